From an optimization exercise on the open Yosys and OpenROAD flow, aimed at small area, a short achievable clock period and few clock cycles per item; shortcuts taken in it are not production practice. RTL that was checked went through simulation tests only; none was proved equivalent to the original. Runs are listed by start time; runs that overlapped did not see each other's results, and the first one shown may already differ from the original design. The series may have gaps, and a smaller design here may also do less where the tests do not look. Function not checked in runs 2, 4 to 7, 9 to 11, 14, 18 and 23 to 26: the RTL went through the layout flow alone.

File: flow/run.sh
#!/bin/bash
# synth_recipe.tcl (not shown) runs the flow's synth.tcl, then flattens the netlist and writes it again
# the make line also repeats each setting of config.mk as NAME=value (left out here)
make -C /OpenROAD-flow-scripts/flow DESIGN_CONFIG=/design/flow/config.mk WORK_HOME=/design/flow/orfs CLKGATE_MAP_FILE= SYNTH_SCRIPT=/design/flow/synth_recipe.tcl finish
File: flow/config.mk
export PLATFORM = sky130hd
export DESIGN_NAME = tea_core
export DESIGN_NICKNAME = tea_core
export VERILOG_FILES = /design/flow/design.v
export SDC_FILE = /design/flow/constraint.sdc
export NUM_CORES = 4
export LEC_CHECK = 0
export CAP_MARGIN = 20
export CORE_MARGIN = 2
export CORE_UTILIZATION = 40
export SLEW_MARGIN = 20
File: flow/constraint.sdc
create_clock -name core_clock -period 12.0 [get_ports {clk}]
set_input_delay 2.4000 -clock core_clock [delete_from_list [all_inputs] [get_ports {clk}]]
set_output_delay 2.4000 -clock core_clock [all_outputs]
set_load 0.01 [all_outputs]
File: flow/design.v
module tea_mix (
    input  wire [31:0] v,
    input  wire [31:0] acc,
    input  wire [31:0] a,
    input  wire [31:0] b,
    output wire [31:0] f
);
    wire [31:0] t0 = {v[27:0], 4'b0000} + a;
    wire [31:0] t1 = v + acc;
    wire [31:0] t2 = {5'b00000, v[31:5]} + b;
    assign f = t0 ^ t1 ^ t2;
endmodule
module tea_core (
    input  wire        clk,
    input  wire        rst,           
    input  wire        in_valid,
    output wire        in_ready,
    input  wire        in_decrypt,    
    input  wire [63:0] in_key,
    input  wire [63:0] in_block,
    output wire        out_valid,
    input  wire        out_ready,
    output wire [63:0] out_block
);
    localparam integer    ROUNDS = 32;
    localparam [31:0]     DELTA  = 32'h9E3779B9;
    localparam [31:0]     C0 = 32'h0, C1 = 32'h0, C2 = 32'h0, C3 = 32'h0;
    localparam [31:0]     ACC_DEC_INIT = DELTA * ROUNDS;
    localparam [1:0] S_IDLE = 2'd0, S_RUN = 2'd1, S_DONE = 2'd2;
    reg  [1:0]  state;
    reg  [5:0]  round;
    reg         dec;
    reg  [63:0] key;
    reg  [31:0] s, y, acc;
    wire [31:0] a0 = C0 + key[63:32];
    wire [31:0] a1 = C1 + key[31:0];
    wire [31:0] a2 = C2 + key[63:32];
    wire [31:0] a3 = C3 + key[31:0];
    wire [31:0] acc_e = acc + DELTA;
    wire [31:0] f_e0, f_e1;
    tea_mix u_mix_e0 (.v(y),   .acc(acc_e), .a(a0), .b(a1), .f(f_e0));
    wire [31:0] s_e = s + f_e0;
    tea_mix u_mix_e1 (.v(s_e), .acc(acc_e), .a(a2), .b(a3), .f(f_e1));
    wire [31:0] y_e = y + f_e1;
    wire [31:0] f_d0, f_d1;
    tea_mix u_mix_d0 (.v(s),   .acc(acc), .a(a2), .b(a3), .f(f_d0));
    wire [31:0] y_d = y - f_d0;
    tea_mix u_mix_d1 (.v(y_d), .acc(acc), .a(a0), .b(a1), .f(f_d1));
    wire [31:0] s_d = s - f_d1;
    wire [31:0] acc_d = acc - DELTA;
    assign in_ready  = (state == S_IDLE);
    assign out_valid = (state == S_DONE);
    assign out_block = {s, y};
    always @(posedge clk) begin
        if (rst) begin
            state <= S_IDLE;
            round <= 6'd0;
        end else begin
            case (state)
                S_IDLE: begin
                    if (in_valid) begin
                        key   <= in_key;
                        dec   <= in_decrypt;
                        s     <= in_block[63:32];
                        y     <= in_block[31:0];
                        acc   <= in_decrypt ? ACC_DEC_INIT : 32'h0;
                        round <= 6'd0;
                        state <= S_RUN;
                    end
                end
                S_RUN: begin
                    if (dec) begin
                        s   <= s_d;
                        y   <= y_d;
                        acc <= acc_d;
                    end else begin
                        s   <= s_e;
                        y   <= y_e;
                        acc <= acc_e;
                    end
                    round <= round + 6'd1;
                    if (round == ROUNDS - 1)
                        state <= S_DONE;
                end
                S_DONE: begin
                    if (out_ready)
                        state <= S_IDLE;
                end
                default: state <= S_IDLE;
            endcase
        end
    end
endmodule
==> results of run 1 <==
## logic make-up after synthesis
family	after synthesis
AOI/OAI and AO/OA	1285
xor gates and xnor gates	746
adders and majority gates	498
buffers and inverters	186
DFF	169
muxes	21
and+or+nand+nor	1015
## sequential cells by signal, indices dropped and copies added (netlist names)
signal	flops
key	64
acc	32
s	32
y	32
round	6
state	2
dec	1
## cell type report
type	instances	area [um^2]	share of cell area
multi-input combinational	3565	26420	0.7247
sequential	169	4995	0.1370
timing repair buffer	298	2736	0.07505
tap	1050	1314	0.03603
clock buffer	25	539.3	0.01479
inverter	107	401.6	0.01102
clock inverter	7	47.55	0.001304
antenna	2	5.005	0.0001373
## final timing paths
path | startpoint | end | slack (ps)
setup / recovery | s[5]$_DFFE_PP_ | s[31]$_DFFE_PP_ | 710
hold / removal | round[1]$_SDFFE_PP0P_ | round[1]$_SDFFE_PP0P_ | 550
setup reg to reg | s[5]$_DFFE_PP_ | s[31]$_DFFE_PP_ | 710
hold reg to reg | round[1]$_SDFFE_PP0P_ | round[1]$_SDFFE_PP0P_ | 550
## timing repair
| item | in CTS | in global routing |
|---|---|---|
| setup endpoints to repair | 0 | 4 |
| resized for setup | 0 | 15 |
| setup buffers | 0 | 4 |
| endpoints found under the hold margin | 0 | 0 |
| hold buffers | 0 | 0 |
## per-stage QoR
step | setup slack (ps) | std cells | cell area (um^2) | hold slack, ps | utilization
3_5_place_dp | 252.3 | 5185 | 35760 | 531.1 | 0.4519
6_report | 707.4 | 5223 | 36460 | 548.3 | 0.4608
3_3_place_gp | 287.1 | 5185 | 35760 | 526.5 | 0.4519
2_1_floorplan | 2387 | 3920 | 32050 | 492.4 | -
5_1_grt | 14.40 | 5221 | 36460 | 613.4 | 0.4607
4_1_cts | 196.4 | 5217 | 36350 | 552.4 | 0.4593
## worst min-delay path, delay by kind of cell (launching register included)
family          cells  cell delay (ps)
compound gates      1               80
flops               1              360
simple gates        1               80
## cell usage in the layout, fill, tap and decap left out, types with 48 or more instances in the layout
cell             instances
clkdlybuf4s50_1        198
xnor2_1                580
o21a_1                  60
nand3_1                 87
ha_1                   482
o21ai_0                214
o21bai_1                54
a21oi_1                400
nand2b_1                52
nor3_1                  81
a31oi_1                 48
edfxtp_1               161
a21o_1                 236
buf_4                   99
nor2_1                 292
nor2b_1                 51
xor2_1                 151
inv_1                  106
nand2_1                283
## layer usage
metal,vias up,GRT usage
met5,-,0
met4,0,0.08268
met1,15514,0.5043
met3,152,0.09190
li1,14880,-
met2,1681,0.4896
==> impl_metrics.ini, run 1 <==
[run_status]
status = no timing/DRC/antenna violations

[global_route]
grt_pass1_wl_mm = 204.1
globalRouteOverflowTotal = 0
grt_pass1_vias = 30329
grt_use_total = 0.3427
grt_max_degree = 65
grt_antenna_before_repair = 8

[drt]
drc_errors = 0
dr.pass1.iters = 8
num_vias = 32227
wl_per_cell_um = 27.57
met2_wirelength_mm = 57.89
vias_per_cell = 6.170
wirelength_mm = 144.0
drtAntennaViolNets = 0
wl_met3_mm = 18.43
top_layer = met4
drt_iter0_markers = 3857
m1WireLength_mm = 64.69

[synth]
ys_warn_count = 1
syn_inst = 3920
synth_comb_area_leader = compound AO/OA/AOI/OAI gates
synth_commonest_cells = 583 x xnor2_1, 482 x ha_1, 400 x a21oi_1
synth-compound-area-share = 0.2593
yosysMostFrequentCell = xnor2_1
synthFlopType = edfxtp_1
yosysTopAreaCell = ha_1
synth_fp_nets = 4551
synth_simple_gate_area_frac = 0.1494
synthArstFlopShare = 0
synth.area.top_cells = ha_1 19%, xnor2_1 16%, edfxtp_1 15%
yosysSeqAreaShare = 0.1559
synthMuxAreaShare = 0.006677
ys_types = 98
synth_xor_area_frac = 0.2076
ys_seq_elements = 169
synth_fa_ha_area_frac = 0.1982
syn_area_mm2 = 0.03205
synth_top_area_share = 0.1882
avgSynthCellArea_um2 = 8.175
synth_edf_count = 161

[cts]
insertion_delay_ps = 550
cts_sinks = 169
clock_path_buffers = 2
cts_htree_levels = 4
cts_made_buffers = 17
cts_tree = built
clock_tree.root_cell = clkbuf_16
cts.clk_slew.worst_paths_ps = 90

[floorplan]
die_width_um = 287.0
num_rows = 103
core_mm2 = 0.07913
pin_count = 199
initial_utilization = 0.4050
die_area_mm2 = 0.08239
die_h_um = 287.0

[worst_hold_path]
hp-class = flip-flop to flip-flop
holdPathStages = 2

[placement]
dp_hpwl_mm = 120.2
gp_congestion = 1.060
io_buffers = 198

[worst_setup_path]
cp-end-kind = flip-flop
crit_fanout = 6
r2r_cells = 43
cp-start-kind = flip-flop
crit_family = compound AO/OA/AOI/OAI gates
worstPathArrival_ps = 11600
cp_num_cells = 43
cpPeakStageDelay_ps = 720
worst-path-buf-inv = 1
crit_required_ps = 12300
crit_slowest_cell = a2111oi_1
worst_path_most_repeated_cell = a21oi_1
worstSetupPathType = flip-flop to flip-flop

[sta]
clock.fmax_mhz = 88.55
fin_tns_setup_ps = 0
clock_skew_ps = 20.17
hold_viol = 0
grt_setup_unrepaired = false
slew_violations = 0
setup-violations-final = 0
relSlewSlack = 0.1840
tightestPinTransition_ps = 1211
period_needed_ps = 11290
min_period_over_period = 0.9410

[cells_and_area]
fillerInstances = 7946
areaGrowthSynthToFinish_pct = 13.77
drive_above_1_share = 0.04915
final_nets = 4789

[job]
drv_cap = 0
Testbench counts, summed over its fixed seeds: cycles 34,816, items 1,024.
Power of run 1 is left out: the tool's default activity adds up to more than one toggle a clock period on the data nets, which glitch-free logic cannot reach.
==> inputs of run 2 (changes only) <==
==> flow/design.v (replaced) <==
module tea_mix (
    input  wire [31:0] v,
    input  wire [31:0] acc,
    input  wire [31:0] a,
    input  wire [31:0] b,
    output wire [31:0] f
);
    wire [31:0] t0 = {v[27:0], 4'b0000} + a;
    wire [31:0] t1 = v + acc;
    wire [31:0] t2 = {5'b00000, v[31:5]} + b;
    assign f = t0 ^ t1 ^ t2;
endmodule
module tea_core (
    input  wire        clk,
    input  wire        rst,           
    input  wire        in_valid,
    output wire        in_ready,
    input  wire        in_decrypt,    
    input  wire [63:0] in_key,
    input  wire [63:0] in_block,
    output wire        out_valid,
    input  wire        out_ready,
    output wire [63:0] out_block
);
    localparam [31:0] DELTA = 32'h9E3779B9;
    reg         busy;       
    reg         vld;        
    reg  [6:0]  cnt;        
    reg         dec;
    reg  [63:0] key;
    reg  [31:0] a, b;
    wire [4:0]  m = cnt[5:1] ^ {5{dec}};
    reg  [31:0] acc;
    always @(*) begin
        case (m)
            5'd0: acc = 32'h9E3779B9;
            5'd1: acc = 32'h3C6EF372;
            5'd2: acc = 32'hDAA66D2B;
            5'd3: acc = 32'h78DDE6E4;
            5'd4: acc = 32'h1715609D;
            5'd5: acc = 32'hB54CDA56;
            5'd6: acc = 32'h5384540F;
            5'd7: acc = 32'hF1BBCDC8;
            5'd8: acc = 32'h8FF34781;
            5'd9: acc = 32'h2E2AC13A;
            5'd10: acc = 32'hCC623AF3;
            5'd11: acc = 32'h6A99B4AC;
            5'd12: acc = 32'h08D12E65;
            5'd13: acc = 32'hA708A81E;
            5'd14: acc = 32'h454021D7;
            5'd15: acc = 32'hE3779B90;
            5'd16: acc = 32'h81AF1549;
            5'd17: acc = 32'h1FE68F02;
            5'd18: acc = 32'hBE1E08BB;
            5'd19: acc = 32'h5C558274;
            5'd20: acc = 32'hFA8CFC2D;
            5'd21: acc = 32'h98C475E6;
            5'd22: acc = 32'h36FBEF9F;
            5'd23: acc = 32'hD5336958;
            5'd24: acc = 32'h736AE311;
            5'd25: acc = 32'h11A25CCA;
            5'd26: acc = 32'hAFD9D683;
            5'd27: acc = 32'h4E11503C;
            5'd28: acc = 32'hEC48C9F5;
            5'd29: acc = 32'h8A8043AE;
            5'd30: acc = 32'h28B7BD67;
            5'd31: acc = 32'hC6EF3720;
        endcase
    end
    wire [31:0] f;
    tea_mix u_mix (.v(a), .acc(acc), .a(key[63:32]), .b(key[31:0]), .f(f));
    wire [31:0] a_step = b + (f ^ {32{dec}}) + {31'd0, dec};
    wire        swp    = cnt[6];
    wire        last   = dec ? cnt[6] & ~cnt[0] : (cnt[5:0] == 6'd63);
    assign in_ready  = ~busy & (~vld | out_ready);
    assign out_valid = vld;
    assign out_block = {b, a};
    wire accept = in_valid & in_ready;
    always @(posedge clk) begin
        if (rst) begin
            busy <= 1'b0;
            vld  <= 1'b0;
        end else begin
            if (accept) begin
                busy <= 1'b1;
                vld  <= 1'b0;
            end else if (busy) begin
                if (last) begin
                    busy <= 1'b0;
                    vld  <= 1'b1;
                end
            end else if (out_ready) begin
                vld <= 1'b0;
            end
        end
    end
    always @(posedge clk) begin
        if (accept) begin
            key <= in_key;
            dec <= in_decrypt;
            cnt <= {7{in_decrypt}};
            a   <= in_block[31:0];
            b   <= in_block[63:32];
        end else if (busy) begin
            cnt <= cnt + 7'd1;
            a   <= swp ? b : a_step;
            b   <= a;
        end
    end
endmodule
--- a/flow/config.mk
+++ b/flow/config.mk
@@ -5,6 +5,7 @@
 export SDC_FILE = /design/flow/constraint.sdc
 export NUM_CORES = 4
 export LEC_CHECK = 0
+export ABC_AREA = 1
 export CAP_MARGIN = 20
 export CORE_MARGIN = 2
 export CORE_UTILIZATION = 40
==> run 2 against run 1 <==
Compared with the run above:
- clock skew shrank 11 ps
- worst setup slack gained 4300 ps
- synthesized area shrank 57%
- critical path type unchanged
- die area shrank 57%
- final cell count shrank 53%
- critical endpoint is now a[29]$_DFFE_PP_
- maximum frequency grew 62%
- hold slack gained 1.3 ps
- via count shrank 59%
- largest cell class unchanged
==> impl_metrics.ini, run 2 <==
[synth]
yosysSeqAreaShare = 0.3002
ys_types = 60
synth.area.top_cells = edfxtp_1 30%, nand2_1 14%, ha_1 12%
synth_commonest_cells = 515 x nand2_1, 183 x inv_1, 147 x a21oi_1
synth_top_area_share = 0.2973
ys_seq_elements = 138
syn_area_mm2 = 0.01374
avgSynthCellArea_um2 = 7.490
synth_edf_count = 136
ys_warn_count = 1
synthArstFlopShare = 0
synthFlopType = edfxtp_1
synth_fp_nets = 2102
syn_inst = 1834
yosysTopAreaCell = edfxtp_1
yosysMostFrequentCell = nand2_1

[sta]
min_period_over_period = 0.5826
relSlewSlack = 0.3138
setup-violations-final = 0
clock.fmax_mhz = 143.0
whs_ps = 549.6
tightestPinTransition_ps = 1029
slew_violations = 0
fin_ws_ps = 5009
period_needed_ps = 6991
hold_viol = 0
fin_tns_setup_ps = 0
grt_setup_unrepaired = false
clock_skew_ps = 9.398

[cts]
cts_made_buffers = 17
clock_tree.root_cell = clkbuf_16
cts_htree_levels = 4
cts.clk_slew.worst_paths_ps = 60
insertion_delay_ps = 460
post_cts_buffers = 0
clock_path_buffers = 2
hold_buffers = 0
cts_sinks = 138
cts_tree = built
post_cts_resized = 0

[floorplan]
die_h_um = 189.3
core_mm2 = 0.03370
initial_utilization = 0.4076
die_width_um = 189.3
num_rows = 67
die_area_mm2 = 0.03584
pin_count = 199

[drt]
drc_errors = 0
drt_iter0_markers = 1077
num_vias = 13267
wirelength_mm = 49.27
wl_per_cell_um = 19.89
dr.pass1.iters = 5
vias_per_cell = 5.356
drtAntennaViolNets = 0

[cells_and_area]
largest_registers = key x64, a x32, b x32
areaGrowthSynthToFinish_pct = 21.84
fillerInstances = 3352
final_common_cell = nand2_1
drive_above_1_share = 0.04731
final_area_mm2 = 0.01674
final_cell_mix = 513 x nand2_1, 198 x clkdlybuf4s50_1, 182 x inv_1
final_nets = 2284
antenna_cells = 0
largest_reg_flops = 64
regMostFlops = key

[worst_hold_path]
hp-class = flip-flop to flip-flop
holdPathStages = 4

[placement]
gp_congestion = 0.9412
io_buffers = 198
placed_cell_area_mm2 = 0.01615
dp_hpwl_mm = 39.64
place_ws_ps = 5086

[job]
drv_cap = 0

[worst_setup_path]
worst_path_most_repeated_cell = nand2_1
crit_start = dec$_DFFE_PP_
cp-end-kind = flip-flop
r2r_end = a[29]$_DFFE_PP_
cp_num_cells = 33
reg2reg_from = dec$_DFFE_PP_
worst-path-buf-inv = 7
cp-start-kind = flip-flop
crit_fanout = 35
worstSetupPathType = flip-flop to flip-flop
crit_required_ps = 12150
cpPeakStageDelay_ps = 690
crit_slowest_cell = inv_1
endpoint = a[29]$_DFFE_PP_
crit_family = compound AO/OA/AOI/OAI gates
worstPathArrival_ps = 7140
r2r_setup_slack_ps = 5010
r2r_cells = 33

[global_route]
grt_pass1_vias = 12797
grt_antenna_before_repair = 1
grt_pass1_wl_mm = 73.95
grt_max_degree = 82
globalRouteOverflowTotal = 0
grt_use_total = 0.2761

[run_status]
status = no timing/DRC/antenna violations
[run 2: changes by cell type after synthesis, moves of 104 or more]
cell / change
a21o_1: -224
ha_1: -351
nor2_1: -166
a21oi_1: -253
nand2_1: +232
xnor2_1: -511
o21ai_0: -104
[run 2: layout make-up]
type	instances	area, um^2	share of cell area
sequential	138	4124	0.2464
clock buffer	18	429.2	0.02564
inverter	189	716.9	0.04283
multi-input combinational	1466	8725	0.5213
clock inverter	14	155.1	0.009270
tap	448	560.5	0.03349
timing repair buffer	204	2027	0.1211
[run 2: cell families (layout without fill, tap and decap cells)]
family | count (synthesis) | in the layout | synth area share
AOI/OAI and AO/OA | 373 | 373 | 0.1588
xor gates and xnor gates | 186 | 186 | 0.1210
adders and majority gates | 135 | 135 | 0.1251
buffers and inverters | 230 | 425 | 0.06540
DFF | 138 | 138 | 0.3002
and+or+nand+nor | 772 | 772 | 0.2294
[run 2: worst min path at each step]
stage | start | endpoint | slack (ps)
2_1_floorplan | busy$_SDFF_PP0_ | vld$_SDFFE_PP0P_ | 530
3_3_place_gp | vld$_SDFFE_PP0P_ | vld$_SDFFE_PP0P_ | 530
3_5_place_dp | vld$_SDFFE_PP0P_ | vld$_SDFFE_PP0P_ | 540
4_1_cts | vld$_SDFFE_PP0P_ | vld$_SDFFE_PP0P_ | 560
5_1_grt | vld$_SDFFE_PP0P_ | vld$_SDFFE_PP0P_ | 590
6_report | vld$_SDFFE_PP0P_ | vld$_SDFFE_PP0P_ | 550
[run 2: stage by stage]
step | utilization | instances
6_report | 0.4967 | 2477
3_3_place_gp | 0.4793 | 2445
5_1_grt | 0.4967 | 2477
3_5_place_dp | 0.4793 | 2445
4_1_cts | 0.4967 | 2477
2_1_floorplan | - | 1834
[run 2: worst min-delay path, stage by stage (launching register included)]
cell	delay, ps
dfxtp_1	310
inv_1	60
nand2_1	50
nand3_1	60
inv_1	30
[run 2: layer usage]
| layer | share of wire | GRT usage |
|---|---|---|
| met5 | 0.00026 | 0 |
| met4 | 0.019 | 0.07692 |
| met3 | 0.064 | 0.04968 |
| met2 | 0.46 | 0.4473 |
| met1 | 0.46 | 0.3775 |
Power of run 2 is left out for the same reason.
==> inputs of run 3 (changes only) <==
==> flow/design.v (replaced) <==
module tea_mix #(parameter integer ARCH = 1) (
    input  wire [31:0] v,
    input  wire [31:0] acc,
    input  wire [31:0] a,
    input  wire [31:0] b,
    output wire [31:0] f
);
    wire [31:0] t0, t1, t2;
    tea_add #(.ARCH(ARCH)) u0 (.x({v[27:0], 4'b0000}), .y(a), .ci(1'b0), .s(t0));
    tea_add #(.ARCH(ARCH)) u1 (.x(v), .y(acc), .ci(1'b0), .s(t1));
    tea_add #(.ARCH(ARCH)) u2 (.x({5'b00000, v[31:5]}), .y(b), .ci(1'b0), .s(t2));
    assign f = t0 ^ t1 ^ t2;
endmodule
module tea_add #(parameter integer ARCH = 1) (
    input  wire [31:0] x,
    input  wire [31:0] y,
    input  wire        ci,
    output wire [31:0] s
);
    wire [31:0] p = x ^ y;
    wire [31:0] g0 = x & y;
    wire [31:0] G [0:10];
    wire [31:0] P [0:10];
    assign G[0] = {g0[31:1], g0[0] | (p[0] & ci)};
    assign P[0] = p;
    genvar l, i;
    generate
        if (ARCH == 9) begin : beh
            assign s = x + y + {31'd0, ci};
        end else if (ARCH == 0) begin : rip
            assign P[1] = P[0];
            assign G[1][0] = G[0][0];
            for (i = 1; i < 32; i = i + 1) begin : r
                assign G[1][i] = G[0][i] | (P[0][i] & G[1][i-1]);
            end
            assign s = p ^ {G[1][30:0], ci};
        end else if (ARCH == 2) begin : skl
            for (l = 0; l < 5; l = l + 1) begin : lv
                for (i = 0; i < 32; i = i + 1) begin : b
                    if ((i >> l) & 1) begin : op
                        assign G[l+1][i] = G[l][i] | (P[l][i] & G[l][((i >> l) << l) - 1]);
                        assign P[l+1][i] = P[l][i] & P[l][((i >> l) << l) - 1];
                    end else begin : pass
                        assign G[l+1][i] = G[l][i];
                        assign P[l+1][i] = P[l][i];
                    end
                end
            end
            assign s = p ^ {G[5][30:0], ci};
        end else if (ARCH == 3) begin : ks
            for (l = 0; l < 5; l = l + 1) begin : lv
                for (i = 0; i < 32; i = i + 1) begin : b
                    if (i >= (1 << l)) begin : op
                        assign G[l+1][i] = G[l][i] | (P[l][i] & G[l][i - (1 << l)]);
                        assign P[l+1][i] = P[l][i] & P[l][i - (1 << l)];
                    end else begin : pass
                        assign G[l+1][i] = G[l][i];
                        assign P[l+1][i] = P[l][i];
                    end
                end
            end
            assign s = p ^ {G[5][30:0], ci};
        end else begin : bk
            for (l = 0; l < 5; l = l + 1) begin : up
                for (i = 0; i < 32; i = i + 1) begin : b
                    if ((i % (2 << l)) == (2 << l) - 1) begin : op
                        assign G[l+1][i] = G[l][i] | (P[l][i] & G[l][i - (1 << l)]);
                        assign P[l+1][i] = P[l][i] & P[l][i - (1 << l)];
                    end else begin : pass
                        assign G[l+1][i] = G[l][i];
                        assign P[l+1][i] = P[l][i];
                    end
                end
            end
            for (l = 3; l >= 0; l = l - 1) begin : dn
                for (i = 0; i < 32; i = i + 1) begin : b
                    if ((i % (2 << l)) == (1 << l) - 1 && i >= (2 << l)) begin : op
                        assign G[9-l][i] = G[8-l][i] | (P[8-l][i] & G[8-l][i - (1 << l)]);
                        assign P[9-l][i] = P[8-l][i] & P[8-l][i - (1 << l)];
                    end else begin : pass
                        assign G[9-l][i] = G[8-l][i];
                        assign P[9-l][i] = P[8-l][i];
                    end
                end
            end
            assign s = p ^ {G[9][30:0], ci};
        end
    endgenerate
endmodule
module tea_core #(parameter integer ARCH = 1) (
    input  wire        clk,
    input  wire        rst,           
    input  wire        in_valid,
    output wire        in_ready,
    input  wire        in_decrypt,    
    input  wire [63:0] in_key,
    input  wire [63:0] in_block,
    output wire        out_valid,
    input  wire        out_ready,
    output wire [63:0] out_block
);
    reg         busy;       
    reg         vld;        
    reg  [6:0]  cnt;        
    reg         dec;
    reg  [63:0] key;
    reg  [31:0] a, b;
    reg  [31:0] acc;        
    function [31:0] acc_of(input [4:0] m);
        case (m)
            5'd0: acc_of = 32'h9E3779B9;
            5'd1: acc_of = 32'h3C6EF372;
            5'd2: acc_of = 32'hDAA66D2B;
            5'd3: acc_of = 32'h78DDE6E4;
            5'd4: acc_of = 32'h1715609D;
            5'd5: acc_of = 32'hB54CDA56;
            5'd6: acc_of = 32'h5384540F;
            5'd7: acc_of = 32'hF1BBCDC8;
            5'd8: acc_of = 32'h8FF34781;
            5'd9: acc_of = 32'h2E2AC13A;
            5'd10: acc_of = 32'hCC623AF3;
            5'd11: acc_of = 32'h6A99B4AC;
            5'd12: acc_of = 32'h08D12E65;
            5'd13: acc_of = 32'hA708A81E;
            5'd14: acc_of = 32'h454021D7;
            5'd15: acc_of = 32'hE3779B90;
            5'd16: acc_of = 32'h81AF1549;
            5'd17: acc_of = 32'h1FE68F02;
            5'd18: acc_of = 32'hBE1E08BB;
            5'd19: acc_of = 32'h5C558274;
            5'd20: acc_of = 32'hFA8CFC2D;
            5'd21: acc_of = 32'h98C475E6;
            5'd22: acc_of = 32'h36FBEF9F;
            5'd23: acc_of = 32'hD5336958;
            5'd24: acc_of = 32'h736AE311;
            5'd25: acc_of = 32'h11A25CCA;
            5'd26: acc_of = 32'hAFD9D683;
            5'd27: acc_of = 32'h4E11503C;
            5'd28: acc_of = 32'hEC48C9F5;
            5'd29: acc_of = 32'h8A8043AE;
            5'd30: acc_of = 32'h28B7BD67;
            5'd31: acc_of = 32'hC6EF3720;
        endcase
    endfunction
    wire        accept = in_valid & in_ready;
    wire        swp    = cnt[6];
    wire        last   = dec ? cnt[6] & ~cnt[0] : (cnt[5:0] == 6'd63);
    wire [6:0]  cnt_nx = accept ? {7{in_decrypt}} : cnt + 7'd1;
    wire        dec_nx = accept ? in_decrypt : dec;
    wire [31:0] f;
    tea_mix #(.ARCH(ARCH)) u_mix (.v(a), .acc(acc), .a(key[63:32]), .b(key[31:0]), .f(f));
    wire [31:0] a_step;
    tea_add #(.ARCH(ARCH)) u_add (.x(b), .y(f ^ {32{dec}}), .ci(dec), .s(a_step));
    assign in_ready  = ~busy & (~vld | out_ready);
    assign out_valid = vld;
    assign out_block = {b, a};
    always @(posedge clk) begin
        if (rst) begin
            busy <= 1'b0;
            vld  <= 1'b0;
        end else begin
            if (accept) begin
                busy <= 1'b1;
                vld  <= 1'b0;
            end else if (busy) begin
                if (last) begin
                    busy <= 1'b0;
                    vld  <= 1'b1;
                end
            end else if (out_ready) begin
                vld <= 1'b0;
            end
        end
    end
    always @(posedge clk) begin
        cnt <= cnt_nx;
        acc <= acc_of(cnt_nx[5:1] ^ {5{dec_nx}});
        if (accept) begin
            key <= in_key;
            dec <= in_decrypt;
            a   <= in_block[31:0];
            b   <= in_block[63:32];
        end else if (busy) begin
            a   <= swp ? b : a_step;
            b   <= a;
        end
    end
endmodule
==> run 3 against run 2 <==
Compared with the run above:
- still clean on timing, DRC and antenna
- global-route usage shrank 4.5 points
- maximum frequency increased by 15%
- first-iteration DRC count is 27% lower
- final cell count is 16% lower
- synthesized area down 5.5%
- non-clock buffer count decreased by 1
- clock skew increased by 3.3 ps
- wire length fell by 23%
- die area shrank 5.4%
- critical path depth down 27
- highest routed layer is now met4
==> impl_metrics.ini, run 3 <==
[run_status]
status = no timing/DRC/antenna violations

[cts]
cts_sinks = 170
post_cts_resized = 0
cts.clk_slew.worst_paths_ps = 60
insertion_delay_ps = 450
cts_made_buffers = 17
post_cts_buffers = 0
cts_htree_levels = 4
cts_tree = built
clock_tree.root_cell = clkbuf_16
clock_path_buffers = 2
hold_buffers = 0

[synth]
avgSynthCellArea_um2 = 8.980
ys_types = 43
synth.area.top_cells = edfxtp_1 30%, ha_1 12%, nand2_1 11%
synthArstFlopShare = 0
yosysSeqAreaShare = 0.3608
syn_inst = 1446
synth_fa_ha_area_frac = 0.2120
synth_edf_count = 128
synth_top_area_share = 0.2960
ys_warn_count = 2
yosysTopAreaCell = edfxtp_1
synth_simple_gate_area_frac = 0.1825
synth-compound-area-share = 0.07738
yosysMostFrequentCell = nand2_1
synth_commonest_cells = 380 x nand2_1, 158 x inv_1, 128 x edfxtp_1
synth_fp_nets = 1763
syn_area_mm2 = 0.01298
ys_seq_elements = 170
synth_comb_area_leader = adder cells
synthMuxAreaShare = 0
synthFlopType = edfxtp_1
synth_xor_area_frac = 0.1045

[global_route]
grt_pass1_wl_mm = 58.44
globalRouteOverflowTotal = 0
grt_max_degree = 92
grt_use_total = 0.2308
grt_pass1_vias = 10423
grt_antenna_before_repair = 1

[drt]
drtAntennaViolNets = 0
drt_iter0_markers = 781
wirelength_mm = 37.93
dr.pass1.iters = 6
drc_errors = 0
num_vias = 10367
wl_per_cell_um = 18.22
vias_per_cell = 4.982

[worst_setup_path]
r2r_end = a[31]$_DFFE_PP_
cp_cell_sequence = clkdlybuf4s50_1 > inv_1 > nand2_2 > nand2_1 > inv_1 > clkdlybuf4s50_1
crit_required_ps = 9600
crit_slowest_cell = clkdlybuf4s50_1
r2r_cells = 37
r2r_setup_slack_ps = 5950
worstPathArrival_ps = 3660
worstSetupPathType = input pin to output pin
reg2reg_from = a[5]$_DFFE_PP_
cp-end-kind = output pin
cpPeakStageDelay_ps = 530
cp-start-kind = input pin
crit_fanout = 4

[sta]
hold_viol = 0
period_needed_ps = 6061
min_period_over_period = 0.5051
fin_tns_setup_ps = 0
setup-violations-final = 0
slew_violations = 0
clock_skew_ps = 12.71
relSlewSlack = 0.3025
clock.fmax_mhz = 165.0
grt_setup_unrepaired = false
tightestPinTransition_ps = 1046

[cells_and_area]
final_nets = 1950
fin_cells = 2081
final_cell_mix = 379 x nand2_1, 198 x clkdlybuf4s50_1, 158 x inv_1
areaGrowthSynthToFinish_pct = 23.33
final_common_cell = nand2_1
largest_reg_flops = 64
final_area_mm2 = 0.01601
drive_above_1_share = 0.04313
regMostFlops = key
utilization = 0.5036
antenna_cells = 0

[floorplan]
die_width_um = 184.2
die_area_mm2 = 0.03392
die_h_um = 184.2
initial_utilization = 0.4083
core_mm2 = 0.03180
pin_count = 199
num_rows = 65

[placement]
dp_hpwl_mm = 29.52
placed_cell_area_mm2 = 0.01536
gp_congestion = 0.8895
placedCellCount = 2049
io_buffers = 198

[worst_hold_path]
holdPathStages = 2
min_from = vld$_SDFFE_PP0P_
hp-class = flip-flop to flip-flop
min_to = vld$_SDFFE_PP0P_

[job]
drv_cap = 0
## run 3: changes by cell type after synthesis, moves of 33 or more
cell     previous run  this run
dfxtp_1             2        42
xnor2_1            72       118
nor2_1            132        54
a21oi_1           147        41
xor2_1            112        37
o21ai_0           111        78
nand2_1           515       380
fa_1                4        60
## run 3: layer usage
| layer | track usage | vias to the layer above | wire [um] |
|---|---|---|---|
| met3 | 0.03853 | 36 | 2340 |
| met5 | 0 | - | 0 |
| met4 | 0.07232 | 0 | 792 |
| li1 | - | 5121 | - |
| met1 | 0.3236 | 4914 | 17610 |
| met2 | 0.3650 | 296 | 17180 |
## run 3: final cells by class
class / count / area [um^2]
Fill cell: 2958 / 15790
Timing Repair Buffer: 203 / 2019
Inverter: 164 / 623.1
Clock inverter: 10 / 191.4
Clock buffer: 22 / 464.2
Multi-Input combinational cell: 1077 / 7487
Sequential cell: 170 / 4684
Tap cell: 435 / 544.3
## run 3: worst max-delay path by stage
stage	cells past startpoint	from	slack (ps)	end
after global placement	6	out_ready	5930	in_ready
after detailed placement	6	out_ready	5930	in_ready
after global routing	37	a[5]$_DFFE_PP_	5340	a[31]$_DFFE_PP_
final	6	out_ready	5940	in_ready
after floorplan	6	out_ready	6710	key[0]$_DFFE_PP_
after CTS	6	out_ready	5930	in_ready
## run 3: worst max-delay path, delay by kind of cell
kind | cells | cell delay, ps
buf+inv | 4 | 1080
simple gates | 2 | 180
## run 3: kinds of logic (layout without fill, tap and decap cells)
| kind of cell | count (synthesis) | count (layout) |
|---|---|---|
| compound gates | 178 | 178 |
| xor+xnor | 155 | 155 |
| fa+ha+maj | 184 | 184 |
| buf+inv | 199 | 399 |
| flops | 170 | 170 |
| simple gates | 560 | 560 |
## run 3: per-stage QoR
stage / hold slack [ps] / worst slack [ps]
6_report: 544.7 / 5939
5_1_grt: 568.7 / 5344
4_1_cts: 547.8 / 5933
3_5_place_dp: 530.1 / 5932
3_3_place_gp: 534.6 / 5931
2_1_floorplan: 483.0 / 6710
Testbench counts for the RTL of run 3, summed over its fixed seeds: cycles 67,562, items 1,024.
Power of run 3 is left out for the same reason.
==> inputs of run 4 (changes only) <==
==> flow/design.v (replaced) <==
module tea_step (
    input  wire [31:0] b,
    input  wire [31:0] f,
    input  wire        dec,
    input  wire [31:0] acc,
    input  wire [31:0] kh,
    input  wire [31:0] kl,
    output wire [31:0] a_nx,
    output wire [31:0] f_nx
);
    wire [31:0] fd = f ^ {32{dec}};
    wire        o1;
    tea_add #(.W(32)) u_a (.x(b), .y(fd), .ci(dec), .s(a_nx), .co(o1));
    wire [27:0] s0 = b[27:0] ^ fd[27:0] ^ kh[31:4];
    wire [27:0] c0 = (b[27:0] & fd[27:0]) | (b[27:0] & kh[31:4]) | (fd[27:0] & kh[31:4]);
    wire [27:0] t0h;
    tea_add #(.W(28)) u_t0 (.x(s0), .y({c0[26:0], dec}), .ci(1'b0), .s(t0h), .co());
    wire [31:0] t0 = {t0h, kh[3:0]};
    wire [31:0] s1 = b ^ fd ^ acc;
    wire [31:0] c1 = (b & fd) | (b & acc) | (fd & acc);
    wire [31:0] t1;
    tea_add #(.W(32)) u_t1 (.x(s1), .y({c1[30:0], dec}), .ci(1'b0), .s(t1), .co());
    wire [4:0]  c5v;
    assign c5v[0] = (b[0] & fd[0]) | (b[0] & dec) | (fd[0] & dec);
    genvar i;
    generate
        for (i = 1; i < 5; i = i + 1) begin : c5c
            assign c5v[i] = (b[i] & fd[i]) | (b[i] & c5v[i-1]) | (fd[i] & c5v[i-1]);
        end
    endgenerate
    wire        c5 = c5v[4];
    wire [26:0] s2 = b[31:5] ^ fd[31:5] ^ kl[26:0];
    wire [26:0] c2 = (b[31:5] & fd[31:5]) | (b[31:5] & kl[26:0]) | (fd[31:5] & kl[26:0]);
    wire [26:0] t2l;
    wire        ca;
    tea_add #(.W(27)) u_t2 (.x(s2), .y({c2[25:0], c5}), .ci(1'b0), .s(t2l), .co(ca));
    wire        inc = ca ^ c2[26] ^ o1;
    wire [4:0]  klh = kl[31:27];
    wire [4:0]  klh1 = kl[31:27] + 5'd1;
    wire [31:0] t2 = {inc ? klh1 : klh, t2l};
    assign f_nx = t0 ^ t1 ^ t2;
endmodule
module tea_add #(parameter integer W = 32) (
    input  wire [W-1:0] x,
    input  wire [W-1:0] y,
    input  wire         ci,
    output wire [W-1:0] s,
    output wire         co
);
    localparam integer L = $clog2(W);
    wire [W-1:0] p = x ^ y;
    wire [W-1:0] g0 = x & y;
    wire [W-1:0] G [0:2*L];
    wire [W-1:0] P [0:2*L];
    assign G[0] = {g0[W-1:1], g0[0] | (p[0] & ci)};
    assign P[0] = p;
    genvar l, i;
    generate
        for (l = 0; l < L; l = l + 1) begin : up
            for (i = 0; i < W; i = i + 1) begin : b
                if ((i % (2 << l)) == (2 << l) - 1) begin : op
                    assign G[l+1][i] = G[l][i] | (P[l][i] & G[l][i - (1 << l)]);
                    assign P[l+1][i] = P[l][i] & P[l][i - (1 << l)];
                end else begin : pass
                    assign G[l+1][i] = G[l][i];
                    assign P[l+1][i] = P[l][i];
                end
            end
        end
        for (l = L - 2; l >= 0; l = l - 1) begin : dn
            for (i = 0; i < W; i = i + 1) begin : b
                if ((i % (2 << l)) == (1 << l) - 1 && i >= (2 << l)) begin : op
                    assign G[2*L-1-l][i] = G[2*L-2-l][i] | (P[2*L-2-l][i] & G[2*L-2-l][i - (1 << l)]);
                    assign P[2*L-1-l][i] = P[2*L-2-l][i] & P[2*L-2-l][i - (1 << l)];
                end else begin : pass
                    assign G[2*L-1-l][i] = G[2*L-2-l][i];
                    assign P[2*L-1-l][i] = P[2*L-2-l][i];
                end
            end
        end
    endgenerate
    assign s  = p ^ {G[2*L-1][W-2:0], ci};
    assign co = G[2*L-1][W-1];
endmodule
module tea_core (
    input  wire        clk,
    input  wire        rst,           
    input  wire        in_valid,
    output wire        in_ready,
    input  wire        in_decrypt,    
    input  wire [63:0] in_key,
    input  wire [63:0] in_block,
    output wire        out_valid,
    input  wire        out_ready,
    output wire [63:0] out_block
);
    reg         busy;       
    reg         vld;        
    reg  [6:0]  cnt;        
    reg         dec;
    reg  [63:0] key;
    reg  [31:0] a, b;
    reg  [31:0] fr;         
    function [31:0] acc_of(input [4:0] m);
        case (m)
            5'd0: acc_of = 32'h9E3779B9;
            5'd1: acc_of = 32'h3C6EF372;
            5'd2: acc_of = 32'hDAA66D2B;
            5'd3: acc_of = 32'h78DDE6E4;
            5'd4: acc_of = 32'h1715609D;
            5'd5: acc_of = 32'hB54CDA56;
            5'd6: acc_of = 32'h5384540F;
            5'd7: acc_of = 32'hF1BBCDC8;
            5'd8: acc_of = 32'h8FF34781;
            5'd9: acc_of = 32'h2E2AC13A;
            5'd10: acc_of = 32'hCC623AF3;
            5'd11: acc_of = 32'h6A99B4AC;
            5'd12: acc_of = 32'h08D12E65;
            5'd13: acc_of = 32'hA708A81E;
            5'd14: acc_of = 32'h454021D7;
            5'd15: acc_of = 32'hE3779B90;
            5'd16: acc_of = 32'h81AF1549;
            5'd17: acc_of = 32'h1FE68F02;
            5'd18: acc_of = 32'hBE1E08BB;
            5'd19: acc_of = 32'h5C558274;
            5'd20: acc_of = 32'hFA8CFC2D;
            5'd21: acc_of = 32'h98C475E6;
            5'd22: acc_of = 32'h36FBEF9F;
            5'd23: acc_of = 32'hD5336958;
            5'd24: acc_of = 32'h736AE311;
            5'd25: acc_of = 32'h11A25CCA;
            5'd26: acc_of = 32'hAFD9D683;
            5'd27: acc_of = 32'h4E11503C;
            5'd28: acc_of = 32'hEC48C9F5;
            5'd29: acc_of = 32'h8A8043AE;
            5'd30: acc_of = 32'h28B7BD67;
            5'd31: acc_of = 32'hC6EF3720;
        endcase
    endfunction
    wire        idle   = ~busy & ~vld;
    wire        accept = in_valid & idle;
    wire        last   = dec ? (cnt == 7'd65) : (cnt == 7'd64);
    wire        zero   = dec & ((cnt == 7'd127) | (cnt == 7'd64));
    wire [31:0] a_nx, f_nx;
    tea_step u_step (.b(b), .f(fr), .dec(dec), .acc(acc_of(cnt[5:1] ^ {5{dec}})),
                     .kh(key[63:32]), .kl(key[31:0]), .a_nx(a_nx), .f_nx(f_nx));
    assign in_ready  = idle;
    assign out_valid = vld;
    assign out_block = {b, a};
    always @(posedge clk) begin
        if (rst) begin
            busy <= 1'b0;
            vld  <= 1'b0;
        end else begin
            if (accept) begin
                busy <= 1'b1;
                vld  <= 1'b0;
            end else if (busy) begin
                if (last) begin
                    busy <= 1'b0;
                    vld  <= 1'b1;
                end
            end else if (out_ready) begin
                vld <= 1'b0;
            end
        end
    end
    always @(posedge clk) begin
        cnt <= idle ? {7{in_decrypt}} : cnt + 7'd1;
        fr  <= (idle | zero) ? 32'd0 : f_nx;
        if (idle) begin
            key <= in_key;
            dec <= in_decrypt;
            a   <= in_block[63:32];
            b   <= in_block[31:0];
        end else if (busy) begin
            a   <= a_nx;
            b   <= a;
        end
    end
endmodule
==> run 4 against run 3 <==
Compared with the run above:
- highest routed layer unchanged
- flip-flop and latch count unchanged
- synthesized area increased by 17%
- synthesized cell count increased by 17%
==> impl_metrics.ini, run 4 <==
[placement]
placedCellCount = 2371
gp_congestion = 0.8897
dp_hpwl_mm = 32.08
io_buffers = 198

[cells_and_area]
multi_input_area_mm2 = 0.009011
largest_reg_flops = 64
fin_cells = 2403
regMostFlops = key
fillerInstances = 3665
final_common_cell = inv_1
register_area_mm2 = 0.004695
final_nets = 2282
antenna_cells = 0
final_cell_mix = 355 x inv_1, 351 x nand2_1, 198 x clkdlybuf4s50_1
drive_above_1_share = 0.03541
areaGrowthSynthToFinish_pct = 19.93

[sta]
period_needed_ps = 6771
whs_ps = 520.2
min_period_over_period = 0.5642
grt_setup_unrepaired = false
hold_viol = 0
tightestPinTransition_ps = 1090
slew_violations = 0
fin_tns_setup_ps = 0
clock.fmax_mhz = 147.7
clock_skew_ps = 11.80
relSlewSlack = 0.2733
setup-violations-final = 0

[synth]
ys_seq_elements = 170
synth_fp_nets = 2096
synth_edf_count = 129
ys_types = 48
synth.area.top_cells = edfxtp_1 25%, fa_1 19%, ha_1 10%
synth_top_area_share = 0.2544
syn_area_mm2 = 0.01523
synthArstFlopShare = 0
synthFlopType = edfxtp_1
yosysSeqAreaShare = 0.3082
syn_inst = 1693
avgSynthCellArea_um2 = 8.996
yosysTopAreaCell = edfxtp_1
yosysMostFrequentCell = inv_1
synth_commonest_cells = 355 x inv_1, 351 x nand2_1, 145 x fa_1
ys_warn_count = 4

[cts]
clock_tree.root_cell = clkbuf_16
cts_tree = built
insertion_delay_ps = 470
hold_buffers = 0
cts_sinks = 170
post_cts_resized = 0
clock_path_buffers = 2
cts.clk_slew.worst_paths_ps = 70
post_cts_buffers = 0
cts_htree_levels = 4
cts_made_buffers = 17

[drt]
wirelength_mm = 40.03
dr.pass1.iters = 5
drt_iter0_markers = 526
drtAntennaViolNets = 0
wl_met3_mm = 1.537
vias_per_cell = 4.758
drc_errors = 0
wl_per_cell_um = 16.66
num_vias = 11433
m1WireLength_mm = 18.15
met2_wirelength_mm = 19.77
top_layer = met4

[worst_hold_path]
min_to = busy$_SDFF_PP0_
min_from = busy$_SDFF_PP0_
hp-class = flip-flop to flip-flop
holdPathStages = 2

[worst_setup_path]
cpPeakStageDelay_ps = 950
cp-start-kind = flip-flop
worstPathArrival_ps = 7180
worstSetupPathType = flip-flop to flip-flop
reg2reg_from = dec$_DFFE_PP_
crit_required_ps = 12410
cp-end-kind = flip-flop
worst_path_most_repeated_cell = nand2_1
r2r_cells = 32
r2r_end = fr[31]$_SDFF_PP0_
crit_fanout = 44
crit_slowest_cell = inv_1
r2r_setup_slack_ps = 5230

[run_status]
status = no timing/DRC/antenna violations

[floorplan]
die_width_um = 199.1
die_area_mm2 = 0.03965
initial_utilization = 0.4053
core_mm2 = 0.03758
num_rows = 71
die_h_um = 199.1
pin_count = 199

[job]
drv_cap = 0

[global_route]
grt_use_total = 0.2112
grt_max_degree = 81
grt_antenna_before_repair = 0
grt_pass1_vias = 12013
globalRouteOverflowTotal = 0
grt_pass1_wl_mm = 62.99
-- run 4: worst max-delay path: cells and delay by family, from the launching register on --
kind	cells	cell delay, ps
buffers and inverters	6	1990
and+or+nand+nor	14	1790
adders and majority gates	3	1220
AOI/OAI and AO/OA	6	810
xor gates and xnor gates	3	550
DFF	1	320
-- run 4: stage by stage --
step | instance area, um^2 | util | setup slack (ps)
6_report | 18270 | 0.4861 | 5229
5_1_grt | 18270 | 0.4861 | 4414
4_1_cts | 18270 | 0.4861 | 5145
3_5_place_dp | 17700 | 0.4711 | 5177
3_3_place_gp | 17700 | 0.4711 | 5349
2_1_floorplan | 15230 | - | 6625
-- run 4: cells by family (layout without fill, tap and decap cells) --
kind of cell	after synthesis	after routing	synth area share
AO/OA/AOI/OAI	205	205	0.07673
XOR/XNOR	146	146	0.08717
adder cells (fa/ha/maj)	270	270	0.2933
buffers and inverters	394	593	0.1007
flip-flops	170	170	0.3082
AND/OR/NAND/NOR	508	508	0.1338
-- run 4: layer usage --
| metal | global-route usage | up-vias |
|---|---|---|
| li1 | - | 5654 |
| met1 | 0.2734 | 5496 |
| met2 | 0.3679 | 254 |
| met3 | 0.03595 | 29 |
| met4 | 0.05030 | 0 |
| met5 | 0 | - |
-- run 4: area by class of cell --
type / count / area share
Multi-Input combinational cell: 1129 / 0.4934
Tap cell: 511 / 0.03500
Sequential cell: 170 / 0.2570
Clock buffer: 18 / 0.02404
Clock inverter: 14 / 0.006645
Inverter: 359 / 0.07378
Timing Repair Buffer: 202 / 0.1102
-- run 4: how the worst max path moves through the flow --
stage                                 from                end  slack, ps  cells after the start
after floorplan           vld$_SDFFE_PP0P_           in_ready       6630                      3
after global placement       dec$_DFFE_PP_  fr[31]$_SDFF_PP0_       5350                     32
after detailed placement     dec$_DFFE_PP_  fr[31]$_SDFF_PP0_       5180                     32
after CTS                    dec$_DFFE_PP_  fr[31]$_SDFF_PP0_       5140                     32
after global routing         dec$_DFFE_PP_  fr[31]$_SDFF_PP0_       4410                     32
final                        dec$_DFFE_PP_  fr[31]$_SDFF_PP0_       5230                     32
Power of run 4 is not shown: the default activity estimate is doubtful for this run.
==> inputs of run 5 (changes only) <==
==> flow/flow/run.sh (new file) <==
#!/bin/bash
# Standard ORFS layout, with 1x port buffers and a timing-repair target
# tighter than the clock (the clock and the SDC are unchanged).
set -euo pipefail
bash standard.sh synth > synth.log 2>&1
bash standard.sh SETUP_SLACK_MARGIN=8 BUFFER_PORTS_ARGS="-buffer_cell sky130_fd_sc_hd__buf_1" finish > layout.log 2>&1
==> flow/standard.sh (new file) <==
#!/bin/bash
# synth_recipe.tcl (not shown) runs the flow's synth.tcl, then flattens the netlist and writes it again
# the make line also repeats each setting of config.mk as NAME=value (left out here)
make -C /OpenROAD-flow-scripts/flow DESIGN_CONFIG=/design/flow/config.mk WORK_HOME=/design/flow/orfs CLKGATE_MAP_FILE= SYNTH_SCRIPT=/design/flow/synth_recipe.tcl "${@:-finish}"
removed: flow/run.sh
==> run 5 against run 4 <==
Compared with the run above:
- final cell count increased by 3.0%
- critical endpoint is now fr[22]$_SDFF_PP0_
- first-iteration DRC count increased by 9.5%
- global-route usage increased by 0.78 points
- still clean
- synthesized area unchanged
- highest routed layer unchanged
- die area unchanged
- flip-flop and latch count unchanged
==> impl_metrics.ini, run 5 <==
[run_status]
status = no timing/DRC/antenna violations

[sta]
clock_skew_ps = 9.866
relSlewSlack = 0.2736
grt_setup_unrepaired = true
hold_viol = 0
fin_ws_ps = 7025
period_needed_ps = 4975
fin_tns_setup_ps = 0
whs_ps = 531.3
min_period_over_period = 0.4146
clock.fmax_mhz = 201.0
setup-violations-final = 0
tightestPinTransition_ps = 1090
slew_violations = 0

[cts]
cts_htree_levels = 4
cts_tree = built
clock_tree.root_cell = clkbuf_16
hold_buffers = 0
clock_path_buffers = 2
cts_made_buffers = 17
cts.clk_slew.worst_paths_ps = 80
insertion_delay_ps = 460
cts_sinks = 170

[drt]
vias_per_cell = 4.840
drt_iter0_markers = 576
drtAntennaViolNets = 0
num_vias = 11984
wl_per_cell_um = 17.02
drc_errors = 0
wirelength_mm = 42.15
dr.pass1.iters = 5

[worst_setup_path]
cp-start-kind = flip-flop
worstSetupPathType = flip-flop to flip-flop
r2r_cells = 27
cp-end-kind = flip-flop
r2r_end = fr[22]$_SDFF_PP0_
cpPeakStageDelay_ps = 540
crit_fanout = 6
worstPathArrival_ps = 5360
crit_slowest_cell = fa_2
crit_family = adder cells
crit_required_ps = 12380
reg2reg_from = dec$_DFFE_PP_
worst-path-buf-inv = 7
r2r_setup_slack_ps = 7020

[cells_and_area]
register_area_mm2 = 0.004695
final_area_mm2 = 0.01906
final_common_cell = inv_1
final_nets = 2355
final_cell_mix = 339 x inv_1, 327 x nand2_1, 198 x buf_1
multi_input_area_mm2 = 0.01023
regMostFlops = key
antenna_cells = 0
drive_above_1_share = 0.1613
fillerInstances = 3503
areaGrowthSynthToFinish_pct = 25.16
largest_reg_flops = 64

[global_route]
grt_max_degree = 77
grt_use_total = 0.2189
grt_pass1_vias = 12256
globalRouteOverflowTotal = 0
grt_antenna_before_repair = 0
grt_pass1_wl_mm = 65.52

[synth]
ys_seq_elements = 170
synthArstFlopShare = 0
syn_inst = 1693
synthFlopType = edfxtp_1
avgSynthCellArea_um2 = 8.996
yosysMostFrequentCell = inv_1
yosysSeqAreaShare = 0.3082
synth_comb_area_leader = adder cells
ys_warn_count = 4
synth_fa_ha_area_frac = 0.2933
synth_commonest_cells = 355 x inv_1, 351 x nand2_1, 145 x fa_1
synthMuxAreaShare = 0
synth.area.top_cells = edfxtp_1 25%, fa_1 19%, ha_1 10%
synth_top_area_share = 0.2544
synth_edf_count = 129
yosysTopAreaCell = edfxtp_1
syn_area_mm2 = 0.01523
synth-compound-area-share = 0.07673
synth_simple_gate_area_frac = 0.1338
ys_types = 48
synth_fp_nets = 2096
synth_xor_area_frac = 0.08717

[placement]
io_buffers = 198
place_ws_ps = 5725
dp_hpwl_mm = 31.91
gp_congestion = 0.8699
placed_cell_area_mm2 = 0.01672

[worst_hold_path]
hp-class = flip-flop to flip-flop
min_from = busy$_SDFF_PP0_
min_to = busy$_SDFF_PP0_
holdPathStages = 2

[floorplan]
die_area_mm2 = 0.03965
core_mm2 = 0.03758
die_h_um = 199.1
pin_count = 199
num_rows = 71
die_width_um = 199.1
initial_utilization = 0.4053

[job]
drv_cap = 0
## run 5: changes by cell type in the layout (fill, tap and decap cells not counted), moves of 16 or more
| cell | change |
|---|---|
| buf_1 | +198 |
| clkdlybuf4s50_1 | -198 |
| buf_4 | +56 |
| xnor2_1 | -55 |
| xnor2_2 | +41 |
| nand2_1 | -24 |
| a21oi_1 | -23 |
| a21oi_2 | +22 |
| fa_1 | -17 |
| fa_2 | +17 |
| nand2_2 | +17 |
| ha_1 | -16 |
| inv_1 | -16 |
## run 5: worst max path at each step
stage                       start           endpoint  slack, ps  depth (start not counted)
floorplan           dec$_DFFE_PP_  fr[31]$_SDFF_PP0_       7340                         33
global placement    dec$_DFFE_PP_  fr[31]$_SDFF_PP0_       5920                         34
detailed placement  dec$_DFFE_PP_  fr[31]$_SDFF_PP0_       5720                         34
CTS                 dec$_DFFE_PP_  fr[31]$_SDFF_PP0_       7220                         31
global route        dec$_DFFE_PP_  fr[31]$_SDFF_PP0_       6690                         31
finish              dec$_DFFE_PP_  fr[22]$_SDFF_PP0_       7020                         27
## run 5: routing by layer
layer  up-vias  GRT usage  part of all wire
li1       5797          -                 -
met1      5846     0.2790              0.43
met2       307     0.3923              0.51
met3        34    0.03392             0.043
met4         0    0.04561             0.013
met5         -          0                 0
## run 5: what timing repair did
item,CTS,global route
setup buffers,45,19
gates resized for setup,127,71
gates cloned,6,0
endpoints found under the setup margin,40,30
pin swaps,53,56
## run 5: tightest hold or removal path: cells and delay by family, from the launching register on
kind | cells | cell delay (ps)
simple gates | 1 | 80
compound gates | 1 | 50
flops | 1 | 360
## run 5: stage by stage
stage,util,cells
floorplan,-,1693
global placement,0.4449,2374
detailed placement,0.4449,2374
CTS,0.4932,2457
global route,0.5072,2476
finish,0.5072,2476
## run 5: area by class of cell
type / count / area share
clock inverters: 15 / 0.01109
repair inverters: 1 / 0.0003939
repair buffers: 274 / 0.07798
clock buffers: 17 / 0.02232
well taps: 511 / 0.03354
inverters: 359 / 0.07168
multi-input cells: 1129 / 0.5367
flip-flops and latches: 170 / 0.2463
## run 5: cells by family after synthesis
group / Yosys count
AND/OR/NAND/NOR: 508
buffers and inverters: 394
adder cells (fa/ha/maj): 270
AO/OA/AOI/OAI: 205
flip-flops: 170
XOR/XNOR: 146
Power of run 5 is not shown: the default activity estimate is doubtful for this run.
==> inputs of run 6 (changes only) <==
==> flow/design.v (replaced) <==
module tea_mix #(parameter integer ARCH = 1) (
    input  wire [31:0] v,
    input  wire [31:0] acc,
    input  wire [31:0] a,
    input  wire [31:0] b,
    output wire [31:0] f
);
    wire [31:0] t0, t1, t2;
    tea_add #(.ARCH(ARCH)) u0 (.x({v[27:0], 4'b0000}), .y(a), .ci(1'b0), .s(t0));
    tea_add #(.ARCH(ARCH)) u1 (.x(v), .y(acc), .ci(1'b0), .s(t1));
    tea_add #(.ARCH(ARCH)) u2 (.x({5'b00000, v[31:5]}), .y(b), .ci(1'b0), .s(t2));
    assign f = t0 ^ t1 ^ t2;
endmodule
module tea_add #(parameter integer ARCH = 1) (
    input  wire [31:0] x,
    input  wire [31:0] y,
    input  wire        ci,
    output wire [31:0] s
);
    wire [31:0] p = x ^ y;
    wire [31:0] g0 = x & y;
    wire [31:0] G [0:10];
    wire [31:0] P [0:10];
    assign G[0] = {g0[31:1], g0[0] | (p[0] & ci)};
    assign P[0] = p;
    genvar l, i;
    generate
        if (ARCH == 9) begin : beh
            assign s = x + y + {31'd0, ci};
        end else if (ARCH == 0) begin : rip
            assign P[1] = P[0];
            assign G[1][0] = G[0][0];
            for (i = 1; i < 32; i = i + 1) begin : r
                assign G[1][i] = G[0][i] | (P[0][i] & G[1][i-1]);
            end
            assign s = p ^ {G[1][30:0], ci};
        end else if (ARCH == 2) begin : skl
            for (l = 0; l < 5; l = l + 1) begin : lv
                for (i = 0; i < 32; i = i + 1) begin : b
                    if ((i >> l) & 1) begin : op
                        assign G[l+1][i] = G[l][i] | (P[l][i] & G[l][((i >> l) << l) - 1]);
                        assign P[l+1][i] = P[l][i] & P[l][((i >> l) << l) - 1];
                    end else begin : pass
                        assign G[l+1][i] = G[l][i];
                        assign P[l+1][i] = P[l][i];
                    end
                end
            end
            assign s = p ^ {G[5][30:0], ci};
        end else if (ARCH == 3) begin : ks
            for (l = 0; l < 5; l = l + 1) begin : lv
                for (i = 0; i < 32; i = i + 1) begin : b
                    if (i >= (1 << l)) begin : op
                        assign G[l+1][i] = G[l][i] | (P[l][i] & G[l][i - (1 << l)]);
                        assign P[l+1][i] = P[l][i] & P[l][i - (1 << l)];
                    end else begin : pass
                        assign G[l+1][i] = G[l][i];
                        assign P[l+1][i] = P[l][i];
                    end
                end
            end
            assign s = p ^ {G[5][30:0], ci};
        end else if (ARCH == 4 || ARCH == 5) begin : hc
            for (i = 0; i < 32; i = i + 1) begin : l0
                if (i % 2 == 1) begin : op
                    assign G[1][i] = G[0][i] | (P[0][i] & G[0][i-1]);
                    assign P[1][i] = P[0][i] & P[0][i-1];
                end else begin : pass
                    assign G[1][i] = G[0][i];
                    assign P[1][i] = P[0][i];
                end
            end
            for (l = 1; l < 5; l = l + 1) begin : lv
                for (i = 0; i < 32; i = i + 1) begin : b
                    if (i % 2 == 1 && ARCH == 4 && i >= (1 << l) + 1) begin : opk
                        assign G[l+1][i] = G[l][i] | (P[l][i] & G[l][i - (1 << l)]);
                        assign P[l+1][i] = P[l][i] & P[l][i - (1 << l)];
                    end else if (i % 2 == 1 && ARCH == 5 && ((i >> l) & 1)) begin : ops
                        assign G[l+1][i] = G[l][i] | (P[l][i] & G[l][((i >> l) << l) - 1]);
                        assign P[l+1][i] = P[l][i] & P[l][((i >> l) << l) - 1];
                    end else begin : pass
                        assign G[l+1][i] = G[l][i];
                        assign P[l+1][i] = P[l][i];
                    end
                end
            end
            for (i = 0; i < 32; i = i + 1) begin : l5
                if (i % 2 == 0 && i > 0) begin : op
                    assign G[6][i] = G[5][i] | (P[5][i] & G[5][i-1]);
                    assign P[6][i] = P[5][i] & P[5][i-1];
                end else begin : pass
                    assign G[6][i] = G[5][i];
                    assign P[6][i] = P[5][i];
                end
            end
            assign s = p ^ {G[6][30:0], ci};
        end else begin : bk
            for (l = 0; l < 5; l = l + 1) begin : up
                for (i = 0; i < 32; i = i + 1) begin : b
                    if ((i % (2 << l)) == (2 << l) - 1) begin : op
                        assign G[l+1][i] = G[l][i] | (P[l][i] & G[l][i - (1 << l)]);
                        assign P[l+1][i] = P[l][i] & P[l][i - (1 << l)];
                    end else begin : pass
                        assign G[l+1][i] = G[l][i];
                        assign P[l+1][i] = P[l][i];
                    end
                end
            end
            for (l = 3; l >= 0; l = l - 1) begin : dn
                for (i = 0; i < 32; i = i + 1) begin : b
                    if ((i % (2 << l)) == (1 << l) - 1 && i >= (2 << l)) begin : op
                        assign G[9-l][i] = G[8-l][i] | (P[8-l][i] & G[8-l][i - (1 << l)]);
                        assign P[9-l][i] = P[8-l][i] & P[8-l][i - (1 << l)];
                    end else begin : pass
                        assign G[9-l][i] = G[8-l][i];
                        assign P[9-l][i] = P[8-l][i];
                    end
                end
            end
            assign s = p ^ {G[9][30:0], ci};
        end
    endgenerate
endmodule
module tea_core #(parameter integer ARCH = 1) (
    input  wire        clk,
    input  wire        rst,           
    input  wire        in_valid,
    output wire        in_ready,
    input  wire        in_decrypt,    
    input  wire [63:0] in_key,
    input  wire [63:0] in_block,
    output wire        out_valid,
    input  wire        out_ready,
    output wire [63:0] out_block
);
    reg         busy;       
    reg         vld;        
    reg  [6:0]  cnt;        
    reg         dec;
    reg  [63:0] key;
    reg  [31:0] a, b;
    reg  [31:0] acc;        
    function [31:0] acc_of(input [4:0] m);
        case (m)
            5'd0: acc_of = 32'h9E3779B9;
            5'd1: acc_of = 32'h3C6EF372;
            5'd2: acc_of = 32'hDAA66D2B;
            5'd3: acc_of = 32'h78DDE6E4;
            5'd4: acc_of = 32'h1715609D;
            5'd5: acc_of = 32'hB54CDA56;
            5'd6: acc_of = 32'h5384540F;
            5'd7: acc_of = 32'hF1BBCDC8;
            5'd8: acc_of = 32'h8FF34781;
            5'd9: acc_of = 32'h2E2AC13A;
            5'd10: acc_of = 32'hCC623AF3;
            5'd11: acc_of = 32'h6A99B4AC;
            5'd12: acc_of = 32'h08D12E65;
            5'd13: acc_of = 32'hA708A81E;
            5'd14: acc_of = 32'h454021D7;
            5'd15: acc_of = 32'hE3779B90;
            5'd16: acc_of = 32'h81AF1549;
            5'd17: acc_of = 32'h1FE68F02;
            5'd18: acc_of = 32'hBE1E08BB;
            5'd19: acc_of = 32'h5C558274;
            5'd20: acc_of = 32'hFA8CFC2D;
            5'd21: acc_of = 32'h98C475E6;
            5'd22: acc_of = 32'h36FBEF9F;
            5'd23: acc_of = 32'hD5336958;
            5'd24: acc_of = 32'h736AE311;
            5'd25: acc_of = 32'h11A25CCA;
            5'd26: acc_of = 32'hAFD9D683;
            5'd27: acc_of = 32'h4E11503C;
            5'd28: acc_of = 32'hEC48C9F5;
            5'd29: acc_of = 32'h8A8043AE;
            5'd30: acc_of = 32'h28B7BD67;
            5'd31: acc_of = 32'hC6EF3720;
        endcase
    endfunction
    wire        idle   = ~busy & ~vld;
    wire        accept = in_valid & idle;
    wire        swp    = cnt[6];
    wire        last   = dec ? cnt[6] & ~cnt[0] : (cnt[5:0] == 6'd63);
    wire [6:0]  cnt_nx = idle ? {7{in_decrypt}} : cnt + 7'd1;
    wire [31:0] f;
    tea_mix #(.ARCH(ARCH)) u_mix (.v(a), .acc(acc), .a(key[63:32]), .b(key[31:0]), .f(f));
    wire [31:0] a_step;
    tea_add #(.ARCH(ARCH)) u_add (.x(b), .y(f ^ {32{dec}}), .ci(dec), .s(a_step));
    assign in_ready  = idle;
    assign out_valid = vld;
    assign out_block = {b, a};
    always @(posedge clk) begin
        if (rst) begin
            busy <= 1'b0;
            vld  <= 1'b0;
        end else begin
            if (accept) begin
                busy <= 1'b1;
                vld  <= 1'b0;
            end else if (busy) begin
                if (last) begin
                    busy <= 1'b0;
                    vld  <= 1'b1;
                end
            end else if (out_ready) begin
                vld <= 1'b0;
            end
        end
    end
    always @(posedge clk) begin
        cnt <= cnt_nx;
        acc <= idle ? acc_of(5'd0) : acc_of(cnt_nx[5:1] ^ {5{dec}});
        if (idle) begin
            key <= in_key;
            dec <= in_decrypt;
            a   <= in_block[31:0];
            b   <= in_block[63:32];
        end else if (busy) begin
            a   <= swp ? b : a_step;
            b   <= a;
        end
    end
endmodule
==> run 6 against run 5 <==
Compared with the run above:
- sequential share of layout area is 5.2 points higher
- worst setup slack worse by 300 ps
- first-iteration DRC count is 30% higher
- final area is 17% lower
- die area is 14% lower
- via count is 11% lower
- critical path type unchanged
- critical endpoint is now a[31]$_DFFE_PP_
==> impl_metrics.ini, run 6 <==
[worst_setup_path]
crit_fanout = 4
crit_slowest_cell = edfxtp_1
worstSetupPathType = flip-flop to flip-flop
worstPathArrival_ps = 5490
crit_required_ps = 12210
cpPeakStageDelay_ps = 400
cp-start-kind = flip-flop
worst_path_most_repeated_cell = nand2_1
worst-path-buf-inv = 4
crit_family = adder cells
cp-end-kind = flip-flop

[sta]
tightestPinTransition_ps = 1024
clock_skew_ps = 15.48
min_period_over_period = 0.4399
clock.fmax_mhz = 189.4
setup-violations-final = 0
fin_ws_ps = 6721
relSlewSlack = 0.3169
grt_setup_unrepaired = true
hold_viol = 0
slew_violations = 0
period_needed_ps = 5279
fin_tns_setup_ps = 0

[synth]
synthMuxAreaShare = 0
synth_fp_nets = 1750
ys_seq_elements = 170
ys_types = 39
synth_commonest_cells = 291 x nand2_1, 149 x inv_1, 129 x edfxtp_1
avgSynthCellArea_um2 = 9.140
synth_simple_gate_area_frac = 0.1729
synthArstFlopShare = 0
synth_fa_ha_area_frac = 0.2113
yosysSeqAreaShare = 0.3587
ys_warn_count = 2
syn_area_mm2 = 0.01309
synth_comb_area_leader = adder cells
synth.area.top_cells = edfxtp_1 30%, ha_1 12%, fa_1 9.2%
synthFlopType = edfxtp_1
synth-compound-area-share = 0.1001
synth_edf_count = 129
syn_inst = 1432
synth_top_area_share = 0.2960
yosysTopAreaCell = edfxtp_1
yosysMostFrequentCell = nand2_1
synth_xor_area_frac = 0.09703

[global_route]
use_met3 = 0.03107
grt_max_degree = 76
met2_usage = 0.3778
grt_use_met1 = 0.2922
grt_busiest_layer = met2
grt_use_total = 0.2207
grt_pass1_vias = 10791
globalRouteOverflowTotal = 0
grt_antenna_before_repair = 0
grt_pass1_wl_mm = 57.59

[floorplan]
die_h_um = 184.9
initial_utilization = 0.4043
pin_count = 199
die_area_mm2 = 0.03418
die_width_um = 184.9
core_mm2 = 0.03237
num_rows = 66

[cts]
cts_made_buffers = 17
cts_htree_levels = 4
hold_buffers = 0
clock_path_buffers = 2
cts.clk_slew.worst_paths_ps = 70
cts_tree = built
insertion_delay_ps = 460
cts_sinks = 170
clock_tree.root_cell = clkbuf_16

[drt]
wirelength_mm = 37.58
vias_per_cell = 5.057
drc_errors = 0
drt_iter0_markers = 749
drtAntennaViolNets = 0
dr.pass1.iters = 5
num_vias = 10675
wl_per_cell_um = 17.80

[cells_and_area]
final_common_cell = nand2_1
final_cell_mix = 269 x nand2_1, 198 x buf_1, 142 x inv_1
final_nets = 1976
regMostFlops = key
areaGrowthSynthToFinish_pct = 20.42
antenna_cells = 0
drive_above_1_share = 0.1564
largest_reg_flops = 64
fin_cells = 2111

[placement]
io_buffers = 198
placedCellCount = 2041
dp_hpwl_mm = 26.96
place_ws_ps = 6392
gp_congestion = 0.8941

[run_status]
status = no timing/DRC/antenna violations

[worst_hold_path]
hp-class = flip-flop to flip-flop

[job]
drv_cap = 0
## run 6: cell types whose count changed after synthesis, sizes merged, moves of 3 or more
cell   change
inv      -204
nor2      -14
nand3     +57
fa        -85
a21oi     +32
a31oi      -3
xor2      -18
o31ai      -4
xnor2     +17
or2       -14
o22ai      -3
nand2     -33
a21o       +8
nand4      +6
## run 6: path summary, 6_finish.rpt
path	slack (ps)	startpoint	cells after the start	endpoint
max	6720	a[5]$_DFFE_PP_	35	a[31]$_DFFE_PP_
min	560	cnt[0]$_DFF_P_	1	cnt[0]$_DFF_P_
max reg2reg	6720	a[5]$_DFFE_PP_	35	a[31]$_DFFE_PP_
min reg2reg	560	cnt[0]$_DFF_P_	1	cnt[0]$_DFF_P_
## run 6: worst reg2reg max path: cells and delay by family (launching register included)
family | cells | cell delay, ps
xor+xnor | 5 | 900
buf+inv | 4 | 240
compound gates | 5 | 490
flops | 1 | 400
fa+ha+maj | 5 | 1580
simple gates | 16 | 1440
## run 6: metrics by stage
stage                     hold WS, ps  cell area (um^2)  utilization
final                           561.8             15760       0.4869
after CTS                       557.0             15310       0.4729
after global routing            570.2             15760       0.4869
after global placement          523.2             14350       0.4431
after floorplan                 485.1             13190            -
after detailed placement        536.3             14350       0.4431
## run 6: logic make-up after synthesis
kind of cell	Yosys count
AND/OR/NAND/NOR	504
AO/OA/AOI/OAI	234
buffers and inverters	194
adder cells (fa/ha/maj)	185
flip-flops	170
XOR/XNOR	145
## run 6: cell type report
type / count / area [um^2]
fill: 3123 / 16610
multi-input combinational: 1070 / 8269
sequential: 170 / 4695
timing repair buffer: 244 / 1104
inverter: 155 / 581.8
tap: 442 / 553.0
clock buffer: 20 / 436.7
clock inverter: 10 / 122.6
## run 6: layer usage
layer,vias up,share of wire
li1,5222,-
met5,-,0
met1,5148,0.44
met4,0,0.016
met2,272,0.49
met3,33,0.050
## run 6: repair_timing
action	4_1_cts	5_1_grt
setup buffers	21	17
setup endpoints to repair	31	35
pin swaps	38	54
gates resized for setup	61	77
cloned	2	0
Power of run 6 is left out: the tool's default activity adds up to more than one toggle a clock period on the data nets, which glitch-free logic cannot reach.
==> inputs of run 7 (changes only) <==
==> flow/flow/run.sh (replaced) <==
#!/bin/bash
# Standard ORFS layout, with 1x port buffers and a timing-repair target
# tighter than the clock (the clock and the SDC are unchanged).
set -euo pipefail
bash standard.sh synth > synth.log 2>&1
bash standard.sh SETUP_SLACK_MARGIN=9 BUFFER_PORTS_ARGS="-buffer_cell sky130_fd_sc_hd__buf_1" finish > layout.log 2>&1
==> run 7 against run 6 <==
Compared with the run above:
- first-iteration DRC count decreased by 12%
- critical path depth shrank 2
- flip-flop and latch count stayed put
- still clean
==> impl_metrics.ini, run 7 <==
[synth]
synth_commonest_cells = 291 x nand2_1, 149 x inv_1, 129 x edfxtp_1
yosysSeqAreaShare = 0.3587
yosysTopAreaCell = edfxtp_1
synthFlopType = edfxtp_1
synth_edf_count = 129
syn_area_mm2 = 0.01309
synth_fp_nets = 1750
avgSynthCellArea_um2 = 9.140
yosysMostFrequentCell = nand2_1
syn_inst = 1432
ys_types = 39
synth_top_area_share = 0.2960
synthArstFlopShare = 0
synth.area.top_cells = edfxtp_1 30%, ha_1 12%, fa_1 9.2%
ys_warn_count = 2
ys_seq_elements = 170

[cells_and_area]
final_common_cell = nand2_1
final_cell_mix = 235 x nand2_1, 151 x buf_1, 136 x inv_1
drive_above_1_share = 0.2731
register_area_mm2 = 0.004700
areaGrowthSynthToFinish_pct = 34.27
multi_input_area_mm2 = 0.008924
regMostFlops = key
fillerInstances = 2951
final_nets = 2082
utilization = 0.5429
largest_reg_flops = 64
antenna_cells = 0

[cts]
cts_htree_levels = 4
clock_path_buffers = 2
insertion_delay_ps = 450
cts_sinks = 170
cts_tree = built
clock_tree.root_cell = clkbuf_16
cts_made_buffers = 17
hold_buffers = 0
cts.clk_slew.worst_paths_ps = 70

[placement]
gp_congestion = 0.8960
place_ws_ps = 6402
io_buffers = 198
dp_hpwl_mm = 27.03

[worst_hold_path]
min_to = cnt[0]$_DFF_P_
min_from = cnt[0]$_DFF_P_
holdPathStages = 1
hp-class = flip-flop to flip-flop

[sta]
grt_setup_unrepaired = true
hold_viol = 0
period_needed_ps = 5247
setup-violations-final = 0
fin_ws_ps = 6753
fin_tns_setup_ps = 0
clock_skew_ps = 10.64
clock.fmax_mhz = 190.6
relSlewSlack = 0.3112
tightestPinTransition_ps = 1033
min_period_over_period = 0.4373
whs_ps = 536.0
slew_violations = 0

[drt]
drt_iter0_markers = 660
drc_errors = 0
wl_per_cell_um = 17.70
drtAntennaViolNets = 0
num_vias = 11109
dr.pass1.iters = 5
wirelength_mm = 39.25
vias_per_cell = 5.009

[worst_setup_path]
cp-start-kind = flip-flop
r2r_end = a[31]$_DFFE_PP_
reg2reg_from = a[5]$_DFFE_PP_
r2r_cells = 33
worstSetupPathType = flip-flop to flip-flop
crit_slowest_cell = edfxtp_1
r2r_setup_slack_ps = 6750
cpPeakStageDelay_ps = 370
worst-path-buf-inv = 3
crit_fanout = 4
crit_required_ps = 12210
crit_family = adder cells
cp-end-kind = flip-flop
worstPathArrival_ps = 5450

[global_route]
grt_pass1_vias = 11207
grt_max_degree = 93
grt_antenna_before_repair = 0
globalRouteOverflowTotal = 0
grt_use_total = 0.2262
grt_pass1_wl_mm = 59.17

[floorplan]
pin_count = 199
die_h_um = 184.9
num_rows = 66
core_mm2 = 0.03237
die_area_mm2 = 0.03418
initial_utilization = 0.4043
die_width_um = 184.9

[job]
drv_cap = 0

[run_status]
status = no timing/DRC/antenna violations
## run 7: cell counts after synthesis
Identical to the previous run, type by type.
## run 7: per-stage QoR
| stage | cell area (um^2) | std cells |
|---|---|---|
| after CTS | 16870 | 2179 |
| after floorplan | 13660 | 1432 |
| final | 17570 | 2218 |
| after global placement | 14770 | 2041 |
| after global routing | 17570 | 2218 |
| after detailed placement | 14770 | 2041 |
## run 7: area by class of cell
type                       instances  share of cell area
clock inverter                    11            0.008472
inverter                         155             0.03588
sequential                       170              0.2674
timing repair buffer             348              0.1242
multi-input combinational       1072              0.5078
tap                              442             0.03147
clock buffer                      20             0.02485
## run 7: how the worst max path moves through the flow
stage / startpoint / endpoint / slack, ps / depth (start not counted)
finish: a[5]$_DFFE_PP_ / a[31]$_DFFE_PP_ / 6750 / 33
global route: a[5]$_DFFE_PP_ / a[31]$_DFFE_PP_ / 6380 / 33
CTS: a[5]$_DFFE_PP_ / a[31]$_DFFE_PP_ / 6730 / 33
detailed placement: a[5]$_DFFE_PP_ / a[31]$_DFFE_PP_ / 6400 / 33
global placement: a[5]$_DFFE_PP_ / a[31]$_DFFE_PP_ / 6540 / 33
floorplan: a[5]$_DFFE_PP_ / a[31]$_DFFE_PP_ / 7100 / 33
## run 7: cell families (layout without fill, tap and decap cells)
kind of cell | count (synthesis) | after routing | synth area share
AND/OR/NAND/NOR | 504 | 508 | 0.1729
AO/OA/AOI/OAI | 234 | 234 | 0.1001
buffers and inverters | 194 | 534 | 0.06003
adder cells (fa/ha/maj) | 185 | 185 | 0.2113
flip-flops | 170 | 170 | 0.3587
XOR/XNOR | 145 | 145 | 0.09703
## run 7: layer usage
| metal | up-vias | global-route usage | share of wire |
|---|---|---|---|
| li1 | 5458 | - | - |
| met4 | 0 | 0.06762 | 0.022 |
| met5 | - | 0 | 0 |
| met2 | 305 | 0.3946 | 0.50 |
| met3 | 58 | 0.03225 | 0.046 |
| met1 | 5288 | 0.2905 | 0.43 |
## run 7: repair_timing
| item | 4_1_cts | 5_1_grt |
|---|---|---|
| gates resized for setup | 174 | 127 |
| pin swaps | 104 | 70 |
| endpoints found under the setup margin | 128 | 127 |
| setup buffers | 105 | 37 |
| gates cloned | 2 | 2 |
Power of run 7 is left out for the same reason.
==> inputs of run 8 (changes only) <==
==> flow/design.v: back to that of run 3 <==
==> flow/flow/run.sh (replaced) <==
#!/bin/bash
# Standard ORFS layout, with 1x port buffers and a timing-repair target
# tighter than the clock (the clock and the SDC are unchanged).
set -euo pipefail
bash standard.sh synth > synth.log 2>&1
bash standard.sh SETUP_SLACK_MARGIN=7 BUFFER_PORTS_ARGS="-buffer_cell sky130_fd_sc_hd__buf_1" finish > layout.log 2>&1
==> run 8 against run 7 <==
Compared with the run above:
- sequential share of layout area rose by 3.6 points
- worst setup slack improved by 54 ps
- flip-flop and latch count did not move
- clock skew rose by 0.78 ps
- die area fell by 0.77%
- clock-buffer cell count fell by 1
- final cell count fell by 4.7%
- critical endpoint is now in_ready
- largest cell class unchanged
==> impl_metrics.ini, run 8 <==
[synth]
ys_warn_count = 2
ys_seq_elements = 170
yosysTopAreaCell = edfxtp_1
yosysMostFrequentCell = nand2_1
avgSynthCellArea_um2 = 8.980
synth_top_area_share = 0.2960
syn_area_mm2 = 0.01298
synth_fp_nets = 1763
yosysSeqAreaShare = 0.3608
syn_inst = 1446
ys_types = 43
synth.area.top_cells = edfxtp_1 30%, ha_1 12%, nand2_1 11%
synthFlopType = edfxtp_1
synth_edf_count = 128
synthArstFlopShare = 0
synth_commonest_cells = 380 x nand2_1, 158 x inv_1, 128 x edfxtp_1

[cts]
clock_tree.root_cell = clkbuf_16
cts_sinks = 170
clock_path_buffers = 2
cts.clk_slew.worst_paths_ps = 60
cts_htree_levels = 4
cts_tree = built
hold_buffers = 0
cts_made_buffers = 17
insertion_delay_ps = 450

[cells_and_area]
regMostFlops = key
drive_above_1_share = 0.1191
final_common_cell = nand2_1
final_cell_mix = 360 x nand2_1, 196 x buf_1, 149 x inv_1
final_nets = 1983
largest_reg_flops = 64
antenna_cells = 0
utilization = 0.4861
areaGrowthSynthToFinish_pct = 19.03

[sta]
hold_viol = 0
clock.fmax_mhz = 192.6
period_needed_ps = 5193
grt_setup_unrepaired = true
tightestPinTransition_ps = 1007
min_period_over_period = 0.4328
relSlewSlack = 0.3283
slew_violations = 0
clock_skew_ps = 11.42
whs_ps = 565.9
setup-violations-final = 0
fin_tns_setup_ps = 0

[floorplan]
die_h_um = 184.2
die_area_mm2 = 0.03392
num_rows = 65
pin_count = 199
initial_utilization = 0.4083
core_mm2 = 0.03180
die_width_um = 184.2

[worst_setup_path]
worstPathArrival_ps = 2790
r2r_cells = 37
reg2reg_from = a[5]$_DFFE_PP_
worstSetupPathType = input pin to output pin
crit_required_ps = 9600
r2r_end = a[31]$_DFFE_PP_
crit_fanout = 2
cp-end-kind = output pin
r2r_setup_slack_ps = 6820
cp-start-kind = input pin

[drt]
wl_per_cell_um = 18.40
met2_wirelength_mm = 18.09
drc_errors = 0
top_layer = met4
drtAntennaViolNets = 0
m1WireLength_mm = 18.10
drt_iter0_markers = 793
wl_met3_mm = 2.165
num_vias = 10724
wirelength_mm = 38.89
vias_per_cell = 5.073
dr.pass1.iters = 6

[worst_hold_path]
holdPathStages = 1
min_from = cnt[0]$_DFF_P_
min_to = cnt[0]$_DFF_P_
hp-class = flip-flop to flip-flop

[global_route]
grt_max_degree = 92
grt_pass1_wl_mm = 58.63
grt_use_total = 0.2314
grt_pass1_vias = 10480
globalRouteOverflowTotal = 0
grt_antenna_before_repair = 0

[placement]
dp_hpwl_mm = 29.95
io_buffers = 198
gp_congestion = 0.9351

[run_status]
status = no timing/DRC/antenna violations

[job]
drv_cap = 0
-- run 8: cell count changes after synthesis, moves of 9 or more --
| cell | before | now |
|---|---|---|
| nor2_1 | 70 | 54 |
| a31oi_1 | 9 | 20 |
| a21oi_1 | 107 | 41 |
| o21ai_0 | 61 | 78 |
| inv_1 | 149 | 158 |
| nand2_1 | 291 | 380 |
-- run 8: worst max-delay path by stage --
| stage | from | to | cells past startpoint |
|---|---|---|---|
| detailed placement | a[5]$_DFFE_PP_ | a[31]$_DFFE_PP_ | 34 |
| finish | out_ready | in_ready | 6 |
| global placement | a[5]$_DFFE_PP_ | a[31]$_DFFE_PP_ | 34 |
| floorplan | out_ready | in_ready | 4 |
| CTS | a[5]$_DFFE_PP_ | a[31]$_DFFE_PP_ | 37 |
| global route | a[5]$_DFFE_PP_ | a[31]$_DFFE_PP_ | 37 |
-- run 8: layer usage --
| layer | vias up | GRT usage |
|---|---|---|
| li1 | 5186 | - |
| met1 | 5186 | 0.3264 |
| met4 | 0 | 0.04800 |
| met5 | - | 0 |
| met3 | 31 | 0.03813 |
| met2 | 321 | 0.3752 |
-- run 8: critical path: stages --
cell	delay, ps
buf_8	110
inv_12	50
nand2_8	40
nand2_4	60
inv_2	30
buf_6	100
-- run 8: kinds of logic (layout without fill, tap and decap cells) --
logic type                 after synthesis  count (layout)  share of synthesized area
AOI/OAI and AO/OA                      178             178                    0.07738
xor gates and xnor gates               155             155                     0.1045
adders and majority gates              184             184                     0.2120
buffers and inverters                  199             432                    0.06282
DFF                                    170             170                     0.3608
and+or+nand+nor                        560             560                     0.1825
-- run 8: what timing repair did --
action,in CTS,in global routing
resized for setup,33,73
setup buffers,19,15
pin swaps,22,45
endpoints found under the setup margin,10,19
-- run 8: layout make-up --
class / instances / area (um^2)
fillers: 3042 / 16340
multi-input cells: 1077 / 7960
flip-flops and latches: 170 / 4684
repair buffers: 236 / 1055
inverters: 164 / 635.6
well taps: 435 / 544.3
clock buffers: 19 / 432.9
clock inverters: 13 / 143.9
-- run 8: stage by stage --
stage	std cells	cell area, um^2	worst slack (ps)
after floorplan	1446	13040	7000
final	2114	15460	6807
after global placement	2048	14170	6517
after global routing	2114	15460	6454
after CTS	2099	15010	6782
after detailed placement	2048	14170	6394
Testbench counts for the RTL of run 8, summed over its fixed seeds: cycles 67,562, items 1,024.
Power of run 8 is left out for the same reason.
==> inputs of run 9 (changes only) <==
==> flow/design.v: back to that of run 6 <==
==> flow/flow/run.sh (replaced) <==
#!/bin/bash
# Standard ORFS layout, with 1x port buffers and a timing-repair target
# tighter than the clock (the clock and the SDC are unchanged).
set -euo pipefail
bash standard.sh synth > synth.log 2>&1
bash standard.sh SETUP_SLACK_MARGIN=8 BUFFER_PORTS_ARGS="-buffer_cell sky130_fd_sc_hd__buf_1" finish > layout.log 2>&1
--- a/flow/config.mk
+++ b/flow/config.mk
@@ -5,7 +5,7 @@
 export SDC_FILE = /design/flow/constraint.sdc
 export NUM_CORES = 4
 export LEC_CHECK = 0
-export ABC_AREA = 1
+export ABC_AREA = 0
 export CAP_MARGIN = 20
 export CORE_MARGIN = 2
 export CORE_UTILIZATION = 40
==> run 9 against run 8 <==
Compared with the run above:
- clock-buffer cell count decreased by 1
- register-to-register slack got worse by 730 ps
- global-route usage decreased by 0.94 points
- hold slack got worse by 36 ps
- critical endpoint is now a[31]$_DFFE_PP_
- largest cell class unchanged
==> impl_metrics.ini, run 9 <==
[sta]
slew_violations = 0
clock_skew_ps = 15.64
period_needed_ps = 5906
fin_ws_ps = 6094
clock.fmax_mhz = 169.3
grt_setup_unrepaired = true
relSlewSlack = 0.3231
hold_viol = 0
tightestPinTransition_ps = 1015
min_period_over_period = 0.4922
setup-violations-final = 0
fin_tns_setup_ps = 0

[drt]
top_layer = met4
drc_errors = 0
drtAntennaViolNets = 0
vias_per_cell = 5.289
drt_iter0_markers = 644
num_vias = 10313
wirelength_mm = 37.57
dr.pass1.iters = 5
m1WireLength_mm = 16.79
met2_wirelength_mm = 18.51
wl_met3_mm = 1.628
wl_per_cell_um = 19.26

[worst_setup_path]
worst-path-buf-inv = 0
crit_family = adder cells
cp_cell_sequence = ha_1 > nand4_1 > or4_1 > o211ai_1 > and2_1 > a21o_1 > fa_1 > xor2_1 > xnor2_1 > ha_1 > and4_4 > a221oi_4 > o21ai_1 > o21ai_1 > a31o_2 > fa_2 > xnor2_2 > xnor2_1 > xnor2_1 > xnor2_1 > nor2_1 > xnor2_1 > o21ai_0
endpoint = a[31]$_DFFE_PP_
r2r_setup_slack_ps = 6090
worstSetupPathType = flip-flop to flip-flop
r2r_cells = 23
crit_required_ps = 12200
cpPeakStageDelay_ps = 540
crit_start = a[8]$_DFFE_PP_
cp-end-kind = flip-flop
r2r_end = a[31]$_DFFE_PP_
worstPathArrival_ps = 6110
cp_num_cells = 23
cp-start-kind = flip-flop
reg2reg_from = a[8]$_DFFE_PP_
crit_slowest_cell = edfxtp_1
worst_path_most_repeated_cell = xnor2_1
crit_fanout = 5

[global_route]
grt_pass1_wl_mm = 56.69
grt_use_total = 0.2220
globalRouteOverflowTotal = 0
grt_max_degree = 91
grt_pass1_vias = 10261
grt_antenna_before_repair = 0

[cells_and_area]
final_common_cell = buf_1
regMostFlops = key
largest_reg_flops = 64
final_cell_mix = 196 x buf_1, 132 x nand2_1, 129 x edfxtp_1
areaGrowthSynthToFinish_pct = 24.93
drive_above_1_share = 0.1757
antenna_cells = 0
final_nets = 1853

[cts]
cts_tree = built
hold_buffers = 0
clock_path_buffers = 2
cts_made_buffers = 17
cts.clk_slew.worst_paths_ps = 70
cts_htree_levels = 4
cts_sinks = 170
insertion_delay_ps = 460
clock_tree.root_cell = clkbuf_16

[floorplan]
initial_utilization = 0.4076
die_h_um = 183.6
pin_count = 199
die_area_mm2 = 0.03369
num_rows = 65
core_mm2 = 0.03164
die_width_um = 183.6

[synth]
synth_commonest_cells = 137 x nand2_1, 129 x edfxtp_1, 129 x xnor2_1
synth.area.top_cells = edfxtp_1 30%, ha_1 12%, fa_1 9.3%
yosysMostFrequentCell = nand2_1
synth_fp_nets = 1589
ys_types = 69
synth_top_area_share = 0.3004
yosysTopAreaCell = edfxtp_1
synth_edf_count = 129
syn_area_mm2 = 0.01290
syn_inst = 1271
synthArstFlopShare = 0
ys_warn_count = 2
synthFlopType = edfxtp_1
avgSynthCellArea_um2 = 10.15
yosysSeqAreaShare = 0.3640
ys_seq_elements = 170

[worst_hold_path]
min_from = busy$_SDFF_PP0_
hp-class = flip-flop to flip-flop
holdPathStages = 2

[placement]
io_buffers = 198
place_ws_ps = 5842
dp_hpwl_mm = 26.27
gp_congestion = 0.8814

[job]
drv_cap = 0

[run_status]
status = no timing/DRC/antenna violations
-- run 9: final cells by class --
class	instances	area [um^2]
fill	2905	15520
multi-input combinational	964	8416
sequential	170	4697
timing repair buffer	289	1544
tap	402	503.0
clock buffer	18	429.2
inverter	90	372.9
clock inverter	14	123.9
timing repair inverter	3	26.28
-- run 9: per-layer routing --
layer | track usage | vias up
met1 | 0.2948 | 5047
li1 | - | 4967
met2 | 0.3737 | 257
met3 | 0.04041 | 42
met4 | 0.05760 | 0
met5 | 0 | -
-- run 9: cell families (layout without fill, tap and decap cells) --
group,count (synthesis),in the layout,synth area share
simple gates,301,301,0.1028
compound gates,287,287,0.1415
fa+ha+maj,185,185,0.2144
xor+xnor,172,172,0.1191
flops,170,170,0.3640
buf+inv,137,414,0.04211
mux,19,19,0.01601
-- run 9: timing repair --
action	CTS	global route
endpoints found under the setup margin	50	41
pin swaps	39	32
setup buffers	51	27
gates cloned	5	0
endpoints found under the hold margin	0	0
gates resized for setup	70	65
-- run 9: worst reg2reg max path, cell delays in order (launching register included) --
cell and delay [ps]:
edfxtp_1 540, ha_1 380, nand4_1 190, or4_1 540, o211ai_1 250, and2_1 180, a21o_1 130, fa_1 420
xor2_1 300, xnor2_1 200, ha_1 350, and4_4 280, a221oi_4 90, o21ai_1 120, o21ai_1 90, a31o_2 260
fa_2 360, xnor2_2 190, xnor2_1 160, xnor2_1 160, xnor2_1 140, nor2_1 70, xnor2_1 160, o21ai_0 90
-- run 9: metrics by stage --
stage                       util  cells  hold WS, ps  cell area (um^2)
final                     0.5093   1950        529.5             16110
after global routing      0.5093   1950        565.8             16110
after floorplan                -   1271        468.0             13220
after detailed placement  0.4530   1835        526.5             14330
after CTS                 0.4939   1923        533.4             15630
after global placement    0.4530   1835        509.0             14330
-- run 9: worst min path at each step --
stage,endpoint,slack [ps]
2_1_floorplan,vld$_SDFFE_PP0P_,470
3_3_place_gp,vld$_SDFFE_PP0P_,510
3_5_place_dp,vld$_SDFFE_PP0P_,530
4_1_cts,vld$_SDFFE_PP0P_,530
5_1_grt,vld$_SDFFE_PP0P_,570
6_report,vld$_SDFFE_PP0P_,530
Power of run 9 is left out for the same reason.
==> inputs of run 10 (changes only) <==
--- a/flow/design.v
+++ b/flow/design.v
@@ -27,6 +27,27 @@
     generate
         if (ARCH == 9) begin : beh
             assign s = x + y + {31'd0, ci};
+        end else if (ARCH >= 10) begin : blk
+            localparam integer K = ARCH - 10;
+            wire [32:0] c;
+            assign c[0] = ci;
+            for (i = 0; i < 32; i = i + 1) begin : r
+                if (i % K == K - 1) begin : bo
+                    wire [K:0] gg;
+                    wire [K:0] pp;
+                    assign gg[0] = 1'b0;
+                    assign pp[0] = 1'b1;
+                    for (l = 0; l < K; l = l + 1) begin : q
+                        assign gg[l+1] = g0[i-K+1+l] | (p[i-K+1+l] & gg[l]);
+                        assign pp[l+1] = pp[l] & p[i-K+1+l];
+                    end
+                    assign c[i+1] = gg[K] | (pp[K] & c[i-K+1]);
+                end else begin : bi
+                    assign c[i+1] = g0[i] | (p[i] & c[i]);
+                end
+            end
+            assign G[1] = c[32:1];
+            assign s = p ^ c[31:0];
         end else if (ARCH == 0) begin : rip
             assign P[1] = P[0];
             assign G[1][0] = G[0][0];
@@ -121,7 +142,7 @@
         end
     endgenerate
 endmodule
-module tea_core #(parameter integer ARCH = 1) (
+module tea_core #(parameter integer ARCH = 13) (
     input  wire        clk,
     input  wire        rst,           
     input  wire        in_valid,
--- a/flow/config.mk
+++ b/flow/config.mk
@@ -5,7 +5,7 @@
 export SDC_FILE = /design/flow/constraint.sdc
 export NUM_CORES = 4
 export LEC_CHECK = 0
-export ABC_AREA = 0
+export ABC_AREA = 1
 export CAP_MARGIN = 20
 export CORE_MARGIN = 2
 export CORE_UTILIZATION = 40
==> run 10 against run 9 <==
Compared with the run above:
- hold slack better by 1.7 ps
- sequential share of layout area is 0.36 points higher
- final cell count is 3.4% higher
- register-to-register slack better by 120 ps
- highest routed layer unchanged
- synthesized area is 0.58% higher
- via count is 0.96% lower
- clock skew is 0.54 ps higher
- core utilization is 0.77 points lower
- critical path depth is 15 higher
- critical endpoint unchanged
- maximum frequency is 2.1% higher
- die area is 0.57% higher
==> impl_metrics.ini, run 10 <==
[run_status]
status = no timing/DRC/antenna violations

[synth]
syn_area_mm2 = 0.01297
synth_edf_count = 129
ys_warn_count = 2
yosysMostFrequentCell = inv_1
synth.area.top_cells = edfxtp_1 30%, ha_1 13%, fa_1 12%
syn_inst = 1366
synthFlopType = edfxtp_1
ys_seq_elements = 170
synth_commonest_cells = 225 x inv_1, 213 x nand2_1, 135 x ha_1
synth_fp_nets = 1711
ys_types = 50
yosysTopAreaCell = edfxtp_1
synthArstFlopShare = 0
yosysSeqAreaShare = 0.3619
synth_top_area_share = 0.2986
avgSynthCellArea_um2 = 9.496

[drt]
drt_iter0_markers = 570
drc_errors = 0
vias_per_cell = 5.064
wl_per_cell_um = 18.04
wirelength_mm = 36.38
dr.pass1.iters = 5
num_vias = 10214
drtAntennaViolNets = 0

[sta]
hold_viol = 0
clock.fmax_mhz = 172.8
slew_violations = 0
whs_ps = 531.2
period_needed_ps = 5787
tightestPinTransition_ps = 1081
fin_tns_setup_ps = 0
setup-violations-final = 0
min_period_over_period = 0.4822
clock_skew_ps = 16.18
grt_setup_unrepaired = true
relSlewSlack = 0.2787

[placement]
gp_congestion = 0.8521
io_buffers = 198
dp_hpwl_mm = 26.80
placed_cell_area_mm2 = 0.01442

[worst_setup_path]
crit_start = a[5]$_DFFE_PP_
cpPeakStageDelay_ps = 360
r2r_setup_slack_ps = 6210
worstSetupPathType = flip-flop to flip-flop
worst_path_most_repeated_cell = nand2_2
crit_slowest_cell = edfxtp_1
reg2reg_from = a[5]$_DFFE_PP_
crit_fanout = 3
r2r_end = a[31]$_DFFE_PP_
crit_required_ps = 12180
cp-start-kind = flip-flop
r2r_cells = 38
worstPathArrival_ps = 5970
cp-end-kind = flip-flop
worst-path-buf-inv = 4
crit_family = adder cells
endpoint = a[31]$_DFFE_PP_
cp_num_cells = 38

[cells_and_area]
areaGrowthSynthToFinish_pct = 22.64
final_area_mm2 = 0.01591
final_cell_mix = 203 x inv_1, 197 x buf_1, 183 x nand2_1
antenna_cells = 0
final_nets = 1947
regMostFlops = key
final_common_cell = inv_1
largest_reg_flops = 64
drive_above_1_share = 0.1926

[cts]
insertion_delay_ps = 450
cts_sinks = 170
clock_path_buffers = 2
hold_buffers = 0
cts_made_buffers = 17
cts_tree = built
cts_htree_levels = 4
clock_tree.root_cell = clkbuf_16
cts.clk_slew.worst_paths_ps = 70

[floorplan]
num_rows = 65
die_area_mm2 = 0.03388
die_width_um = 184.1
pin_count = 199
initial_utilization = 0.4090
die_h_um = 184.1
core_mm2 = 0.03172

[global_route]
grt_pass1_wl_mm = 56.06
grt_use_total = 0.2177
grt_pass1_vias = 10405
grt_antenna_before_repair = 0
grt_max_degree = 86
globalRouteOverflowTotal = 0

[worst_hold_path]
hp-class = flip-flop to flip-flop

[job]
drv_cap = 0
run 10: cell count changes in the layout (fill, tap and decap cells not counted), sizes merged, moves of 13 or more:
cell	delta
a21o	-26
a221oi	+13
buf	-32
fa	+17
inv	+148
mux2i	-15
nand2	+81
nor3	-13
xnor2	-36
run 10: worst min path at each step:
| stage | from | cells past startpoint | slack, ps | end |
|---|---|---|---|---|
| final | cnt[0]$_DFF_P_ | 1 | 530 | cnt[0]$_DFF_P_ |
| after global routing | cnt[0]$_DFF_P_ | 1 | 580 | cnt[0]$_DFF_P_ |
| after CTS | cnt[0]$_DFF_P_ | 1 | 540 | cnt[0]$_DFF_P_ |
| after detailed placement | cnt[0]$_DFF_P_ | 1 | 520 | cnt[0]$_DFF_P_ |
| after global placement | cnt[0]$_DFF_P_ | 1 | 510 | cnt[0]$_DFF_P_ |
| after floorplan | cnt[0]$_DFF_P_ | 1 | 490 | cnt[0]$_DFF_P_ |
run 10: layer usage:
layer | wire length, um | vias to the layer above | track usage
met3 | 1953 | 34 | 0.04041
li1 | - | 4954 | -
met2 | 17620 | 280 | 0.3638
met4 | 558 | 0 | 0.05312
met1 | 16250 | 4946 | 0.2924
met5 | 0 | - | 0
run 10: repair_timing:
item | in CTS | in global routing
resized for setup | 106 | 67
pin swaps | 79 | 39
endpoints found under the setup margin | 55 | 41
setup buffers | 34 | 17
endpoints found under the hold margin | 0 | 0
cloned | 1 | 0
run 10: area by class of cell:
cell class	count	area, um^2
Clock inverter	14	135.1
Multi-Input combinational cell	923	8039
Fill cell	2988	15810
Timing Repair Buffer	255	1202
Tap cell	402	503.0
Sequential cell	170	4695
Inverter	235	904.6
Clock buffer	18	429.2
run 10: kinds of logic after synthesis:
group / after synthesis / synth area share
and+or+nand+nor: 338 / 0.1064
buffers and inverters: 274 / 0.08267
AOI/OAI and AO/OA: 238 / 0.1066
adders and majority gates: 212 / 0.2491
DFF: 170 / 0.3619
xor gates and xnor gates: 134 / 0.09337
run 10: through the flow:
step / util / instances / worst slack [ps]
finish: 0.5015 / 2017 / 6213
CTS: 0.4906 / 2000 / 6223
detailed placement: 0.4548 / 1933 / 5842
floorplan: - / 1366 / 6526
global placement: 0.4548 / 1933 / 5961
global route: 0.5015 / 2017 / 5888
run 10: worst register-to-register path, delay by kind of cell (launching register included):
family          cells  cell delay (ps)
simple gates       18             1560
xor+xnor            7             1120
flops               1              360
buf+inv             4              220
compound gates      2              130
fa+ha+maj           7             2190
Power of run 10 is left out for the same reason.
==> inputs of run 11 (changes only) <==
--- a/flow/design.v
+++ b/flow/design.v
@@ -142,7 +142,7 @@
         end
     endgenerate
 endmodule
-module tea_core #(parameter integer ARCH = 13) (
+module tea_core #(parameter integer ARCH = 12) (
     input  wire        clk,
     input  wire        rst,           
     input  wire        in_valid,
==> run 11 against run 10 <==
Compared with the run above:
- still clean
- synthesized cell count is 0.29% lower
- worst setup slack worse by 24 ps
- core utilization rose by 0.80 points
- hold slack improved by 25 ps
- clock-buffer cell count did not move
- flip-flop and latch count is the same
- highest routed layer unchanged
==> impl_metrics.ini, run 11 <==
[synth]
ys_seq_elements = 170
synth_simple_gate_area_frac = 0.1171
synth-compound-area-share = 0.1102
yosysMostFrequentCell = nand2_1
synth_comb_area_leader = adder cells
synth_edf_count = 129
yosysSeqAreaShare = 0.3753
avgSynthCellArea_um2 = 9.184
syn_inst = 1362
synth_fp_nets = 1681
synthFlopType = edfxtp_1
syn_area_mm2 = 0.01251
synthArstFlopShare = 0
synth_fa_ha_area_frac = 0.2215
synth.area.top_cells = edfxtp_1 31%, ha_1 13%, fa_1 9.4%
synthMuxAreaShare = 0
ys_warn_count = 2
synth_commonest_cells = 228 x nand2_1, 200 x inv_1, 143 x a21oi_1
ys_types = 34
synth_top_area_share = 0.3097
synth_xor_area_frac = 0.1029
yosysTopAreaCell = edfxtp_1

[worst_setup_path]
endpoint = a[31]$_DFFE_PP_
r2r_cells = 42
crit_slowest_cell = edfxtp_1
worst_path_most_repeated_cell = nand2_2
crit_fanout = 3
crit_required_ps = 12160
worstSetupPathType = flip-flop to flip-flop
crit_start = a[0]$_DFFE_PP_
cp-start-kind = flip-flop
reg2reg_from = a[0]$_DFFE_PP_
cp-end-kind = flip-flop
r2r_end = a[31]$_DFFE_PP_
worstPathArrival_ps = 5970
cpPeakStageDelay_ps = 400
r2r_setup_slack_ps = 6190

[cells_and_area]
regMostFlops = key
largest_reg_flops = 64
final_cell_mix = 197 x buf_1, 189 x nand2_1, 183 x inv_1
final_nets = 1924
final_common_cell = buf_1
multi_input_area_mm2 = 0.007687
fillerInstances = 2876
areaGrowthSynthToFinish_pct = 24.94
drive_above_1_share = 0.1848
register_area_mm2 = 0.004696

[global_route]
grt_pass1_vias = 10117
grt_max_degree = 79
grt_antenna_before_repair = 1
grt_use_total = 0.2168
grt_pass1_wl_mm = 55.19
globalRouteOverflowTotal = 0

[floorplan]
initial_utilization = 0.4078
num_rows = 64
core_mm2 = 0.03067
pin_count = 199
die_width_um = 180.8
die_area_mm2 = 0.03270
die_h_um = 180.8

[sta]
period_needed_ps = 5810
hold_viol = 0
slew_violations = 0
setup-violations-final = 0
fin_tns_setup_ps = 0
clock_skew_ps = 13.88
clock.fmax_mhz = 172.1
min_period_over_period = 0.4842
tightestPinTransition_ps = 1007
grt_setup_unrepaired = true
relSlewSlack = 0.3288

[drt]
drt_iter0_markers = 644
num_vias = 10165
dr.pass1.iters = 6
drtAntennaViolNets = 0
wirelength_mm = 35.51
drc_errors = 0
vias_per_cell = 5.045
wl_per_cell_um = 17.62

[placement]
io_buffers = 198
dp_hpwl_mm = 25.74
gp_congestion = 0.8533

[cts]
cts_tree = built
cts.clk_slew.worst_paths_ps = 70
clock_tree.root_cell = clkbuf_16
hold_buffers = 0
cts_htree_levels = 4
insertion_delay_ps = 450
clock_path_buffers = 2
cts_sinks = 170
cts_made_buffers = 17

[job]
drv_cap = 0

[run_status]
status = no timing/DRC/antenna violations

[worst_hold_path]
hp-class = flip-flop to flip-flop
==> run 11: worst min-delay path by stage <==
stage                         from              to  slack [ps]  depth (start not counted)
floorplan           cnt[0]$_DFF_P_  cnt[0]$_DFF_P_         480                          1
global placement    cnt[0]$_DFF_P_  cnt[0]$_DFF_P_         520                          1
detailed placement  cnt[0]$_DFF_P_  cnt[0]$_DFF_P_         540                          1
CTS                 cnt[0]$_DFF_P_  cnt[0]$_DFF_P_         560                          1
global route        cnt[0]$_DFF_P_  cnt[0]$_DFF_P_         620                          1
finish              cnt[0]$_DFF_P_  cnt[0]$_DFF_P_         560                          1
==> run 11: cell type report <==
cell class / count / share of cell area
multi-input cells: 952 / 0.4919
flip-flops and latches: 170 / 0.3005
repair buffers: 260 / 0.08239
inverters: 202 / 0.04948
well taps: 396 / 0.03171
clock buffers: 18 / 0.02746
clock inverters: 14 / 0.01545
repair inverters: 2 / 0.0009608
diodes: 1 / 0.0001601
==> run 11: logic make-up after synthesis <==
logic type / count (synthesis)
simple gates: 357
compound gates: 261
buf+inv: 241
fa+ha+maj: 186
flops: 170
xor+xnor: 147
==> run 11: worst max-delay path, delay by kind of cell (launching register included) <==
kind                     cells  cell delay, ps
buffers and inverters        6             440
XOR/XNOR                     7            1190
AO/OA/AOI/OAI                4             410
adder cells (fa/ha/maj)      5            1550
flip-flops                   1             400
AND/OR/NAND/NOR             20            1530
==> run 11: through the flow <==
stage,hold slack (ps),instance area [um^2],utilization,setup slack [ps],std cells
floorplan,484.5,12760,-,6784,1362
CTS,555.5,15100,0.4922,6118,1992
detailed placement,539.4,13930,0.4541,5980,1928
finish,556.0,15630,0.5095,6190,2015
global route,621.4,15630,0.5095,5756,2015
global placement,518.5,13920,0.4537,6105,1927
==> run 11: timing repair <==
action,in CTS,in global routing
endpoints found under the setup margin,51,52
pin swaps,48,64
gates resized for setup,71,99
setup buffers,29,21
endpoints found under the hold margin,0,0
gates cloned,3,1
==> run 11: routing by layer <==
metal	GRT usage	vias to the layer above	wire [um]
met5	0	-	0
met4	0.06226	0	612
met3	0.03951	37	1902
met2	0.3545	313	16950
met1	0.2943	4862	16040
li1	-	4953	-
Power of run 11 is left out for the same reason.
==> inputs of run 12 (changes only) <==
==> flow/design.v: back to that of run 3 <==
==> flow/flow/run.sh (replaced) <==
#!/bin/bash
# Standard ORFS layout, with 1x port buffers and a timing-repair target
# tighter than the clock (the clock and the SDC are unchanged).
set -euo pipefail
bash standard.sh synth > synth.log 2>&1
bash standard.sh SETUP_SLACK_MARGIN=7 BUFFER_PORTS_ARGS="-buffer_cell sky130_fd_sc_hd__buf_1" finish > layout.log 2>&1
--- a/flow/config.mk
+++ b/flow/config.mk
@@ -9,4 +9,5 @@
 export CAP_MARGIN = 20
 export CORE_MARGIN = 2
 export CORE_UTILIZATION = 40
+export CTS_BUF_LIST = sky130_fd_sc_hd__clkbuf_4 sky130_fd_sc_hd__clkbuf_8
 export SLEW_MARGIN = 20
==> run 12 against run 11 <==
Compared with the run above:
- synthesized cell count increased by 6.2%
- clock-buffer cell count increased by 1
- die area increased by 3.7%
- via count increased by 4.9%
- global-route usage increased by 1.4 points
- final area decreased by 2.1%
- synthesized area increased by 3.8%
- worst setup slack improved by 620 ps
- non-clock buffer count decreased by 22
- register-to-register slack improved by 640 ps
- wire length increased by 9.6%
==> impl_metrics.ini, run 12 <==
[run_status]
status = no timing/DRC/antenna violations

[drt]
drc_errors = 0
wl_per_cell_um = 18.39
vias_per_cell = 5.041
wirelength_mm = 38.91
dr.pass1.iters = 5
drtAntennaViolNets = 0
num_vias = 10667
drt_iter0_markers = 855

[worst_setup_path]
crit_required_ps = 9600
r2r_cells = 31
reg2reg_from = a[14]$_DFFE_PP_
worstPathArrival_ps = 2790
worstSetupPathType = input pin to output pin
cp-start-kind = input pin
crit_fanout = 2
crit_start = out_ready
endpoint = in_ready
r2r_setup_slack_ps = 6830
cp-end-kind = output pin
r2r_end = a[31]$_DFFE_PP_

[global_route]
globalRouteOverflowTotal = 0
met2_usage = 0.3712
grt_use_met1 = 0.3245
grt_busiest_layer = met2
grt_antenna_before_repair = 0
grt_max_degree = 92
grt_pass1_wl_mm = 58.33
grt_use_total = 0.2307
use_met3 = 0.03260
grt_pass1_vias = 10499

[sta]
slew_violations = 0
clock_skew_ps = 13.83
setup-violations-final = 0
min_period_over_period = 0.4327
grt_setup_unrepaired = true
period_needed_ps = 5193
fin_tns_setup_ps = 0
fin_ws_ps = 6807
clock.fmax_mhz = 192.6
hold_viol = 0
tightestPinTransition_ps = 1025
relSlewSlack = 0.3168

[cells_and_area]
regMostFlops = key
drive_above_1_share = 0.1220
utilization = 0.4811
final_area_mm2 = 0.01530
largest_reg_flops = 64
final_nets = 1985
antenna_cells = 0
areaGrowthSynthToFinish_pct = 17.81
final_cell_mix = 360 x nand2_1, 196 x buf_1, 149 x inv_1
final_common_cell = nand2_1

[synth]
synth_commonest_cells = 380 x nand2_1, 158 x inv_1, 128 x edfxtp_1
synth_edf_count = 128
ys_seq_elements = 170
ys_warn_count = 2
syn_area_mm2 = 0.01298
yosysTopAreaCell = edfxtp_1
yosysSeqAreaShare = 0.3608
synthFlopType = edfxtp_1
synthArstFlopShare = 0
avgSynthCellArea_um2 = 8.980
synth.area.top_cells = edfxtp_1 30%, ha_1 12%, nand2_1 11%
synth_top_area_share = 0.2960
yosysMostFrequentCell = nand2_1
syn_inst = 1446
synth_fp_nets = 1763
ys_types = 43

[floorplan]
die_width_um = 184.2
num_rows = 65
die_h_um = 184.2
initial_utilization = 0.4083
core_mm2 = 0.03180
pin_count = 199
die_area_mm2 = 0.03392

[cts]
clock_path_buffers = 2
cts_tree = built
cts_sinks = 170
clock_tree.root_cell = clkbuf_8
insertion_delay_ps = 500
cts_htree_levels = 4
cts.clk_slew.worst_paths_ps = 90
hold_buffers = 0
cts_made_buffers = 17

[worst_hold_path]
hp-class = flip-flop to flip-flop

[placement]
dp_hpwl_mm = 29.95
io_buffers = 198
gp_congestion = 0.9351
place_ws_ps = 6394
placed_cell_area_mm2 = 0.01417

[job]
drv_cap = 0
## run 12: changes by cell type after synthesis, moves of 7 or more
cell | previous run | this run
nand2_1 | 228 | 380
nand3_1 | 24 | 84
a21o_1 | 2 | 13
nor2_1 | 67 | 54
nand4_1 | 1 | 11
clkbuf_1 | 36 | 20
a31oi_1 | 5 | 20
xor2_1 | 26 | 37
nand2_2 | 25 | 11
a21oi_1 | 143 | 41
o21ai_0 | 87 | 78
o21bai_1 | 0 | 7
inv_1 | 200 | 158
## run 12: stage by stage
stage	instances	hold slack [ps]
floorplan	1446	483.0
detailed placement	2048	527.0
global route	2116	640.5
global placement	2048	548.9
CTS	2097	572.4
finish	2116	569.8
## run 12: critical path, stage by stage
cell	delay [ps]
buf_8	110
inv_12	50
nand2_8	40
nand2_4	60
inv_2	30
buf_6	100
## run 12: logic make-up after synthesis
| logic type | synth area share |
|---|---|
| simple gates | 0.1825 |
| buf+inv | 0.06282 |
| fa+ha+maj | 0.2120 |
| compound gates | 0.07738 |
| flops | 0.3608 |
| xor+xnor | 0.1045 |
## run 12: timing repair
action	4_1_cts	5_1_grt
pin swaps	22	44
setup buffers	17	19
gates resized for setup	33	70
gates cloned	0	0
endpoints found under the setup margin	10	18
## run 12: layout make-up
cell class                 count  area, um^2
clock buffer                  19       249.0
clock inverter                13       143.9
fill                        3053       16500
inverter                     164       635.6
multi-input combinational   1077        7974
sequential                   170        4684
tap                          435       544.3
timing repair buffer         238        1066
## run 12: worst min path at each step
stage / startpoint / end / slack, ps / cells past startpoint
after floorplan: cnt[0]$_DFF_P_ / cnt[0]$_DFF_P_ / 480 / 1
after global placement: cnt[0]$_DFF_P_ / cnt[0]$_DFF_P_ / 550 / 1
after detailed placement: cnt[0]$_DFF_P_ / cnt[0]$_DFF_P_ / 530 / 1
after CTS: cnt[0]$_DFF_P_ / cnt[0]$_DFF_P_ / 570 / 1
after global routing: cnt[0]$_DFF_P_ / cnt[0]$_DFF_P_ / 640 / 1
final: cnt[0]$_DFF_P_ / cnt[0]$_DFF_P_ / 570 / 1
## run 12: layer usage
| layer | up-vias | routed length, um |
|---|---|---|
| met5 | - | 0 |
| met3 | 29 | 2117 |
| met1 | 5133 | 18030 |
| met2 | 314 | 18160 |
| li1 | 5191 | - |
| met4 | 0 | 604 |
Testbench counts for the RTL of run 12, summed over its fixed seeds: cycles 67,562, items 1,024.
Power of run 12 is left out for the same reason.
==> inputs of run 13 (changes only) <==
--- a/flow/config.mk
+++ b/flow/config.mk
@@ -8,6 +8,5 @@
 export ABC_AREA = 1
 export CAP_MARGIN = 20
 export CORE_MARGIN = 2
-export CORE_UTILIZATION = 40
-export CTS_BUF_LIST = sky130_fd_sc_hd__clkbuf_4 sky130_fd_sc_hd__clkbuf_8
+export CORE_UTILIZATION = 60
 export SLEW_MARGIN = 20
==> run 13 against run 12 <==
Compared with the run above:
- wire length decreased by 2.8%
- via count increased by 2.4%
- flip-flop and latch count unchanged
- first-iteration DRC count decreased by 4.3%
- final cell count decreased by 6.9%
- synthesized cell count unchanged
- clock skew increased by 3.8 ps
- largest cell class unchanged
- worst setup slack got worse by 170 ps
- non-clock buffer count increased by 11
- register-to-register slack got worse by 190 ps
- critical path depth increased by 25
==> impl_metrics.ini, run 13 <==
[worst_setup_path]
r2r_setup_slack_ps = 6640
reg2reg_from = a[0]$_DFFE_PP_
r2r_end = a[31]$_DFFE_PP_
r2r_cells = 31
cpPeakStageDelay_ps = 440
crit_slowest_cell = fa_1
worstPathArrival_ps = 5550
worstSetupPathType = flip-flop to flip-flop
cp-end-kind = flip-flop
crit_required_ps = 12190
worst_path_most_repeated_cell = nand2_4
crit_fanout = 3
cp-start-kind = flip-flop

[cells_and_area]
regMostFlops = key
final_nets = 1998
largest_reg_flops = 64
final_cell_mix = 361 x nand2_1, 195 x buf_1, 150 x inv_1
final_common_cell = nand2_1
antenna_cells = 0
multi_input_area_mm2 = 0.007908
register_area_mm2 = 0.004684
final_area_mm2 = 0.01529
areaGrowthSynthToFinish_pct = 17.79
fin_cells = 1969
drive_above_1_share = 0.1163
fillerInstances = 1669

[drt]
drtAntennaViolNets = 0
wl_per_cell_um = 19.21
wirelength_mm = 37.83
dr.pass1.iters = 5
drc_errors = 0
vias_per_cell = 5.545
num_vias = 10919
drt_iter0_markers = 818

[global_route]
grt_pass1_wl_mm = 55.14
globalRouteOverflowTotal = 0
grt_antenna_before_repair = 0
grt_max_degree = 93
grt_use_total = 0.3265
grt_pass1_vias = 10367

[sta]
clock_skew_ps = 17.67
min_period_over_period = 0.4465
clock.fmax_mhz = 186.6
fin_tns_setup_ps = 0
tightestPinTransition_ps = 982.9
relSlewSlack = 0.3447
hold_viol = 0
period_needed_ps = 5358
setup-violations-final = 0
grt_setup_unrepaired = true
slew_violations = 0

[placement]
gp_congestion = 0.9174
dp_hpwl_mm = 27.39
placed_cell_area_mm2 = 0.01397
io_buffers = 198
placedCellCount = 1889

[synth]
synth_commonest_cells = 380 x nand2_1, 158 x inv_1, 128 x edfxtp_1
synth_fp_nets = 1763
syn_inst = 1446
ys_types = 43
synthArstFlopShare = 0
yosysMostFrequentCell = nand2_1
synth.area.top_cells = edfxtp_1 30%, ha_1 12%, nand2_1 11%
synth_edf_count = 128
synth_top_area_share = 0.2960
synthFlopType = edfxtp_1
yosysSeqAreaShare = 0.3608
ys_seq_elements = 170
ys_warn_count = 2
yosysTopAreaCell = edfxtp_1
avgSynthCellArea_um2 = 8.980
syn_area_mm2 = 0.01298

[cts]
clock_tree.root_cell = clkbuf_16
cts_htree_levels = 4
insertion_delay_ps = 450
hold_buffers = 0
clock_path_buffers = 2
cts.clk_slew.worst_paths_ps = 80
cts_sinks = 170
cts_tree = built
cts_made_buffers = 17

[floorplan]
die_h_um = 151.1
initial_utilization = 0.6138
core_mm2 = 0.02115
die_area_mm2 = 0.02283
num_rows = 53
pin_count = 199
die_width_um = 151.1

[worst_hold_path]
min_from = cnt[0]$_DFF_P_
hp-class = flip-flop to flip-flop
holdPathStages = 1
min_to = cnt[0]$_DFF_P_

[run_status]
status = no timing/DRC/antenna violations

[job]
drv_cap = 0
==> run 13: what timing repair did <==
action	in CTS	in global routing
pin swaps	41	51
gates resized for setup	52	52
cloned	0	2
endpoints found under the hold margin	0	0
setup endpoints to repair	12	30
setup buffers	27	19
==> run 13: layout make-up <==
class / count / area share
multi-input cells: 1079 / 0.5170
flip-flops and latches: 170 / 0.3063
inverters: 164 / 0.04172
clock buffers: 18 / 0.02806
well taps: 275 / 0.02250
clock inverters: 14 / 0.008917
repair buffers: 249 / 0.07551
==> run 13: worst max-delay path by stage <==
stage               slack [ps]             start  cells past startpoint         endpoint
finish                    6640    a[0]$_DFFE_PP_                     31  a[31]$_DFFE_PP_
global route              6390   a[11]$_DFFE_PP_                     33  a[31]$_DFFE_PP_
CTS                       6740  key[0]$_DFFE_PP_                     37  a[31]$_DFFE_PP_
detailed placement        6320    a[5]$_DFFE_PP_                     37  a[31]$_DFFE_PP_
global placement          6490    a[5]$_DFFE_PP_                     37  a[31]$_DFFE_PP_
floorplan                 7000         out_ready                      4         in_ready
==> run 13: worst max-delay path, delay by kind of cell, from the launching register on <==
kind	cells	cell delay, ps
flops	1	400
xor+xnor	3	800
buf+inv	4	300
fa+ha+maj	5	1540
simple gates	16	1610
compound gates	3	450
==> run 13: kinds of logic after synthesis <==
family / after synthesis / share of synthesized area
AO/OA/AOI/OAI: 178 / 0.07738
AND/OR/NAND/NOR: 560 / 0.1825
adder cells (fa/ha/maj): 184 / 0.2120
flip-flops: 170 / 0.3608
buffers and inverters: 199 / 0.06282
XOR/XNOR: 155 / 0.1045
==> run 13: through the flow <==
step | hold slack (ps) | utilization | setup slack [ps]
final | 556.4 | 0.7230 | 6642
after detailed placement | 544.3 | 0.6606 | 6315
after CTS | 563.9 | 0.7058 | 6742
after floorplan | 483.0 | - | 7000
after global placement | 579.6 | 0.6606 | 6486
after global routing | 572.8 | 0.7230 | 6392
==> run 13: per-layer routing <==
| metal | up-vias | track usage | share of wire |
|---|---|---|---|
| met2 | 483 | 0.5273 | 0.46 |
| met1 | 5115 | 0.4371 | 0.41 |
| met3 | 93 | 0.06295 | 0.089 |
| met4 | 0 | 0.1257 | 0.036 |
| li1 | 5228 | - | - |
| met5 | - | 0 | 0 |
Power of run 13 is left out for the same reason.
==> inputs of run 14 (changes only) <==
--- a/flow/design.v
+++ b/flow/design.v
@@ -86,6 +86,43 @@
             assign s = p ^ {G[9][30:0], ci};
         end
     endgenerate
+endmodule
+module tea_addpg (
+    input  wire [31:0] p,
+    input  wire [31:0] g,
+    input  wire        ci,
+    output wire [31:0] s
+);
+    wire [31:0] G [0:9];
+    wire [31:0] P [0:9];
+    assign G[0] = {g[31:1], g[0] | (p[0] & ci)};
+    assign P[0] = p;
+    genvar l, i;
+    generate
+        for (l = 0; l < 5; l = l + 1) begin : up
+            for (i = 0; i < 32; i = i + 1) begin : b
+                if ((i % (2 << l)) == (2 << l) - 1) begin : op
+                    assign G[l+1][i] = G[l][i] | (P[l][i] & G[l][i - (1 << l)]);
+                    assign P[l+1][i] = P[l][i] & P[l][i - (1 << l)];
+                end else begin : pass
+                    assign G[l+1][i] = G[l][i];
+                    assign P[l+1][i] = P[l][i];
+                end
+            end
+        end
+        for (l = 3; l >= 0; l = l - 1) begin : dn
+            for (i = 0; i < 32; i = i + 1) begin : b
+                if ((i % (2 << l)) == (1 << l) - 1 && i >= (2 << l)) begin : op
+                    assign G[9-l][i] = G[8-l][i] | (P[8-l][i] & G[8-l][i - (1 << l)]);
+                    assign P[9-l][i] = P[8-l][i] & P[8-l][i - (1 << l)];
+                end else begin : pass
+                    assign G[9-l][i] = G[8-l][i];
+                    assign P[9-l][i] = P[8-l][i];
+                end
+            end
+        end
+    endgenerate
+    assign s = p ^ {G[9][30:0], ci};
 endmodule
 module tea_core #(parameter integer ARCH = 1) (
     input  wire        clk,
@@ -149,8 +186,10 @@
     wire        dec_nx = accept ? in_decrypt : dec;
     wire [31:0] f;
     tea_mix #(.ARCH(ARCH)) u_mix (.v(a), .acc(acc), .a(key[63:32]), .b(key[31:0]), .f(f));
+    wire [31:0] p_s = f ^ b ^ {32{dec}};
+    wire [31:0] g_s = b & ~p_s;
     wire [31:0] a_step;
-    tea_add #(.ARCH(ARCH)) u_add (.x(b), .y(f ^ {32{dec}}), .ci(dec), .s(a_step));
+    tea_addpg u_add (.p(p_s), .g(g_s), .ci(dec), .s(a_step));
     assign in_ready  = ~busy & (~vld | out_ready);
     assign out_valid = vld;
     assign out_block = {b, a};
--- a/flow/config.mk
+++ b/flow/config.mk
@@ -8,5 +8,5 @@
 export ABC_AREA = 1
 export CAP_MARGIN = 20
 export CORE_MARGIN = 2
-export CORE_UTILIZATION = 60
+export CORE_UTILIZATION = 40
 export SLEW_MARGIN = 20
==> run 14 against run 13 <==
Compared with the run above:
- maximum frequency increased by 3.1%
- flip-flop and latch count unchanged
- clock skew decreased by 1.0 ps
- highest routed layer unchanged
- core utilization decreased by 23 points
- sequential share of layout area decreased by 2.0 points
- clock-buffer cell count decreased by 1
- synthesized area increased by 4.3%
==> impl_metrics.ini, run 14 <==
[cells_and_area]
antenna_cells = 0
multi_input_area_mm2 = 0.008127
final_cell_mix = 505 x nand2_1, 230 x inv_1, 197 x buf_1
regMostFlops = key
drive_above_1_share = 0.1150
areaGrowthSynthToFinish_pct = 20.80
final_common_cell = nand2_1
final_nets = 2243
register_area_mm2 = 0.004686
fillerInstances = 3288
largest_reg_flops = 64

[sta]
min_period_over_period = 0.4333
setup-violations-final = 0
clock_skew_ps = 16.63
tightestPinTransition_ps = 977.3
clock.fmax_mhz = 192.3
fin_tns_setup_ps = 0
slew_violations = 0
period_needed_ps = 5199
hold_viol = 0
relSlewSlack = 0.3485
grt_setup_unrepaired = true

[global_route]
grt_use_total = 0.2235
globalRouteOverflowTotal = 0
grt_pass1_wl_mm = 61.35
grt_antenna_before_repair = 0
grt_pass1_vias = 11631
grt_max_degree = 78

[drt]
drc_errors = 0
num_vias = 12145
wirelength_mm = 39.96
vias_per_cell = 4.996
wl_per_cell_um = 16.44
drt_iter0_markers = 796
drtAntennaViolNets = 0
dr.pass1.iters = 5

[cts]
clock_path_buffers = 2
cts_htree_levels = 4
insertion_delay_ps = 460
cts.clk_slew.worst_paths_ps = 70
cts_made_buffers = 17
cts_sinks = 170
cts_tree = built
clock_tree.root_cell = clkbuf_16
hold_buffers = 0

[synth]
synthFlopType = edfxtp_1
yosysSeqAreaShare = 0.3460
synth_fp_nets = 1991
yosysMostFrequentCell = nand2_1
ys_types = 50
syn_area_mm2 = 0.01354
synth.area.top_cells = edfxtp_1 28%, nand2_1 15%, ha_1 8.9%
synth_top_area_share = 0.2839
ys_warn_count = 3
syn_inst = 1718
ys_seq_elements = 170
avgSynthCellArea_um2 = 7.882
synth_commonest_cells = 530 x nand2_1, 241 x inv_1, 128 x edfxtp_1
yosysTopAreaCell = edfxtp_1
synth_edf_count = 128
synthArstFlopShare = 0

[run_status]
status = no timing/DRC/antenna violations

[worst_setup_path]
worstSetupPathType = input pin to output pin
crit_fanout = 2
worstPathArrival_ps = 2800
cp-start-kind = input pin
worst-path-buf-inv = 4
crit_slowest_cell = buf_6
crit_family = buffers and inverters
cpPeakStageDelay_ps = 110
crit_required_ps = 9600
r2r_setup_slack_ps = 7060
cp-end-kind = output pin
cp_cell_sequence = buf_1 > inv_1 > nand2_1 > nand2_2 > inv_2 > buf_6

[floorplan]
die_h_um = 188.0
die_area_mm2 = 0.03534
die_width_um = 188.0
pin_count = 199
num_rows = 67
core_mm2 = 0.03345
initial_utilization = 0.4048

[job]
drv_cap = 0

[placement]
io_buffers = 198
gp_congestion = 0.8940
dp_hpwl_mm = 28.88

[worst_hold_path]
hp-class = flip-flop to flip-flop
==> run 14: metrics by stage <==
stage	cell area (um^2)	util	std cells	hold slack (ps)	setup slack [ps]
global placement	14690	0.4391	2326	506.3	6276
finish	16360	0.4890	2431	522.1	6801
floorplan	13540	-	1718	472.3	7002
global route	16360	0.4890	2431	545.0	6752
detailed placement	14690	0.4391	2326	498.3	6127
CTS	15640	0.4677	2394	528.8	6814
==> run 14: layer usage <==
layer | track usage | share of wire | vias up
met1 | 0.3070 | 0.46 | 5686
met4 | 0.07087 | 0.023 | 0
met5 | 0 | 0 | -
met2 | 0.3595 | 0.46 | 344
met3 | 0.03724 | 0.057 | 64
li1 | - | - | 6051
==> run 14: cell type report <==
cell class / instances / share of cell area
Sequential cell: 170 / 0.2865
Clock inverter: 15 / 0.01048
Multi-Input combinational cell: 1257 / 0.4968
Clock buffer: 17 / 0.02601
Timing Repair Buffer: 279 / 0.08820
Inverter: 243 / 0.05699
Timing Repair inverter: 2 / 0.0007649
Tap cell: 448 / 0.03427
==> run 14: path summary, 6_finish.rpt <==
path,start,end,cells past startpoint
max,out_ready,in_ready,6
min,cnt[0]$_DFF_P_,cnt[0]$_DFF_P_,1
min reg2reg,cnt[0]$_DFF_P_,cnt[0]$_DFF_P_,1
max reg2reg,a[0]$_DFFE_PP_,a[29]$_DFFE_PP_,30
==> run 14: timing repair <==
action	in CTS	in global routing
resized for setup	26	117
pin swaps	8	59
setup endpoints to repair	44	41
setup buffers	35	36
cloned	1	1
==> run 14: logic make-up (layout without fill, tap and decap cells) <==
family          Yosys count  after routing  share of synthesized area
buf+inv                 291            556                    0.08520
compound gates          246            246                     0.1063
simple gates            735            735                     0.2186
fa+ha+maj               140            140                     0.1538
flops                   170            170                     0.3460
xor+xnor                136            136                    0.09019
Power of run 14 is left out for the same reason.
==> inputs of run 15 (changes only) <==
--- a/flow/design.v
+++ b/flow/design.v
@@ -87,43 +87,6 @@
         end
     endgenerate
 endmodule
-module tea_addpg (
-    input  wire [31:0] p,
-    input  wire [31:0] g,
-    input  wire        ci,
-    output wire [31:0] s
-);
-    wire [31:0] G [0:9];
-    wire [31:0] P [0:9];
-    assign G[0] = {g[31:1], g[0] | (p[0] & ci)};
-    assign P[0] = p;
-    genvar l, i;
-    generate
-        for (l = 0; l < 5; l = l + 1) begin : up
-            for (i = 0; i < 32; i = i + 1) begin : b
-                if ((i % (2 << l)) == (2 << l) - 1) begin : op
-                    assign G[l+1][i] = G[l][i] | (P[l][i] & G[l][i - (1 << l)]);
-                    assign P[l+1][i] = P[l][i] & P[l][i - (1 << l)];
-                end else begin : pass
-                    assign G[l+1][i] = G[l][i];
-                    assign P[l+1][i] = P[l][i];
-                end
-            end
-        end
-        for (l = 3; l >= 0; l = l - 1) begin : dn
-            for (i = 0; i < 32; i = i + 1) begin : b
-                if ((i % (2 << l)) == (1 << l) - 1 && i >= (2 << l)) begin : op
-                    assign G[9-l][i] = G[8-l][i] | (P[8-l][i] & G[8-l][i - (1 << l)]);
-                    assign P[9-l][i] = P[8-l][i] & P[8-l][i - (1 << l)];
-                end else begin : pass
-                    assign G[9-l][i] = G[8-l][i];
-                    assign P[9-l][i] = P[8-l][i];
-                end
-            end
-        end
-    endgenerate
-    assign s = p ^ {G[9][30:0], ci};
-endmodule
 module tea_core #(parameter integer ARCH = 1) (
     input  wire        clk,
     input  wire        rst,           
@@ -186,10 +149,8 @@
     wire        dec_nx = accept ? in_decrypt : dec;
     wire [31:0] f;
     tea_mix #(.ARCH(ARCH)) u_mix (.v(a), .acc(acc), .a(key[63:32]), .b(key[31:0]), .f(f));
-    wire [31:0] p_s = f ^ b ^ {32{dec}};
-    wire [31:0] g_s = b & ~p_s;
     wire [31:0] a_step;
-    tea_addpg u_add (.p(p_s), .g(g_s), .ci(dec), .s(a_step));
+    tea_add #(.ARCH(ARCH)) u_add (.x(b), .y(f ^ {32{dec}}), .ci(dec), .s(a_step));
     assign in_ready  = ~busy & (~vld | out_ready);
     assign out_valid = vld;
     assign out_block = {b, a};
==> flow/flow/run.sh (replaced) <==
#!/bin/bash
# Standard ORFS layout, with 1x port buffers and a timing-repair target
# tighter than the clock (the clock and the SDC are unchanged).
set -euo pipefail
bash standard.sh synth > synth.log 2>&1
bash standard.sh SETUP_SLACK_MARGIN=6.5 BUFFER_PORTS_ARGS="-buffer_cell sky130_fd_sc_hd__buf_1" finish > layout.log 2>&1
--- a/flow/config.mk
+++ b/flow/config.mk
@@ -9,4 +9,5 @@
 export CAP_MARGIN = 20
 export CORE_MARGIN = 2
 export CORE_UTILIZATION = 40
+export CTS_BUF_LIST = sky130_fd_sc_hd__clkbuf_4 sky130_fd_sc_hd__clkbuf_8
 export SLEW_MARGIN = 20
==> run 15 against run 14 <==
Compared with the run above:
- still clean on timing, DRC and antenna
- register-to-register slack worse by 320 ps
- worst setup slack worse by 89 ps
- flip-flop and latch count unchanged
- first-iteration DRC count up 7.0%
- final area down 8.7%
- hold slack better by 40 ps
- synthesized cell count down 16%
- clock-buffer cell count unchanged
- maximum frequency down 1.7%
- critical path depth unchanged
==> impl_metrics.ini, run 15 <==
[run_status]
status = no timing/DRC/antenna violations

[global_route]
grt_antenna_before_repair = 0
grt_max_degree = 93
globalRouteOverflowTotal = 0
grt_pass1_vias = 10216
grt_pass1_wl_mm = 57.17
grt_use_total = 0.2261

[cells_and_area]
antenna_cells = 0
final_common_cell = nand2_1
areaGrowthSynthToFinish_pct = 14.96
final_cell_mix = 368 x nand2_1, 198 x buf_1, 155 x inv_1
largest_reg_flops = 64
final_nets = 1973
regMostFlops = key
drive_above_1_share = 0.08868

[placement]
io_buffers = 198
gp_congestion = 0.9546
dp_hpwl_mm = 29.47

[worst_setup_path]
crit_required_ps = 9600
worstPathArrival_ps = 2890
worstSetupPathType = input pin to output pin
cp-start-kind = input pin
crit_fanout = 4
cp-end-kind = output pin

[floorplan]
initial_utilization = 0.4083
die_width_um = 184.2
core_mm2 = 0.03180
pin_count = 199
die_h_um = 184.2
die_area_mm2 = 0.03392
num_rows = 65

[sta]
relSlewSlack = 0.2975
tightestPinTransition_ps = 1054
period_needed_ps = 5288
min_period_over_period = 0.4407
slew_violations = 0
hold_viol = 0
setup-violations-final = 0
grt_setup_unrepaired = false
clock_skew_ps = 16.27
fin_tns_setup_ps = 0
clock.fmax_mhz = 189.1

[cts]
cts_tree = built
cts_sinks = 170
clock_tree.root_cell = clkbuf_8
cts_made_buffers = 17
insertion_delay_ps = 510
cts_htree_levels = 4
cts.clk_slew.worst_paths_ps = 110
clock_path_buffers = 2

[synth]
synthFlopType = edfxtp_1
synth_fp_nets = 1763
ys_types = 43
synth_commonest_cells = 380 x nand2_1, 158 x inv_1, 128 x edfxtp_1
yosysTopAreaCell = edfxtp_1
syn_area_mm2 = 0.01298
synth_top_area_share = 0.2960
yosysSeqAreaShare = 0.3608
yosysMostFrequentCell = nand2_1
syn_inst = 1446
synth_edf_count = 128
ys_warn_count = 2
synthArstFlopShare = 0
avgSynthCellArea_um2 = 8.980
ys_seq_elements = 170
synth.area.top_cells = edfxtp_1 30%, ha_1 12%, nand2_1 11%

[drt]
drtAntennaViolNets = 0
vias_per_cell = 5.001
dr.pass1.iters = 4
wirelength_mm = 37.96
num_vias = 10522
wl_per_cell_um = 18.04
drt_iter0_markers = 852
drc_errors = 0

[job]
drv_cap = 0

[worst_hold_path]
hp-class = flip-flop to flip-flop
run 15: cell count changes in the layout (fill, tap and decap cells not counted), moves of 20 or more:
cell and change:
inv_1 -75, buf_6 -20, nand2_1 -137, xnor2_1 +28, ha_1 +31, buf_4 -33, nor2_1 -31, o21ai_0 -26
run 15: per-layer routing:
layer	routed length, um	global-route usage
met5	0	0
met4	910	0.07072
met3	2117	0.03813
met2	16980	0.3490
met1	17960	0.3238
run 15: area by class of cell:
type | count | area (um^2)
Timing Repair Buffer | 226 | 953.4
Clock inverter | 15 | 160.2
Fill cell | 3081 | 16870
Clock buffer | 17 | 234.0
Sequential cell | 170 | 4684
Tap cell | 435 | 544.3
Multi-Input combinational cell | 1077 | 7729
Inverter | 164 | 623.1
run 15: cells by family after synthesis:
family | Yosys count | share of synthesized area
flops | 170 | 0.3608
xor+xnor | 155 | 0.1045
simple gates | 560 | 0.1825
fa+ha+maj | 184 | 0.2120
buf+inv | 199 | 0.06282
compound gates | 178 | 0.07738
run 15: path summary, 6_finish.rpt:
check | depth (start not counted) | to | from | slack [ps]
worst max-delay path | 6 | in_ready | out_ready | 6710
worst min-delay path | 2 | vld$_SDFFE_PP0P_ | vld$_SDFFE_PP0P_ | 560
worst max register to register | 31 | a[31]$_DFFE_PP_ | a[8]$_DFFE_PP_ | 6740
worst min register to register | 2 | vld$_SDFFE_PP0P_ | vld$_SDFFE_PP0P_ | 560
run 15: repair_timing:
| item | CTS | global route |
|---|---|---|
| hold buffers | 0 | 0 |
| resized for setup | 5 | 49 |
| endpoints found under the setup margin | 1 | 4 |
| pin swaps | 0 | 34 |
| setup buffers | 3 | 19 |
run 15: per-stage QoR:
step | worst slack [ps] | area, um^2 | cells | util | hold slack, ps
2_1_floorplan | 6710 | 12990 | 1446 | - | 483.0
3_3_place_gp | 6435 | 14130 | 2050 | 0.4443 | 523.4
3_5_place_dp | 6343 | 14130 | 2050 | 0.4443 | 539.6
4_1_cts | 6513 | 14550 | 2085 | 0.4577 | 566.2
5_1_grt | 6414 | 14930 | 2104 | 0.4694 | 587.5
6_report | 6712 | 14930 | 2104 | 0.4694 | 561.8
run 15: worst max-delay path, cell delays in order:
cell and delay, ps:
buf_1 70, inv_1 40, nand2_2 100, nand2_1 80, inv_1 50, buf_1 140
Testbench counts for the RTL of run 15, summed over its fixed seeds: cycles 67,562, items 1,024.
Power of run 15 is left out for the same reason.
==> inputs of run 16 (changes only) <==
--- a/flow/design.v
+++ b/flow/design.v
@@ -150,7 +150,7 @@
     wire [31:0] f;
     tea_mix #(.ARCH(ARCH)) u_mix (.v(a), .acc(acc), .a(key[63:32]), .b(key[31:0]), .f(f));
     wire [31:0] a_step;
-    tea_add #(.ARCH(ARCH)) u_add (.x(b), .y(f ^ {32{dec}}), .ci(dec), .s(a_step));
+    tea_add #(.ARCH(2)) u_add (.x(b), .y(f ^ {32{dec}}), .ci(dec), .s(a_step));
     assign in_ready  = ~busy & (~vld | out_ready);
     assign out_valid = vld;
     assign out_block = {b, a};
==> flow/flow/run.sh (replaced) <==
#!/bin/bash
# Standard ORFS layout, with 1x port buffers and a timing-repair target
# tighter than the clock (the clock and the SDC are unchanged).
set -euo pipefail
bash standard.sh synth > synth.log 2>&1
bash standard.sh SETUP_SLACK_MARGIN=7 BUFFER_PORTS_ARGS="-buffer_cell sky130_fd_sc_hd__buf_1" finish > layout.log 2>&1
==> run 16 against run 15 <==
Compared with the run above:
- still clean
- synthesized area rose by 4.4%
- worst setup slack improved by 73 ps
- first-iteration DRC count fell by 8.9%
- clock skew grew 6.5 ps
- non-clock buffer count shrank 9
- synthesized cell count rose by 13%
- global-route usage fell by 1.4 points
- hold slack improved by 7.5 ps
- critical path type unchanged
==> impl_metrics.ini, run 16 <==
[floorplan]
pin_count = 199
die_area_mm2 = 0.03539
die_width_um = 188.1
core_mm2 = 0.03345
num_rows = 67
initial_utilization = 0.4054
die_h_um = 188.1

[cells_and_area]
final_common_cell = nand2_1
areaGrowthSynthToFinish_pct = 13.80
largest_reg_flops = 64
regMostFlops = key
utilization = 0.4613
final_nets = 2140
drive_above_1_share = 0.06717
final_cell_mix = 461 x nand2_1, 223 x inv_1, 196 x buf_1

[worst_setup_path]
crit_required_ps = 9600
cp-start-kind = input pin
crit_family = buffers and inverters
crit_start = out_ready
worstSetupPathType = input pin to output pin
endpoint = in_ready
crit_fanout = 2
r2r_setup_slack_ps = 7250
cp-end-kind = output pin
r2r_cells = 28
cp_num_cells = 6
worstPathArrival_ps = 2820
crit_slowest_cell = buf_8
reg2reg_from = a[6]$_DFFE_PP_
cpPeakStageDelay_ps = 110
r2r_end = a[24]$_DFFE_PP_
cp_cell_sequence = buf_8 > inv_12 > nand2_8 > nand2_4 > inv_2 > buf_6
worst-path-buf-inv = 4

[sta]
relSlewSlack = 0.3054
period_needed_ps = 5215
hold_viol = 0
fin_tns_setup_ps = 0
min_period_over_period = 0.4346
slew_violations = 0
tightestPinTransition_ps = 1042
setup-violations-final = 0
whs_ps = 569.4
grt_setup_unrepaired = true
fin_ws_ps = 6785
clock.fmax_mhz = 191.8
clock_skew_ps = 22.74

[synth]
avgSynthCellArea_um2 = 8.303
synth_commonest_cells = 468 x nand2_1, 226 x inv_1, 128 x edfxtp_1
yosysTopAreaCell = edfxtp_1
synth_edf_count = 128
ys_warn_count = 3
yosysMostFrequentCell = nand2_1
synth_top_area_share = 0.2835
synthArstFlopShare = 0
syn_inst = 1633
ys_types = 45
synth.area.top_cells = edfxtp_1 28%, nand2_1 13%, ha_1 12%
syn_area_mm2 = 0.01356
ys_seq_elements = 170
synth_fp_nets = 1940
yosysSeqAreaShare = 0.3455
synthFlopType = edfxtp_1

[drt]
wl_per_cell_um = 16.61
num_vias = 11335
wirelength_mm = 38.12
vias_per_cell = 4.939
drc_errors = 0
drt_iter0_markers = 776
dr.pass1.iters = 5
drtAntennaViolNets = 0

[run_status]
status = no timing/DRC/antenna violations

[cts]
cts_made_buffers = 17
insertion_delay_ps = 510
cts_htree_levels = 4
cts.clk_slew.worst_paths_ps = 90
cts_sinks = 170
hold_buffers = 0
cts_tree = built
clock_path_buffers = 2
clock_tree.root_cell = clkbuf_8

[global_route]
globalRouteOverflowTotal = 0
grt_pass1_wl_mm = 58.14
grt_pass1_vias = 10806
grt_antenna_before_repair = 1
grt_use_total = 0.2123
grt_max_degree = 166

[job]
drv_cap = 0

[placement]
place_ws_ps = 6506
gp_congestion = 0.8696
dp_hpwl_mm = 28.66
io_buffers = 198

[worst_hold_path]
hp-class = flip-flop to flip-flop
## run 16: cell types whose count changed in the layout (fill, tap and decap cells not counted), sizes merged, moves of 5 or more
cell | before | now
a21boi | 0 | 6
a21oi | 41 | 54
buf | 226 | 216
fa | 60 | 49
inv | 170 | 239
nand2 | 395 | 487
nand3 | 88 | 113
nand4 | 12 | 7
nor2 | 57 | 70
xnor2 | 118 | 103
## run 16: cells by family (layout without fill, tap and decap cells)
group,after synthesis,in the layout,synth area share
other,0,1,0
adder cells (fa/ha/maj),174,174,0.1877
AO/OA/AOI/OAI,189,189,0.08047
flip-flops,170,170,0.3455
AND/OR/NAND/NOR,689,690,0.2163
buffers and inverters,270,482,0.07899
XOR/XNOR,141,141,0.09108
## run 16: worst min path at each step
stage	from	end	cells past startpoint	slack, ps
floorplan	cnt[0]$_DFF_P_	cnt[0]$_DFF_P_	1	480
global route	cnt[0]$_DFF_P_	cnt[0]$_DFF_P_	1	580
CTS	cnt[0]$_DFF_P_	cnt[0]$_DFF_P_	1	560
detailed placement	cnt[0]$_DFF_P_	cnt[0]$_DFF_P_	1	530
finish	cnt[0]$_DFF_P_	cnt[0]$_DFF_P_	1	570
global placement	cnt[0]$_DFF_P_	cnt[0]$_DFF_P_	1	530
## run 16: per-stage QoR
step           instance area (um^2)  instances
4_1_cts                       15210       2281
6_report                      15430       2295
5_1_grt                       15430       2295
2_1_floorplan                 13570       1633
3_5_place_dp                  14730       2247
3_3_place_gp                  14730       2247
## run 16: cell type report
type,count,area (um^2)
fillers,3343,18020
multi-input cells,1194,7935
flip-flops and latches,170,4684
repair buffers,217,942.2
inverters,233,887.1
well taps,448,560.5
clock buffers,17,234.0
clock inverters,15,185.2
diodes,1,2.502
## run 16: metal layers
layer / up-vias / GRT usage / part of all wire
li1: 5679 / - / -
met1: 5309 / 0.3015 / 0.48
met2: 307 / 0.3375 / 0.45
met3: 40 / 0.03032 / 0.052
met4: 0 / 0.05875 / 0.020
met5: - / 0 / 0
## run 16: timing repair
action	in CTS	in global routing
pin swaps	2	8
gates resized for setup	12	24
setup buffers	2	11
endpoints found under the setup margin	11	15
gates cloned	0	2
Testbench counts for the RTL of run 16, summed over its fixed seeds: cycles 67,562, items 1,024.
Power of run 16 is left out for the same reason.
==> inputs of run 17 (changes only) <==
--- a/flow/design.v
+++ b/flow/design.v
@@ -150,7 +150,7 @@
     wire [31:0] f;
     tea_mix #(.ARCH(ARCH)) u_mix (.v(a), .acc(acc), .a(key[63:32]), .b(key[31:0]), .f(f));
     wire [31:0] a_step;
-    tea_add #(.ARCH(2)) u_add (.x(b), .y(f ^ {32{dec}}), .ci(dec), .s(a_step));
+    tea_add #(.ARCH(ARCH)) u_add (.x(b), .y(f ^ {32{dec}}), .ci(dec), .s(a_step));
     assign in_ready  = ~busy & (~vld | out_ready);
     assign out_valid = vld;
     assign out_block = {b, a};
==> flow/flow/run.sh (replaced) <==
#!/bin/bash
# Standard ORFS layout, with 1x port buffers and a timing-repair target
# tighter than the clock (the clock and the SDC are unchanged).
set -euo pipefail
bash standard.sh synth > synth.log 2>&1
bash standard.sh SETUP_SLACK_MARGIN=6 BUFFER_PORTS_ARGS="-buffer_cell sky130_fd_sc_hd__buf_1" finish > layout.log 2>&1
==> run 17 against run 16 <==
Compared with the run above:
- wire length shrank 1.9%
- clock-buffer cell count is the same
- hold slack lost 7.8 ps
- core utilization shrank 0.23 points
- still clean on timing, DRC and antenna
- critical endpoint is now a[31]$_DFFE_PP_
- global-route usage grew 1.3 points
==> impl_metrics.ini, run 17 <==
[synth]
ys_warn_count = 2
avgSynthCellArea_um2 = 8.980
ys_seq_elements = 170
syn_area_mm2 = 0.01298
synth_edf_count = 128
yosysTopAreaCell = edfxtp_1
synthFlopType = edfxtp_1
synthArstFlopShare = 0
synth_commonest_cells = 380 x nand2_1, 158 x inv_1, 128 x edfxtp_1
yosysSeqAreaShare = 0.3608
ys_types = 43
synth_fp_nets = 1763
synth_top_area_share = 0.2960
syn_inst = 1446
yosysMostFrequentCell = nand2_1
synth.area.top_cells = edfxtp_1 30%, ha_1 12%, nand2_1 11%

[drt]
dr.pass1.iters = 5
wirelength_mm = 37.41
drtAntennaViolNets = 0
drt_iter0_markers = 964
num_vias = 10384
drc_errors = 0
wl_per_cell_um = 17.92
vias_per_cell = 4.976

[worst_setup_path]
worstSetupPathType = flip-flop to flip-flop
crit_slowest_cell = fa_1
worst_path_most_repeated_cell = nand2_1
cp-end-kind = flip-flop
r2r_setup_slack_ps = 6490
crit_fanout = 4
r2r_cells = 34
crit_required_ps = 12270
cpPeakStageDelay_ps = 480
worstPathArrival_ps = 5780
cp-start-kind = flip-flop
r2r_end = a[31]$_DFFE_PP_
reg2reg_from = a[0]$_DFFE_PP_

[sta]
slew_violations = 0
relSlewSlack = 0.2982
grt_setup_unrepaired = false
fin_tns_setup_ps = 0
clock.fmax_mhz = 181.4
clock_skew_ps = 17.62
period_needed_ps = 5513
min_period_over_period = 0.4594
setup-violations-final = 0
tightestPinTransition_ps = 1053
hold_viol = 0

[floorplan]
core_mm2 = 0.03180
die_h_um = 184.2
num_rows = 65
initial_utilization = 0.4083
pin_count = 199
die_area_mm2 = 0.03392
die_width_um = 184.2

[cells_and_area]
areaGrowthSynthToFinish_pct = 12.41
register_area_mm2 = 0.004684
final_nets = 1956
utilization = 0.4590
antenna_cells = 0
largest_reg_flops = 64
multi_input_area_mm2 = 0.007525
regMostFlops = key
final_common_cell = nand2_1
drive_above_1_share = 0.05327
fillerInstances = 3113
final_cell_mix = 377 x nand2_1, 198 x buf_1, 157 x inv_1
fin_cells = 2087

[run_status]
status = no timing/DRC/antenna violations

[job]
drv_cap = 0

[cts]
hold_buffers = 0
cts_tree = built
cts_sinks = 170
cts_made_buffers = 17
clock_tree.root_cell = clkbuf_8
insertion_delay_ps = 510
cts.clk_slew.worst_paths_ps = 100
cts_htree_levels = 4
clock_path_buffers = 2

[global_route]
grt_antenna_before_repair = 0
grt_max_degree = 93
globalRouteOverflowTotal = 0
grt_pass1_wl_mm = 57.06
grt_use_total = 0.2257
grt_pass1_vias = 10181

[placement]
dp_hpwl_mm = 29.47
gp_congestion = 0.9546
placedCellCount = 2050
io_buffers = 198

[worst_hold_path]
min_to = vld$_SDFFE_PP0P_
hp-class = flip-flop to flip-flop
holdPathStages = 2
min_from = vld$_SDFFE_PP0P_
## run 17: cell count changes in the layout (fill, tap and decap cells not counted), moves of 5 or more
cell | before | now
nand2_1 | 461 | 377
inv_1 | 223 | 157
nand3_1 | 108 | 84
xnor2_1 | 99 | 116
fa_1 | 47 | 59
a21oi_1 | 50 | 41
nor2_1 | 61 | 54
buf_4 | 17 | 11
a21boi_0 | 5 | 0
a31oi_1 | 15 | 20
o21ai_0 | 72 | 77
## run 17: kinds of logic (layout without fill, tap and decap cells)
kind of cell,count (synthesis),in the layout,synth area share
AND/OR/NAND/NOR,560,560,0.1825
buffers and inverters,199,405,0.06282
XOR/XNOR,155,155,0.1045
flip-flops,170,170,0.3608
AO/OA/AOI/OAI,178,178,0.07738
adder cells (fa/ha/maj),184,184,0.2120
## run 17: repair_timing
item                       4_1_cts  5_1_grt
setup endpoints to repair        0        1
resized for setup                0       10
setup buffers                    0        5
## run 17: how the worst max path moves through the flow
stage               slack [ps]                to            from  cells past startpoint
CTS                       6310   a[31]$_DFFE_PP_  a[5]$_DFFE_PP_                     34
finish                    6490   a[31]$_DFFE_PP_  a[0]$_DFFE_PP_                     34
global route              5990   a[31]$_DFFE_PP_  a[0]$_DFFE_PP_                     36
detailed placement        6340   a[31]$_DFFE_PP_  a[5]$_DFFE_PP_                     37
global placement          6440   a[31]$_DFFE_PP_  a[5]$_DFFE_PP_                     37
floorplan                 6710  key[0]$_DFFE_PP_       out_ready                      6
## run 17: worst max-delay path, delay by kind of cell (launching register included)
family | cells | cell delay, ps
compound gates | 3 | 450
xor+xnor | 3 | 490
fa+ha+maj | 5 | 1820
buf+inv | 3 | 220
flops | 1 | 460
simple gates | 20 | 1840
## run 17: stage by stage
step / setup slack [ps] / cell area, um^2 / hold slack, ps
final: 6487 / 14600 / 561.6
after global routing: 5989 / 14600 / 587.5
after CTS: 6312 / 14520 / 566.2
after detailed placement: 6343 / 14130 / 539.6
after global placement: 6435 / 14130 / 523.4
after floorplan: 6710 / 12990 / 483.0
## run 17: metal layers
layer / up-vias / global-route usage / wire [um]
met5: - / 0 / 0
met2: 281 / 0.3482 / 16620
met1: 4918 / 0.3233 / 17780
met4: 0 / 0.07072 / 837
met3: 47 / 0.03813 / 2166
li1: 5138 / - / -
## run 17: area by class of cell
| class | instances | area share |
|---|---|---|
| multi-input cells | 1077 | 0.5155 |
| clock inverters | 15 | 0.01097 |
| repair buffers | 209 | 0.05657 |
| well taps | 435 | 0.03729 |
| flip-flops and latches | 170 | 0.3209 |
| clock buffers | 17 | 0.01603 |
| inverters | 164 | 0.04269 |
Testbench counts for the RTL of run 17, summed over its fixed seeds: cycles 67,562, items 1,024.
Power of run 17 is left out for the same reason.
==> inputs of run 18 (changes only) <==
--- a/flow/design.v
+++ b/flow/design.v
@@ -27,6 +27,27 @@
     generate
         if (ARCH == 9) begin : beh
             assign s = x + y + {31'd0, ci};
+        end else if (ARCH >= 10) begin : blk
+            localparam integer K = ARCH - 10;
+            wire [32:0] c;
+            assign c[0] = ci;
+            for (i = 0; i < 32; i = i + 1) begin : r
+                if (i % K == K - 1) begin : bo
+                    wire [K:0] gg;
+                    wire [K:0] pp;
+                    assign gg[0] = 1'b0;
+                    assign pp[0] = 1'b1;
+                    for (l = 0; l < K; l = l + 1) begin : q
+                        assign gg[l+1] = g0[i-K+1+l] | (p[i-K+1+l] & gg[l]);
+                        assign pp[l+1] = pp[l] & p[i-K+1+l];
+                    end
+                    assign c[i+1] = gg[K] | (pp[K] & c[i-K+1]);
+                end else begin : bi
+                    assign c[i+1] = g0[i] | (p[i] & c[i]);
+                end
+            end
+            assign G[1] = c[32:1];
+            assign s = p ^ c[31:0];
         end else if (ARCH == 0) begin : rip
             assign P[1] = P[0];
             assign G[1][0] = G[0][0];
@@ -60,6 +81,40 @@
                 end
             end
             assign s = p ^ {G[5][30:0], ci};
+        end else if (ARCH == 4 || ARCH == 5) begin : hc
+            for (i = 0; i < 32; i = i + 1) begin : l0
+                if (i % 2 == 1) begin : op
+                    assign G[1][i] = G[0][i] | (P[0][i] & G[0][i-1]);
+                    assign P[1][i] = P[0][i] & P[0][i-1];
+                end else begin : pass
+                    assign G[1][i] = G[0][i];
+                    assign P[1][i] = P[0][i];
+                end
+            end
+            for (l = 1; l < 5; l = l + 1) begin : lv
+                for (i = 0; i < 32; i = i + 1) begin : b
+                    if (i % 2 == 1 && ARCH == 4 && i >= (1 << l) + 1) begin : opk
+                        assign G[l+1][i] = G[l][i] | (P[l][i] & G[l][i - (1 << l)]);
+                        assign P[l+1][i] = P[l][i] & P[l][i - (1 << l)];
+                    end else if (i % 2 == 1 && ARCH == 5 && ((i >> l) & 1)) begin : ops
+                        assign G[l+1][i] = G[l][i] | (P[l][i] & G[l][((i >> l) << l) - 1]);
+                        assign P[l+1][i] = P[l][i] & P[l][((i >> l) << l) - 1];
+                    end else begin : pass
+                        assign G[l+1][i] = G[l][i];
+                        assign P[l+1][i] = P[l][i];
+                    end
+                end
+            end
+            for (i = 0; i < 32; i = i + 1) begin : l5
+                if (i % 2 == 0 && i > 0) begin : op
+                    assign G[6][i] = G[5][i] | (P[5][i] & G[5][i-1]);
+                    assign P[6][i] = P[5][i] & P[5][i-1];
+                end else begin : pass
+                    assign G[6][i] = G[5][i];
+                    assign P[6][i] = P[5][i];
+                end
+            end
+            assign s = p ^ {G[6][30:0], ci};
         end else begin : bk
             for (l = 0; l < 5; l = l + 1) begin : up
                 for (i = 0; i < 32; i = i + 1) begin : b
@@ -87,7 +142,7 @@
         end
     endgenerate
 endmodule
-module tea_core #(parameter integer ARCH = 1) (
+module tea_core #(parameter integer ARCH = 12) (
     input  wire        clk,
     input  wire        rst,           
     input  wire        in_valid,
@@ -101,7 +156,7 @@
 );
     reg         busy;       
     reg         vld;        
-    reg  [6:0]  cnt;        
+    reg  [5:0]  cnt;        
     reg         dec;
     reg  [63:0] key;
     reg  [31:0] a, b;
@@ -143,14 +198,15 @@
         endcase
     endfunction
     wire        accept = in_valid & in_ready;
-    wire        swp    = cnt[6];
-    wire        last   = dec ? cnt[6] & ~cnt[0] : (cnt[5:0] == 6'd63);
-    wire [6:0]  cnt_nx = accept ? {7{in_decrypt}} : cnt + 7'd1;
+    wire        swp    = cnt[5];
+    wire        last   = dec ? cnt[5] & ~cnt[0] : (cnt[4:0] == 5'd31);
+    wire [5:0]  cnt_nx = accept ? {6{in_decrypt}} : cnt + 6'd1;
     wire        dec_nx = accept ? in_decrypt : dec;
-    wire [31:0] f;
-    tea_mix #(.ARCH(ARCH)) u_mix (.v(a), .acc(acc), .a(key[63:32]), .b(key[31:0]), .f(f));
-    wire [31:0] a_step;
-    tea_add #(.ARCH(ARCH)) u_add (.x(b), .y(f ^ {32{dec}}), .ci(dec), .s(a_step));
+    wire [31:0] f1, f2, x, a_rd;
+    tea_mix #(.ARCH(ARCH)) u_mix1 (.v(a), .acc(acc), .a(key[63:32]), .b(key[31:0]), .f(f1));
+    tea_add #(.ARCH(ARCH)) u_add1 (.x(b), .y(f1 ^ {32{dec}}), .ci(dec), .s(x));
+    tea_mix #(.ARCH(ARCH)) u_mix2 (.v(x), .acc(acc), .a(key[63:32]), .b(key[31:0]), .f(f2));
+    tea_add #(.ARCH(ARCH)) u_add2 (.x(a), .y(f2 ^ {32{dec}}), .ci(dec), .s(a_rd));
     assign in_ready  = ~busy & (~vld | out_ready);
     assign out_valid = vld;
     assign out_block = {b, a};
@@ -174,15 +230,15 @@
     end
     always @(posedge clk) begin
         cnt <= cnt_nx;
-        acc <= acc_of(cnt_nx[5:1] ^ {5{dec_nx}});
+        acc <= acc_of(cnt_nx[4:0] ^ {5{dec_nx}});
         if (accept) begin
             key <= in_key;
             dec <= in_decrypt;
             a   <= in_block[31:0];
             b   <= in_block[63:32];
         end else if (busy) begin
-            a   <= swp ? b : a_step;
-            b   <= a;
+            a   <= swp ? b : a_rd;
+            b   <= swp ? a : x;
         end
     end
 endmodule
==> flow/flow/run.sh (replaced) <==
#!/bin/bash
# Standard ORFS layout, with 1x port buffers and a timing-repair target
# tighter than the clock (the clock and the SDC are unchanged).
set -euo pipefail
bash standard.sh synth > synth.log 2>&1
bash standard.sh SETUP_SLACK_MARGIN=5 BUFFER_PORTS_ARGS="-buffer_cell sky130_fd_sc_hd__buf_1" finish > layout.log 2>&1
==> run 18 against run 17 <==
Compared with the run above:
- final area rose by 52%
- hold slack lost 56 ps
- final cell count up 38%
- still clean
==> impl_metrics.ini, run 18 <==
[drt]
drc_errors = 0
num_vias = 14525
drtAntennaViolNets = 0
drt_iter0_markers = 861
vias_per_cell = 5.049
wirelength_mm = 55.80
dr.pass1.iters = 4
wl_per_cell_um = 19.39

[floorplan]
die_h_um = 215.6
num_rows = 77
die_width_um = 215.6
core_mm2 = 0.04422
initial_utilization = 0.4050
pin_count = 199
die_area_mm2 = 0.04648

[cts]
clock_path_buffers = 2
clock_tree.root_cell = clkbuf_8
hold_buffers = 0
cts_made_buffers = 17
cts_htree_levels = 4
insertion_delay_ps = 580
cts.clk_slew.worst_paths_ps = 90
cts_sinks = 169
cts_tree = built

[synth]
yosysSeqAreaShare = 0.2605
synth_commonest_cells = 385 x nand2_1, 245 x xnor2_1, 239 x ha_1
ys_seq_elements = 169
synth_fp_nets = 2477
synth_edf_count = 128
synth_top_area_share = 0.2146
synthArstFlopShare = 0
syn_area_mm2 = 0.01791
yosysTopAreaCell = edfxtp_1
avgSynthCellArea_um2 = 9.013
syn_inst = 1987
yosysMostFrequentCell = nand2_1
synthFlopType = edfxtp_1
synth.area.top_cells = edfxtp_1 21%, ha_1 17%, fa_1 13%
ys_types = 44
ys_warn_count = 2

[sta]
relSlewSlack = 0.3187
slew_violations = 0
grt_setup_unrepaired = true
clock_skew_ps = 19.86
period_needed_ps = 8191
clock.fmax_mhz = 122.1
min_period_over_period = 0.6826
fin_tns_setup_ps = 0
hold_viol = 0
tightestPinTransition_ps = 1022
setup-violations-final = 0

[worst_setup_path]
worstSetupPathType = flip-flop to flip-flop
crit_required_ps = 12330
cp-start-kind = flip-flop
crit_slowest_cell = fa_2
crit_fanout = 3
cpPeakStageDelay_ps = 650
worst_path_most_repeated_cell = nand2_4
worstPathArrival_ps = 8520
r2r_cells = 57
cp-end-kind = flip-flop

[global_route]
globalRouteOverflowTotal = 0
grt_use_total = 0.2416
grt_max_degree = 71
grt_pass1_vias = 15074
grt_antenna_before_repair = 0
grt_pass1_wl_mm = 85.30

[placement]
io_buffers = 198
gp_congestion = 0.9008
dp_hpwl_mm = 41.57

[cells_and_area]
final_common_cell = nand2_1
drive_above_1_share = 0.2442
areaGrowthSynthToFinish_pct = 23.57
fillerInstances = 4122
regMostFlops = key
largest_reg_flops = 64
final_nets = 2762
final_cell_mix = 339 x nand2_1, 212 x ha_1, 198 x buf_1
antenna_cells = 0

[run_status]
status = no timing/DRC/antenna violations

[worst_hold_path]
holdPathStages = 2
hp-class = flip-flop to flip-flop

[job]
drv_cap = 0
run 18: path summary, 6_finish.rpt:
kind                            slack (ps)               end        startpoint
worst max-delay path                  3810   a[31]$_DFFE_PP_  key[0]$_DFFE_PP_
worst min register to register         510  vld$_SDFFE_PP0P_  vld$_SDFFE_PP0P_
worst max register to register        3810   a[31]$_DFFE_PP_  key[0]$_DFFE_PP_
worst min-delay path                   510  vld$_SDFFE_PP0P_  vld$_SDFFE_PP0P_
run 18: routing by layer:
| metal | global-route usage | share of wire | vias up |
|---|---|---|---|
| li1 | - | - | 7018 |
| met5 | 0 | 0 | - |
| met4 | 0.07149 | 0.020 | 0 |
| met2 | 0.4009 | 0.48 | 359 |
| met1 | 0.3202 | 0.45 | 7081 |
| met3 | 0.04553 | 0.049 | 67 |
run 18: final cells by class:
class                           instances  area (um^2)  share of cell area
Clock buffer                           22        271.5             0.01227
Clock inverter                         10        127.6            0.005767
Sequential cell                       169         4669              0.2110
Inverter                              258        979.7             0.04427
Multi-Input combinational cell       1514        13710              0.6194
Timing Repair Buffer                  312         1634             0.07384
Tap cell                              592        740.7             0.03347
run 18: repair_timing:
action | 4_1_cts | 5_1_grt
pin swaps | 109 | 127
cloned | 0 | 0
hold endpoints to repair | 0 | 0
resized for setup | 134 | 152
setup buffers | 66 | 38
setup endpoints to repair | 25 | 23
run 18: worst max-delay path: cells and delay by family (launching register included):
| family | cells | cell delay (ps) |
|---|---|---|
| flops | 1 | 450 |
| xor+xnor | 7 | 1160 |
| fa+ha+maj | 9 | 3260 |
| buf+inv | 3 | 230 |
| simple gates | 36 | 2570 |
| compound gates | 2 | 230 |
run 18: cell families after synthesis:
group           count (synthesis)  share of synthesized area
simple gates                  586                     0.1376
xor+xnor                      316                     0.1560
buf+inv                       304                    0.06777
compound gates                255                    0.07923
fa+ha+maj                     357                     0.2989
flops                         169                     0.2605
run 18: metrics by stage:
| step | instance area, um^2 | hold slack, ps | cells | utilization | setup slack, ps |
|---|---|---|---|---|---|
| 2_1_floorplan | 18300 | 500.6 | 1987 | - | 4403 |
| 3_3_place_gp | 19630 | 468.3 | 2741 | 0.4439 | 3040 |
| 3_5_place_dp | 19630 | 485.8 | 2741 | 0.4439 | 2971 |
| 4_1_cts | 21140 | 514.8 | 2839 | 0.4781 | 3784 |
| 5_1_grt | 22130 | 544.0 | 2877 | 0.5004 | 3380 |
| 6_report | 22130 | 505.4 | 2877 | 0.5004 | 3809 |
Power of run 18 is left out for the same reason.
==> inputs of run 19 (changes only) <==
==> flow/design.v: back to that of run 16 <==
==> flow/flow/run.sh (replaced) <==
#!/bin/bash
# Standard ORFS layout, with 1x port buffers and a timing-repair target
# tighter than the clock (the clock and the SDC are unchanged).
set -euo pipefail
bash standard.sh synth > synth.log 2>&1
bash standard.sh SETUP_SLACK_MARGIN=6.5 BUFFER_PORTS_ARGS="-buffer_cell sky130_fd_sc_hd__buf_1" finish > layout.log 2>&1
==> run 19 against run 18 <==
Compared with the run above:
- synthesized area is 24% lower
- core utilization down 4.9 points
- flip-flop and latch count is 1 higher
- largest cell class unchanged
- critical endpoint is now in_ready
==> impl_metrics.ini, run 19 <==
[synth]
ys_warn_count = 3
yosysMostFrequentCell = nand2_1
yosysSeqAreaShare = 0.3455
avgSynthCellArea_um2 = 8.303
yosysTopAreaCell = edfxtp_1
ys_types = 45
ys_seq_elements = 170
syn_inst = 1633
syn_area_mm2 = 0.01356
synthFlopType = edfxtp_1
synth.area.top_cells = edfxtp_1 28%, nand2_1 13%, ha_1 12%
synth_fp_nets = 1940
synth_top_area_share = 0.2835
synthArstFlopShare = 0
synth_edf_count = 128
synth_commonest_cells = 468 x nand2_1, 226 x inv_1, 128 x edfxtp_1

[worst_setup_path]
crit_slowest_cell = buf_1
cp_cell_sequence = buf_1 > inv_1 > nand2_4 > nand2_4 > inv_1 > buf_1
crit_required_ps = 9600
cp-start-kind = input pin
crit_fanout = 3
r2r_setup_slack_ps = 6990
cp-end-kind = output pin
worstPathArrival_ps = 2860
worstSetupPathType = input pin to output pin
cpPeakStageDelay_ps = 140

[global_route]
grt_max_degree = 85
grt_antenna_before_repair = 0
grt_use_total = 0.2117
globalRouteOverflowTotal = 0
grt_pass1_vias = 10761
grt_pass1_wl_mm = 57.95

[sta]
setup-violations-final = 0
tightestPinTransition_ps = 1002
relSlewSlack = 0.3319
slew_violations = 0
clock.fmax_mhz = 190.3
grt_setup_unrepaired = false
period_needed_ps = 5256
clock_skew_ps = 16.40
hold_viol = 0
fin_tns_setup_ps = 0
min_period_over_period = 0.4380

[floorplan]
pin_count = 199
die_area_mm2 = 0.03539
die_width_um = 188.1
core_mm2 = 0.03345
die_h_um = 188.1
initial_utilization = 0.4054
num_rows = 67

[drt]
vias_per_cell = 4.934
drt_iter0_markers = 745
wirelength_mm = 36.80
dr.pass1.iters = 5
drc_errors = 0
wl_per_cell_um = 16.14
num_vias = 11249
drtAntennaViolNets = 0

[cells_and_area]
fillerInstances = 3328
areaGrowthSynthToFinish_pct = 11.25
final_nets = 2126
antenna_cells = 0
multi_input_area_mm2 = 0.007814
final_common_cell = nand2_1
regMostFlops = key
register_area_mm2 = 0.004684
largest_reg_flops = 64
final_cell_mix = 466 x nand2_1, 226 x inv_1, 198 x buf_1
final_area_mm2 = 0.01508
drive_above_1_share = 0.04531

[cts]
clock_path_buffers = 2
cts_made_buffers = 17
cts.clk_slew.worst_paths_ps = 100
hold_buffers = 0
insertion_delay_ps = 510
cts_tree = built
cts_htree_levels = 4
cts_sinks = 170
clock_tree.root_cell = clkbuf_8

[placement]
io_buffers = 198
gp_congestion = 0.8918
placed_cell_area_mm2 = 0.01471
dp_hpwl_mm = 28.56

[job]
drv_cap = 0

[worst_hold_path]
hp-class = flip-flop to flip-flop

[run_status]
status = no timing/DRC/antenna violations
run 19: cell count changes in the layout (fill, tap and decap cells not counted), sizes merged, moves of 19 or more:
cell,previous run,this run
xnor2,246,103
ha,239,125
buf,312,204
nand3,43,113
fa,118,49
a21oi,115,54
a31oi,51,16
xor2,70,38
nand2,455,486
clkinv,25,3
o21ai,64,83
run 19: kinds of logic (layout without fill, tap and decap cells):
group	after synthesis	in the layout	share of synthesized area
AO/OA/AOI/OAI	189	189	0.08047
XOR/XNOR	141	141	0.09108
adder cells (fa/ha/maj)	174	174	0.1877
flip-flops	170	170	0.3455
buffers and inverters	270	469	0.07899
AND/OR/NAND/NOR	689	689	0.2163
run 19: final cells by class:
class                           count  area share
Inverter                          233     0.05798
Timing Repair Buffer              204     0.05226
Clock inverter                     15    0.008543
Clock buffer                       17     0.01551
Tap cell                          448     0.03716
Sequential cell                   170      0.3105
Multi-Input combinational cell   1193      0.5180
run 19: worst paths after layout:
path | startpoint | end | depth (start not counted)
worst min register to register | cnt[0]$_DFF_P_ | cnt[0]$_DFF_P_ | 1
worst max-delay path | out_ready | in_ready | 6
worst min-delay path | cnt[0]$_DFF_P_ | cnt[0]$_DFF_P_ | 1
worst max register to register | a[5]$_DFFE_PP_ | a[30]$_DFFE_PP_ | 28
run 19: per-stage QoR:
step | hold slack (ps) | instances | util | setup slack, ps
finish | 565.5 | 2280 | 0.4510 | 6744
global route | 626.0 | 2280 | 0.4510 | 6510
CTS | 566.5 | 2280 | 0.4508 | 6716
detailed placement | 543.4 | 2248 | 0.4399 | 6734
global placement | 533.2 | 2248 | 0.4399 | 6733
floorplan | 482.9 | 1633 | - | 6760
run 19: worst max-delay path: cells and delay by family:
| family | cells | cell delay (ps) |
|---|---|---|
| buf+inv | 4 | 320 |
| simple gates | 2 | 140 |
run 19: metal layers:
layer	track usage	part of all wire	wire length (um)
met1	0.3001	0.48	17580
met5	0	0	0
met4	0.06269	0.017	623
met2	0.3365	0.46	16810
met3	0.02864	0.048	1781
run 19: timing repair:
item	in CTS	in global routing
endpoints found under the setup margin	0	2
setup buffers	0	0
resized for setup	0	2
Testbench counts for the RTL of run 19, summed over its fixed seeds: cycles 67,562, items 1,024.
Power of run 19 is left out for the same reason.
==> inputs of run 20 (changes only) <==
--- a/flow/design.v
+++ b/flow/design.v
@@ -60,6 +60,40 @@
                 end
             end
             assign s = p ^ {G[5][30:0], ci};
+        end else if (ARCH == 4 || ARCH == 5) begin : hc
+            for (i = 0; i < 32; i = i + 1) begin : l0
+                if (i % 2 == 1) begin : op
+                    assign G[1][i] = G[0][i] | (P[0][i] & G[0][i-1]);
+                    assign P[1][i] = P[0][i] & P[0][i-1];
+                end else begin : pass
+                    assign G[1][i] = G[0][i];
+                    assign P[1][i] = P[0][i];
+                end
+            end
+            for (l = 1; l < 5; l = l + 1) begin : lv
+                for (i = 0; i < 32; i = i + 1) begin : b
+                    if (i % 2 == 1 && ARCH == 4 && i >= (1 << l) + 1) begin : opk
+                        assign G[l+1][i] = G[l][i] | (P[l][i] & G[l][i - (1 << l)]);
+                        assign P[l+1][i] = P[l][i] & P[l][i - (1 << l)];
+                    end else if (i % 2 == 1 && ARCH == 5 && ((i >> l) & 1)) begin : ops
+                        assign G[l+1][i] = G[l][i] | (P[l][i] & G[l][((i >> l) << l) - 1]);
+                        assign P[l+1][i] = P[l][i] & P[l][((i >> l) << l) - 1];
+                    end else begin : pass
+                        assign G[l+1][i] = G[l][i];
+                        assign P[l+1][i] = P[l][i];
+                    end
+                end
+            end
+            for (i = 0; i < 32; i = i + 1) begin : l5
+                if (i % 2 == 0 && i > 0) begin : op
+                    assign G[6][i] = G[5][i] | (P[5][i] & G[5][i-1]);
+                    assign P[6][i] = P[5][i] & P[5][i-1];
+                end else begin : pass
+                    assign G[6][i] = G[5][i];
+                    assign P[6][i] = P[5][i];
+                end
+            end
+            assign s = p ^ {G[6][30:0], ci};
         end else begin : bk
             for (l = 0; l < 5; l = l + 1) begin : up
                 for (i = 0; i < 32; i = i + 1) begin : b
@@ -142,16 +176,16 @@
             5'd31: acc_of = 32'hC6EF3720;
         endcase
     endfunction
-    wire        accept = in_valid & in_ready;
+    wire        idle   = ~busy & ~vld;
+    wire        accept = in_valid & idle;
     wire        swp    = cnt[6];
     wire        last   = dec ? cnt[6] & ~cnt[0] : (cnt[5:0] == 6'd63);
-    wire [6:0]  cnt_nx = accept ? {7{in_decrypt}} : cnt + 7'd1;
-    wire        dec_nx = accept ? in_decrypt : dec;
+    wire [6:0]  cnt_nx = idle ? {7{in_decrypt}} : cnt + 7'd1;
     wire [31:0] f;
     tea_mix #(.ARCH(ARCH)) u_mix (.v(a), .acc(acc), .a(key[63:32]), .b(key[31:0]), .f(f));
     wire [31:0] a_step;
     tea_add #(.ARCH(2)) u_add (.x(b), .y(f ^ {32{dec}}), .ci(dec), .s(a_step));
-    assign in_ready  = ~busy & (~vld | out_ready);
+    assign in_ready  = idle;
     assign out_valid = vld;
     assign out_block = {b, a};
     always @(posedge clk) begin
@@ -174,8 +208,8 @@
     end
     always @(posedge clk) begin
         cnt <= cnt_nx;
-        acc <= acc_of(cnt_nx[5:1] ^ {5{dec_nx}});
-        if (accept) begin
+        acc <= idle ? acc_of(5'd0) : acc_of(cnt_nx[5:1] ^ {5{dec}});
+        if (idle) begin
             key <= in_key;
             dec <= in_decrypt;
             a   <= in_block[31:0];
==> flow/flow/run.sh (replaced) <==
#!/bin/bash
# Standard ORFS layout, with 1x port buffers and a timing-repair target
# tighter than the clock (the clock and the SDC are unchanged).
set -euo pipefail
bash standard.sh synth > synth.log 2>&1
bash standard.sh SETUP_SLACK_MARGIN=7.5 BUFFER_PORTS_ARGS="-buffer_cell sky130_fd_sc_hd__buf_1" finish > layout.log 2>&1
==> run 20 against run 19 <==
Compared with the run above:
- final cell count grew 0.96%
- hold slack lost 31 ps
- highest routed layer unchanged
- sequential share of layout area shrank 2.1 points
- critical endpoint is now a[16]$_DFFE_PP_
- worst setup slack gained 630 ps
- global-route usage grew 0.22 points
- clock skew grew 0.92 ps
==> impl_metrics.ini, run 20 <==
[run_status]
status = no timing/DRC/antenna violations

[global_route]
grt_antenna_before_repair = 0
grt_pass1_vias = 11182
grt_pass1_wl_mm = 59.13
grt_use_total = 0.2139
globalRouteOverflowTotal = 0
grt_max_degree = 193

[sta]
tightestPinTransition_ps = 1044
slew_violations = 0
period_needed_ps = 4629
fin_tns_setup_ps = 0
clock_skew_ps = 17.32
hold_viol = 0
min_period_over_period = 0.3857
relSlewSlack = 0.3041
grt_setup_unrepaired = true
clock.fmax_mhz = 216.1
setup-violations-final = 0

[cells_and_area]
drive_above_1_share = 0.1311
register_area_mm2 = 0.004695
regMostFlops = key
final_nets = 2149
final_area_mm2 = 0.01621
antenna_cells = 0
largest_reg_flops = 64
final_cell_mix = 388 x nand2_1, 198 x buf_1, 192 x inv_1
final_common_cell = nand2_1
areaGrowthSynthToFinish_pct = 19.12
fin_cells = 2302
fillerInstances = 3304
multi_input_area_mm2 = 0.008632
utilization = 0.4834

[floorplan]
die_area_mm2 = 0.03551
die_h_um = 188.4
die_width_um = 188.4
core_mm2 = 0.03353
initial_utilization = 0.4058
num_rows = 67
pin_count = 199

[drt]
wl_per_cell_um = 16.77
num_vias = 11572
wirelength_mm = 38.61
drtAntennaViolNets = 0
drc_errors = 0
vias_per_cell = 5.027
dr.pass1.iters = 6
drt_iter0_markers = 684

[placement]
dp_hpwl_mm = 28.06
placedCellCount = 2228
placed_cell_area_mm2 = 0.01474
gp_congestion = 0.8764
io_buffers = 198

[cts]
insertion_delay_ps = 500
cts_tree = built
cts_made_buffers = 17
cts_sinks = 170
cts_htree_levels = 4
cts.clk_slew.worst_paths_ps = 100
clock_tree.root_cell = clkbuf_8
hold_buffers = 0
clock_path_buffers = 2

[synth]
synth_fp_nets = 1926
yosysTopAreaCell = edfxtp_1
syn_area_mm2 = 0.01361
yosysSeqAreaShare = 0.3450
ys_seq_elements = 170
avgSynthCellArea_um2 = 8.410
synth_commonest_cells = 426 x nand2_1, 202 x inv_1, 129 x edfxtp_1
synth.area.top_cells = edfxtp_1 28%, nand2_1 12%, ha_1 12%
yosysMostFrequentCell = nand2_1
ys_warn_count = 3
synthFlopType = edfxtp_1
synth_edf_count = 129
ys_types = 40
synthArstFlopShare = 0
synth_top_area_share = 0.2847
syn_inst = 1618

[worst_setup_path]
r2r_cells = 25
reg2reg_from = a[8]$_DFFE_PP_
cp-start-kind = flip-flop
worstPathArrival_ps = 4850
cp-end-kind = flip-flop
crit_required_ps = 12220
r2r_setup_slack_ps = 7370
worstSetupPathType = flip-flop to flip-flop
r2r_end = a[16]$_DFFE_PP_
crit_fanout = 5

[worst_hold_path]
min_from = cnt[0]$_DFF_P_
min_to = cnt[0]$_DFF_P_
hp-class = flip-flop to flip-flop
holdPathStages = 1

[job]
drv_cap = 0
run 20: cell count changes after synthesis, moves of 6 or more:
cell / previous run / this run
o21ai_1: 7 / 0
o21ai_0: 72 / 66
nor2_1: 63 / 103
a21oi_1: 54 / 76
inv_1: 226 / 202
nand2_1: 468 / 426
run 20: worst max-delay path, stage by stage, from the launching register on:
cell and delay, ps:
edfxtp_1 510, ha_1 380, inv_1 50, o211ai_1 280, nand2_1 110, nand2_2 120, inv_2 60, o21bai_4 190
inv_2 60, fa_2 370, xnor2_2 150, xor2_1 170, xnor2_1 190, inv_1 90, ha_4 290, nand2_4 60
nor3_4 180, inv_1 70, nor2_2 110, nand2_2 70, nand2_4 70, inv_2 40, fa_1 500, nand2_1 50
o21ai_1 120, o21ai_1 70
run 20: cell type report:
| cell class | count | area share |
|---|---|---|
| multi-input combinational | 1203 | 0.5325 |
| sequential | 170 | 0.2896 |
| timing repair buffer | 243 | 0.07024 |
| inverter | 206 | 0.04801 |
| tap | 448 | 0.03458 |
| clock buffer | 17 | 0.01443 |
| clock inverter | 15 | 0.01065 |
run 20: worst max-delay path by stage:
stage,endpoint,slack (ps),depth (start not counted),start
5_1_grt,a[16]$_DFFE_PP_,7110,27,a[5]$_DFFE_PP_
4_1_cts,a[16]$_DFFE_PP_,7400,27,a[5]$_DFFE_PP_
3_3_place_gp,a[16]$_DFFE_PP_,6980,25,a[5]$_DFFE_PP_
6_report,a[16]$_DFFE_PP_,7370,25,a[8]$_DFFE_PP_
2_1_floorplan,a[16]$_DFFE_PP_,7500,26,a[5]$_DFFE_PP_
3_5_place_dp,a[16]$_DFFE_PP_,6870,25,a[5]$_DFFE_PP_
run 20: cells by family (layout without fill, tap and decap cells):
kind of cell    Yosys count  in the layout  share of synthesized area
xor+xnor                143            143                    0.09204
simple gates            689            690                     0.2175
compound gates          195            195                    0.08100
flops                   170            170                     0.3450
buf+inv                 246            481                    0.07650
fa+ha+maj               175            175                     0.1879
run 20: per-stage QoR:
| step | hold WS [ps] | setup WS (ps) |
|---|---|---|
| 2_1_floorplan | 484.8 | 7504 |
| 3_3_place_gp | 509.5 | 6981 |
| 3_5_place_dp | 513.8 | 6867 |
| 4_1_cts | 539.0 | 7403 |
| 5_1_grt | 572.7 | 7107 |
| 6_report | 534.2 | 7371 |
run 20: per-layer routing:
layer,part of all wire,vias to the layer above,global-route usage
met5,0,-,0
met4,0.018,0,0.05769
met3,0.039,43,0.03110
met2,0.48,274,0.3569
met1,0.46,5538,0.2904
li1,-,5717,-
run 20: timing repair:
action	in CTS	in global routing
resized for setup	35	137
endpoints found under the setup margin	18	23
setup buffers	15	25
gates cloned	0	2
pin swaps	19	72
Testbench counts for the RTL of run 20, summed over its fixed seeds: cycles 68,578, items 1,024.
Power of run 20 is left out for the same reason.
==> inputs of run 21 (changes only) <==
==> flow/flow/run.sh (replaced) <==
#!/bin/bash
# Standard ORFS layout, with 1x port buffers and a timing-repair target
# tighter than the clock (the clock and the SDC are unchanged).
set -euo pipefail
bash standard.sh synth > synth.log 2>&1
bash standard.sh SETUP_SLACK_MARGIN=7 BUFFER_PORTS_ARGS="-buffer_cell sky130_fd_sc_hd__buf_1" finish > layout.log 2>&1
==> run 21 against run 20 <==
Compared with the run above:
- first-iteration DRC count shrank 3.5%
- via count is 2.8% lower
- non-clock buffer count down 35
- critical path type unchanged
- hold slack better by 20 ps
- flip-flop and latch count stayed put
- wire length decreased by 4.3%
- critical endpoint unchanged
- die area unchanged
- still clean
==> impl_metrics.ini, run 21 <==
[synth]
synthFlopType = edfxtp_1
synth.area.top_cells = edfxtp_1 28%, nand2_1 12%, ha_1 12%
ys_seq_elements = 170
synth_fp_nets = 1926
ys_types = 40
yosysSeqAreaShare = 0.3450
synthArstFlopShare = 0
synth_commonest_cells = 426 x nand2_1, 202 x inv_1, 129 x edfxtp_1
synth_edf_count = 129
avgSynthCellArea_um2 = 8.410
syn_inst = 1618
ys_warn_count = 3
syn_area_mm2 = 0.01361
yosysTopAreaCell = edfxtp_1
synth_top_area_share = 0.2847
yosysMostFrequentCell = nand2_1

[sta]
relSlewSlack = 0.2954
clock_skew_ps = 19.17
clock.fmax_mhz = 213.0
hold_viol = 0
min_period_over_period = 0.3912
slew_violations = 0
setup-violations-final = 0
grt_setup_unrepaired = true
period_needed_ps = 4695
fin_ws_ps = 7305
fin_tns_setup_ps = 0
tightestPinTransition_ps = 1055

[worst_setup_path]
crit_fanout = 4
worstPathArrival_ps = 4920
worst_path_most_repeated_cell = inv_1
cpPeakStageDelay_ps = 480
r2r_cells = 27
cp-end-kind = flip-flop
crit_slowest_cell = fa_1
worstSetupPathType = flip-flop to flip-flop
cp-start-kind = flip-flop
cp_num_cells = 27
crit_required_ps = 12220
crit_family = adder cells
worst-path-buf-inv = 6

[cells_and_area]
antenna_cells = 0
largest_reg_flops = 64
final_cell_mix = 418 x nand2_1, 201 x inv_1, 198 x buf_1
final_area_mm2 = 0.01524
regMostFlops = key
final_common_cell = nand2_1
areaGrowthSynthToFinish_pct = 12.03
final_nets = 2113
drive_above_1_share = 0.05886

[global_route]
grt_pass1_vias = 10994
globalRouteOverflowTotal = 0
grt_max_degree = 93
grt_use_total = 0.2109
grt_pass1_wl_mm = 58.08
use_met3 = 0.03576
grt_busiest_layer = met2
met2_usage = 0.3512
grt_antenna_before_repair = 0
grt_use_met1 = 0.2829

[cts]
cts_htree_levels = 4
insertion_delay_ps = 510
cts_sinks = 170
hold_buffers = 0
cts_made_buffers = 17
clock_path_buffers = 2
cts.clk_slew.worst_paths_ps = 100
cts_tree = built
clock_tree.root_cell = clkbuf_8

[worst_hold_path]
hp-class = flip-flop to flip-flop
holdPathStages = 1

[floorplan]
num_rows = 67
initial_utilization = 0.4058
die_width_um = 188.4
core_mm2 = 0.03353
die_area_mm2 = 0.03551
die_h_um = 188.4
pin_count = 199

[job]
drv_cap = 0

[run_status]
status = no timing/DRC/antenna violations

[drt]
drc_errors = 0
num_vias = 11247
vias_per_cell = 4.963
drtAntennaViolNets = 0
wl_per_cell_um = 16.31
wirelength_mm = 36.96
dr.pass1.iters = 5
drt_iter0_markers = 660

[placement]
dp_hpwl_mm = 28.20
io_buffers = 198
placed_cell_area_mm2 = 0.01469
gp_congestion = 0.9021
place_ws_ps = 6827
[run 21: cell counts after synthesis]
Identical to the previous run, type by type.
[run 21: path summary, 6_finish.rpt]
check	from	slack (ps)	end
setup / recovery	a[5]$_DFFE_PP_	7310	a[16]$_DFFE_PP_
hold / removal	cnt[0]$_DFF_P_	550	cnt[0]$_DFF_P_
setup reg to reg	a[5]$_DFFE_PP_	7310	a[16]$_DFFE_PP_
hold reg to reg	cnt[0]$_DFF_P_	550	cnt[0]$_DFF_P_
[run 21: stage by stage]
| stage | util | std cells | hold slack, ps |
|---|---|---|---|
| 6_report | 0.4546 | 2266 | 554.0 |
| 5_1_grt | 0.4546 | 2266 | 578.8 |
| 4_1_cts | 0.4501 | 2262 | 557.4 |
| 3_5_place_dp | 0.4381 | 2229 | 527.9 |
| 3_3_place_gp | 0.4381 | 2229 | 524.6 |
| 2_1_floorplan | - | 1618 | 484.8 |
[run 21: what timing repair did]
action / 4_1_cts / 5_1_grt
setup buffers: 1 / 4
gates resized for setup: 1 / 27
cloned: 0 / 0
setup endpoints to repair: 2 / 16
pin swaps: 1 / 8
[run 21: cells by family after synthesis]
group	count (synthesis)	synth area share
AOI/OAI and AO/OA	195	0.08100
buffers and inverters	246	0.07650
adders and majority gates	175	0.1879
and+or+nand+nor	689	0.2175
xor gates and xnor gates	143	0.09204
DFF	170	0.3450
[run 21: area by class of cell]
| class | count | area (um^2) |
|---|---|---|
| timing repair buffer | 208 | 818.3 |
| sequential | 170 | 4695 |
| multi-input combinational | 1202 | 8005 |
| fill | 3401 | 18290 |
| tap | 448 | 560.5 |
| clock buffer | 17 | 234.0 |
| clock inverter | 15 | 158.9 |
| inverter | 206 | 773.2 |
[run 21: per-layer routing]
metal	part of all wire	vias up
met4	0.017	0
met3	0.048	37
met2	0.48	265
met5	0	-
li1	-	5634
met1	0.46	5311
Power of run 21 is left out for the same reason.
==> inputs of run 22 (changes only) <==
==> flow/flow/run.sh (replaced) <==
#!/bin/bash
# Standard ORFS layout, with 1x port buffers and a timing-repair target
# tighter than the clock (the clock and the SDC are unchanged).
set -euo pipefail
bash standard.sh synth > synth.log 2>&1
bash standard.sh SETUP_SLACK_MARGIN=7.25 BUFFER_PORTS_ARGS="-buffer_cell sky130_fd_sc_hd__buf_1" finish > layout.log 2>&1
==> run 22 against run 21 <==
Compared with the run above:
- hold slack gained 1.2 ps
- still clean on timing, DRC and antenna
- synthesized area is the same
- critical path type unchanged
- non-clock buffer count grew 14
- critical endpoint unchanged
- via count grew 1.1%
- sequential share of layout area shrank 0.50 points
- critical path depth shrank 2
==> impl_metrics.ini, run 22 <==
[worst_setup_path]
r2r_cells = 25
cp-start-kind = flip-flop
r2r_end = a[16]$_DFFE_PP_
crit_required_ps = 12240
crit_fanout = 4
r2r_setup_slack_ps = 7400
reg2reg_from = a[5]$_DFFE_PP_
worstPathArrival_ps = 4840
worstSetupPathType = flip-flop to flip-flop
cp-end-kind = flip-flop
crit_start = a[5]$_DFFE_PP_

[worst_hold_path]
min_to = cnt[0]$_DFF_P_
min_from = cnt[0]$_DFF_P_
hp-class = flip-flop to flip-flop
holdPathStages = 1

[sta]
setup-violations-final = 0
clock_skew_ps = 17.55
grt_setup_unrepaired = true
fin_tns_setup_ps = 0
clock.fmax_mhz = 217.4
slew_violations = 0
tightestPinTransition_ps = 1056
relSlewSlack = 0.2951
min_period_over_period = 0.3834
hold_viol = 0
period_needed_ps = 4600

[cts]
clock_tree.root_cell = clkbuf_8
cts_sinks = 170
cts.clk_slew.worst_paths_ps = 100
insertion_delay_ps = 520
cts_made_buffers = 17
cts_htree_levels = 4
cts_tree = built
clock_path_buffers = 2

[floorplan]
die_h_um = 188.4
die_area_mm2 = 0.03551
die_width_um = 188.4
initial_utilization = 0.4058
num_rows = 67
core_mm2 = 0.03353
pin_count = 199

[synth]
synth_commonest_cells = 426 x nand2_1, 202 x inv_1, 129 x edfxtp_1
syn_area_mm2 = 0.01361
synthArstFlopShare = 0
ys_types = 40
synth_fp_nets = 1926
synth.area.top_cells = edfxtp_1 28%, nand2_1 12%, ha_1 12%
avgSynthCellArea_um2 = 8.410
synth_top_area_share = 0.2847
ys_warn_count = 3
synth_edf_count = 129
yosysMostFrequentCell = nand2_1
yosysTopAreaCell = edfxtp_1
ys_seq_elements = 170
synthFlopType = edfxtp_1
yosysSeqAreaShare = 0.3450
syn_inst = 1618

[cells_and_area]
fillerInstances = 3368
final_nets = 2128
utilization = 0.4622
areaGrowthSynthToFinish_pct = 13.88
regMostFlops = key
final_cell_mix = 413 x nand2_1, 198 x buf_1, 196 x inv_1
drive_above_1_share = 0.08292
largest_reg_flops = 64
final_common_cell = nand2_1
antenna_cells = 0
fin_cells = 2281

[global_route]
grt_antenna_before_repair = 0
grt_max_degree = 93
grt_use_total = 0.2111
grt_pass1_vias = 11016
globalRouteOverflowTotal = 0
grt_pass1_wl_mm = 58.15

[job]
drv_cap = 0

[placement]
placedCellCount = 2229
dp_hpwl_mm = 28.20
gp_congestion = 0.9021
io_buffers = 198

[drt]
drt_iter0_markers = 722
drtAntennaViolNets = 0
wirelength_mm = 37.52
wl_per_cell_um = 16.45
vias_per_cell = 4.984
drc_errors = 0
dr.pass1.iters = 5
num_vias = 11368

[run_status]
status = no timing/DRC/antenna violations
## run 22: cell counts after synthesis
Identical to the previous run, type by type.
## run 22: critical path: stages, from the launching register on
cell and delay (ps):
edfxtp_1 370, ha_2 180, inv_2 40, fa_2 350
nand3b_1 170, o211ai_1 160, nand2_1 110, nand2_2 110
inv_2 70, o21bai_4 160, a31oi_2 110, fa_2 550
xnor2_1 130, xnor2_1 100, ha_1 350, inv_1 110
nor3_4 200, inv_1 50, nor2_1 90, nand2_1 90
nand2_4 90, inv_2 40, fa_1 470, nand2_1 50
o21ai_1 120, o21ai_1 80
## run 22: layout make-up
cell class | instances | area, um^2 | share of cell area
Multi-Input combinational cell | 1203 | 8153 | 0.5261
Timing Repair Buffer | 222 | 923.4 | 0.05958
Clock buffer | 17 | 234.0 | 0.01510
Sequential cell | 170 | 4695 | 0.3029
Tap cell | 448 | 560.5 | 0.03617
Clock inverter | 15 | 158.9 | 0.01025
Inverter | 206 | 773.2 | 0.04989
## run 22: metal layers
layer / part of all wire / wire [um] / GRT usage
met4: 0.018 / 660 / 0.05859
met2: 0.47 / 17810 / 0.3520
met3: 0.048 / 1787 / 0.03576
met5: 0 / 0 / 0
met1: 0.46 / 17270 / 0.2830
## run 22: cell families after synthesis
logic type	Yosys count	synth area share
flip-flops	170	0.3450
adder cells (fa/ha/maj)	175	0.1879
XOR/XNOR	143	0.09204
AO/OA/AOI/OAI	195	0.08100
buffers and inverters	246	0.07650
AND/OR/NAND/NOR	689	0.2175
## run 22: worst max-delay path by stage
stage | end | slack (ps) | cells after the start
6_report | a[16]$_DFFE_PP_ | 7400 | 25
5_1_grt | a[16]$_DFFE_PP_ | 7130 | 25
4_1_cts | a[16]$_DFFE_PP_ | 7280 | 25
3_5_place_dp | a[16]$_DFFE_PP_ | 6830 | 26
3_3_place_gp | a[16]$_DFFE_PP_ | 6960 | 27
2_1_floorplan | a[16]$_DFFE_PP_ | 7450 | 28
## run 22: stage by stage
stage          setup slack, ps  cell area [um^2]  hold WS (ps)
6_report                  7400             15500         555.2
4_1_cts                   7276             15120         557.4
3_3_place_gp              6959             14690         524.6
2_1_floorplan             7446             13610         484.8
3_5_place_dp              6827             14690         527.9
5_1_grt                   7130             15500         578.8
## run 22: repair_timing
item	CTS	global route
setup buffers	3	16
gates cloned	0	1
endpoints found under the setup margin	15	17
hold buffers	0	0
pin swaps	1	20
gates resized for setup	7	60
Power of run 22 is left out for the same reason.
==> inputs of run 23 (changes only) <==
--- a/flow/design.v
+++ b/flow/design.v
@@ -120,6 +120,32 @@
             assign s = p ^ {G[9][30:0], ci};
         end
     endgenerate
+endmodule
+module tea_addpg (
+    input  wire [31:0] p,
+    input  wire [31:0] g,
+    input  wire        ci,
+    output wire [31:0] s
+);
+    wire [31:0] G [0:5];
+    wire [31:0] P [0:5];
+    assign G[0] = {g[31:1], g[0] | (p[0] & ci)};
+    assign P[0] = p;
+    genvar l, i;
+    generate
+        for (l = 0; l < 5; l = l + 1) begin : lv
+            for (i = 0; i < 32; i = i + 1) begin : b
+                if ((i >> l) & 1) begin : op
+                    assign G[l+1][i] = G[l][i] | (P[l][i] & G[l][((i >> l) << l) - 1]);
+                    assign P[l+1][i] = P[l][i] & P[l][((i >> l) << l) - 1];
+                end else begin : pass
+                    assign G[l+1][i] = G[l][i];
+                    assign P[l+1][i] = P[l][i];
+                end
+            end
+        end
+    endgenerate
+    assign s = p ^ {G[5][30:0], ci};
 endmodule
 module tea_core #(parameter integer ARCH = 1) (
     input  wire        clk,
@@ -183,8 +209,10 @@
     wire [6:0]  cnt_nx = idle ? {7{in_decrypt}} : cnt + 7'd1;
     wire [31:0] f;
     tea_mix #(.ARCH(ARCH)) u_mix (.v(a), .acc(acc), .a(key[63:32]), .b(key[31:0]), .f(f));
+    wire [31:0] p_s = f ^ (b ^ {32{dec}});
+    wire [31:0] g_s = b & ~p_s;
     wire [31:0] a_step;
-    tea_add #(.ARCH(2)) u_add (.x(b), .y(f ^ {32{dec}}), .ci(dec), .s(a_step));
+    tea_addpg u_add (.p(p_s), .g(g_s), .ci(dec), .s(a_step));
     assign in_ready  = idle;
     assign out_valid = vld;
     assign out_block = {b, a};
==> flow/flow/run.sh (replaced) <==
#!/bin/bash
# Standard ORFS layout, with 1x port buffers and a timing-repair target
# tighter than the clock (the clock and the SDC are unchanged).
set -euo pipefail
bash standard.sh synth > synth.log 2>&1
bash standard.sh SETUP_SLACK_MARGIN=7 BUFFER_PORTS_ARGS="-buffer_cell sky130_fd_sc_hd__buf_1" finish > layout.log 2>&1
==> run 23 against run 22 <==
Compared with the run above:
- global-route usage is 1.7 points higher
- critical path depth stayed put
- non-clock buffer count is 3 lower
- clock-buffer cell count is 4 higher
- core utilization is 0.80 points lower
- register-to-register slack worse by 70 ps
- clock skew is 4.9 ps higher
- largest cell class unchanged
- still clean on timing, DRC and antenna
- sequential share of layout area is 1.9 points lower
- final area is 6.8% higher
==> impl_metrics.ini, run 23 <==
[worst_setup_path]
cp-start-kind = flip-flop
cp-end-kind = flip-flop
worstSetupPathType = flip-flop to flip-flop
worstPathArrival_ps = 4930
reg2reg_from = a[8]$_DFFE_PP_
r2r_setup_slack_ps = 7320
r2r_end = a[26]$_DFFE_PP_
endpoint = a[26]$_DFFE_PP_
crit_start = a[8]$_DFFE_PP_
crit_required_ps = 12250
r2r_cells = 25
crit_fanout = 8

[cts]
cts_sinks = 170
cts.clk_slew.worst_paths_ps = 100
cts_htree_levels = 4
cts_made_buffers = 17
cts_tree = built
clock_path_buffers = 2
clock_tree.root_cell = clkbuf_8
hold_buffers = 0
insertion_delay_ps = 500

[synth]
avgSynthCellArea_um2 = 7.210
synthArstFlopShare = 0
yosysSeqAreaShare = 0.3181
ys_seq_elements = 170
synthFlopType = edfxtp_1
synth_edf_count = 129
yosysMostFrequentCell = nand2_1
ys_types = 53
synth_commonest_cells = 709 x nand2_1, 298 x inv_1, 150 x nor2_1
yosysTopAreaCell = edfxtp_1
synth.area.top_cells = edfxtp_1 26%, nand2_1 18%, ha_1 8.2%
ys_warn_count = 3
synth_top_area_share = 0.2625
syn_area_mm2 = 0.01476
synth_fp_nets = 2321
syn_inst = 2047

[drt]
dr.pass1.iters = 5
drc_errors = 0
drtAntennaViolNets = 0
drt_iter0_markers = 924
wirelength_mm = 43.62
num_vias = 13478
wl_per_cell_um = 16.01
vias_per_cell = 4.946

[floorplan]
pin_count = 199
die_h_um = 196.1
die_area_mm2 = 0.03845
initial_utilization = 0.4051
die_width_um = 196.1
num_rows = 70
core_mm2 = 0.03643

[placement]
gp_congestion = 0.8773
dp_hpwl_mm = 32.96
placedCellCount = 2678
io_buffers = 198

[global_route]
globalRouteOverflowTotal = 0
grt_max_degree = 131
grt_pass1_vias = 12647
grt_antenna_before_repair = 0
grt_pass1_wl_mm = 67.95
grt_use_total = 0.2279

[sta]
slew_violations = 0
grt_setup_unrepaired = true
clock_skew_ps = 22.41
min_period_over_period = 0.3896
hold_viol = 0
fin_tns_setup_ps = 0
period_needed_ps = 4675
setup-violations-final = 0
clock.fmax_mhz = 213.9
relSlewSlack = 0.3076
tightestPinTransition_ps = 1039

[cells_and_area]
final_nets = 2517
drive_above_1_share = 0.07004
largest_reg_flops = 64
fin_cells = 2725
areaGrowthSynthToFinish_pct = 12.11
regMostFlops = key
final_common_cell = nand2_1
final_cell_mix = 702 x nand2_1, 294 x inv_1, 198 x buf_1
utilization = 0.4541

[worst_hold_path]
hp-class = flip-flop to flip-flop

[job]
drv_cap = 0

[run_status]
status = no timing/DRC/antenna violations
## run 23: what timing repair did
item,4_1_cts,5_1_grt
setup buffers,2,12
pin swaps,1,7
gates resized for setup,13,29
endpoints found under the setup margin,15,22
## run 23: cells by family (layout without fill, tap and decap cells)
| kind of cell | after synthesis | after routing | synth area share |
|---|---|---|---|
| adders and majority gates | 141 | 141 | 0.1419 |
| buffers and inverters | 353 | 562 | 0.09562 |
| xor gates and xnor gates | 90 | 90 | 0.05799 |
| DFF | 170 | 170 | 0.3181 |
| AOI/OAI and AO/OA | 241 | 241 | 0.09291 |
| and+or+nand+nor | 1052 | 1052 | 0.2935 |
| other | 0 | 1 | 0 |
## run 23: critical path: stages, from the launching register on
cell and delay, ps:
edfxtp_1 520, ha_1 390, a21oi_1 180, o21a_1 200, o21ai_2 80, inv_2 100
o21ai_4 100, a21boi_4 240, o21ai_4 100, buf_4 170, a21o_1 170, a21oi_1 160
fa_1 480, nand3b_1 200, nand2_1 80, nand2_1 60, nand2_2 130, inv_2 80
nor3_2 240, nand2_2 210, nor3_2 180, nand2_2 70, nand3_1 100, nand3_1 90
nand2_1 80, nand2_1 40
## run 23: per-stage QoR
step           setup WS [ps]  hold WS, ps  instance area [um^2]
4_1_cts                 7009        497.0                 16350
6_report                7325        497.4                 16550
3_5_place_dp            6112        475.3                 15910
5_1_grt                 6941        552.0                 16540
3_3_place_gp            6266        481.0                 15910
2_1_floorplan           7485        450.6                 14760
## run 23: routing by layer
metal / up-vias / track usage / part of all wire
met4: 0 / 0.05556 / 0.019
met3: 43 / 0.03249 / 0.043
met1: 6206 / 0.3111 / 0.47
met2: 330 / 0.3814 / 0.47
li1: 6899 / - / -
met5: - / 0 / 0
## run 23: worst min path at each step
stage / from / end / slack (ps) / cells after the start
3_3_place_gp: cnt[0]$_DFF_P_ / cnt[0]$_DFF_P_ / 480 / 1
3_5_place_dp: cnt[0]$_DFF_P_ / cnt[0]$_DFF_P_ / 480 / 1
5_1_grt: cnt[0]$_DFF_P_ / cnt[0]$_DFF_P_ / 550 / 1
2_1_floorplan: cnt[0]$_DFF_P_ / cnt[0]$_DFF_P_ / 450 / 1
6_report: cnt[0]$_DFF_P_ / cnt[0]$_DFF_P_ / 500 / 1
4_1_cts: cnt[0]$_DFF_P_ / cnt[0]$_DFF_P_ / 500 / 1
## run 23: layout make-up
| type | count | area, um^2 |
|---|---|---|
| inverters | 311 | 1167 |
| fillers | 3763 | 19890 |
| flip-flops and latches | 170 | 4695 |
| multi-input cells | 1524 | 8788 |
| clock inverters | 11 | 111.4 |
| well taps | 468 | 585.6 |
| repair buffers | 219 | 913.4 |
| diodes | 1 | 2.502 |
| clock buffers | 21 | 282.8 |
Power of run 23 is not shown: the default activity estimate is doubtful for this run.
==> inputs of run 24 (changes only) <==
--- a/flow/design.v
+++ b/flow/design.v
@@ -207,9 +207,11 @@
     wire        swp    = cnt[6];
     wire        last   = dec ? cnt[6] & ~cnt[0] : (cnt[5:0] == 6'd63);
     wire [6:0]  cnt_nx = idle ? {7{in_decrypt}} : cnt + 7'd1;
-    wire [31:0] f;
-    tea_mix #(.ARCH(ARCH)) u_mix (.v(a), .acc(acc), .a(key[63:32]), .b(key[31:0]), .f(f));
-    wire [31:0] p_s = f ^ (b ^ {32{dec}});
+    wire [31:0] t0, t1, t2;
+    tea_add #(.ARCH(ARCH)) u_t0 (.x({a[27:0], 4'b0000}), .y(key[63:32]), .ci(1'b0), .s(t0));
+    tea_add #(.ARCH(ARCH)) u_t1 (.x(a), .y(acc), .ci(1'b0), .s(t1));
+    tea_add #(.ARCH(ARCH)) u_t2 (.x({5'b00000, a[31:5]}), .y(key[31:0]), .ci(1'b0), .s(t2));
+    wire [31:0] p_s = (t0 ^ t1) ^ (t2 ^ b ^ {32{dec}});
     wire [31:0] g_s = b & ~p_s;
     wire [31:0] a_step;
     tea_addpg u_add (.p(p_s), .g(g_s), .ci(dec), .s(a_step));
==> run 24 against run 23 <==
Compared with the run above:
- largest cell class unchanged
- maximum frequency is 0.44% lower
- final area shrank 4.0%
- synthesized area is 5.2% lower
- flip-flop and latch count unchanged
- clock skew shrank 1.8 ps
- first-iteration DRC count decreased by 20%
- still clean
- worst setup slack worse by 21 ps
- non-clock buffer count rose by 1
==> impl_metrics.ini, run 24 <==
[cts]
cts_htree_levels = 4
cts_sinks = 170
insertion_delay_ps = 510
cts_made_buffers = 17
clock_tree.root_cell = clkbuf_8
clock_path_buffers = 2
cts_tree = built
cts.clk_slew.worst_paths_ps = 90

[job]
drv_cap = 0

[worst_setup_path]
crit_fanout = 5
cp-end-kind = flip-flop
crit_slowest_cell = edfxtp_1
worstPathArrival_ps = 4960
cp-start-kind = flip-flop
crit_required_ps = 12270
worstSetupPathType = flip-flop to flip-flop
worst_path_most_repeated_cell = nand2_1
cpPeakStageDelay_ps = 430

[drt]
drt_iter0_markers = 736
vias_per_cell = 4.995
num_vias = 12118
dr.pass1.iters = 7
wl_per_cell_um = 16.58
drc_errors = 0
drtAntennaViolNets = 0
wirelength_mm = 40.23

[floorplan]
num_rows = 68
core_mm2 = 0.03446
die_width_um = 191.0
die_h_um = 191.0
pin_count = 199
initial_utilization = 0.4060
die_area_mm2 = 0.03648

[sta]
hold_viol = 0
relSlewSlack = 0.3107
setup-violations-final = 0
clock.fmax_mhz = 213.0
min_period_over_period = 0.3913
tightestPinTransition_ps = 1034
grt_setup_unrepaired = true
slew_violations = 0
clock_skew_ps = 20.58
period_needed_ps = 4696
fin_tns_setup_ps = 0

[synth]
synthArstFlopShare = 0
synth.area.top_cells = edfxtp_1 28%, nand2_1 14%, ha_1 8.6%
ys_warn_count = 3
synth_top_area_share = 0.2769
ys_seq_elements = 170
yosysSeqAreaShare = 0.3356
yosysTopAreaCell = edfxtp_1
ys_types = 55
avgSynthCellArea_um2 = 7.948
syn_inst = 1760
synth_edf_count = 129
syn_area_mm2 = 0.01399
yosysMostFrequentCell = nand2_1
synth_fp_nets = 2033
synthFlopType = edfxtp_1
synth_commonest_cells = 535 x nand2_1, 202 x inv_1, 129 x edfxtp_1

[global_route]
grt_pass1_wl_mm = 61.45
grt_antenna_before_repair = 0
grt_pass1_vias = 11570
globalRouteOverflowTotal = 0
grt_max_degree = 199
grt_use_total = 0.2196

[cells_and_area]
final_common_cell = nand2_1
drive_above_1_share = 0.07052
fillerInstances = 3493
final_nets = 2231
final_cell_mix = 526 x nand2_1, 199 x inv_1, 198 x buf_1
areaGrowthSynthToFinish_pct = 13.60
antenna_cells = 0
utilization = 0.4611
largest_reg_flops = 64
regMostFlops = key

[worst_hold_path]
hp-class = flip-flop to flip-flop

[placement]
gp_congestion = 0.8967
dp_hpwl_mm = 29.91
io_buffers = 198

[run_status]
status = no timing/DRC/antenna violations
## run 24: cell types whose count changed in the layout (fill, tap and decap cells not counted), moves of 5 or more
cell,previous run,this run
xor2_1,32,70
nand2b_1,0,5
nor2_1,148,105
xnor2_1,46,91
nand3_1,118,87
nor3_2,5,0
clkbuf_4,1,7
a21oi_1,73,51
a21o_1,9,14
inv_2,15,10
inv_1,294,199
nand2_1,702,526
nand2_2,29,18
## run 24: cells by family (layout without fill, tap and decap cells)
logic type                 Yosys count  after routing  synth area share
AOI/OAI and AO/OA                  234            234           0.09848
xor gates and xnor gates           172            172            0.1106
adders and majority gates          140            140            0.1488
buffers and inverters              253            462           0.07460
DFF                                170            170            0.3356
and+or+nand+nor                    791            793            0.2318
## run 24: worst max-delay path, delay by kind of cell (launching register included)
family,cells,cell delay [ps]
AOI/OAI and AO/OA,7,1120
and+or+nand+nor,14,1300
buffers and inverters,3,230
adders and majority gates,3,990
xor gates and xnor gates,2,390
DFF,1,430
## run 24: area by class of cell
| class | count | area, um^2 | area share |
|---|---|---|---|
| inverters | 210 | 788.3 | 0.04961 |
| multi-input cells | 1339 | 8497 | 0.5347 |
| repair buffers | 220 | 920.9 | 0.05795 |
| flip-flops and latches | 170 | 4695 | 0.2954 |
| clock inverters | 7 | 120.1 | 0.007559 |
| well taps | 455 | 569.3 | 0.03583 |
| clock buffers | 25 | 300.3 | 0.01890 |
## run 24: final timing paths
path	startpoint	endpoint	slack, ps	depth (start not counted)
worst max-delay path	a[5]$_DFFE_PP_	a[31]$_DFFE_PP_	7300	29
worst max register to register	a[5]$_DFFE_PP_	a[31]$_DFFE_PP_	7300	29
worst min register to register	cnt[0]$_DFF_P_	cnt[0]$_DFF_P_	530	1
worst min-delay path	cnt[0]$_DFF_P_	cnt[0]$_DFF_P_	530	1
## run 24: layer usage
layer	global-route usage	wire length [um]	up-vias
met5	0	0	-
met4	0.05665	702	0
met3	0.03158	2012	46
met2	0.3666	18930	312
met1	0.2977	18590	5669
li1	-	-	6091
## run 24: stage by stage
stage               instance area (um^2)  hold WS (ps)  worst slack (ps)  cells
floorplan                          13990         472.6              7599   1760
global placement                   15110         515.1              6711   2376
detailed placement                 15110         519.4              6516   2376
CTS                                15550         534.4              7007   2408
global route                       15890         551.9              6936   2426
finish                             15890         529.7              7304   2426
## run 24: what timing repair did
action / 4_1_cts / 5_1_grt
setup endpoints to repair: 14 / 20
setup buffers: 0 / 16
gates cloned: 0 / 2
gates resized for setup: 7 / 49
hold buffers: 0 / 0
pin swaps: 0 / 22
Power of run 24 is not shown: default switching activity piles up to over one toggle a cycle in this logic, so the estimate is an artifact.
==> inputs of run 25 (changes only) <==
--- a/flow/design.v
+++ b/flow/design.v
@@ -121,33 +121,7 @@
         end
     endgenerate
 endmodule
-module tea_addpg (
-    input  wire [31:0] p,
-    input  wire [31:0] g,
-    input  wire        ci,
-    output wire [31:0] s
-);
-    wire [31:0] G [0:5];
-    wire [31:0] P [0:5];
-    assign G[0] = {g[31:1], g[0] | (p[0] & ci)};
-    assign P[0] = p;
-    genvar l, i;
-    generate
-        for (l = 0; l < 5; l = l + 1) begin : lv
-            for (i = 0; i < 32; i = i + 1) begin : b
-                if ((i >> l) & 1) begin : op
-                    assign G[l+1][i] = G[l][i] | (P[l][i] & G[l][((i >> l) << l) - 1]);
-                    assign P[l+1][i] = P[l][i] & P[l][((i >> l) << l) - 1];
-                end else begin : pass
-                    assign G[l+1][i] = G[l][i];
-                    assign P[l+1][i] = P[l][i];
-                end
-            end
-        end
-    endgenerate
-    assign s = p ^ {G[5][30:0], ci};
-endmodule
-module tea_core #(parameter integer ARCH = 1) (
+module tea_core #(parameter integer ARCH = 2) (
     input  wire        clk,
     input  wire        rst,           
     input  wire        in_valid,
@@ -207,14 +181,10 @@
     wire        swp    = cnt[6];
     wire        last   = dec ? cnt[6] & ~cnt[0] : (cnt[5:0] == 6'd63);
     wire [6:0]  cnt_nx = idle ? {7{in_decrypt}} : cnt + 7'd1;
-    wire [31:0] t0, t1, t2;
-    tea_add #(.ARCH(ARCH)) u_t0 (.x({a[27:0], 4'b0000}), .y(key[63:32]), .ci(1'b0), .s(t0));
-    tea_add #(.ARCH(ARCH)) u_t1 (.x(a), .y(acc), .ci(1'b0), .s(t1));
-    tea_add #(.ARCH(ARCH)) u_t2 (.x({5'b00000, a[31:5]}), .y(key[31:0]), .ci(1'b0), .s(t2));
-    wire [31:0] p_s = (t0 ^ t1) ^ (t2 ^ b ^ {32{dec}});
-    wire [31:0] g_s = b & ~p_s;
+    wire [31:0] f;
+    tea_mix #(.ARCH(ARCH)) u_mix (.v(a), .acc(acc), .a(key[63:32]), .b(key[31:0]), .f(f));
     wire [31:0] a_step;
-    tea_addpg u_add (.p(p_s), .g(g_s), .ci(dec), .s(a_step));
+    tea_add #(.ARCH(2)) u_add (.x(b), .y(f ^ {32{dec}}), .ci(dec), .s(a_step));
     assign in_ready  = idle;
     assign out_valid = vld;
     assign out_block = {b, a};
==> run 25 against run 24 <==
Compared with the run above:
- still clean on timing, DRC and antenna
- core utilization up 0.072 points
- synthesized cell count down 7.0%
- non-clock buffer count increased by 1
- flip-flop and latch count unchanged
- final cell count decreased by 5.3%
- sequential share of layout area rose by 1.8 points
- first-iteration DRC count rose by 9.9%
- final area shrank 5.7%
- clock skew is 1.3 ps higher
- critical endpoint is now a[17]$_DFFE_PP_
- largest cell class unchanged
==> impl_metrics.ini, run 25 <==
[run_status]
status = no timing/DRC/antenna violations

[sta]
grt_setup_unrepaired = true
fin_tns_setup_ps = 0
relSlewSlack = 0.3694
tightestPinTransition_ps = 945.9
min_period_over_period = 0.3991
slew_violations = 0
hold_viol = 0
clock.fmax_mhz = 208.8
clock_skew_ps = 21.86
setup-violations-final = 0
period_needed_ps = 4790

[floorplan]
core_mm2 = 0.03245
pin_count = 199
die_width_um = 185.5
die_h_um = 185.5
initial_utilization = 0.4061
num_rows = 66
die_area_mm2 = 0.03442

[global_route]
grt_use_total = 0.2261
grt_max_degree = 84
grt_pass1_vias = 10578
grt_antenna_before_repair = 0
globalRouteOverflowTotal = 0
grt_pass1_wl_mm = 58.28

[synth]
ys_warn_count = 2
syn_area_mm2 = 0.01318
synth_top_area_share = 0.2939
synth_edf_count = 129
ys_types = 58
yosysSeqAreaShare = 0.3562
yosysMostFrequentCell = nand2_1
synthFlopType = edfxtp_1
synth.area.top_cells = edfxtp_1 29%, nand2_1 13%, ha_1 12%
ys_seq_elements = 170
synth_commonest_cells = 442 x nand2_1, 191 x inv_1, 129 x edfxtp_1
syn_inst = 1637
synth_fp_nets = 1915
avgSynthCellArea_um2 = 8.051
synthArstFlopShare = 0
yosysTopAreaCell = edfxtp_1

[cts]
cts.clk_slew.worst_paths_ps = 110
clock_tree.root_cell = clkbuf_8
cts_sinks = 170
clock_path_buffers = 2
hold_buffers = 0
cts_tree = built
cts_made_buffers = 17
insertion_delay_ps = 520
cts_htree_levels = 4

[worst_setup_path]
reg2reg_from = a[0]$_DFFE_PP_
cp-start-kind = flip-flop
crit_fanout = 12
crit_start = a[0]$_DFFE_PP_
worstSetupPathType = flip-flop to flip-flop
crit_required_ps = 12370
cp-end-kind = flip-flop
worstPathArrival_ps = 5160

[drt]
drc_errors = 0
dr.pass1.iters = 5
drt_iter0_markers = 809
wl_per_cell_um = 16.90
drtAntennaViolNets = 0
wirelength_mm = 38.81
vias_per_cell = 5.037
num_vias = 11569

[worst_hold_path]
min_from = cnt[0]$_DFF_P_
hp-class = flip-flop to flip-flop

[cells_and_area]
final_cell_mix = 438 x nand2_1, 198 x buf_1, 189 x inv_1
areaGrowthSynthToFinish_pct = 13.74
largest_reg_flops = 64
fillerInstances = 3270
utilization = 0.4619
final_nets = 2120
regMostFlops = key
final_common_cell = nand2_1
drive_above_1_share = 0.06253
antenna_cells = 0

[placement]
dp_hpwl_mm = 29.95
gp_congestion = 0.8832
io_buffers = 198

[job]
drv_cap = 0
[run 25: changes by cell type after synthesis, moves of 11 or more]
| cell | before | now |
|---|---|---|
| ha_1 | 96 | 126 |
| nand3_1 | 89 | 77 |
| a21oi_1 | 53 | 90 |
| fa_1 | 44 | 19 |
| inv_1 | 202 | 191 |
| clkbuf_1 | 28 | 17 |
| nand2_1 | 535 | 442 |
| xnor2_1 | 95 | 68 |
[run 25: final cells by class]
class,count,area (um^2),share of cell area
clock inverters,15,188.9,0.01260
repair buffers,221,915.9,0.06110
inverters,203,769.5,0.05134
multi-input cells,1229,7634,0.5093
clock buffers,17,234.0,0.01561
well taps,442,553.0,0.03689
flip-flops and latches,170,4695,0.3132
[run 25: final timing paths]
path,endpoint,slack (ps),depth (start not counted)
setup reg to reg,a[17]$_DFFE_PP_,7210,26
hold / removal,cnt[0]$_DFF_P_,510,1
setup / recovery,a[17]$_DFFE_PP_,7210,26
hold reg to reg,cnt[0]$_DFF_P_,510,1
[run 25: timing repair]
| action | in CTS | in global routing |
|---|---|---|
| gates cloned | 0 | 0 |
| pin swaps | 0 | 10 |
| gates resized for setup | 0 | 23 |
| setup buffers | 1 | 15 |
| endpoints found under the setup margin | 3 | 17 |
[run 25: critical path, stage by stage (launching register included)]
cell	delay, ps
edfxtp_1	490
buf_4	150
ha_1	130
inv_1	50
fa_1	400
inv_1	70
nand3_1	60
nand2_1	100
inv_1	90
o21bai_1	230
a21o_1	180
xor2_1	170
xor2_1	190
xnor2_1	200
xor2_1	170
inv_1	60
ha_1	300
inv_1	90
o21ai_0	90
a21oi_1	160
o21bai_1	80
a21oi_1	210
o21ai_4	180
fa_1	410
a21oi_1	140
o21ai_0	90
a21oi_1	130
[run 25: cells by family after synthesis]
| kind of cell | share of synthesized area |
|---|---|
| AO/OA/AOI/OAI | 0.1146 |
| XOR/XNOR | 0.09570 |
| adder cells (fa/ha/maj) | 0.1485 |
| buffers and inverters | 0.07064 |
| flip-flops | 0.3562 |
| AND/OR/NAND/NOR | 0.2144 |
[run 25: layer usage]
| metal | share of wire | up-vias | global-route usage | routed length, um |
|---|---|---|---|---|
| met5 | 0 | - | 0 | 0 |
| met4 | 0.018 | 0 | 0.06381 | 689 |
| met3 | 0.055 | 41 | 0.03150 | 2116 |
| met2 | 0.45 | 326 | 0.3578 | 17530 |
| met1 | 0.48 | 5396 | 0.3220 | 18480 |
| li1 | - | 5806 | - | - |
[run 25: stage by stage]
stage | instances | cell area, um^2 | worst slack, ps | hold WS, ps
global placement | 2249 | 14370 | 7166 | 473.1
detailed placement | 2249 | 14370 | 7008 | 478.9
CTS | 2282 | 14800 | 7071 | 505.7
floorplan | 1637 | 13190 | 7525 | 450.6
global route | 2297 | 14990 | 6954 | 565.4
finish | 2297 | 14990 | 7210 | 509.0
Power of run 25 is left out for the same reason.
==> inputs of run 26 (changes only) <==
--- a/flow/design.v
+++ b/flow/design.v
@@ -121,7 +121,7 @@
         end
     endgenerate
 endmodule
-module tea_core #(parameter integer ARCH = 2) (
+module tea_core #(parameter integer ARCH = 4) (
     input  wire        clk,
     input  wire        rst,           
     input  wire        in_valid,
==> run 26 against run 25 <==
Compared with the run above:
- sequential share of layout area is 1.3 points lower
- maximum frequency is 2.5% higher
- core utilization is 0.74 points lower
- non-clock buffer count is 12 lower
- critical endpoint is now a[27]$_DFFE_PP_
- flip-flop and latch count stayed put
- highest routed layer unchanged
- critical path depth is 2 higher
- final area is 4.2% higher
- global-route usage is 0.39 points lower
- final cell count is 2.5% higher
- synthesized cell count is 4.0% higher
- die area is 5.4% higher
==> impl_metrics.ini, run 26 <==
[run_status]
status = no timing/DRC/antenna violations

[worst_setup_path]
crit_fanout = 9
worstSetupPathType = flip-flop to flip-flop
worst_path_most_repeated_cell = nand2_1
cpPeakStageDelay_ps = 410
r2r_cells = 28
crit_slowest_cell = edfxtp_1
reg2reg_from = a[0]$_DFFE_PP_
cp-start-kind = flip-flop
r2r_setup_slack_ps = 7330
cp-end-kind = flip-flop
crit_start = a[0]$_DFFE_PP_
crit_required_ps = 12270
worstPathArrival_ps = 4950

[floorplan]
die_h_um = 190.5
num_rows = 68
core_mm2 = 0.03437
die_width_um = 190.5
pin_count = 199
die_area_mm2 = 0.03628
initial_utilization = 0.4046

[cells_and_area]
largest_reg_flops = 64
fillerInstances = 3453
final_common_cell = nand2_1
antenna_cells = 0
final_nets = 2195
areaGrowthSynthToFinish_pct = 12.32
regMostFlops = key
final_cell_mix = 429 x nand2_1, 199 x inv_1, 198 x buf_1
fin_cells = 2355
drive_above_1_share = 0.05053
utilization = 0.4544

[worst_hold_path]
min_from = cnt[0]$_DFF_P_
holdPathStages = 1
hp-class = flip-flop to flip-flop

[global_route]
grt_antenna_before_repair = 0
grt_max_degree = 79
grt_use_total = 0.2222
grt_pass1_wl_mm = 61.69
grt_pass1_vias = 11478
globalRouteOverflowTotal = 0

[synth]
synth_top_area_share = 0.2785
syn_area_mm2 = 0.01391
synth.area.top_cells = edfxtp_1 28%, nand2_1 12%, ha_1 11%
synth_fp_nets = 2011
avgSynthCellArea_um2 = 8.166
ys_types = 45
synth_commonest_cells = 435 x nand2_1, 200 x inv_1, 129 x edfxtp_1
yosysTopAreaCell = edfxtp_1
ys_seq_elements = 170
synth_edf_count = 129
synthFlopType = edfxtp_1
yosysMostFrequentCell = nand2_1
ys_warn_count = 3
yosysSeqAreaShare = 0.3376
syn_inst = 1703
synthArstFlopShare = 0

[drt]
num_vias = 11746
dr.pass1.iters = 5
vias_per_cell = 4.988
drc_errors = 0
wirelength_mm = 39.60
drt_iter0_markers = 744
wl_per_cell_um = 16.82
drtAntennaViolNets = 0

[sta]
period_needed_ps = 4675
whs_ps = 562.0
grt_setup_unrepaired = true
setup-violations-final = 0
hold_viol = 0
tightestPinTransition_ps = 1030
clock.fmax_mhz = 213.9
fin_tns_setup_ps = 0
slew_violations = 0
clock_skew_ps = 14.04
min_period_over_period = 0.3896
relSlewSlack = 0.3118

[cts]
cts_tree = built
cts_htree_levels = 4
hold_buffers = 0
cts_sinks = 170
clock_tree.root_cell = clkbuf_8
cts.clk_slew.worst_paths_ps = 100
insertion_delay_ps = 500
cts_made_buffers = 17
clock_path_buffers = 2

[placement]
placedCellCount = 2318
io_buffers = 198
dp_hpwl_mm = 30.83
gp_congestion = 0.8967

[job]
drv_cap = 0
-- run 26: layout make-up --
type,count,area [um^2],area share
inverter,204,768.2,0.04918
clock buffer,19,249.0,0.01594
sequential,170,4695,0.3005
multi-input combinational,1285,8277,0.5299
clock inverter,13,224.0,0.01434
tap,455,569.3,0.03645
timing repair buffer,209,838.3,0.05367
-- run 26: cells by family (layout without fill, tap and decap cells) --
logic type	Yosys count	in the layout	synth area share
and+or+nand+nor	720	720	0.2216
buffers and inverters	248	445	0.07180
DFF	170	170	0.3376
adders and majority gates	175	175	0.1839
xor gates and xnor gates	145	145	0.09132
AOI/OAI and AO/OA	245	245	0.09384
-- run 26: layer usage --
| metal | vias to the layer above | share of wire | GRT usage |
|---|---|---|---|
| met5 | - | 0 | 0 |
| met4 | 0 | 0.022 | 0.07454 |
| met3 | 50 | 0.043 | 0.02742 |
| met2 | 295 | 0.47 | 0.3697 |
| met1 | 5487 | 0.46 | 0.2992 |
| li1 | 5914 | - | - |
-- run 26: final timing paths --
path,endpoint
setup / recovery,a[27]$_DFFE_PP_
setup reg to reg,a[27]$_DFFE_PP_
hold reg to reg,cnt[0]$_DFF_P_
hold / removal,cnt[0]$_DFF_P_
-- run 26: per-stage QoR --
step	setup WS, ps	area (um^2)
finish	7325	15620
global route	6898	15620
CTS	7014	15510
detailed placement	6829	15040
global placement	6940	15040
floorplan	7625	13910
-- run 26: what timing repair did --
item | CTS | global route
setup buffers | 0 | 5
hold endpoints to repair | 0 | 0
pin swaps | 0 | 3
resized for setup | 3 | 20
setup endpoints to repair | 11 | 17
-- run 26: critical path: cells and delay by family (launching register included) --
| family | cells | cell delay (ps) |
|---|---|---|
| buffers and inverters | 4 | 210 |
| and+or+nand+nor | 14 | 1340 |
| adders and majority gates | 4 | 1290 |
| AOI/OAI and AO/OA | 3 | 620 |
| xor gates and xnor gates | 3 | 570 |
| DFF | 1 | 410 |
Power of run 26 is left out for the same reason.
==> inputs of run 27 (changes only) <==
--- a/flow/design.v
+++ b/flow/design.v
@@ -121,7 +121,7 @@
         end
     endgenerate
 endmodule
-module tea_core #(parameter integer ARCH = 4) (
+module tea_core #(parameter integer ARCH = 1) (
     input  wire        clk,
     input  wire        rst,           
     input  wire        in_valid,
==> flow/flow/run.sh (replaced) <==
#!/bin/bash
# Standard ORFS layout, with 1x port buffers and a timing-repair target
# tighter than the clock (the clock and the SDC are unchanged).
set -euo pipefail
bash standard.sh synth > synth.log 2>&1
bash standard.sh SETUP_SLACK_MARGIN=7.25 BUFFER_PORTS_ARGS="-buffer_cell sky130_fd_sc_hd__buf_1" finish > layout.log 2>&1
--- a/flow/config.mk
+++ b/flow/config.mk
@@ -10,4 +10,5 @@
 export CORE_MARGIN = 2
 export CORE_UTILIZATION = 40
 export CTS_BUF_LIST = sky130_fd_sc_hd__clkbuf_4 sky130_fd_sc_hd__clkbuf_8
+export PLACE_DENSITY = 0.75
 export SLEW_MARGIN = 20
==> run 27 against run 26 <==
Compared with the run above:
- still clean
- first-iteration DRC count up 5.8%
- final cell count down 2.5%
- hold slack worse by 28 ps
- clock skew up 2.8 ps
- final area up 1.6%
- via count down 0.22%
==> impl_metrics.ini, run 27 <==
[sta]
whs_ps = 534.4
relSlewSlack = 0.3085
min_period_over_period = 0.3899
setup-violations-final = 0
clock_skew_ps = 16.87
slew_violations = 0
tightestPinTransition_ps = 1037
clock.fmax_mhz = 213.8
period_needed_ps = 4678
grt_setup_unrepaired = true
hold_viol = 0
fin_tns_setup_ps = 0

[cells_and_area]
register_area_mm2 = 0.004695
areaGrowthSynthToFinish_pct = 16.61
largest_reg_flops = 64
multi_input_area_mm2 = 0.008362
drive_above_1_share = 0.1056
regMostFlops = key
final_common_cell = nand2_1
final_cell_mix = 400 x nand2_1, 198 x buf_1, 196 x inv_1
final_nets = 2141
fillerInstances = 3215

[synth]
syn_area_mm2 = 0.01361
synthMuxAreaShare = 0
synth_commonest_cells = 426 x nand2_1, 202 x inv_1, 129 x edfxtp_1
synth_top_area_share = 0.2847
yosysSeqAreaShare = 0.3450
yosysMostFrequentCell = nand2_1
synth_fp_nets = 1926
ys_types = 40
ys_seq_elements = 170
synth-compound-area-share = 0.08100
synth_simple_gate_area_frac = 0.2175
synth_comb_area_leader = simple AND/OR/NAND/NOR gates
syn_inst = 1618
yosysTopAreaCell = edfxtp_1
synth_edf_count = 129
synth_xor_area_frac = 0.09204
avgSynthCellArea_um2 = 8.410
ys_warn_count = 3
synth.area.top_cells = edfxtp_1 28%, nand2_1 12%, ha_1 12%
synth_fa_ha_area_frac = 0.1879
synthArstFlopShare = 0
synthFlopType = edfxtp_1

[cts]
cts_tree = built
hold_buffers = 0
cts_htree_levels = 4
clock_tree.root_cell = clkbuf_8
insertion_delay_ps = 500
clock_path_buffers = 2
cts.clk_slew.worst_paths_ps = 110
cts_sinks = 170
cts_made_buffers = 17

[worst_setup_path]
endpoint = a[16]$_DFFE_PP_
cp-end-kind = flip-flop
worstSetupPathType = flip-flop to flip-flop
crit_required_ps = 12220
reg2reg_from = a[5]$_DFFE_PP_
r2r_end = a[16]$_DFFE_PP_
worstPathArrival_ps = 4900
crit_start = a[5]$_DFFE_PP_
cpPeakStageDelay_ps = 560
cp-start-kind = flip-flop
crit_slowest_cell = fa_2
worst-path-buf-inv = 5
crit_fanout = 3
r2r_setup_slack_ps = 7320
cp_num_cells = 25
worst_path_most_repeated_cell = inv_1
crit_family = adder cells
r2r_cells = 25

[global_route]
grt_antenna_before_repair = 1
grt_pass1_vias = 11379
grt_max_degree = 96
grt_pass1_wl_mm = 58.73
grt_use_total = 0.2108
globalRouteOverflowTotal = 0

[floorplan]
pin_count = 199
die_width_um = 188.4
die_h_um = 188.4
num_rows = 67
initial_utilization = 0.4058
core_mm2 = 0.03353
die_area_mm2 = 0.03551

[placement]
gp_congestion = 0.9167
io_buffers = 198
dp_hpwl_mm = 28.25

[drt]
drt_iter0_markers = 787
drc_errors = 0
wirelength_mm = 38.59
drtAntennaViolNets = 0
num_vias = 11720
vias_per_cell = 5.107
dr.pass1.iters = 6
wl_per_cell_um = 16.82

[worst_hold_path]
hp-class = flip-flop to flip-flop
min_from = cnt[0]$_DFF_P_

[run_status]
status = no timing/DRC/antenna violations

[job]
drv_cap = 0
## run 27: changes by cell type in the layout (fill, tap and decap cells not counted), moves of 18 or more
cell and delta:
nand2_1 -29, buf_4 +25, nor2_1 -24, xnor2_1 -18
o21ai_0 -22, a21oi_1 -41
## run 27: final cells by class
class                      count  area share
multi-input combinational   1202      0.5270
sequential                   170      0.2959
timing repair buffer         236     0.06695
inverter                     206     0.04873
tap                          448     0.03533
clock buffer                  18     0.01522
clock inverter                14     0.01080
antenna                        1   0.0001577
## run 27: cell families after synthesis
family | Yosys count
buffers and inverters | 246
xor gates and xnor gates | 143
and+or+nand+nor | 689
AOI/OAI and AO/OA | 195
adders and majority gates | 175
DFF | 170
## run 27: worst min-delay path by stage
stage / endpoint / slack, ps / depth (start not counted)
final: cnt[0]$_DFF_P_ / 530 / 1
after global routing: cnt[0]$_DFF_P_ / 590 / 1
after CTS: cnt[0]$_DFF_P_ / 540 / 1
after detailed placement: cnt[0]$_DFF_P_ / 520 / 1
after global placement: cnt[0]$_DFF_P_ / 510 / 1
after floorplan: cnt[0]$_DFF_P_ / 480 / 1
## run 27: what timing repair did
action	CTS	global route
pin swaps	3	42
setup buffers	3	29
endpoints found under the hold margin	0	0
cloned	0	1
setup endpoints to repair	11	19
resized for setup	9	100
## run 27: metal layers
metal	vias to the layer above	wire, um	track usage
met5	-	0	0
met4	0	1038	0.07091
met3	73	2324	0.03278
met2	380	18730	0.3572
met1	5572	16500	0.2746
li1	5695	-	-
## run 27: per-stage QoR
stage                     instance area [um^2]  std cells  setup slack, ps  utilization
final                                    15870       2295             7322       0.4732
after global routing                     15870       2294             7007       0.4731
after floorplan                          13610       1618             7446            -
after CTS                                15160       2264             7261       0.4521
after detailed placement                 14690       2229             6840       0.4381
after global placement                   14690       2229             6991       0.4381
## run 27: worst register-to-register path, delay by kind of cell, from the launching register on
family / cells / cell delay (ps)
buffers and inverters: 5 / 340
DFF: 1 / 370
xor gates and xnor gates: 2 / 240
adders and majority gates: 5 / 1890
AOI/OAI and AO/OA: 5 / 630
and+or+nand+nor: 8 / 920
Testbench counts for the RTL of run 27, summed over its fixed seeds: cycles 68,578, items 1,024.
Power of run 27 is left out for the same reason.
==> inputs of run 28 (changes only) <==
--- a/flow/config.mk
+++ b/flow/config.mk
@@ -9,6 +9,5 @@
 export CAP_MARGIN = 20
 export CORE_MARGIN = 2
 export CORE_UTILIZATION = 40
-export CTS_BUF_LIST = sky130_fd_sc_hd__clkbuf_4 sky130_fd_sc_hd__clkbuf_8
-export PLACE_DENSITY = 0.75
+export CTS_BUF_LIST = sky130_fd_sc_hd__clkbuf_2 sky130_fd_sc_hd__clkbuf_4 sky130_fd_sc_hd__clkbuf_8
 export SLEW_MARGIN = 20
==> run 28 against run 27 <==
Compared with the run above:
- worst setup slack better by 78 ps
- clock-buffer cell count fell by 1
- highest routed layer unchanged
- maximum frequency rose by 1.7%
- critical endpoint unchanged
- flip-flop and latch count is the same
- synthesized cell count did not move
- first-iteration DRC count is 8.3% lower
==> impl_metrics.ini, run 28 <==
[run_status]
status = no timing/DRC/antenna violations

[global_route]
grt_use_total = 0.2111
grt_pass1_wl_mm = 58.15
globalRouteOverflowTotal = 0
grt_antenna_before_repair = 0
grt_max_degree = 93
grt_pass1_vias = 11016

[sta]
period_needed_ps = 4600
relSlewSlack = 0.2951
slew_violations = 0
clock.fmax_mhz = 217.4
hold_viol = 0
min_period_over_period = 0.3834
whs_ps = 555.2
setup-violations-final = 0
fin_tns_setup_ps = 0
clock_skew_ps = 17.55
tightestPinTransition_ps = 1056
grt_setup_unrepaired = true

[floorplan]
pin_count = 199
initial_utilization = 0.4058
core_mm2 = 0.03353
die_h_um = 188.4
num_rows = 67
die_width_um = 188.4
die_area_mm2 = 0.03551

[cts]
hold_buffers = 0
cts_sinks = 170
clock_tree.root_cell = clkbuf_8
cts_made_buffers = 17
insertion_delay_ps = 520
cts_tree = built
cts.clk_slew.worst_paths_ps = 100
clock_path_buffers = 2
cts_htree_levels = 4

[drt]
drt_iter0_markers = 722
drtAntennaViolNets = 0
num_vias = 11368
drc_errors = 0
wl_per_cell_um = 16.45
wirelength_mm = 37.52
dr.pass1.iters = 5
vias_per_cell = 4.984

[synth]
yosysMostFrequentCell = nand2_1
yosysTopAreaCell = edfxtp_1
synth.area.top_cells = edfxtp_1 28%, nand2_1 12%, ha_1 12%
synth_edf_count = 129
synth_commonest_cells = 426 x nand2_1, 202 x inv_1, 129 x edfxtp_1
ys_types = 40
syn_area_mm2 = 0.01361
avgSynthCellArea_um2 = 8.410
synthFlopType = edfxtp_1
synth_fp_nets = 1926
synth_top_area_share = 0.2847
ys_seq_elements = 170
syn_inst = 1618
yosysSeqAreaShare = 0.3450
ys_warn_count = 3
synthArstFlopShare = 0

[cells_and_area]
final_area_mm2 = 0.01550
final_nets = 2128
largest_reg_flops = 64
antenna_cells = 0
fillerInstances = 3368
final_cell_mix = 413 x nand2_1, 198 x buf_1, 196 x inv_1
areaGrowthSynthToFinish_pct = 13.88
final_common_cell = nand2_1
drive_above_1_share = 0.08292
regMostFlops = key

[job]
drv_cap = 0

[worst_hold_path]
hp-class = flip-flop to flip-flop

[worst_setup_path]
crit_required_ps = 12240
crit_fanout = 4
worstSetupPathType = flip-flop to flip-flop
cp-end-kind = flip-flop
worstPathArrival_ps = 4840
cp-start-kind = flip-flop

[placement]
dp_hpwl_mm = 28.20
gp_congestion = 0.9021
placed_cell_area_mm2 = 0.01469
io_buffers = 198
[run 28: cell count changes in the layout (fill, tap and decap cells not counted), moves of 5 or more]
| cell | before | now |
|---|---|---|
| nand2_2 | 31 | 22 |
| xnor2_2 | 12 | 7 |
| xnor2_1 | 94 | 99 |
| ha_4 | 8 | 3 |
| ha_1 | 115 | 121 |
| buf_4 | 35 | 24 |
| inv_6 | 2 | 7 |
| nand2_1 | 400 | 413 |
[run 28: cell type report]
class	instances	area (um^2)	area share
Clock buffer	17	234.0	0.01510
Timing Repair Buffer	222	923.4	0.05958
Multi-Input combinational cell	1203	8153	0.5261
Sequential cell	170	4695	0.3029
Inverter	206	773.2	0.04989
Tap cell	448	560.5	0.03617
Clock inverter	15	158.9	0.01025
[run 28: stage by stage]
stage            util  worst slack [ps]  instances
5_1_grt        0.4622              7130       2281
2_1_floorplan       -              7446       1618
3_3_place_gp   0.4381              6959       2229
3_5_place_dp   0.4381              6827       2229
6_report       0.4622              7400       2281
4_1_cts        0.4510              7276       2264
[run 28: logic make-up (layout without fill, tap and decap cells)]
logic type,count (synthesis),after routing,share of synthesized area
and+or+nand+nor,689,690,0.2175
adders and majority gates,175,175,0.1879
xor gates and xnor gates,143,143,0.09204
buffers and inverters,246,460,0.07650
AOI/OAI and AO/OA,195,195,0.08100
DFF,170,170,0.3450
[run 28: layer usage]
layer	routed length (um)	track usage	up-vias
met2	17810	0.3520	279
li1	-	-	5663
met1	17270	0.2830	5386
met3	1787	0.03576	40
met5	0	0	-
met4	660	0.05859	0
[run 28: worst max-delay path, stage by stage, from the launching register on]
cell      delay (ps)
edfxtp_1         370
ha_2             180
inv_2             40
fa_2             350
nand3b_1         170
o211ai_1         160
nand2_1          110
nand2_2          110
inv_2             70
o21bai_4         160
a31oi_2          110
fa_2             550
xnor2_1          130
xnor2_1          100
ha_1             350
inv_1            110
nor3_4           200
inv_1             50
nor2_1            90
nand2_1           90
nand2_4           90
inv_2             40
fa_1             470
nand2_1           50
o21ai_1          120
o21ai_1           80
[run 28: worst paths after layout]
kind	start	endpoint	slack [ps]	cells past startpoint
setup / recovery	a[5]$_DFFE_PP_	a[16]$_DFFE_PP_	7400	25
hold / removal	cnt[0]$_DFF_P_	cnt[0]$_DFF_P_	560	1
setup reg to reg	a[5]$_DFFE_PP_	a[16]$_DFFE_PP_	7400	25
hold reg to reg	cnt[0]$_DFF_P_	cnt[0]$_DFF_P_	560	1
[run 28: timing repair]
| action | CTS | global route |
|---|---|---|
| pin swaps | 1 | 20 |
| endpoints found under the hold margin | 0 | 0 |
| cloned | 0 | 1 |
| setup buffers | 3 | 16 |
| gates resized for setup | 7 | 60 |
| endpoints found under the setup margin | 15 | 17 |
Power of run 28 is left out for the same reason.
==> inputs of run 29 (changes only) <==
--- a/flow/design.v
+++ b/flow/design.v
@@ -1,4 +1,4 @@
-module tea_mix #(parameter integer ARCH = 1) (
+module tea_mix (
     input  wire [31:0] v,
     input  wire [31:0] acc,
     input  wire [31:0] a,
@@ -6,9 +6,9 @@
     output wire [31:0] f
 );
     wire [31:0] t0, t1, t2;
-    tea_add #(.ARCH(ARCH)) u0 (.x({v[27:0], 4'b0000}), .y(a), .ci(1'b0), .s(t0));
-    tea_add #(.ARCH(ARCH)) u1 (.x(v), .y(acc), .ci(1'b0), .s(t1));
-    tea_add #(.ARCH(ARCH)) u2 (.x({5'b00000, v[31:5]}), .y(b), .ci(1'b0), .s(t2));
+    tea_add #(.ARCH(1)) u0 (.x({v[27:0], 4'b0000}), .y(a), .ci(1'b0), .s(t0));
+    tea_add #(.ARCH(1)) u1 (.x(v), .y(acc), .ci(1'b0), .s(t1));
+    tea_add #(.ARCH(1)) u2 (.x({5'b00000, v[31:5]}), .y(b), .ci(1'b0), .s(t2));
     assign f = t0 ^ t1 ^ t2;
 endmodule
 module tea_add #(parameter integer ARCH = 1) (
@@ -19,22 +19,13 @@
 );
     wire [31:0] p = x ^ y;
     wire [31:0] g0 = x & y;
-    wire [31:0] G [0:10];
-    wire [31:0] P [0:10];
+    wire [31:0] G [0:9];
+    wire [31:0] P [0:9];
     assign G[0] = {g0[31:1], g0[0] | (p[0] & ci)};
     assign P[0] = p;
     genvar l, i;
     generate
-        if (ARCH == 9) begin : beh
-            assign s = x + y + {31'd0, ci};
-        end else if (ARCH == 0) begin : rip
-            assign P[1] = P[0];
-            assign G[1][0] = G[0][0];
-            for (i = 1; i < 32; i = i + 1) begin : r
-                assign G[1][i] = G[0][i] | (P[0][i] & G[1][i-1]);
-            end
-            assign s = p ^ {G[1][30:0], ci};
-        end else if (ARCH == 2) begin : skl
+        if (ARCH == 2) begin : skl
             for (l = 0; l < 5; l = l + 1) begin : lv
                 for (i = 0; i < 32; i = i + 1) begin : b
                     if ((i >> l) & 1) begin : op
@@ -47,53 +38,6 @@
                 end
             end
             assign s = p ^ {G[5][30:0], ci};
-        end else if (ARCH == 3) begin : ks
-            for (l = 0; l < 5; l = l + 1) begin : lv
-                for (i = 0; i < 32; i = i + 1) begin : b
-                    if (i >= (1 << l)) begin : op
-                        assign G[l+1][i] = G[l][i] | (P[l][i] & G[l][i - (1 << l)]);
-                        assign P[l+1][i] = P[l][i] & P[l][i - (1 << l)];
-                    end else begin : pass
-                        assign G[l+1][i] = G[l][i];
-                        assign P[l+1][i] = P[l][i];
-                    end
-                end
-            end
-            assign s = p ^ {G[5][30:0], ci};
-        end else if (ARCH == 4 || ARCH == 5) begin : hc
-            for (i = 0; i < 32; i = i + 1) begin : l0
-                if (i % 2 == 1) begin : op
-                    assign G[1][i] = G[0][i] | (P[0][i] & G[0][i-1]);
-                    assign P[1][i] = P[0][i] & P[0][i-1];
-                end else begin : pass
-                    assign G[1][i] = G[0][i];
-                    assign P[1][i] = P[0][i];
-                end
-            end
-            for (l = 1; l < 5; l = l + 1) begin : lv
-                for (i = 0; i < 32; i = i + 1) begin : b
-                    if (i % 2 == 1 && ARCH == 4 && i >= (1 << l) + 1) begin : opk
-                        assign G[l+1][i] = G[l][i] | (P[l][i] & G[l][i - (1 << l)]);
-                        assign P[l+1][i] = P[l][i] & P[l][i - (1 << l)];
-                    end else if (i % 2 == 1 && ARCH == 5 && ((i >> l) & 1)) begin : ops
-                        assign G[l+1][i] = G[l][i] | (P[l][i] & G[l][((i >> l) << l) - 1]);
-                        assign P[l+1][i] = P[l][i] & P[l][((i >> l) << l) - 1];
-                    end else begin : pass
-                        assign G[l+1][i] = G[l][i];
-                        assign P[l+1][i] = P[l][i];
-                    end
-                end
-            end
-            for (i = 0; i < 32; i = i + 1) begin : l5
-                if (i % 2 == 0 && i > 0) begin : op
-                    assign G[6][i] = G[5][i] | (P[5][i] & G[5][i-1]);
-                    assign P[6][i] = P[5][i] & P[5][i-1];
-                end else begin : pass
-                    assign G[6][i] = G[5][i];
-                    assign P[6][i] = P[5][i];
-                end
-            end
-            assign s = p ^ {G[6][30:0], ci};
         end else begin : bk
             for (l = 0; l < 5; l = l + 1) begin : up
                 for (i = 0; i < 32; i = i + 1) begin : b
@@ -121,7 +65,7 @@
         end
     endgenerate
 endmodule
-module tea_core #(parameter integer ARCH = 1) (
+module tea_core (
     input  wire        clk,
     input  wire        rst,           
     input  wire        in_valid,
@@ -182,7 +126,7 @@
     wire        last   = dec ? cnt[6] & ~cnt[0] : (cnt[5:0] == 6'd63);
     wire [6:0]  cnt_nx = idle ? {7{in_decrypt}} : cnt + 7'd1;
     wire [31:0] f;
-    tea_mix #(.ARCH(ARCH)) u_mix (.v(a), .acc(acc), .a(key[63:32]), .b(key[31:0]), .f(f));
+    tea_mix u_mix (.v(a), .acc(acc), .a(key[63:32]), .b(key[31:0]), .f(f));
     wire [31:0] a_step;
     tea_add #(.ARCH(2)) u_add (.x(b), .y(f ^ {32{dec}}), .ci(dec), .s(a_step));
     assign in_ready  = idle;
--- a/flow/config.mk
+++ b/flow/config.mk
@@ -9,5 +9,5 @@
 export CAP_MARGIN = 20
 export CORE_MARGIN = 2
 export CORE_UTILIZATION = 40
-export CTS_BUF_LIST = sky130_fd_sc_hd__clkbuf_2 sky130_fd_sc_hd__clkbuf_4 sky130_fd_sc_hd__clkbuf_8
+export CTS_BUF_LIST = sky130_fd_sc_hd__clkbuf_4 sky130_fd_sc_hd__clkbuf_8
 export SLEW_MARGIN = 20
==> run 29 against run 28 <==
Compared with the run above:
- die area unchanged
- register-to-register slack hardly changed
- final area unchanged
- wire length stayed put
- first-iteration DRC count unchanged
- global-route usage stayed put
- worst setup slack unchanged
- clock skew is the same
- final cell count did not move
- non-clock buffer count is the same
- flip-flop and latch count unchanged
- critical path depth unchanged
- largest cell class unchanged
==> impl_metrics.ini, run 29 <==
[drt]
drtAntennaViolNets = 0
wl_per_cell_um = 16.45
num_vias = 11368
wirelength_mm = 37.52
vias_per_cell = 4.984
drc_errors = 0
drt_iter0_markers = 722
dr.pass1.iters = 5

[worst_setup_path]
cpPeakStageDelay_ps = 550
r2r_setup_slack_ps = 7400
crit_family = adder cells
crit_fanout = 4
r2r_cells = 25
worst-path-buf-inv = 5
r2r_end = a[16]$_DFFE_PP_
cp-end-kind = flip-flop
worstPathArrival_ps = 4840
worstSetupPathType = flip-flop to flip-flop
endpoint = a[16]$_DFFE_PP_
crit_required_ps = 12240
crit_start = a[5]$_DFFE_PP_
cp-start-kind = flip-flop
crit_slowest_cell = fa_2
cp_num_cells = 25
reg2reg_from = a[5]$_DFFE_PP_

[cells_and_area]
final_common_cell = nand2_1
largest_reg_flops = 64
final_area_mm2 = 0.01550
regMostFlops = key
antenna_cells = 0
multi_input_area_mm2 = 0.008153
register_area_mm2 = 0.004695
drive_above_1_share = 0.08292
final_cell_mix = 413 x nand2_1, 198 x buf_1, 196 x inv_1
final_nets = 2128
fillerInstances = 3368
areaGrowthSynthToFinish_pct = 13.88

[job]
drv_cap = 0

[synth]
synth_edf_count = 129
avgSynthCellArea_um2 = 8.410
synth_fp_nets = 1926
ys_warn_count = 3
yosysSeqAreaShare = 0.3450
ys_seq_elements = 170
synthFlopType = edfxtp_1
ys_types = 40
synth.area.top_cells = edfxtp_1 28%, nand2_1 12%, ha_1 12%
syn_area_mm2 = 0.01361
synthArstFlopShare = 0
synth_commonest_cells = 426 x nand2_1, 202 x inv_1, 129 x edfxtp_1
yosysTopAreaCell = edfxtp_1
synth_top_area_share = 0.2847
syn_inst = 1618
yosysMostFrequentCell = nand2_1

[worst_hold_path]
hp-class = flip-flop to flip-flop

[global_route]
grt_antenna_before_repair = 0
globalRouteOverflowTotal = 0
grt_pass1_vias = 11016
grt_pass1_wl_mm = 58.15
grt_max_degree = 93
grt_use_total = 0.2111

[sta]
clock.fmax_mhz = 217.4
min_period_over_period = 0.3834
slew_violations = 0
relSlewSlack = 0.2951
grt_setup_unrepaired = true
tightestPinTransition_ps = 1056
setup-violations-final = 0
clock_skew_ps = 17.55
fin_ws_ps = 7400
hold_viol = 0
period_needed_ps = 4600
fin_tns_setup_ps = 0

[floorplan]
core_mm2 = 0.03353
pin_count = 199
num_rows = 67
die_h_um = 188.4
die_width_um = 188.4
initial_utilization = 0.4058
die_area_mm2 = 0.03551

[cts]
clock_tree.root_cell = clkbuf_8
cts_made_buffers = 17
cts.clk_slew.worst_paths_ps = 100
cts_htree_levels = 4
cts_sinks = 170
cts_tree = built
insertion_delay_ps = 520
clock_path_buffers = 2
hold_buffers = 0

[placement]
dp_hpwl_mm = 28.20
placed_cell_area_mm2 = 0.01469
io_buffers = 198
place_ws_ps = 6827
gp_congestion = 0.9021

[run_status]
status = no timing/DRC/antenna violations
[run 29: cell counts in the layout (fill, tap and decap cells not counted)]
No cell type changed its count.
[run 29: metrics by stage]
stage | util | hold slack [ps] | std cells
floorplan | - | 484.8 | 1618
global route | 0.4622 | 578.8 | 2281
finish | 0.4622 | 555.2 | 2281
detailed placement | 0.4381 | 527.9 | 2229
CTS | 0.4510 | 557.4 | 2264
global placement | 0.4381 | 524.6 | 2229
[run 29: what timing repair did]
item | 4_1_cts | 5_1_grt
pin swaps | 1 | 20
endpoints found under the hold margin | 0 | 0
resized for setup | 7 | 60
setup endpoints to repair | 15 | 17
cloned | 0 | 1
setup buffers | 3 | 16
[run 29: layout make-up]
| type | instances | share of cell area |
|---|---|---|
| Multi-Input combinational cell | 1203 | 0.5261 |
| Sequential cell | 170 | 0.3029 |
| Timing Repair Buffer | 222 | 0.05958 |
| Inverter | 206 | 0.04989 |
| Tap cell | 448 | 0.03617 |
| Clock buffer | 17 | 0.01510 |
| Clock inverter | 15 | 0.01025 |
[run 29: layer usage]
metal	vias to the layer above	GRT usage	wire length [um]
li1	5663	-	-
met1	5386	0.2830	17270
met2	279	0.3520	17810
met3	40	0.03576	1787
met4	0	0.05859	660
met5	-	0	0
[run 29: worst register-to-register path: stages (launching register included)]
cell and delay (ps):
edfxtp_1 370, ha_2 180, inv_2 40, fa_2 350
nand3b_1 170, o211ai_1 160, nand2_1 110, nand2_2 110
inv_2 70, o21bai_4 160, a31oi_2 110, fa_2 550
xnor2_1 130, xnor2_1 100, ha_1 350, inv_1 110
nor3_4 200, inv_1 50, nor2_1 90, nand2_1 90
nand2_4 90, inv_2 40, fa_1 470, nand2_1 50
o21ai_1 120, o21ai_1 80
[run 29: worst min path at each step]
| stage | from | end | slack [ps] | cells after the start |
|---|---|---|---|---|
| after floorplan | cnt[0]$_DFF_P_ | cnt[0]$_DFF_P_ | 480 | 1 |
| after global placement | cnt[0]$_DFF_P_ | cnt[0]$_DFF_P_ | 520 | 1 |
| after detailed placement | cnt[0]$_DFF_P_ | cnt[0]$_DFF_P_ | 530 | 1 |
| after CTS | cnt[0]$_DFF_P_ | cnt[0]$_DFF_P_ | 560 | 1 |
| after global routing | cnt[0]$_DFF_P_ | cnt[0]$_DFF_P_ | 580 | 1 |
| final | cnt[0]$_DFF_P_ | cnt[0]$_DFF_P_ | 560 | 1 |
[run 29: kinds of logic after synthesis]
family / count (synthesis) / share of synthesized area
xor gates and xnor gates: 143 / 0.09204
and+or+nand+nor: 689 / 0.2175
AOI/OAI and AO/OA: 195 / 0.08100
DFF: 170 / 0.3450
adders and majority gates: 175 / 0.1879
buffers and inverters: 246 / 0.07650
Testbench counts for the RTL of run 29, summed over its fixed seeds: cycles 68,578, items 1,024.
Power of run 29 is left out for the same reason.
==> inputs of run 30 (changes only) <==
--- a/flow/design.v
+++ b/flow/design.v
@@ -129,6 +129,8 @@
     tea_mix u_mix (.v(a), .acc(acc), .a(key[63:32]), .b(key[31:0]), .f(f));
     wire [31:0] a_step;
     tea_add #(.ARCH(2)) u_add (.x(b), .y(f ^ {32{dec}}), .ci(dec), .s(a_step));
+    wire        step    = busy & ~swp;
+    wire [31:0] a_other = idle ? in_block[31:0] : b;
     assign in_ready  = idle;
     assign out_valid = vld;
     assign out_block = {b, a};
@@ -156,11 +158,10 @@
         if (idle) begin
             key <= in_key;
             dec <= in_decrypt;
-            a   <= in_block[31:0];
-            b   <= in_block[63:32];
-        end else if (busy) begin
-            a   <= swp ? b : a_step;
-            b   <= a;
+        end
+        if (idle | busy) begin
+            a   <= step ? a_step : a_other;
+            b   <= idle ? in_block[63:32] : a;
         end
     end
 endmodule
==> run 30 against run 29 <==
Compared with the run above:
- critical endpoint unchanged
- synthesized cell count decreased by 4.4%
- critical path type unchanged
- wire length rose by 4.9%
- non-clock buffer count fell by 5
- clock-buffer cell count grew 3
- register-to-register slack worse by 20 ps
- core utilization up 0.58 points
- final cell count decreased by 3.6%
- still clean on timing, DRC and antenna
- hold slack worse by 18 ps
- synthesized area fell by 2.3%
==> impl_metrics.ini, run 30 <==
[cts]
clock_tree.root_cell = clkbuf_8
cts_tree = built
insertion_delay_ps = 500
cts_sinks = 170
cts.clk_slew.worst_paths_ps = 90
cts_made_buffers = 17
cts_htree_levels = 4
clock_path_buffers = 2

[sta]
hold_viol = 0
fin_tns_setup_ps = 0
min_period_over_period = 0.3853
fin_ws_ps = 7377
clock.fmax_mhz = 216.3
clock_skew_ps = 18.41
setup-violations-final = 0
tightestPinTransition_ps = 995.4
slew_violations = 0
relSlewSlack = 0.3357
period_needed_ps = 4623
grt_setup_unrepaired = true

[floorplan]
core_mm2 = 0.03262
initial_utilization = 0.4074
num_rows = 66
pin_count = 199
die_h_um = 186.3
die_width_um = 186.3
die_area_mm2 = 0.03470

[synth]
ys_warn_count = 3
yosysTopAreaCell = edfxtp_1
ys_seq_elements = 170
synthArstFlopShare = 0
syn_inst = 1546
synth_edf_count = 129
synth.area.top_cells = edfxtp_1 29%, ha_1 12%, nand2_1 9.7%
synth_top_area_share = 0.2915
synth_fp_nets = 1854
avgSynthCellArea_um2 = 8.597
syn_area_mm2 = 0.01329
synthFlopType = edfxtp_1
yosysSeqAreaShare = 0.3532
ys_types = 43
synth_commonest_cells = 344 x nand2_1, 177 x inv_1, 129 x edfxtp_1
yosysMostFrequentCell = nand2_1

[drt]
drt_iter0_markers = 1042
vias_per_cell = 5.096
num_vias = 11201
drc_errors = 0
drtAntennaViolNets = 0
dr.pass1.iters = 5
wirelength_mm = 39.36
wl_per_cell_um = 17.91

[worst_setup_path]
r2r_setup_slack_ps = 7380
worstPathArrival_ps = 4830
worstSetupPathType = flip-flop to flip-flop
crit_fanout = 4
cp-start-kind = flip-flop
cp-end-kind = flip-flop
crit_required_ps = 12210

[placement]
placed_cell_area_mm2 = 0.01444
gp_congestion = 0.9322
io_buffers = 198
place_ws_ps = 6715
dp_hpwl_mm = 30.75

[worst_hold_path]
hp-class = flip-flop to flip-flop

[cells_and_area]
areaGrowthSynthToFinish_pct = 14.87
antenna_cells = 0
fillerInstances = 3263
regMostFlops = key
multi_input_area_mm2 = 0.008066
final_common_cell = nand2_1
drive_above_1_share = 0.08713
utilization = 0.4680
final_area_mm2 = 0.01527
final_cell_mix = 335 x nand2_1, 198 x buf_1, 172 x inv_1
register_area_mm2 = 0.004695
largest_reg_flops = 64
final_nets = 2051

[global_route]
globalRouteOverflowTotal = 0
grt_pass1_vias = 10612
grt_use_total = 0.2272
grt_pass1_wl_mm = 58.75
grt_max_degree = 84
grt_antenna_before_repair = 0

[run_status]
status = no timing/DRC/antenna violations

[job]
drv_cap = 0
## run 30: area by class of cell
type	count	share of cell area
Inverter	181	0.04467
Multi-Input combinational cell	1156	0.5284
Clock buffer	20	0.01762
Tap cell	442	0.03623
Sequential cell	170	0.3075
Clock inverter	12	0.007294
Timing Repair Buffer	217	0.05827
## run 30: metal layers
metal  GRT usage  vias to the layer above  wire length [um]
met1      0.3328                     5327             19030
met4     0.05795                        0               702
met2      0.3466                      321             17400
met3     0.03952                       42              2234
li1            -                     5511                 -
met5           0                        -                 0
## run 30: path summary, 6_finish.rpt
kind	from	endpoint	depth (start not counted)
worst max-delay path	a[0]$_DFFE_PP_	a[16]$_DFFE_PP_	25
worst min-delay path	cnt[0]$_DFF_P_	cnt[0]$_DFF_P_	1
worst max register to register	a[0]$_DFFE_PP_	a[16]$_DFFE_PP_	25
worst min register to register	cnt[0]$_DFF_P_	cnt[0]$_DFF_P_	1
## run 30: cell families after synthesis
| family | share of synthesized area |
|---|---|
| compound gates | 0.09170 |
| xor+xnor | 0.09424 |
| fa+ha+maj | 0.1924 |
| buf+inv | 0.06628 |
| flops | 0.3532 |
| simple gates | 0.2021 |
## run 30: through the flow
stage,cells,hold slack [ps]
floorplan,1546,484.2
global placement,2153,511.4
detailed placement,2153,512.6
CTS,2188,535.2
global route,2198,568.0
finish,2198,536.7
## run 30: worst max-delay path, stage by stage (launching register included)
cell	delay, ps
edfxtp_1	490
buf_6	140
ha_4	110
inv_2	30
fa_2	370
inv_2	60
nand3_2	50
o211ai_1	180
inv_1	140
nor2_2	140
nor2_2	60
nor2_2	110
nor2_2	60
fa_2	390
xnor2_2	220
xnor2_2	160
xnor2_1	140
inv_1	90
ha_4	300
nand2_4	60
nor4_4	190
nand2_1	110
nand2_4	90
inv_4	40
fa_2	520
o211ai_1	80
## run 30: repair_timing
item                                    in CTS  in global routing
pin swaps                                    6                 29
hold buffers                                 0                  0
endpoints found under the setup margin      16                 16
resized for setup                            8                 71
setup buffers                                3                 10
endpoints found under the hold margin        0                  0
Testbench counts for the RTL of run 30, summed over its fixed seeds: cycles 68,578, items 1,024.
Power of run 30 is left out for the same reason.

## separate check: timing with driven ports
No port has a modelled driver above. Below, the same layouts with a new extraction and two added sets of constraints. Step 1 assumes that a clkbuf_16 drives the clock port and a buf_2 every other input. Step 2 also shifts input and output timing later by t, the mid clock arrival at the registers, as if the neighbouring blocks saw the same clock. a / b / c = no drivers / after step 1 / after step 2; a / b = the first two.
| run | shift t [ns] | slack for setup (ns) | worst setup path after step 2 | worst data-port slew with drivers (ns) |
|---|---|---|---|---|
| run 1 | 0.611 | 0.707 / 0.707 / 0.707 | register to register | 0.11 |
| run 2 | 0.505 | 5.009 / 5.009 / 5.009 | register to register | 0.10 |
| run 3 | 0.496 | 5.939 / 5.914 / 5.914 | input to output | 0.06 |
| run 4 | 0.519 | 5.229 / 5.229 / 5.229 | register to register | 0.07 |
| run 5 | 0.508 | 7.025 / 7.025 / 7.025 | register to register | 0.06 |
| run 6 | 0.504 | 6.721 / 6.721 / 6.721 | register to register | 0.04 |
| run 7 | 0.495 | 6.753 / 6.753 / 6.753 | register to register | 0.06 |
| run 8 | 0.501 | 6.807 / 6.765 / 6.749 | input to register | 0.05 |
| run 9 | 0.499 | 6.094 / 6.094 / 6.094 | register to register | 0.05 |
| run 10 | 0.491 | 6.213 / 6.213 / 6.213 | register to register | 0.05 |
| run 11 | 0.495 | 6.190 / 6.190 / 6.190 | register to register | 0.04 |
| run 12 | 0.544 | 6.807 / 6.766 / 6.700 | input to register | 0.05 |
| run 13 | 0.492 | 6.642 / 6.642 / 6.642 | register to register | 0.08 |
| run 14 | 0.504 | 6.801 / 6.781 / 6.363 | input to register | 0.04 |
| run 15 | 0.547 | 6.712 / 6.687 / 6.687 | input to output | 0.04 |
| run 16 | 0.540 | 6.785 / 6.746 / 6.746 | input to output | 0.09 |
| run 17 | 0.541 | 6.487 / 6.487 / 6.487 | register to register | 0.04 |
| run 18 | 0.618 | 3.809 / 3.809 / 3.809 | register to register | 0.05 |
| run 19 | 0.552 | 6.744 / 6.722 / 6.722 | input to output | 0.06 |
| run 20 | 0.540 | 7.371 / 7.371 / 7.371 | register to register | 0.05 |
| run 21 | 0.553 | 7.305 / 7.305 / 7.305 | register to register | 0.05 |
| run 22 | 0.557 | 7.400 / 7.400 / 7.400 | register to register | 0.05 |
| run 23 | 0.539 | 7.325 / 7.325 / 6.822 | input to register | 0.05 |
| run 24 | 0.548 | 7.304 / 7.304 / 6.800 | input to register | 0.04 |
| run 25 | 0.558 | 7.210 / 7.210 / 7.200 | input to register | 0.05 |
| run 26 | 0.543 | 7.325 / 7.325 / 7.243 | input to register | 0.05 |
| run 27 | 0.540 | 7.322 / 7.322 / 7.322 | register to register | 0.07 |
| run 28 | 0.557 | 7.400 / 7.400 / 7.400 | register to register | 0.05 |
| run 29 | 0.557 | 7.400 / 7.400 / 7.400 | register to register | 0.05 |
| run 30 | 0.530 | 7.377 / 7.377 / 7.323 | input to register | 0.05 |
After both steps setup and hold are still met in every run listed. For run 24, which loses most, drivers alone change the setup slack by 0.000 ns; drivers and shift together by -0.504 ns.
